From an optimization exercise on the open Yosys and OpenROAD flow, aimed at small area, a short achievable clock period and few clock cycles; shortcuts taken in it are not production practice.
At most, simulation tests tie the RTL to the original design; equivalence was not proved.
Runs are listed by start time; runs that overlapped did not see each other's results, and the first one shown may already differ from the original design.
The series may have gaps, and a smaller design here may also do less where the tests do not look.
Function not checked in runs 3, 5 to 8, 11 and 12: the RTL went through the layout flow alone.

### flow/run.sh
#!/bin/bash
# synth_recipe.tcl (not shown) runs the flow's synth.tcl, then flattens the netlist and writes it again
# the make line also repeats each setting of config.mk as NAME=value (left out here)
make -C /OpenROAD-flow-scripts/flow DESIGN_CONFIG=/design/flow/config.mk WORK_HOME=/design/flow/orfs CLKGATE_MAP_FILE= SYNTH_SCRIPT=/design/flow/synth_recipe.tcl finish
### flow/config.mk
export PLATFORM = sky130hd
export DESIGN_NAME = tpfc
export DESIGN_NICKNAME = tpfc
export VERILOG_FILES = /design/flow/design.v
export SDC_FILE = /design/flow/constraint.sdc
export NUM_CORES = 4
export LEC_CHECK = 0
export CAP_MARGIN = 20
export CORE_MARGIN = 2
export CORE_UTILIZATION = 25
export PLACE_DENSITY = 0.5
export SLEW_MARGIN = 20
### flow/design.v
module tpfc (
    input  wire        clk,
    input  wire        rst,
    output wire        ready,
    input  wire        reg_req,
    input  wire        reg_we,
    input  wire [5:0]  reg_addr,
    input  wire [31:0] reg_wdata,
    output reg  [31:0] reg_rdata,
    input  wire        fb_req,
    input  wire        fb_we,
    input  wire [16:0] fb_addr,
    input  wire [7:0]  fb_wdata,
    output reg  [7:0]  fb_rdata,
    input  wire        cmd_valid,
    input  wire [15:0] cmd
);
    localparam integer FB_SIZE     = 40;
    localparam integer MAX_PAYLOAD = 32;
    localparam [7:0]   TPIDX_MAX   = 8'd1;
    localparam [7:0]   SYNC1       = 8'hB5;
    localparam [7:0]   SYNC2       = 8'h62;
    localparam [3:0] E_OK     = 4'd0;
    localparam [3:0] E_RATIO  = 4'd1;
    localparam [3:0] E_INDEX  = 4'd2;
    localparam [3:0] E_TRUNC  = 4'd3;
    localparam [3:0] E_SYNC   = 4'd4;
    localparam [3:0] E_LENGTH = 4'd5;
    localparam [3:0] E_CKSUM  = 4'd6;
    localparam [3:0] E_ILLEGAL= 4'd7;
    localparam [3:0] E_RANGE  = 4'd8;
    localparam [2:0] S_IDLE  = 3'd0;
    localparam [2:0] S_R2F   = 3'd1;
    localparam [2:0] S_TP1   = 3'd2;
    localparam [2:0] S_TP2   = 3'd3;
    localparam [2:0] S_RST   = 3'd4;
    localparam [2:0] S_POLL  = 3'd5;
    localparam [2:0] S_HDR   = 3'd6;
    localparam [2:0] S_SUM   = 3'd7;
    localparam [1:0] M_RANGE = 2'd0;
    localparam [1:0] M_FRAME = 2'd1;
    localparam [1:0] M_VAL   = 2'd2;
    reg [3:0]  err;
    reg        sealed;
    reg [7:0]  ck_a, ck_b;
    reg [7:0]  cls, id;
    reg [15:0] plen;
    reg [16:0] flen;
    reg [16:0] rstart, rcount;
    reg [7:0]  tpidx;
    reg [31:0] freq, freqlock, ratio, ratiolock;
    reg [15:0] antdelay, rfdelay;
    reg [31:0] userdelay, flags;
    reg [15:0] navbbr;
    reg [7:0]  resetmode;
    reg [31:0] fixed;
    wire [7:0] fb [0:FB_SIZE-1];      
    reg [2:0]  state;
    reg [1:0]  mode;
    reg        conv_sel;      
    reg [5:0]  idx;           
    reg [5:0]  cnt;           
    reg [7:0]  sa, sb;        
    reg [31:0] r1;            
    assign ready = (state == S_IDLE);
    wire acc_cmd = ready && !rst && cmd_valid;
    wire acc_reg = ready && !rst && !cmd_valid && reg_req;
    wire acc_fb  = ready && !rst && !cmd_valid && !reg_req && fb_req;
    wire [31:0] conv_in = conv_sel ? ratiolock : ratio;
    wire        cv_s = conv_in[31];
    wire [7:0]  cv_e = conv_in[30:23];
    wire [22:0] cv_t = conv_in[22:0];
    wire [23:0] cv_m = {1'b1, cv_t};
    wire cv_invalid = (cv_e == 8'd255) ||
                      (cv_s && (cv_e != 8'd0 || cv_t != 23'd0)) ||
                      (cv_e >= 8'd127);
    wire [7:0]  cv_k = cv_e - 8'd118;         
    wire [7:0]  cv_j = 8'd118 - cv_e;         
    wire [33:0] cv_rnd = {10'd0, cv_m} + (34'd1 << (cv_j - 8'd1));
    wire [33:0] cv_rsh = cv_rnd >> cv_j;
    wire [31:0] cv_lsh = {8'd0, cv_m} << cv_k[3:0];
    reg [31:0] cv_out;
    always @(*) begin
        if (cv_e == 8'd0)
            cv_out = 32'd0;
        else if (cv_e >= 8'd118)
            cv_out = cv_lsh;
        else if (cv_j > 8'd25)
            cv_out = 32'd0;
        else
            cv_out = cv_rsh[31:0];
    end
    wire [7:0] op  = cmd[15:8];
    wire [7:0] imm = cmd[7:0];
    wire d_ckclr   = (op == 8'h01) && (imm == 8'h00);
    wire d_ckbyte  = (op == 8'h02);
    wire d_ckrange = (op == 8'h03) && (imm == 8'h00);
    wire d_r2f     = (op == 8'h10) && (imm[7:1] == 7'd0);
    wire d_encode  = (op == 8'h20) && (imm == 8'h00);
    wire d_valid   = (op == 8'h21) && (imm == 8'h00);
    wire d_bldtp   = (op == 8'h30) && (imm == 8'h00);
    wire d_bldrst  = (op == 8'h31) && (imm == 8'h00);
    wire d_bldpoll = (op == 8'h32) && (imm == 8'h00);
    wire [7:0] ckb_a = ck_a + imm;
    wire [7:0] ckb_b = ck_b + ckb_a;
    wire [7:0] sum_byte = fb[idx];
    wire [7:0] nsa = sa + sum_byte;
    wire [7:0] nsb = sb + nsa;
    wire [17:0] range_end = {1'b0, rstart} + {1'b0, rcount};
    wire [15:0] fb_len    = {fb[5], fb[4]};
    wire [16:0] flen_m8   = flen - 17'd8;
    reg [31:0] rd_mux;
    always @(*) begin
        case (reg_addr)
            6'h00: rd_mux = {27'd0, sealed, err};
            6'h01: rd_mux = {16'd0, ck_b, ck_a};
            6'h02: rd_mux = {24'd0, cls};
            6'h03: rd_mux = {24'd0, id};
            6'h04: rd_mux = {16'd0, plen};
            6'h05: rd_mux = {15'd0, flen};
            6'h06: rd_mux = {15'd0, rstart};
            6'h07: rd_mux = {15'd0, rcount};
            6'h08: rd_mux = {24'd0, tpidx};
            6'h09: rd_mux = freq;
            6'h0A: rd_mux = freqlock;
            6'h0B: rd_mux = ratio;
            6'h0C: rd_mux = ratiolock;
            6'h0D: rd_mux = {16'd0, antdelay};
            6'h0E: rd_mux = {16'd0, rfdelay};
            6'h0F: rd_mux = userdelay;
            6'h10: rd_mux = flags;
            6'h11: rd_mux = {16'd0, navbbr};
            6'h12: rd_mux = {24'd0, resetmode};
            6'h13: rd_mux = fixed;
            6'h14: rd_mux = {6'd0, 1'b0, 1'b0, TPIDX_MAX, SYNC2, SYNC1};
            6'h15: rd_mux = MAX_PAYLOAD;
            default: rd_mux = 32'd0;
        endcase
    end
    always @(posedge clk) begin
        if (acc_reg && !reg_we)
            reg_rdata <= rd_mux;
        if (acc_fb && !fb_we)
            fb_rdata <= (fb_addr < 17'd40) ? fb[fb_addr[5:0]] : 8'd0;
    end
    wire wr_host = acc_fb && fb_we && (fb_addr < 17'd40);
    wire wr_hdr  = (state == S_HDR);
    wire wr_tp   = (state == S_TP2) && !cv_invalid && (tpidx <= TPIDX_MAX);
    wire wr_rst  = (state == S_RST);
    wire wr_poll = (state == S_POLL);
    wire wr_ck   = (state == S_SUM) && (cnt == 6'd0) && (mode == M_FRAME);
    wire [255:0] tp_payload = {flags, userdelay, cv_out, r1, freqlock, freq,
                               rfdelay, antdelay, 16'h0000, 8'h01, tpidx};
    wire [31:0]  rst_payload = {8'h00, resetmode, navbbr};
    wire [8*FB_SIZE-1:0] tp_image  = {16'd0, tp_payload, 48'd0};
    wire [8*FB_SIZE-1:0] rst_image = {240'd0, rst_payload, 48'd0};
    genvar g;
    generate
        for (g = 0; g < FB_SIZE; g = g + 1) begin : g_fb
            reg [7:0] b;
            assign fb[g] = b;
            always @(posedge clk) begin
                if (wr_host && fb_addr[5:0] == g)
                    b <= fb_wdata;
                if (wr_hdr) begin
                    if (g == 0) b <= SYNC1;
                    if (g == 1) b <= SYNC2;
                    if (g == 2) b <= cls;
                    if (g == 3) b <= id;
                    if (g == 4) b <= plen[7:0];
                    if (g == 5) b <= plen[15:8];
                end
                if (wr_tp && g >= 6 && g < 38)
                    b <= tp_image[g*8 +: 8];
                if (wr_rst && g >= 6 && g < 10)
                    b <= rst_image[g*8 +: 8];
                if (wr_poll && g == 6)
                    b <= tpidx;
                if (wr_ck && idx == g)
                    b <= sa;
                if (wr_ck && idx + 6'd1 == g)
                    b <= sb;
            end
        end
    endgenerate
    always @(posedge clk) begin
        if (rst) begin
            state     <= S_IDLE;
            mode      <= M_RANGE;
            conv_sel  <= 1'b0;
            idx       <= 6'd0;
            cnt       <= 6'd0;
            sa        <= 8'd0;
            sb        <= 8'd0;
            r1        <= 32'd0;
            err       <= E_OK;
            sealed    <= 1'b0;
            ck_a      <= 8'd0;
            ck_b      <= 8'd0;
            cls       <= 8'd0;
            id        <= 8'd0;
            plen      <= 16'd0;
            flen      <= 17'd0;
            rstart    <= 17'd0;
            rcount    <= 17'd0;
            tpidx     <= 8'd0;
            freq      <= 32'd0;
            freqlock  <= 32'd0;
            ratio     <= 32'd0;
            ratiolock <= 32'd0;
            antdelay  <= 16'd0;
            rfdelay   <= 16'd0;
            userdelay <= 32'd0;
            flags     <= 32'd0;
            navbbr    <= 16'd0;
            resetmode <= 8'd0;
            fixed     <= 32'd0;
        end else begin
            if (acc_reg && reg_we) begin
                case (reg_addr)
                    6'h02: cls       <= reg_wdata[7:0];
                    6'h03: id        <= reg_wdata[7:0];
                    6'h04: plen      <= reg_wdata[15:0];
                    6'h05: begin
                        flen   <= reg_wdata[16:0];
                        sealed <= 1'b0;
                    end
                    6'h06: rstart    <= reg_wdata[16:0];
                    6'h07: rcount    <= reg_wdata[16:0];
                    6'h08: tpidx     <= reg_wdata[7:0];
                    6'h09: freq      <= reg_wdata;
                    6'h0A: freqlock  <= reg_wdata;
                    6'h0B: ratio     <= reg_wdata;
                    6'h0C: ratiolock <= reg_wdata;
                    6'h0D: antdelay  <= reg_wdata[15:0];
                    6'h0E: rfdelay   <= reg_wdata[15:0];
                    6'h0F: userdelay <= reg_wdata;
                    6'h10: flags     <= reg_wdata;
                    6'h11: navbbr    <= reg_wdata[15:0];
                    6'h12: resetmode <= reg_wdata[7:0];
                    default: ;
                endcase
            end
            if (acc_fb && fb_we)
                sealed <= 1'b0;
            case (state)
                S_IDLE: begin
                    if (acc_cmd) begin
                        if (d_ckclr) begin
                            ck_a <= 8'd0;
                            ck_b <= 8'd0;
                            err  <= E_OK;
                        end else if (d_ckbyte) begin
                            ck_a <= ckb_a;
                            ck_b <= ckb_b;
                            err  <= E_OK;
                        end else if (d_ckrange) begin
                            if (range_end > FB_SIZE) begin
                                err <= E_RANGE;
                            end else begin
                                idx   <= rstart[5:0];
                                cnt   <= rcount[5:0];
                                sa    <= 8'd0;
                                sb    <= 8'd0;
                                mode  <= M_RANGE;
                                state <= S_SUM;
                            end
                        end else if (d_r2f) begin
                            conv_sel <= imm[0];
                            state    <= S_R2F;
                        end else if (d_encode) begin
                            if (plen > MAX_PAYLOAD)
                                err <= E_RANGE;
                            else
                                state <= S_HDR;
                        end else if (d_valid) begin
                            if (flen > FB_SIZE) begin
                                err    <= E_RANGE;
                                sealed <= 1'b0;
                            end else if (flen < 17'd8) begin
                                err    <= E_TRUNC;
                                sealed <= 1'b0;
                            end else if (fb[0] != SYNC1 || fb[1] != SYNC2) begin
                                err    <= E_SYNC;
                                sealed <= 1'b0;
                            end else if ({1'b0, fb_len} != flen_m8) begin
                                err    <= E_LENGTH;
                                sealed <= 1'b0;
                            end else begin
                                idx   <= 6'd2;
                                cnt   <= flen[5:0] - 6'd4;
                                sa    <= 8'd0;
                                sb    <= 8'd0;
                                mode  <= M_VAL;
                                state <= S_SUM;
                            end
                        end else if (d_bldtp) begin
                            conv_sel <= 1'b0;
                            state    <= S_TP1;
                        end else if (d_bldrst) begin
                            state <= S_RST;
                        end else if (d_bldpoll) begin
                            if (tpidx > TPIDX_MAX)
                                err <= E_INDEX;
                            else
                                state <= S_POLL;
                        end else begin
                            err <= E_ILLEGAL;
                        end
                    end
                end
                S_R2F: begin
                    if (cv_invalid) begin
                        err <= E_RATIO;
                    end else begin
                        fixed <= cv_out;
                        err   <= E_OK;
                    end
                    state <= S_IDLE;
                end
                S_TP1: begin
                    if (cv_invalid) begin
                        err   <= E_RATIO;
                        state <= S_IDLE;
                    end else begin
                        r1       <= cv_out;
                        conv_sel <= 1'b1;
                        state    <= S_TP2;
                    end
                end
                S_TP2: begin
                    if (cv_invalid) begin
                        err   <= E_RATIO;
                        state <= S_IDLE;
                    end else if (tpidx > TPIDX_MAX) begin
                        err   <= E_INDEX;
                        state <= S_IDLE;
                    end else begin
                        cls   <= 8'h06;
                        id    <= 8'h31;
                        plen  <= 16'd32;
                        state <= S_HDR;
                    end
                end
                S_RST: begin
                    cls   <= 8'h06;
                    id    <= 8'h04;
                    plen  <= 16'd4;
                    state <= S_HDR;
                end
                S_POLL: begin
                    cls   <= 8'h06;
                    id    <= 8'h31;
                    plen  <= 16'd1;
                    state <= S_HDR;
                end
                S_HDR: begin
                    idx   <= 6'd2;
                    cnt   <= plen[5:0] + 6'd4;
                    sa    <= 8'd0;
                    sb    <= 8'd0;
                    mode  <= M_FRAME;
                    state <= S_SUM;
                end
                S_SUM: begin
                    if (cnt != 6'd0) begin
                        sa  <= nsa;
                        sb  <= nsb;
                        idx <= idx + 6'd1;
                        cnt <= cnt - 6'd1;
                    end else begin
                        state <= S_IDLE;
                        case (mode)
                            M_RANGE: begin
                                ck_a <= sa;
                                ck_b <= sb;
                                err  <= E_OK;
                            end
                            M_FRAME: begin
                                ck_a   <= sa;
                                ck_b   <= sb;
                                flen   <= {1'b0, plen} + 17'd8;
                                sealed <= 1'b1;
                                err    <= E_OK;
                            end
                            default: begin  
                                ck_a <= sa;
                                ck_b <= sb;
                                if (sa == fb[idx] && sb == fb[idx + 6'd1]) begin
                                    cls    <= fb[2];
                                    id     <= fb[3];
                                    plen   <= fb_len;
                                    sealed <= 1'b1;
                                    err    <= E_OK;
                                end else begin
                                    sealed <= 1'b0;
                                    err    <= E_CKSUM;
                                end
                            end
                        endcase
                    end
                end
                default: state <= S_IDLE;
            endcase
        end
    end
endmodule
### flow/constraint.sdc
create_clock -name core_clock -period 8.0 [get_ports {clk}]
set_input_delay 1.6000 -clock core_clock [delete_from_list [all_inputs] [get_ports {clk}]]
set_output_delay 1.6000 -clock core_clock [all_outputs]
set_load 0.01 [all_outputs]
==> summary.txt, run 1 <==
Timing
  • Final setup fails: 0
  • TNS Setup: 0 ps
  • Highest Clock Rate: 131 MHz
  • Final Cycle Share: 95.3%
  • WHS: 457 ps
  • Worst Setup Slack, final: 380 ps
  • Slew @ Worst Pin: 1330 ps
  • Hold Vio Cnt, Final: 0
  • Final Max Tran Viols: 0
  • RSZ-0062 raised after global routing: no
  • Tmin final: 7620 ps
  • Max-slew headroom: 11.0%
  • Clk_skew: 113 ps

Final layout
  • Share of layout cells above drive strength 1: 11.8%
  • Post-layout nets: 7321
  • Synth-to-Final Area Change: 17.5%
  • Most common cell after layout, fill and taps aside: nand2_1
  • Commonest non-fill, non-tap cells in the layout: 1317 x nand2_1, 700 x a21oi_1, 470 x nor2_1
  • Post-route cell area: 65900 um^2

Route
  • 1st-iter DRT viols: 12800
  • DRC viols: 0
  • DR vias/cell: 6.62
  • Post-DRT Antenna Nets: 0
  • Vias: 67800
  • Wire length per cell: 45.8 um
  • Final WL: 469000 um
  • DR pass1 iterations: 7

Critical path
  • CP Capture Type: flop
  • Critical path type: flop to flop
  • Arrival time worst endpoint: 8080 ps
  • Worst-path fanout max: 5
  • Worst endpoint required time: 8460 ps
  • Startpoint Class: flop

CTS
  • CTS max path bufs: 3
  • Clock transition at path regs: 60 ps
  • Num CTS Buffers: 101
  • CTS Sinks: 818
  • Resized Gates After CTS: 0
  • Postcts setup bufs: 0
  • Worst-skew pair later-pin latency: 830 ps
  • H-tree depth: 3
  • CTS tree: done
  • Root Buffer: clkbuf_16
  • Cts hold-fix bufs: 0

Synthesis
  • Gate Count Post-Synth: 7154
  • Sequential fraction of the synthesis area: 35.6%
  • Distinct cell type count after synthesis: 105
  • Synth Cell Area: 56100 um^2
  • Post-synth EDFFs: 360
  • Main synth FF type: dfxtp_1
  • Mean area per synthesized cell: 7.84 um^2
  • Syn nets: 7335
  • Async SR Flop Fraction: 0%
  • Dominant cells by area after synthesis: edfxtp_1 19%, dfxtp_1 16%, nand2_1 8.9%
  • Top-area cell type share of the netlist area: 19.3%
  • Post-synthesis register bit count: 818
  • Synth area leader: edfxtp_1
  • Yosys warns: 1

Global route
  • Global route overflow: 0
  • Vias in the first global route: 60200
  • Initial antenna violation count: 60
  • Gr usage total: 39.4%
  • First-pass GRT wire length: 608000 um
  • Largest net degree at the start of global routing: 119

Floorplanning
  • Die area: 228000 um^2
  • Chip width: 478 um
  • Core Area: 223000 um^2
  • Die height: 478 um
  • # rows: 173
  • # IOs: 127
  • Initial core utilization: 25.2%

Min path
  • Type of the worst min-delay path: flop to flop

Place
  • DP Area: 62300 um^2
  • Port buffer count: 126
  • Final HPWL DP: 358000 um
  • Dpl ws: 449 ps
  • GP Congestion: 1.16

Status
  • Status: no timing/DRC/antenna violations

Job
  • # Max-Cap Violations: 0
[registers in the layout (all words and copies together), names as in the netlist, 16 cells and up]
name,flops
freqlock,32
fixed,32
flags,32
navbbr,16
r1,32
plen,16
rcount,17
freq,32
ratio,32
flen,17
g_fb.b,320
rstart,17
antdelay,16
ratiolock,32
reg_rdata,32
userdelay,32
rfdelay,16
[critical path, cell delays in order (launching register included)]
cell and delay (ps):
dfxtp_2 420, mux2i_2 290, clkinv_1 160, ha_1 340
a211oi_1 420, a21oi_1 90, buf_4 170, xnor2_1 200
or2_2 400, o21ai_0 330, nand2_1 240, or3_1 510
nor3_1 210, ha_1 330, a21o_1 220, or4_1 490
a21o_1 200, a32oi_1 360, nor2b_1 320, a31o_2 180
a31oi_1 90, a21oi_1 270, o22ai_1 220, a22oi_1 590
o221ai_1 250
[layer usage]
metal	track usage [%]	up-vias	part of all wire, %
met3	12.4	1297	12
met4	26.1	14	8.4
met1	51.1	33700	40
met2	55.6	5817	40
met5	0	-	0.019
li1	-	26900	-
[cell usage after synthesis (20+ instances only)]
| cell type | number |
|---|---|
| nand2_1 | 1324 |
| a22oi_1 | 274 |
| a32oi_1 | 42 |
| a21o_1 | 63 |
| o211ai_1 | 68 |
| nor3_1 | 110 |
| nand3_1 | 206 |
| buf_2 | 29 |
| nand4_1 | 134 |
| xor2_1 | 35 |
| a311oi_1 | 45 |
| nor2_1 | 538 |
| and2_1 | 63 |
| mux2i_1 | 131 |
| edfxtp_1 | 360 |
| nand2b_1 | 34 |
| ha_1 | 89 |
| and3_1 | 46 |
| a31oi_1 | 52 |
| or3_1 | 50 |
| o21ai_2 | 20 |
| a21oi_1 | 707 |
| o31ai_1 | 87 |
| o221ai_1 | 20 |
| buf_1 | 43 |
| inv_1 | 82 |
| a221oi_1 | 200 |
| a222oi_1 | 41 |
| nor4_1 | 59 |
| dfxtp_1 | 458 |
| xnor2_1 | 58 |
| a211oi_1 | 119 |
| a22o_1 | 130 |
| o21ai_0 | 403 |
| clkbuf_1 | 557 |
| nor2b_1 | 26 |
| o22ai_1 | 29 |
| mux2_2 | 74 |
[final timing paths]
kind | slack [ps] | from | end | cells past startpoint
setup reg to reg | 380 | conv_sel$_SDFFE_PP0P_ | g_fb[28].b[1]$_DFFE_PP_ | 24
setup / recovery | 380 | conv_sel$_SDFFE_PP0P_ | g_fb[28].b[1]$_DFFE_PP_ | 24
hold reg to reg | 460 | r1[25]$_SDFFE_PP0P_ | r1[25]$_SDFFE_PP0P_ | 2
hold / removal | 460 | r1[25]$_SDFFE_PP0P_ | r1[25]$_SDFFE_PP0P_ | 2
[cells by family (layout without fill, tap and decap cells)]
kind of cell	count (synthesis)	in the layout	synth area share (%)
adders and majority gates	95	95	2.20
xor gates and xnor gates	95	95	1.53
muxes	207	207	3.90
buffers and inverters	734	806	5.10
DFF	818	818	35.6
AOI/OAI and AO/OA	2501	2501	30.1
and+or+nand+nor	2704	2704	21.5
other	0	31	0
[final cells by class]
| type | instances | area (um^2) |
|---|---|---|
| clock buffer | 139 | 2860 |
| inverter | 90 | 338 |
| multi-input combinational | 5602 | 33900 |
| clock inverter | 50 | 599 |
| timing repair buffer | 527 | 4390 |
| antenna | 31 | 77.6 |
| tap | 2975 | 3720 |
| sequential | 818 | 20000 |
| fill | 23800 | 157000 |
[per-stage QoR]
| step | util (%) | std cells |
|---|---|---|
| 2_1_floorplan | - | 7154 |
| 3_3_place_gp | 27.9 | 10000 |
| 3_5_place_dp | 27.9 | 10000 |
| 4_1_cts | 29.5 | 10200 |
| 5_1_grt | 29.6 | 10200 |
| 6_report | 29.6 | 10200 |
Testbench counts, summed over its fixed seeds: cycles 159,769.
Power of run 1 is not shown: the default activity estimate is doubtful for this run.
==> run 2: changes to the inputs <==
==> flow/design.v (replaced) <==
module tpfc (
    input  wire        clk,
    input  wire        rst,
    output wire        ready,
    input  wire        reg_req,
    input  wire        reg_we,
    input  wire [5:0]  reg_addr,
    input  wire [31:0] reg_wdata,
    output reg  [31:0] reg_rdata,
    input  wire        fb_req,
    input  wire        fb_we,
    input  wire [16:0] fb_addr,
    input  wire [7:0]  fb_wdata,
    output reg  [7:0]  fb_rdata,
    input  wire        cmd_valid,
    input  wire [15:0] cmd
);
    localparam integer FB_SIZE     = 40;
    localparam integer MAX_PAYLOAD = 32;
    localparam [7:0]   TPIDX_MAX   = 8'd1;
    localparam [7:0]   SYNC1       = 8'hB5;
    localparam [7:0]   SYNC2       = 8'h62;
    localparam [3:0] E_OK     = 4'd0;
    localparam [3:0] E_RATIO  = 4'd1;
    localparam [3:0] E_INDEX  = 4'd2;
    localparam [3:0] E_TRUNC  = 4'd3;
    localparam [3:0] E_SYNC   = 4'd4;
    localparam [3:0] E_LENGTH = 4'd5;
    localparam [3:0] E_CKSUM  = 4'd6;
    localparam [3:0] E_ILLEGAL= 4'd7;
    localparam [3:0] E_RANGE  = 4'd8;
    localparam [1:0] M_RANGE = 2'd0;
    localparam [1:0] M_FRAME = 2'd1;
    localparam [1:0] M_VAL   = 2'd2;
    reg [3:0]  err;
    reg        sealed;
    reg [7:0]  ck_a, ck_b;
    reg [7:0]  cls, id;
    reg [15:0] plen;
    reg [16:0] flen;
    reg [16:0] rstart, rcount;
    reg [7:0]  tpidx;
    reg [31:0] freq, freqlock, ratio, ratiolock;
    reg [15:0] antdelay, rfdelay;
    reg [31:0] userdelay, flags;
    reg [15:0] navbbr;
    reg [7:0]  resetmode;
    reg [31:0] fixed;
    wire [7:0] fb [0:FB_SIZE-1];      
    reg        busy;          
    reg        sum;           
    reg        fin;           
    reg        r2f1;          
    reg        tp2;           
    reg [1:0]  mode;
    reg        conv_sel;      
    reg        first;         
    reg [2:0]  vg;            
    reg [2:0]  vs_lo;         
    reg [5:0]  ve;            
    reg [5:0]  e;             
    reg [7:0]  sa, sb;        
    assign ready = !busy;
    wire acc_cmd = !busy && !rst && cmd_valid;
    wire acc_reg = !busy && !rst && !cmd_valid && reg_req;
    wire acc_fb  = !busy && !rst && !cmd_valid && !reg_req && fb_req;
    function invalid_ratio;
        input [31:0] p;
        begin
            invalid_ratio = (p[30:23] == 8'd255) ||
                            (p[31] && p[30:0] != 31'd0) ||
                            (p[30:23] >= 8'd127);
        end
    endfunction
    wire ratio_bad = invalid_ratio(ratio);
    wire lock_bad  = invalid_ratio(ratiolock);
    wire [31:0] conv_in = conv_sel ? ratiolock : ratio;
    wire [7:0]  cv_e = conv_in[30:23];
    wire [7:0]  cv_r = 8'd126 - cv_e;         
    wire [32:0] cv_x = {1'b1, conv_in[22:0], 9'd0};
    wire [32:0] cv_z = (cv_r[7:6] != 2'd0) ? 33'd0 : (cv_x >> cv_r[5:0]);
    wire [31:0] cv_out = cv_z[32:1] + {31'd0, cv_z[0]};
    wire [7:0] op  = cmd[15:8];
    wire [7:0] imm = cmd[7:0];
    wire d_ckclr   = (op == 8'h01) && (imm == 8'h00);
    wire d_ckbyte  = (op == 8'h02);
    wire d_ckrange = (op == 8'h03) && (imm == 8'h00);
    wire d_r2f     = (op == 8'h10) && (imm[7:1] == 7'd0);
    wire d_encode  = (op == 8'h20) && (imm == 8'h00);
    wire d_valid   = (op == 8'h21) && (imm == 8'h00);
    wire d_bldtp   = (op == 8'h30) && (imm == 8'h00);
    wire d_bldrst  = (op == 8'h31) && (imm == 8'h00);
    wire d_bldpoll = (op == 8'h32) && (imm == 8'h00);
    wire [7:0] ckb_a = ck_a + imm;
    wire [7:0] ckb_b = ck_b + ckb_a;
    wire [17:0] range_end = {1'b0, rstart} + {1'b0, rcount};
    wire        range_bad = range_end > FB_SIZE;
    wire        range_nil = (rcount == 17'd0);
    wire [5:0]  range_e   = rstart[5:0] + rcount[5:0] - 6'd1;
    wire        plen_bad  = plen > MAX_PAYLOAD;
    wire        tpidx_bad = tpidx > TPIDX_MAX;
    wire [15:0] fb_len    = {fb[5], fb[4]};
    wire [16:0] flen_m8   = flen - 17'd8;
    wire        v_range   = flen > FB_SIZE;
    wire        v_trunc   = flen < 17'd8;
    wire        v_sync    = fb[0] != SYNC1 || fb[1] != SYNC2;
    wire        v_length  = {1'b0, fb_len} != flen_m8;
    wire go_encode = acc_cmd && d_encode && !plen_bad;
    wire go_tp     = acc_cmd && d_bldtp && !ratio_bad && !lock_bad && !tpidx_bad;
    wire go_rst    = acc_cmd && d_bldrst;
    wire go_poll   = acc_cmd && d_bldpoll && !tpidx_bad;
    wire go_hdr    = go_encode || go_tp || go_rst || go_poll;
    reg [7:0] h_cls, h_id, h_len;
    always @(*) begin
        if (d_encode) begin
            h_cls = cls;   h_id = id;    h_len = plen[7:0];
        end else if (d_bldrst) begin
            h_cls = 8'h06; h_id = 8'h04; h_len = 8'd4;
        end else if (d_bldpoll) begin
            h_cls = 8'h06; h_id = 8'h31; h_len = 8'd1;
        end else begin
            h_cls = 8'h06; h_id = 8'h31; h_len = 8'd32;
        end
    end
    wire [7:0] h_lenhi = d_encode ? plen[15:8] : 8'd0;
    reg [63:0] grp;
    always @(*) begin
        case (vg)
            3'd1:    grp = {fb[9],  fb[8],  fb[7],  fb[6],  fb[5],  fb[4],  fb[3],  fb[2]};
            3'd2:    grp = {fb[17], fb[16], fb[15], fb[14], fb[13], fb[12], fb[11], fb[10]};
            3'd3:    grp = {fb[25], fb[24], fb[23], fb[22], fb[21], fb[20], fb[19], fb[18]};
            3'd4:    grp = {fb[33], fb[32], fb[31], fb[30], fb[29], fb[28], fb[27], fb[26]};
            default: grp = {fb[1],  fb[0],  fb[39], fb[38], fb[37], fb[36], fb[35], fb[34]};
        endcase
    end
    wire last = (vg == ve[5:3]);
    wire [7:0] y [0:7];
    genvar j;
    generate
        for (j = 0; j < 8; j = j + 1) begin : g_y
            wire m = (!first || j >= vs_lo) && (!last || j <= ve[2:0]);
            assign y[j] = grp[8*j +: 8] & {8{m}};
        end
    endgenerate
    wire [7:0] gsum = y[0] + y[1] + y[2] + y[3] + y[4] + y[5] + y[6] + y[7];
    wire [7:0] nsa  = sa + gsum;
    wire [7:0] nsb  = sb + {sa[4:0], 3'd0} + {y[0][4:0], 3'd0}
                    + {y[1][4:0], 3'd0} - y[1]
                    + {y[2][5:0], 2'd0} + {y[2][6:0], 1'b0}
                    + {y[3][5:0], 2'd0} + y[3]
                    + {y[4][5:0], 2'd0}
                    + {y[5][6:0], 1'b0} + y[5]
                    + {y[6][6:0], 1'b0}
                    + y[7];
    wire [2:0] tt = ~ve[2:0];
    wire [7:0] ta = (tt[0] ? sa : 8'd0) + (tt[1] ? {sa[6:0], 1'b0} : 8'd0)
                  + (tt[2] ? {sa[5:0], 2'd0} : 8'd0);
    wire [7:0] fa = sa;
    wire [7:0] fbv = sb - ta;
    wire [5:0] e1 = e + 6'd1;
    wire [5:0] e2 = e + 6'd2;
    wire [5:0] rd_idx   = busy ? (fin ? e2 : e1) : fb_addr[5:0];
    wire       rd_in    = busy || (fb_addr < 17'd40);
    wire [7:0] rd_byte  = rd_in ? fb[rd_idx] : 8'd0;
    wire       ck_match = (fa == fb_rdata) && (fbv == rd_byte);
    reg [31:0] rd_mux;
    always @(*) begin
        case (reg_addr)
            6'h00: rd_mux = {27'd0, sealed, err};
            6'h01: rd_mux = {16'd0, ck_b, ck_a};
            6'h02: rd_mux = {24'd0, cls};
            6'h03: rd_mux = {24'd0, id};
            6'h04: rd_mux = {16'd0, plen};
            6'h05: rd_mux = {15'd0, flen};
            6'h06: rd_mux = {15'd0, rstart};
            6'h07: rd_mux = {15'd0, rcount};
            6'h08: rd_mux = {24'd0, tpidx};
            6'h09: rd_mux = freq;
            6'h0A: rd_mux = freqlock;
            6'h0B: rd_mux = ratio;
            6'h0C: rd_mux = ratiolock;
            6'h0D: rd_mux = {16'd0, antdelay};
            6'h0E: rd_mux = {16'd0, rfdelay};
            6'h0F: rd_mux = userdelay;
            6'h10: rd_mux = flags;
            6'h11: rd_mux = {16'd0, navbbr};
            6'h12: rd_mux = {24'd0, resetmode};
            6'h13: rd_mux = fixed;
            6'h14: rd_mux = {6'd0, 1'b0, 1'b0, TPIDX_MAX, SYNC2, SYNC1};
            6'h15: rd_mux = MAX_PAYLOAD;
            default: rd_mux = 32'd0;
        endcase
    end
    always @(posedge clk) begin
        if (acc_reg && !reg_we)
            reg_rdata <= rd_mux;
        if ((acc_fb && !fb_we) || busy)
            fb_rdata <= rd_byte;
    end
    wire wr_host = acc_fb && fb_we && (fb_addr < 17'd40);
    wire wr_ck   = fin && (mode == M_FRAME);
    wire [255:0] tp_payload = {flags, userdelay, cv_out, cv_out, freqlock, freq,
                               rfdelay, antdelay, 16'h0000, 8'h01, tpidx};
    wire [31:0]  rst_payload = {8'h00, resetmode, navbbr};
    wire [8*FB_SIZE-1:0] tp_image  = {16'd0, tp_payload, 48'd0};
    wire [8*FB_SIZE-1:0] rst_image = {240'd0, rst_payload, 48'd0};
    wire [8*FB_SIZE-1:0] hdr_image = {272'd0, h_lenhi, h_len, h_id, h_cls, SYNC2, SYNC1};
    genvar g;
    generate
        for (g = 0; g < FB_SIZE; g = g + 1) begin : g_fb
            reg [7:0] b;
            assign fb[g] = b;
            always @(posedge clk) begin
                if (wr_host && fb_addr[5:0] == g)
                    b <= fb_wdata;
                if (go_hdr && g < 6)
                    b <= hdr_image[g*8 +: 8];
                if (go_tp && g >= 6 && g < 38 && !(g >= 26 && g < 30))
                    b <= tp_image[g*8 +: 8];
                if (tp2 && g >= 26 && g < 30)
                    b <= tp_image[g*8 +: 8];
                if (go_rst && g >= 6 && g < 10)
                    b <= rst_image[g*8 +: 8];
                if (go_poll && g == 6)
                    b <= tpidx;
                if (wr_ck && e1 == g)
                    b <= fa;
                if (wr_ck && e2 == g)
                    b <= fbv;
            end
        end
    endgenerate
    always @(posedge clk) begin
        if (rst) begin
            busy      <= 1'b0;
            sum       <= 1'b0;
            fin       <= 1'b0;
            r2f1      <= 1'b0;
            tp2       <= 1'b0;
            mode      <= M_RANGE;
            conv_sel  <= 1'b0;
            first     <= 1'b0;
            vg        <= 3'd0;
            vs_lo     <= 3'd0;
            ve        <= 6'd0;
            e         <= 6'd0;
            sa        <= 8'd0;
            sb        <= 8'd0;
            err       <= E_OK;
            sealed    <= 1'b0;
            ck_a      <= 8'd0;
            ck_b      <= 8'd0;
            cls       <= 8'd0;
            id        <= 8'd0;
            plen      <= 16'd0;
            flen      <= 17'd0;
            rstart    <= 17'd0;
            rcount    <= 17'd0;
            tpidx     <= 8'd0;
            freq      <= 32'd0;
            freqlock  <= 32'd0;
            ratio     <= 32'd0;
            ratiolock <= 32'd0;
            antdelay  <= 16'd0;
            rfdelay   <= 16'd0;
            userdelay <= 32'd0;
            flags     <= 32'd0;
            navbbr    <= 16'd0;
            resetmode <= 8'd0;
            fixed     <= 32'd0;
        end else begin
            if (acc_reg && reg_we) begin
                case (reg_addr)
                    6'h02: cls       <= reg_wdata[7:0];
                    6'h03: id        <= reg_wdata[7:0];
                    6'h04: plen      <= reg_wdata[15:0];
                    6'h05: begin
                        flen   <= reg_wdata[16:0];
                        sealed <= 1'b0;
                    end
                    6'h06: rstart    <= reg_wdata[16:0];
                    6'h07: rcount    <= reg_wdata[16:0];
                    6'h08: tpidx     <= reg_wdata[7:0];
                    6'h09: freq      <= reg_wdata;
                    6'h0A: freqlock  <= reg_wdata;
                    6'h0B: ratio     <= reg_wdata;
                    6'h0C: ratiolock <= reg_wdata;
                    6'h0D: antdelay  <= reg_wdata[15:0];
                    6'h0E: rfdelay   <= reg_wdata[15:0];
                    6'h0F: userdelay <= reg_wdata;
                    6'h10: flags     <= reg_wdata;
                    6'h11: navbbr    <= reg_wdata[15:0];
                    6'h12: resetmode <= reg_wdata[7:0];
                    default: ;
                endcase
            end
            if (acc_fb && fb_we)
                sealed <= 1'b0;
            tp2 <= 1'b0;
            if (acc_cmd) begin
                if (d_ckclr) begin
                    ck_a <= 8'd0;
                    ck_b <= 8'd0;
                    err  <= E_OK;
                end else if (d_ckbyte) begin
                    ck_a <= ckb_a;
                    ck_b <= ckb_b;
                    err  <= E_OK;
                end else if (d_ckrange) begin
                    if (range_bad) begin
                        err <= E_RANGE;
                    end else if (range_nil) begin
                        ck_a <= 8'd0;
                        ck_b <= 8'd0;
                        err  <= E_OK;
                    end else begin
                        busy  <= 1'b1;
                        sum   <= 1'b1;
                        first <= 1'b1;
                        mode  <= M_RANGE;
                        vg    <= (rstart[5:0] + 6'd6) >> 3;
                        vs_lo <= rstart[2:0] + 3'd6;
                        ve    <= range_e + 6'd6;
                        e     <= range_e;
                        sa    <= 8'd0;
                        sb    <= 8'd0;
                    end
                end else if (d_r2f) begin
                    if (imm[0] ? lock_bad : ratio_bad) begin
                        err <= E_RATIO;
                    end else if (!imm[0]) begin
                        fixed <= cv_out;
                        err   <= E_OK;
                    end else begin
                        busy     <= 1'b1;
                        r2f1     <= 1'b1;
                        conv_sel <= 1'b1;
                    end
                end else if (d_encode) begin
                    if (plen_bad) begin
                        err <= E_RANGE;
                    end else begin
                        busy  <= 1'b1;
                        sum   <= 1'b1;
                        first <= 1'b1;
                        mode  <= M_FRAME;
                        vg    <= 3'd1;
                        vs_lo <= 3'd0;
                        ve    <= plen[5:0] + 6'd11;
                        e     <= plen[5:0] + 6'd5;
                        sa    <= 8'd0;
                        sb    <= 8'd0;
                    end
                end else if (d_valid) begin
                    if (v_range) begin
                        err    <= E_RANGE;
                        sealed <= 1'b0;
                    end else if (v_trunc) begin
                        err    <= E_TRUNC;
                        sealed <= 1'b0;
                    end else if (v_sync) begin
                        err    <= E_SYNC;
                        sealed <= 1'b0;
                    end else if (v_length) begin
                        err    <= E_LENGTH;
                        sealed <= 1'b0;
                    end else begin
                        busy  <= 1'b1;
                        sum   <= 1'b1;
                        first <= 1'b1;
                        mode  <= M_VAL;
                        vg    <= 3'd1;
                        vs_lo <= 3'd0;
                        ve    <= flen[5:0] + 6'd3;
                        e     <= flen[5:0] - 6'd3;
                        sa    <= 8'd0;
                        sb    <= 8'd0;
                    end
                end else if (d_bldtp) begin
                    if (ratio_bad || lock_bad) begin
                        err <= E_RATIO;
                    end else if (tpidx_bad) begin
                        err <= E_INDEX;
                    end else begin
                        cls      <= 8'h06;
                        id       <= 8'h31;
                        plen     <= 16'd32;
                        conv_sel <= 1'b1;
                        tp2      <= 1'b1;
                        busy     <= 1'b1;
                        sum      <= 1'b1;
                        first    <= 1'b1;
                        mode     <= M_FRAME;
                        vg       <= 3'd1;
                        vs_lo    <= 3'd0;
                        ve       <= 6'd43;
                        e        <= 6'd37;
                        sa       <= 8'd0;
                        sb       <= 8'd0;
                    end
                end else if (d_bldrst) begin
                    cls   <= 8'h06;
                    id    <= 8'h04;
                    plen  <= 16'd4;
                    busy  <= 1'b1;
                    sum   <= 1'b1;
                    first <= 1'b1;
                    mode  <= M_FRAME;
                    vg    <= 3'd1;
                    vs_lo <= 3'd0;
                    ve    <= 6'd15;
                    e     <= 6'd9;
                    sa    <= 8'd0;
                    sb    <= 8'd0;
                end else if (d_bldpoll) begin
                    if (tpidx_bad) begin
                        err <= E_INDEX;
                    end else begin
                        cls   <= 8'h06;
                        id    <= 8'h31;
                        plen  <= 16'd1;
                        busy  <= 1'b1;
                        sum   <= 1'b1;
                        first <= 1'b1;
                        mode  <= M_FRAME;
                        vg    <= 3'd1;
                        vs_lo <= 3'd0;
                        ve    <= 6'd12;
                        e     <= 6'd6;
                        sa    <= 8'd0;
                        sb    <= 8'd0;
                    end
                end else begin
                    err <= E_ILLEGAL;
                end
            end
            if (r2f1) begin
                fixed    <= cv_out;
                err      <= E_OK;
                r2f1     <= 1'b0;
                conv_sel <= 1'b0;
                busy     <= 1'b0;
            end
            if (tp2)
                conv_sel <= 1'b0;
            if (sum) begin
                sa    <= nsa;
                sb    <= nsb;
                first <= 1'b0;
                vg    <= vg + 3'd1;
                if (last) begin
                    sum <= 1'b0;
                    fin <= 1'b1;
                end
            end
            if (fin) begin
                fin  <= 1'b0;
                busy <= 1'b0;
                ck_a <= fa;
                ck_b <= fbv;
                case (mode)
                    M_RANGE: begin
                        err <= E_OK;
                    end
                    M_FRAME: begin
                        flen   <= {11'd0, e} + 17'd3;
                        sealed <= 1'b1;
                        err    <= E_OK;
                    end
                    default: begin
                        if (ck_match) begin
                            cls    <= fb[2];
                            id     <= fb[3];
                            plen   <= fb_len;
                            sealed <= 1'b1;
                            err    <= E_OK;
                        end else begin
                            sealed <= 1'b0;
                            err    <= E_CKSUM;
                        end
                    end
                endcase
            end
        end
    end
endmodule
==> run 2 against run 1 <==
Against the previous run:
- now fails the layout checks on slew limit
- setup slack improved by 150 ps
- via count is 11% lower
- clock-buffer cell count shrank 10
- global-route usage down 6.3 points
- flip-flop and latch count is 24 lower
- utilization fell by 0.49 points
- sequential share of layout area shrank 0.084 points
- wire length fell by 17%
- first-iteration DRC count is 18% lower
- critical endpoint is now sb[7]$_SDFFE_PP0P_
- largest cell class unchanged
==> summary.txt, run 2 <==
Status
  • Status: complete, but fails checks
  • Blocking Checks: slew limit

Global route
  • Initial antenna violation count: 56
  • Largest net degree at the start of global routing: 208
  • First-pass GRT wire length: 510000 um
  • Global route overflow: 0
  • Gr usage total: 33.1%
  • Vias in the first global route: 54600

Floorplanning
  • Core Area: 222000 um^2
  • # IOs: 127
  • Die area: 226000 um^2
  • Initial core utilization: 25.1%
  • # rows: 173
  • Die height: 475 um
  • Chip width: 475 um

CTS
  • H-tree depth: 3
  • CTS Sinks: 794
  • Root Buffer: clkbuf_16
  • CTS max path bufs: 3
  • Clock transition at path regs: 60 ps
  • Cts hold-fix bufs: 0
  • Resized Gates After CTS: 0
  • Postcts setup bufs: 0
  • Worst-skew pair later-pin latency: 790 ps
  • Num CTS Buffers: 97
  • CTS tree: done

Synthesis
  • Main synth FF type: dfxtp_1
  • Synth Cell Area: 55600 um^2
  • Distinct cell type count after synthesis: 106
  • Most common cell in the synthesized netlist: nand2_1
  • Yosys warns: 1
  • Mean area per synthesized cell: 8.02 um^2
  • Syn nets: 7225
  • Post-synth EDFFs: 360
  • Synth top cells by count: 1126 x nand2_1, 907 x a21oi_1, 588 x nor2_1
  • Async SR Flop Fraction: 0%
  • Dominant cells by area after synthesis: edfxtp_1 19%, dfxtp_1 16%, a21oi_1 8.2%
  • Synth area leader: edfxtp_1
  • Gate Count Post-Synth: 6925
  • Sequential fraction of the synthesis area: 35.1%
  • Post-synthesis register bit count: 794
  • Top-area cell type share of the netlist area: 19.5%

Timing
  • Hold Vio Cnt, Final: 0
  • Highest Clock Rate: 134 MHz
  • TNS Setup: 0 ps
  • Final Cycle Share: 93.3%
  • Worst Setup Slack, final: 534 ps
  • Tmin final: 7470 ps
  • Clk_skew: 36.3 ps
  • Final setup fails: 0
  • Final Max Tran Viols: 69
  • Max-slew headroom: -3.69%
  • Slew @ Worst Pin: 1560 ps
  • RSZ-0062 raised after global routing: no

Final layout
  • Layout Cells excl Fill: 9945
  • Max reg flops: 320
  • Fillers: 23800
  • Most common cell after layout, fill and taps aside: nand2_1
  • Post-route cell area: 64500 um^2
  • Synth-to-Final Area Change: 16.1%
  • Top reg by flops: g_fb.b
  • Share of layout cells above drive strength 1: 9.97%
  • Commonest non-fill, non-tap cells in the layout: 1123 x nand2_1, 903 x a21oi_1, 571 x nor2_1
  • Post-layout nets: 7161

Min path
  • Hold Path Depth: 2
  • Min-delay src: fixed[28]$_SDFFE_PP0P_
  • Type of the worst min-delay path: flop to flop

Place
  • Final HPWL DP: 303000 um
  • Port buffer count: 126
  • Dpl ws: 516 ps
  • DP Area: 61100 um^2
  • # placed instances: 9737
  • GP Congestion: 1.12

Critical path
  • Arrival time worst endpoint: 8160 ps
  • CP Capture Type: flop
  • FF-to-FF path depth: 26
  • Critical path type: flop to flop
  • Worst-path fanout max: 34
  • Reg2reg start: vg[0]$_SDFFE_PP0P_
  • CP max stage delay: 660 ps
  • Setup crit end: sb[7]$_SDFFE_PP0P_
  • Startpoint Class: flop
  • CP most frequent cell: fa_1
  • R2R Setup Slk: 530 ps
  • Crit path from: vg[0]$_SDFFE_PP0P_
  • Crit-path slowest cell: nor3_1
  • Worst endpoint required time: 8700 ps
  • Reg2reg end: sb[7]$_SDFFE_PP0P_

Route
  • DRC viols: 0
  • Wire length per cell: 38.9 um
  • Post-DRT Antenna Nets: 0
  • 1st-iter DRT viols: 10500
  • DR pass1 iterations: 9
  • DR vias/cell: 6.09
  • Vias: 60600
  • Final WL: 387000 um

Job
  • # Max-Cap Violations: 0
==> run 2: cell count changes after synthesis, moves of 50 or more <==
cell,delta
mux2i_1,+52
nor2_1,+50
nand2_1,-198
a21oi_1,+200
nand4_1,-78
inv_1,+150
clkbuf_1,-51
a221oi_1,-87
a22oi_1,-89
fa_1,+112
o31ai_1,-69
xnor2_1,+71
a22o_1,-92
==> run 2: cells by family (layout without fill, tap and decap cells) <==
| family | Yosys count | count (layout) | synth area share (%) |
|---|---|---|---|
| AOI/OAI and AO/OA | 2161 | 2161 | 24.5 |
| xor gates and xnor gates | 185 | 185 | 3.02 |
| adders and majority gates | 214 | 214 | 6.41 |
| buffers and inverters | 840 | 859 | 5.90 |
| DFF | 794 | 794 | 35.1 |
| muxes | 264 | 264 | 5.31 |
| other | 0 | 26 | 0 |
| and+or+nand+nor | 2467 | 2467 | 19.7 |
==> run 2: how the worst min path moves through the flow <==
| stage | end | slack, ps |
|---|---|---|
| 3_3_place_gp | fixed[30]$_SDFFE_PP0P_ | 440 |
| 6_report | fixed[28]$_SDFFE_PP0P_ | 460 |
| 5_1_grt | fixed[13]$_SDFFE_PP0P_ | 470 |
| 4_1_cts | fixed[29]$_SDFFE_PP0P_ | 460 |
| 2_1_floorplan | fixed[0]$_SDFFE_PP0P_ | 430 |
| 3_5_place_dp | fixed[29]$_SDFFE_PP0P_ | 450 |
==> run 2: area by class of cell <==
type	count	area, um^2	area share [%]
antenna	26	65.1	0.101
inverter	238	901	1.40
clock inverter	53	606	0.939
sequential	794	19500	30.2
multi-input combinational	5291	33200	51.5
tap	2975	3720	5.77
clock buffer	129	2700	4.18
timing repair buffer	439	3780	5.85
==> run 2: worst max-delay path: cells and delay by family, from the launching register on <==
kind,cells,cell delay [ps]
AO/OA/AOI/OAI,3,510
XOR/XNOR,4,750
adder cells (fa/ha/maj),8,3250
buffers and inverters,5,700
flip-flops,1,460
AND/OR/NAND/NOR,6,1700
==> run 2: per-layer routing <==
| layer | routed length, um | global-route usage [%] |
|---|---|---|
| met1 | 153000 | 42.9 |
| met2 | 158000 | 47.6 |
| met3 | 46000 | 10.2 |
| met4 | 30400 | 20.9 |
| met5 | 348 | 0 |
==> run 2: through the flow <==
step | utilization, % | hold slack (ps)
4_1_cts | 29.1 | 457
3_3_place_gp | 27.6 | 443
3_5_place_dp | 27.6 | 449
5_1_grt | 29.1 | 474
2_1_floorplan | - | 432
6_report | 29.1 | 455
Testbench counts for the RTL of run 2, summed over its fixed seeds: cycles 111,433.
Power of run 2 is not shown: the default activity estimate is doubtful for this run.
==> run 3: changes to the inputs <==
==> flow/design.v (replaced) <==
module tpfc (
    input  wire        clk,
    input  wire        rst,
    output wire        ready,
    input  wire        reg_req,
    input  wire        reg_we,
    input  wire [5:0]  reg_addr,
    input  wire [31:0] reg_wdata,
    output reg  [31:0] reg_rdata,
    input  wire        fb_req,
    input  wire        fb_we,
    input  wire [16:0] fb_addr,
    input  wire [7:0]  fb_wdata,
    output reg  [7:0]  fb_rdata,
    input  wire        cmd_valid,
    input  wire [15:0] cmd
);
    localparam integer FB_SIZE     = 40;
    localparam integer MAX_PAYLOAD = 32;
    localparam [7:0]   TPIDX_MAX   = 8'd1;
    localparam [7:0]   SYNC1       = 8'hB5;
    localparam [7:0]   SYNC2       = 8'h62;
    localparam [3:0] E_OK     = 4'd0;
    localparam [3:0] E_RATIO  = 4'd1;
    localparam [3:0] E_INDEX  = 4'd2;
    localparam [3:0] E_TRUNC  = 4'd3;
    localparam [3:0] E_SYNC   = 4'd4;
    localparam [3:0] E_LENGTH = 4'd5;
    localparam [3:0] E_CKSUM  = 4'd6;
    localparam [3:0] E_ILLEGAL= 4'd7;
    localparam [3:0] E_RANGE  = 4'd8;
    localparam [1:0] M_RANGE = 2'd0;
    localparam [1:0] M_FRAME = 2'd1;
    localparam [1:0] M_VAL   = 2'd2;
    function [15:0] csa;
        input [7:0] a, b, c;
        begin
            csa[7:0]  = a ^ b ^ c;
            csa[15:8] = {((a[6:0] & b[6:0]) | (a[6:0] & c[6:0]) | (b[6:0] & c[6:0])), 1'b0};
        end
    endfunction
    reg [3:0]  err;
    reg        sealed;
    reg [7:0]  ck_a, ck_b;
    reg [7:0]  cls, id;
    reg [15:0] plen;
    reg [16:0] flen;
    reg [16:0] rstart, rcount;
    reg [7:0]  tpidx;
    reg [31:0] freq, freqlock, ratio, ratiolock;
    reg [15:0] antdelay, rfdelay;
    reg [31:0] userdelay, flags;
    reg [15:0] navbbr;
    reg [7:0]  resetmode;
    reg [31:0] fixed;
    wire [7:0] fb [0:FB_SIZE-1];      
    reg        busy;          
    reg        s1;            
    reg        s2;            
    reg        s2l;           
    reg        fin;           
    reg        val2;          
    reg        ma;            
    reg        r2f1;          
    reg        r2fl;          
    reg        tp1;           
    reg        tp2;           
    reg [1:0]  mode;
    reg        conv_sel;      
    reg [2:0]  vg;            
    reg        lastq;         
    reg [4:0]  gsel;          
    reg [7:0]  gmask;         
    reg [5:0]  ve;            
    reg [5:0]  e1;            
    reg [5:0]  raddr;         
    reg [7:0]  gq0, gq1, gq2;         
    reg [7:0]  wq0, wq1, wq2, wq3;    
    reg [32:0] cz;            
    assign ready = !busy;
    wire acc_cmd = !busy && !rst && cmd_valid;
    wire acc_reg = !busy && !rst && !cmd_valid && reg_req;
    wire acc_fb  = !busy && !rst && !cmd_valid && !reg_req && fb_req;
    function invalid_ratio;
        input [31:0] p;
        begin
            invalid_ratio = (p[30:23] == 8'd255) ||
                            (p[31] && p[30:0] != 31'd0) ||
                            (p[30:23] >= 8'd127);
        end
    endfunction
    wire ratio_bad = invalid_ratio(ratio);
    wire lock_bad  = invalid_ratio(ratiolock);
    wire [31:0] conv_in = conv_sel ? ratiolock : ratio;
    wire [7:0]  cv_r = 8'd126 - conv_in[30:23];    
    wire [32:0] cv_x0 = {1'b1, conv_in[22:0], 9'd0};
    wire [32:0] cv_x1 = cv_r[0] ? {1'd0,  cv_x0[32:1]}  : cv_x0;
    wire [32:0] cv_x2 = cv_r[1] ? {2'd0,  cv_x1[32:2]}  : cv_x1;
    wire [32:0] cv_x3 = cv_r[2] ? {4'd0,  cv_x2[32:4]}  : cv_x2;
    wire [32:0] cv_x4 = cv_r[3] ? {8'd0,  cv_x3[32:8]}  : cv_x3;
    wire [32:0] cv_x5 = cv_r[4] ? {16'd0, cv_x4[32:16]} : cv_x4;
    wire [32:0] cv_x6 = cv_r[5] ? {32'd0, cv_x5[32]}    : cv_x5;
    wire [32:0] cv_z  = (cv_r[7:6] != 2'd0) ? 33'd0 : cv_x6;
    wire [31:0] cv_out = cz[32:1] + {31'd0, cz[0]};
    always @(posedge clk)
        cz <= cv_z;
    always @(posedge clk) begin
        gq0 <= g3[7:0];
        gq1 <= g3[15:8];
        gq2 <= g2b[15:8];
        wq0 <= w3a[7:0];
        wq1 <= w3a[15:8];
        wq2 <= w3b[7:0];
        wq3 <= w3b[15:8];
    end
    wire [7:0] op  = cmd[15:8];
    wire [7:0] imm = cmd[7:0];
    wire       imm0 = (imm == 8'h00);
    wire d_ckclr   = (op == 8'h01) && imm0;
    wire d_ckbyte  = (op == 8'h02);
    wire d_ckrange = (op == 8'h03) && imm0;
    wire d_r2f     = (op == 8'h10) && (imm[7:1] == 7'd0);
    wire d_encode  = (op == 8'h20) && imm0;
    wire d_valid   = (op == 8'h21) && imm0;
    wire d_bldtp   = (op == 8'h30) && imm0;
    wire d_bldrst  = (op == 8'h31) && imm0;
    wire d_bldpoll = (op == 8'h32) && imm0;
    wire [7:0] ck_ab = ck_a + ck_b;
    wire [7:0] ckb_a = ck_a + imm;
    wire [7:0] ckb_b = ck_ab + imm;
    wire [17:0] range_end = {1'b0, rstart} + {1'b0, rcount};
    wire        range_bad = range_end > FB_SIZE;
    wire        range_nil = (rcount == 17'd0);
    wire [5:0]  range_e   = rstart[5:0] + rcount[5:0] - 6'd1;
    wire        plen_bad  = plen > MAX_PAYLOAD;
    wire        tpidx_bad = tpidx > TPIDX_MAX;
    wire        tp_ok     = !ratio_bad && !lock_bad && !tpidx_bad;
    wire [15:0] fb_len    = {fb[5], fb[4]};
    wire [16:0] flen_m8   = flen - 17'd8;
    wire        v_range   = flen > FB_SIZE;
    wire        v_trunc   = flen < 17'd8;
    wire        v_sync    = fb[0] != SYNC1 || fb[1] != SYNC2;
    wire        v_length  = {1'b0, fb_len} != flen_m8;
    wire        v_ok      = !v_range && !v_trunc && !v_sync && !v_length;
    wire go_encode = acc_cmd && d_encode && !plen_bad;
    wire go_tp     = acc_cmd && d_bldtp && tp_ok;
    wire go_rst    = acc_cmd && d_bldrst;
    wire go_poll   = acc_cmd && d_bldpoll && !tpidx_bad;
    wire go_hdr    = go_encode || go_tp || go_rst || go_poll;
    wire [7:0] h_cls   = d_encode ? cls : 8'h06;
    wire [7:0] h_id    = d_encode ? id : (d_bldrst ? 8'h04 : 8'h31);
    wire [7:0] h_len   = d_encode ? plen[7:0] :
                         (d_bldrst ? 8'd4 : (d_bldpoll ? 8'd1 : 8'd32));
    wire [7:0] h_lenhi = d_encode ? plen[15:8] : 8'd0;
    function [5:0] slot_byte;
        input integer sg, sj;
        begin
            if (sg == 0)
                slot_byte = (sj < 6) ? 34 + sj : sj - 6;
            else
                slot_byte = 8 * sg - 6 + sj;
        end
    endfunction
    wire [7:0] y [0:7];
    genvar j, q;
    generate
        for (j = 0; j < 8; j = j + 1) begin : g_y
            wire [7:0] t [0:4];
            for (q = 0; q < 5; q = q + 1) begin : g_q
                wire en = gsel[q] & gmask[j];
                assign t[q] = fb[slot_byte(q, j)] & {8{en}};
            end
            assign y[j] = t[0] | t[1] | t[2] | t[3] | t[4];
        end
    endgenerate
    wire [15:0] g1a = csa(y[0], y[1], y[2]);
    wire [15:0] g1b = csa(y[3], y[4], y[5]);
    wire [15:0] g2a = csa(g1a[7:0], g1a[15:8], g1b[7:0]);
    wire [15:0] g2b = csa(g1b[15:8], y[6], y[7]);
    wire [15:0] g3  = csa(g2a[7:0], g2a[15:8], g2b[7:0]);
    wire [7:0] w00 = {y[0][4:0], 3'd0};
    wire [7:0] w01 = y[1];
    wire [7:0] w02 = {y[1][6:0], 1'b0};
    wire [7:0] w03 = {y[1][5:0], 2'd0};
    wire [7:0] w04 = {y[2][6:0], 1'b0};
    wire [7:0] w05 = {y[2][5:0], 2'd0};
    wire [7:0] w06 = y[3];
    wire [7:0] w07 = {y[3][5:0], 2'd0};
    wire [7:0] w08 = {y[4][5:0], 2'd0};
    wire [7:0] w09 = y[5];
    wire [7:0] w10 = {y[5][6:0], 1'b0};
    wire [7:0] w11 = {y[6][6:0], 1'b0};
    wire [7:0] w12 = y[7];
    wire [15:0] w1a = csa(w00, w03, w05);
    wire [15:0] w1b = csa(w07, w08, w02);
    wire [15:0] w1c = csa(w04, w10, w11);
    wire [15:0] w1d = csa(w01, w06, w09);
    wire [15:0] w2a = csa(w1a[7:0], w1a[15:8], w1b[7:0]);
    wire [15:0] w2b = csa(w1b[15:8], w1c[7:0], w1c[15:8]);
    wire [15:0] w2c = csa(w1d[7:0], w1d[15:8], w12);
    wire [15:0] w3a = csa(w2a[7:0], w2a[15:8], w2b[7:0]);
    wire [15:0] w3b = csa(w2b[15:8], w2c[7:0], w2c[15:8]);
    wire [15:0] a1  = csa(ck_a, gq0, gq1);
    wire [15:0] a2  = csa(a1[7:0], a1[15:8], gq2);
    wire [7:0]  nsa = a2[7:0] + a2[15:8];
    wire [15:0] b1a = csa(ck_b, {ck_a[4:0], 3'd0}, wq0);
    wire [15:0] b1b = csa(wq1, wq2, wq3);
    wire [15:0] b2a = csa(b1a[7:0], b1a[15:8], b1b[7:0]);
    wire [15:0] b3a = csa(b2a[7:0], b2a[15:8], b1b[15:8]);
    wire [7:0]  nsb = b3a[7:0] + b3a[15:8];
    wire [2:0] tt  = ~ve[2:0];
    wire [7:0] fta = (tt[0] ? ck_a : 8'd0) + (tt[1] ? {ck_a[6:0], 1'b0} : 8'd0)
                   + (tt[2] ? {ck_a[5:0], 2'd0} : 8'd0);
    wire [7:0] fb_b = ck_b - fta;
    wire [5:0] rd_idx   = busy ? raddr : fb_addr[5:0];
    wire       rd_in    = busy || (fb_addr < 17'd40);
    wire [7:0] rd_byte  = rd_in ? fb[rd_idx] : 8'd0;
    wire [63:0] ra;      
    genvar k;
    generate
        for (k = 0; k < 64; k = k + 1) begin : g_ra
            assign ra[k] = (reg_addr == k);
        end
    endgenerate
    wire [31:0] rd_mux =
          ({32{ra[6'h00]}} & {27'd0, sealed, err})
        | ({32{ra[6'h01]}} & {16'd0, ck_b, ck_a})
        | ({32{ra[6'h02]}} & {24'd0, cls})
        | ({32{ra[6'h03]}} & {24'd0, id})
        | ({32{ra[6'h04]}} & {16'd0, plen})
        | ({32{ra[6'h05]}} & {15'd0, flen})
        | ({32{ra[6'h06]}} & {15'd0, rstart})
        | ({32{ra[6'h07]}} & {15'd0, rcount})
        | ({32{ra[6'h08]}} & {24'd0, tpidx})
        | ({32{ra[6'h09]}} & freq)
        | ({32{ra[6'h0A]}} & freqlock)
        | ({32{ra[6'h0B]}} & ratio)
        | ({32{ra[6'h0C]}} & ratiolock)
        | ({32{ra[6'h0D]}} & {16'd0, antdelay})
        | ({32{ra[6'h0E]}} & {16'd0, rfdelay})
        | ({32{ra[6'h0F]}} & userdelay)
        | ({32{ra[6'h10]}} & flags)
        | ({32{ra[6'h11]}} & {16'd0, navbbr})
        | ({32{ra[6'h12]}} & {24'd0, resetmode})
        | ({32{ra[6'h13]}} & fixed)
        | ({32{ra[6'h14]}} & {6'd0, 1'b0, 1'b0, TPIDX_MAX, SYNC2, SYNC1})
        | ({32{ra[6'h15]}} & MAX_PAYLOAD);
    always @(posedge clk) begin
        if (acc_reg && !reg_we)
            reg_rdata <= rd_mux;
        if ((acc_fb && !fb_we) || (busy && !val2))
            fb_rdata <= rd_byte;
    end
    wire wr_host = acc_fb && fb_we && (fb_addr < 17'd40);
    wire wr_ck   = fin && (mode == M_FRAME);
    wire [7:0] bus_ev = !busy ? fb_wdata : (e1[0] ? fb_b : ck_a);
    wire [7:0] bus_od = !busy ? fb_wdata : (e1[0] ? ck_a : fb_b);
    wire [255:0] tp_payload = {flags, userdelay, cv_out, cv_out, freqlock, freq,
                               rfdelay, antdelay, 16'h0000, 8'h01, tpidx};
    wire [31:0]  rst_payload = {8'h00, resetmode, navbbr};
    wire [8*FB_SIZE-1:0] tp_image  = {16'd0, tp_payload, 48'd0};
    wire [8*FB_SIZE-1:0] rst_image = {240'd0, rst_payload, 48'd0};
    wire [8*FB_SIZE-1:0] hdr_image = {272'd0, h_lenhi, h_len, h_id, h_cls, SYNC2, SYNC1};
    genvar g;
    generate
        for (g = 0; g < FB_SIZE; g = g + 1) begin : g_fb
            reg [7:0] b;
            assign fb[g] = b;
            wire sel_hdr = go_hdr && g < 6;
            wire sel_tp  = (go_tp && g >= 6 && g < 10) ||
                           (tp1 && g >= 10 && g < 26) ||
                           (tp1 && g >= 30 && g < 38) ||
                           (tp2 && g >= 26 && g < 30);
            wire sel_rst = go_rst && g >= 6 && g < 10;
            wire sel_pol = go_poll && g == 6;
            wire sel_bus = (wr_host && fb_addr[5:0] == g) ||
                           (wr_ck && (e1 == g || e1 + 6'd1 == g));
            always @(posedge clk) begin
                if (sel_hdr)
                    b <= hdr_image[g*8 +: 8];
                else if (sel_tp)
                    b <= tp_image[g*8 +: 8];
                else if (sel_rst)
                    b <= rst_image[g*8 +: 8];
                else if (sel_pol)
                    b <= tpidx;
                else if (sel_bus)
                    b <= (g % 2 == 0) ? bus_ev : bus_od;
            end
        end
    endgenerate
    wire [31:0] hw_data = rst ? 32'd0 : reg_wdata;
    wire        hw_we   = rst || (acc_reg && reg_we);
    always @(posedge clk) begin
        if (hw_we && (rst || reg_addr == 6'h06)) rstart    <= hw_data[16:0];
        if (hw_we && (rst || reg_addr == 6'h07)) rcount    <= hw_data[16:0];
        if (hw_we && (rst || reg_addr == 6'h08)) tpidx     <= hw_data[7:0];
        if (hw_we && (rst || reg_addr == 6'h09)) freq      <= hw_data;
        if (hw_we && (rst || reg_addr == 6'h0A)) freqlock  <= hw_data;
        if (hw_we && (rst || reg_addr == 6'h0B)) ratio     <= hw_data;
        if (hw_we && (rst || reg_addr == 6'h0C)) ratiolock <= hw_data;
        if (hw_we && (rst || reg_addr == 6'h0D)) antdelay  <= hw_data[15:0];
        if (hw_we && (rst || reg_addr == 6'h0E)) rfdelay   <= hw_data[15:0];
        if (hw_we && (rst || reg_addr == 6'h0F)) userdelay <= hw_data;
        if (hw_we && (rst || reg_addr == 6'h10)) flags     <= hw_data;
        if (hw_we && (rst || reg_addr == 6'h11)) navbbr    <= hw_data[15:0];
        if (hw_we && (rst || reg_addr == 6'h12)) resetmode <= hw_data[7:0];
    end
    function [4:0] slot_of;
        input [2:0] v;
        begin
            case (v)
                3'd1:    slot_of = 5'b00010;
                3'd2:    slot_of = 5'b00100;
                3'd3:    slot_of = 5'b01000;
                3'd4:    slot_of = 5'b10000;
                default: slot_of = 5'b00001;
            endcase
        end
    endfunction
    function [7:0] mask_from;
        input [2:0] lo;
        integer mj;
        begin
            for (mj = 0; mj < 8; mj = mj + 1)
                mask_from[mj] = (mj >= lo);
        end
    endfunction
    function [7:0] mask_to;
        input [2:0] hi;
        integer mj;
        begin
            for (mj = 0; mj < 8; mj = mj + 1)
                mask_to[mj] = (mj <= hi);
        end
    endfunction
    wire [5:0] rg_vs  = rstart[5:0] + 6'd6;
    wire [5:0] rg_ve  = range_e + 6'd6;
    wire       rg_one = (rg_vs[5:3] == rg_ve[5:3]);
    wire [7:0] rg_msk = mask_from(rg_vs[2:0]) & (rg_one ? mask_to(rg_ve[2:0]) : 8'hFF);
    wire [5:0] en_ve  = plen[5:0] + 6'd11;
    wire       en_one = (en_ve[5:3] == 3'd1);
    wire [7:0] en_msk = en_one ? mask_to(en_ve[2:0]) : 8'hFF;
    wire [5:0] va_ve  = flen[5:0] + 6'd3;
    wire       va_one = (va_ve[5:3] == 3'd1);
    wire [7:0] va_msk = va_one ? mask_to(va_ve[2:0]) : 8'hFF;
    wire [2:0] vg_n   = vg + 3'd1;
    wire       last_n = (vg_n == ve[5:3]);
    task start;
        input [2:0] t_vg;
        input       t_last;
        input [7:0] t_msk;
        input [5:0] t_ve;
        input [1:0] t_mode;
        begin
            busy  <= 1'b1;
            s1    <= 1'b1;
            mode  <= t_mode;
            vg    <= t_vg;
            lastq <= t_last;
            gsel  <= slot_of(t_vg);
            gmask <= t_msk;
            ve    <= t_ve;
            e1    <= t_ve - 6'd5;
            raddr <= t_ve - 6'd5;
            ck_a  <= 8'd0;
            ck_b  <= 8'd0;
        end
    endtask
    always @(posedge clk) begin
        if (rst) begin
            busy      <= 1'b0;
            s1        <= 1'b0;
            s2        <= 1'b0;
            s2l       <= 1'b0;
            fin       <= 1'b0;
            val2      <= 1'b0;
            ma        <= 1'b0;
            r2f1      <= 1'b0;
            r2fl      <= 1'b0;
            tp1       <= 1'b0;
            tp2       <= 1'b0;
            mode      <= M_RANGE;
            conv_sel  <= 1'b0;
            vg        <= 3'd0;
            lastq     <= 1'b0;
            gsel      <= 5'd0;
            gmask     <= 8'd0;
            ve        <= 6'd0;
            e1        <= 6'd0;
            raddr     <= 6'd0;
            err       <= E_OK;
            sealed    <= 1'b0;
            ck_a      <= 8'd0;
            ck_b      <= 8'd0;
            cls       <= 8'd0;
            id        <= 8'd0;
            plen      <= 16'd0;
            flen      <= 17'd0;
            fixed     <= 32'd0;
        end else begin
            if (acc_reg && reg_we) begin
                case (reg_addr)
                    6'h02: cls  <= reg_wdata[7:0];
                    6'h03: id   <= reg_wdata[7:0];
                    6'h04: plen <= reg_wdata[15:0];
                    6'h05: begin
                        flen   <= reg_wdata[16:0];
                        sealed <= 1'b0;
                    end
                    default: ;
                endcase
            end
            if (acc_fb && fb_we)
                sealed <= 1'b0;
            if (acc_cmd) begin
                if (d_ckclr) begin
                    ck_a <= 8'd0;
                    ck_b <= 8'd0;
                    err  <= E_OK;
                end else if (d_ckbyte) begin
                    ck_a <= ckb_a;
                    ck_b <= ckb_b;
                    err  <= E_OK;
                end else if (d_ckrange) begin
                    if (range_bad) begin
                        err <= E_RANGE;
                    end else if (range_nil) begin
                        ck_a <= 8'd0;
                        ck_b <= 8'd0;
                        err  <= E_OK;
                    end else begin
                        start(rg_vs[5:3], rg_one, rg_msk, rg_ve, M_RANGE);
                    end
                end else if (d_r2f) begin
                    if (imm[0] ? lock_bad : ratio_bad) begin
                        err <= E_RATIO;
                    end else begin
                        busy     <= 1'b1;
                        conv_sel <= imm[0];
                        r2fl     <= imm[0];
                        r2f1     <= !imm[0];
                    end
                end else if (d_encode) begin
                    if (plen_bad)
                        err <= E_RANGE;
                    else
                        start(3'd1, en_one, en_msk, en_ve, M_FRAME);
                end else if (d_valid) begin
                    if (!v_ok)
                        sealed <= 1'b0;
                    if (v_range)
                        err <= E_RANGE;
                    else if (v_trunc)
                        err <= E_TRUNC;
                    else if (v_sync)
                        err <= E_SYNC;
                    else if (v_length)
                        err <= E_LENGTH;
                    else
                        start(3'd1, va_one, va_msk, va_ve, M_VAL);
                end else if (d_bldtp) begin
                    if (ratio_bad || lock_bad) begin
                        err <= E_RATIO;
                    end else if (tpidx_bad) begin
                        err <= E_INDEX;
                    end else begin
                        cls      <= 8'h06;
                        id       <= 8'h31;
                        plen     <= 16'd32;
                        conv_sel <= 1'b1;
                        tp1      <= 1'b1;
                        start(3'd1, 1'b0, 8'hFF, 6'd43, M_FRAME);
                    end
                end else if (d_bldrst) begin
                    cls   <= 8'h06;
                    id    <= 8'h04;
                    plen  <= 16'd4;
                    start(3'd1, 1'b1, 8'hFF, 6'd15, M_FRAME);
                end else if (d_bldpoll) begin
                    if (tpidx_bad) begin
                        err <= E_INDEX;
                    end else begin
                        cls   <= 8'h06;
                        id    <= 8'h31;
                        plen  <= 16'd1;
                        start(3'd1, 1'b1, 8'h1F, 6'd12, M_FRAME);
                    end
                end else begin
                    err <= E_ILLEGAL;
                end
            end
            if (r2fl) begin
                r2fl <= 1'b0;
                r2f1 <= 1'b1;
            end
            if (r2f1) begin
                fixed    <= cv_out;
                err      <= E_OK;
                r2f1     <= 1'b0;
                conv_sel <= 1'b0;
                busy     <= 1'b0;
            end
            if (tp1) begin
                tp1 <= 1'b0;
                tp2 <= 1'b1;
            end
            if (tp2) begin
                tp2      <= 1'b0;
                conv_sel <= 1'b0;
            end
            s2  <= s1;
            s2l <= s1 && lastq;
            if (s1) begin
                vg    <= vg_n;
                lastq <= last_n;
                gsel  <= slot_of(vg_n);
                gmask <= last_n ? mask_to(ve[2:0]) : 8'hFF;
                if (lastq)
                    s1 <= 1'b0;
            end
            if (s2) begin
                ck_a <= nsa;
                ck_b <= nsb;
            end
            fin <= s2l;
            if (s2l)
                raddr <= e1 + 6'd1;
            if (fin) begin
                ck_b <= fb_b;
                ma   <= (ck_a == fb_rdata);
                case (mode)
                    M_RANGE: begin
                        busy <= 1'b0;
                        err  <= E_OK;
                    end
                    M_FRAME: begin
                        busy   <= 1'b0;
                        flen   <= {11'd0, e1} + 17'd2;
                        sealed <= 1'b1;
                        err    <= E_OK;
                    end
                    default: begin
                        val2 <= 1'b1;
                    end
                endcase
            end
            if (val2) begin
                val2 <= 1'b0;
                busy <= 1'b0;
                if (ma && ck_b == fb_rdata) begin
                    cls    <= fb[2];
                    id     <= fb[3];
                    plen   <= fb_len;
                    sealed <= 1'b1;
                    err    <= E_OK;
                end else begin
                    sealed <= 1'b0;
                    err    <= E_CKSUM;
                end
            end
        end
    end
endmodule
==> flow/config.mk (replaced) <==
export PLATFORM = sky130hd
export DESIGN_NAME = tpfc
export DESIGN_NICKNAME = tpfc
export VERILOG_FILES = /design/flow/design.v
export SDC_FILE = /design/flow/constraint.sdc
export NUM_CORES = 4
export LEC_CHECK = 0
export CAP_MARGIN = 30
export CORE_MARGIN = 2
export CORE_UTILIZATION = 40
export PLACE_DENSITY = 0.6
export SETUP_SLACK_MARGIN = 4.5
export SLEW_MARGIN = 30
==> run 3 against run 2 <==
Against the previous run:
- first-iteration DRC count shrank 19%
- cell area grew 2.6%
- via count shrank 18%
- hold slack lost 14 ps
- clock skew grew 19 ps
- critical path depth shrank 8
- cell count shrank 27%
- now clean on timing, DRC and antenna
- flip-flop and latch count grew 89
- setup slack gained 3400 ps
- clock-buffer cell count shrank 14
==> summary.txt, run 3 <==
Place
  • GP Congestion: 1.11
  • Port buffer count: 126
  • Final HPWL DP: 241000 um
  • Dpl ws: 2230 ps

Synthesis
  • Synth area leader: edfxtp_1
  • Yosys warns: 1
  • Top-area cell type share of the netlist area: 36.1%
  • Async SR Flop Fraction: 0%
  • Sequential fraction of the synthesis area: 46.9%
  • Gate Count Post-Synth: 5068
  • Dominant cells by area after synthesis: edfxtp_1 36%, dfxtp_1 11%, fa_1 5.2%
  • Syn nets: 5394
  • Post-synthesis register bit count: 883
  • Main synth FF type: edfxtp_1
  • Synth Cell Area: 50700 um^2
  • Most common cell in the synthesized netlist: edfxtp_1
  • Post-synth EDFFs: 610
  • Distinct cell type count after synthesis: 94
  • Synth top cells by count: 610 x edfxtp_1, 531 x nand2_1, 416 x nor2_1
  • Mean area per synthesized cell: 10.0 um^2

Route
  • WL met1: 117000 um
  • Vias: 49800
  • DRC viols: 0
  • Post-DRT Antenna Nets: 0
  • Met2 wire length: 131000 um
  • Final WL: 318000 um
  • DR pass1 iterations: 10
  • DR WL met3: 42500 um
  • 1st-iter DRT viols: 8446
  • Wire length per cell: 43.7 um
  • DR top layer: met5
  • DR vias/cell: 6.85

Timing
  • TNS Setup: 0 ps
  • Max-slew headroom: 13.8%
  • Final Max Tran Viols: 0
  • Hold Vio Cnt, Final: 0
  • RSZ-0062 raised after global routing: yes
  • Worst Setup Slack, final: 3970 ps
  • Tmin final: 4030 ps
  • Highest Clock Rate: 248 MHz
  • Final setup fails: 0
  • Clk_skew: 55.7 ps
  • Final Cycle Share: 50.4%
  • Slew @ Worst Pin: 1290 ps

Global route
  • Vias in the first global route: 45800
  • Gr usage total: 47.3%
  • Initial antenna violation count: 33
  • Global route overflow: 0
  • First-pass GRT wire length: 415000 um
  • Largest net degree at the start of global routing: 145

Floorplanning
  • Initial core utilization: 40.4%
  • # rows: 130
  • Die height: 360 um
  • Core Area: 126000 um^2
  • Die area: 130000 um^2
  • Chip width: 360 um
  • # IOs: 127

Final layout
  • Max reg flops: 320
  • Biggest regs: g_fb.b x320, cz x33
  • Synth-to-Final Area Change: 30.5%
  • Fillers: 11100
  • Commonest non-fill, non-tap cells in the layout: 610 x edfxtp_1, 463 x nand2_1, 350 x buf_4
  • Final Core Density: 52.7%
  • Share of layout cells above drive strength 1: 25.7%
  • Most common cell after layout, fill and taps aside: edfxtp_1
  • Post-layout nets: 5846
  • Top reg by flops: g_fb.b

Critical path
  • Crit path from: ck_a[2]$_SDFFE_PP0P_
  • CP Cell Sequence: clkinvlp_4 > buf_12 > nor2_4 > fa_1 > inv_2 > fa_1 > ha_4 > buf_6 > a21oi_4 > o21bai_1 > a21oi_2 > xor2_2 > a21oi_2 > o21bai_4 > buf_6 > buf_12 > nor2_4 > a21o_1
  • Setup crit end: g_fb[20].b[6]$_DFFE_PP_
  • R2R Setup Slk: 3970 ps
  • Worst-path fanout max: 5
  • Reg2reg end: g_fb[20].b[6]$_DFFE_PP_
  • Crit-path slowest cell: fa_1
  • Startpoint Class: flop
  • CP Capture Type: flop
  • Arrival time worst endpoint: 4520 ps
  • FF-to-FF path depth: 18
  • Reg2reg start: ck_a[2]$_SDFFE_PP0P_
  • Worst endpoint required time: 8480 ps
  • CP max stage delay: 570 ps
  • Critical path type: flop to flop

CTS
  • Worst-skew pair later-pin latency: 770 ps
  • CTS Sinks: 883
  • CTS max path bufs: 3
  • Clock transition at path regs: 60 ps
  • H-tree depth: 3
  • Cts hold-fix bufs: 0
  • Root Buffer: clkbuf_16
  • CTS tree: done
  • Num CTS Buffers: 101

Min path
  • Min-delay src: r2fl$_SDFF_PP0_
  • Type of the worst min-delay path: flop to flop

Job
  • # Max-Cap Violations: 0

Status
  • Status: no timing/DRC/antenna violations
run 3: cell count changes in the layout (fill, tap and decap cells not counted), moves of 61 or more:
cell,change
a21oi_1,-657
buf_6,+73
nand3_1,-111
nand2_1,-660
buf_12,+74
o211ai_1,-67
a221oi_1,-61
edfxtp_1,+250
nor2_1,-235
o21ai_0,-282
a21o_1,+72
dfxtp_1,-178
a22oi_1,+77
a21oi_2,+68
run 3: worst min path at each step:
stage / endpoint / slack [ps] / cells after the start
finish: r2fl$_SDFF_PP0_ / 440 / 1
global route: r2fl$_SDFF_PP0_ / 460 / 1
CTS: r2fl$_SDFF_PP0_ / 430 / 1
detailed placement: r2fl$_SDFF_PP0_ / 430 / 1
global placement: r2fl$_SDFF_PP0_ / 410 / 1
floorplan: r2fl$_SDFF_PP0_ / 400 / 1
run 3: metrics by stage:
stage	cells	hold WS (ps)	instance area [um^2]
global placement	6707	412	55700
CTS	7152	434	63900
floorplan	5068	399	52200
finish	7273	441	66200
global route	7259	457	66200
detailed placement	6709	427	55900
run 3: cell families (layout without fill, tap and decap cells):
logic type / count (synthesis) / in the layout / share of synthesized area, %
and+or+nand+nor: 1657 / 1666 / 15.6
AOI/OAI and AO/OA: 1354 / 1355 / 18.8
DFF: 883 / 883 / 46.9
buffers and inverters: 586 / 1116 / 4.38
adders and majority gates: 240 / 240 / 7.87
xor gates and xnor gates: 186 / 186 / 3.24
muxes: 162 / 162 / 3.28
other: 0 / 15 / 0
run 3: timing repair:
action	4_1_cts	5_1_grt
setup endpoints to repair	983	699
setup buffers	241	97
cloned	11	9
pin swaps	149	134
gates resized for setup	593	309
run 3: layout make-up:
type,instances,area (um^2),share of cell area [%]
Inverter,273,1070,1.61
Sequential cell,883,23900,36.0
Multi-Input combinational cell,3609,29100,43.9
Clock buffer,115,2600,3.93
Timing Repair Buffer,651,6720,10.1
Timing Repair inverter,1,7.51,0.0113
Tap cell,1650,2060,3.12
Antenna cell,15,37.5,0.0567
Clock inverter,76,781,1.18
run 3: metal layers:
layer,global-route usage [%],vias to the layer above
met2,68.8,4020
met1,60.5,25000
met5,0,-
met4,28.7,28
met3,16.1,1015
li1,-,19800
run 3: worst max-delay path: cells and delay by family, from the launching register on:
family	cells	cell delay, ps
XOR/XNOR	1	330
buffers and inverters	6	650
flip-flops	1	360
AND/OR/NAND/NOR	2	110
adder cells (fa/ha/maj)	3	1300
AO/OA/AOI/OAI	6	1020
Power of run 3 is not shown: the default activity estimate is doubtful for this run.
==> run 4: changes to the inputs <==
--- a/flow/design.v
+++ b/flow/design.v
@@ -74,8 +74,8 @@
     reg [5:0]  ve;            
     reg [5:0]  e1;            
     reg [5:0]  raddr;         
-    reg [7:0]  gq0, gq1, gq2;         
-    reg [7:0]  wq0, wq1, wq2, wq3;    
+    reg [7:0]  gq0, gq1, gq2;     
+    reg [7:0]  wq0, wq1, wq2;     
     reg [32:0] cz;            
     assign ready = !busy;
     wire acc_cmd = !busy && !rst && cmd_valid;
@@ -104,15 +104,6 @@
     wire [31:0] cv_out = cz[32:1] + {31'd0, cz[0]};
     always @(posedge clk)
         cz <= cv_z;
-    always @(posedge clk) begin
-        gq0 <= g3[7:0];
-        gq1 <= g3[15:8];
-        gq2 <= g2b[15:8];
-        wq0 <= w3a[7:0];
-        wq1 <= w3a[15:8];
-        wq2 <= w3b[7:0];
-        wq3 <= w3b[15:8];
-    end
     wire [7:0] op  = cmd[15:8];
     wire [7:0] imm = cmd[7:0];
     wire       imm0 = (imm == 8'h00);
@@ -125,9 +116,8 @@
     wire d_bldtp   = (op == 8'h30) && imm0;
     wire d_bldrst  = (op == 8'h31) && imm0;
     wire d_bldpoll = (op == 8'h32) && imm0;
-    wire [7:0] ck_ab = ck_a + ck_b;
     wire [7:0] ckb_a = ck_a + imm;
-    wire [7:0] ckb_b = ck_ab + imm;
+    wire [7:0] ckb_b = ck_b + ck_a + imm;
     wire [17:0] range_end = {1'b0, rstart} + {1'b0, rcount};
     wire        range_bad = range_end > FB_SIZE;
     wire        range_nil = (rcount == 17'd0);
@@ -200,14 +190,13 @@
     wire [15:0] w2c = csa(w1d[7:0], w1d[15:8], w12);
     wire [15:0] w3a = csa(w2a[7:0], w2a[15:8], w2b[7:0]);
     wire [15:0] w3b = csa(w2b[15:8], w2c[7:0], w2c[15:8]);
+    wire [15:0] w4  = csa(w3a[7:0], w3a[15:8], w3b[7:0]);
     wire [15:0] a1  = csa(ck_a, gq0, gq1);
-    wire [15:0] a2  = csa(a1[7:0], a1[15:8], gq2);
-    wire [7:0]  nsa = a2[7:0] + a2[15:8];
+    wire [7:0]  nsa = a1[7:0] + a1[15:8] + gq2;
     wire [15:0] b1a = csa(ck_b, {ck_a[4:0], 3'd0}, wq0);
-    wire [15:0] b1b = csa(wq1, wq2, wq3);
-    wire [15:0] b2a = csa(b1a[7:0], b1a[15:8], b1b[7:0]);
-    wire [15:0] b3a = csa(b2a[7:0], b2a[15:8], b1b[15:8]);
-    wire [7:0]  nsb = b3a[7:0] + b3a[15:8];
+    wire [15:0] b1b = csa(b1a[7:0], b1a[15:8], wq1);
+    wire [15:0] b1c = csa(b1b[7:0], b1b[15:8], wq2);
+    wire [7:0]  nsb = b1c[7:0] + b1c[15:8];
     wire [2:0] tt  = ~ve[2:0];
     wire [7:0] fta = (tt[0] ? ck_a : 8'd0) + (tt[1] ? {ck_a[6:0], 1'b0} : 8'd0)
                    + (tt[2] ? {ck_a[5:0], 2'd0} : 8'd0);
@@ -267,9 +256,8 @@
             reg [7:0] b;
             assign fb[g] = b;
             wire sel_hdr = go_hdr && g < 6;
-            wire sel_tp  = (go_tp && g >= 6 && g < 10) ||
-                           (tp1 && g >= 10 && g < 26) ||
-                           (tp1 && g >= 30 && g < 38) ||
+            wire sel_tp  = (go_tp && g >= 6 && g < 38 && !(g >= 22 && g < 30)) ||
+                           (tp1 && g >= 22 && g < 26) ||
                            (tp2 && g >= 26 && g < 30);
             wire sel_rst = go_rst && g >= 6 && g < 10;
             wire sel_pol = go_poll && g == 6;
@@ -389,6 +377,12 @@
             ve        <= 6'd0;
             e1        <= 6'd0;
             raddr     <= 6'd0;
+            gq0       <= 8'd0;
+            gq1       <= 8'd0;
+            gq2       <= 8'd0;
+            wq0       <= 8'd0;
+            wq1       <= 8'd0;
+            wq2       <= 8'd0;
             err       <= E_OK;
             sealed    <= 1'b0;
             ck_a      <= 8'd0;
@@ -512,6 +506,12 @@
             s2  <= s1;
             s2l <= s1 && lastq;
             if (s1) begin
+                gq0   <= g3[7:0];
+                gq1   <= g3[15:8];
+                gq2   <= g2b[15:8];
+                wq0   <= w4[7:0];
+                wq1   <= w4[15:8];
+                wq2   <= w3b[15:8];
                 vg    <= vg_n;
                 lastq <= last_n;
                 gsel  <= slot_of(vg_n);
==> run 4 against run 3 <==
Against the previous run:
- still clean
- global-route usage decreased by 0.26 points
- utilization decreased by 0.31 points
- clock-buffer cell count is 26 higher
- sequential share of layout area is 0.34 points lower
- critical endpoint is now wq0[3]$_SDFFE_PP0P_
==> summary.txt, run 4 <==
Floorplanning
  • Chip width: 361 um
  • Initial core utilization: 40.2%
  • # rows: 131
  • Die height: 361 um
  • Core Area: 127000 um^2
  • Die area: 130000 um^2
  • # IOs: 127

Route
  • Final WL: 316000 um
  • DR pass1 iterations: 8
  • Post-DRT Antenna Nets: 0
  • Vias: 49600
  • 1st-iter DRT viols: 8274
  • DR vias/cell: 6.85
  • DRC viols: 0
  • Wire length per cell: 43.6 um

Timing
  • Final setup fails: 0
  • Clk_skew: 57.4 ps
  • Final Max Tran Viols: 0
  • Tmin final: 4040 ps
  • TNS Setup: 0 ps
  • RSZ-0062 raised after global routing: yes
  • Slew @ Worst Pin: 1150 ps
  • Max-slew headroom: 23.6%
  • Final Cycle Share: 50.5%
  • Hold Vio Cnt, Final: 0
  • Highest Clock Rate: 247 MHz

CTS
  • Num CTS Buffers: 100
  • CTS Sinks: 876
  • Root Buffer: clkbuf_16
  • Worst-skew pair later-pin latency: 760 ps
  • Clock transition at path regs: 60 ps
  • H-tree depth: 3
  • Cts hold-fix bufs: 0
  • CTS max path bufs: 3
  • CTS tree: done

Synthesis
  • Synth Cell Area: 51000 um^2
  • Post-synth EDFFs: 610
  • Synth top cells by count: 610 x edfxtp_1, 481 x nand2_1, 473 x nor2_1
  • Synth area leader: edfxtp_1
  • Yosys warns: 1
  • Gate Count Post-Synth: 5053
  • Simple-gate share of the synthesized area: 15.1%
  • Top-area cell type share of the netlist area: 35.9%
  • Main combinational cell family by area after synthesis: compound AO/OA/AOI/OAI gates
  • Mean area per synthesized cell: 10.1 um^2
  • Most common cell in the synthesized netlist: edfxtp_1
  • Mux cell area share after synthesis: 3.89%
  • Distinct cell type count after synthesis: 95
  • Post-synthesis adder-cell area fraction: 7.86%
  • Post-synthesis register bit count: 876
  • Post-synthesis compound-gate area fraction: 19.8%
  • Post-synthesis xor/xnor area fraction: 3.22%
  • Async SR Flop Fraction: 0%
  • Sequential fraction of the synthesis area: 46.3%
  • Dominant cells by area after synthesis: edfxtp_1 36%, dfxtp_1 10%, fa_1 5.2%
  • Syn nets: 5380
  • Main synth FF type: edfxtp_1

Place
  • Port buffer count: 126
  • GP Congestion: 1.09
  • Final HPWL DP: 240000 um

Final layout
  • Most common cell after layout, fill and taps aside: edfxtp_1
  • Top reg by flops: g_fb.b
  • Fillers: 11200
  • Biggest regs: g_fb.b x320, cz x33
  • Post-layout nets: 5808
  • Max reg flops: 320
  • Synth-to-Final Area Change: 30.3%
  • Commonest non-fill, non-tap cells in the layout: 610 x edfxtp_1, 418 x nand2_1, 374 x nor2_1
  • Share of layout cells above drive strength 1: 27.3%

Global route
  • First-pass GRT wire length: 414000 um
  • Vias in the first global route: 45600
  • Initial antenna violation count: 24
  • Gr usage total: 47.0%
  • Largest net degree at the start of global routing: 64
  • Global route overflow: 0

Critical path
  • CP Capture Type: flop
  • Arrival time worst endpoint: 4680 ps
  • FF-to-FF path depth: 15
  • Startpoint Class: flop
  • Worst endpoint required time: 8640 ps
  • Worst-path fanout max: 10
  • Critical path type: flop to flop

Job
  • # Max-Cap Violations: 0

Status
  • Status: no timing/DRC/antenna violations

Min path
  • Type of the worst min-delay path: flop to flop
  • Hold Path Depth: 1
[run 4: worst max-delay path, stage by stage, from the launching register on]
cell and delay [ps]:
dfxtp_4 610, and2_4 270, buf_12 120, nand2_4 40, nand2_2 90, a221o_2 270
inv_4 80, fa_1 550, inv_2 50, fa_1 480, inv_2 50, fa_1 500
inv_2 50, fa_2 580, mux2i_1 70, nor2_1 120
[run 4: repair_timing]
| item | 4_1_cts | 5_1_grt |
|---|---|---|
| pin swaps | 194 | 159 |
| endpoints found under the setup margin | 1042 | 798 |
| hold endpoints to repair | 0 | 0 |
| gates resized for setup | 640 | 337 |
| cloned | 17 | 5 |
| setup buffers | 264 | 84 |
[run 4: layout make-up]
cell class	instances	area (um^2)	share of cell area [%]
Antenna cell	11	27.5	0.0414
Timing Repair Buffer	636	6370	9.59
Clock buffer	141	2910	4.38
Tap cell	1662	2080	3.13
Inverter	198	768	1.16
Sequential cell	876	23700	35.7
Clock inverter	46	657	0.988
Multi-Input combinational cell	3669	29900	45.0
[run 4: metal layers]
layer	part of all wire, %	up-vias	global-route usage (%)
met5	0.039	-	0
met4	7.9	18	28.8
met3	13	884	15.7
met2	41	3955	67.5
met1	37	24900	61.1
li1	-	19800	-
[run 4: kinds of logic after synthesis]
logic type / after synthesis
AO/OA/AOI/OAI: 1406
XOR/XNOR: 186
adder cells (fa/ha/maj): 241
buffers and inverters: 518
flip-flops: 876
multiplexers: 192
AND/OR/NAND/NOR: 1634
[run 4: metrics by stage]
stage	cell area, um^2	hold WS [ps]	setup slack, ps	utilization (%)	instances
floorplan	53100	397	3940	-	5053
global placement	55800	410	2030	43.9	6657
detailed placement	56000	416	2290	44.0	6670
CTS	64500	442	4010	50.7	7138
global route	66500	456	3870	52.3	7233
finish	66500	451	3960	52.3	7239
[run 4: final timing paths]
kind                              from             endpoint  slack (ps)
setup / recovery  gsel[1]$_SDFFE_PP0P_  wq0[3]$_SDFFE_PP0P_        3960
hold / removal         r2fl$_SDFF_PP0_      r2fl$_SDFF_PP0_         450
setup reg to reg  gsel[1]$_SDFFE_PP0P_  wq0[3]$_SDFFE_PP0P_        3960
hold reg to reg        r2fl$_SDFF_PP0_      r2fl$_SDFF_PP0_         450
Testbench counts for the RTL of run 4, summed over its fixed seeds: cycles 114,886.
Power of run 4 is not shown: the default activity estimate is doubtful for this run.
==> run 5: changes to the inputs <==
--- a/flow/design.v
+++ b/flow/design.v
@@ -58,6 +58,8 @@
     reg        s1;            
     reg        s2;            
     reg        s2l;           
+    reg        s1f;           
+    reg        s2f;           
     reg        fin;           
     reg        val2;          
     reg        ma;            
@@ -74,8 +76,8 @@
     reg [5:0]  ve;            
     reg [5:0]  e1;            
     reg [5:0]  raddr;         
-    reg [7:0]  gq0, gq1, gq2;     
-    reg [7:0]  wq0, wq1, wq2;     
+    reg [7:0]  gq0, gq1, gq2;         
+    reg [7:0]  wq0, wq1, wq2, wq3;    
     reg [32:0] cz;            
     assign ready = !busy;
     wire acc_cmd = !busy && !rst && cmd_valid;
@@ -104,6 +106,15 @@
     wire [31:0] cv_out = cz[32:1] + {31'd0, cz[0]};
     always @(posedge clk)
         cz <= cv_z;
+    always @(posedge clk) begin
+        gq0 <= g3[7:0];
+        gq1 <= g3[15:8];
+        gq2 <= g2b[15:8];
+        wq0 <= w3a[7:0];
+        wq1 <= w3a[15:8];
+        wq2 <= w3b[7:0];
+        wq3 <= w3b[15:8];
+    end
     wire [7:0] op  = cmd[15:8];
     wire [7:0] imm = cmd[7:0];
     wire       imm0 = (imm == 8'h00);
@@ -116,8 +127,9 @@
     wire d_bldtp   = (op == 8'h30) && imm0;
     wire d_bldrst  = (op == 8'h31) && imm0;
     wire d_bldpoll = (op == 8'h32) && imm0;
-    wire [7:0] ckb_a = ck_a + imm;
-    wire [7:0] ckb_b = ck_b + ck_a + imm;
+    wire [15:0] ckb_c = csa(ck_a, ck_b, imm);
+    wire [7:0]  ckb_a = ck_a + imm;
+    wire [7:0]  ckb_b = ckb_c[7:0] + ckb_c[15:8];
     wire [17:0] range_end = {1'b0, rstart} + {1'b0, rcount};
     wire        range_bad = range_end > FB_SIZE;
     wire        range_nil = (rcount == 17'd0);
@@ -190,17 +202,21 @@
     wire [15:0] w2c = csa(w1d[7:0], w1d[15:8], w12);
     wire [15:0] w3a = csa(w2a[7:0], w2a[15:8], w2b[7:0]);
     wire [15:0] w3b = csa(w2b[15:8], w2c[7:0], w2c[15:8]);
-    wire [15:0] w4  = csa(w3a[7:0], w3a[15:8], w3b[7:0]);
-    wire [15:0] a1  = csa(ck_a, gq0, gq1);
-    wire [7:0]  nsa = a1[7:0] + a1[15:8] + gq2;
-    wire [15:0] b1a = csa(ck_b, {ck_a[4:0], 3'd0}, wq0);
-    wire [15:0] b1b = csa(b1a[7:0], b1a[15:8], wq1);
-    wire [15:0] b1c = csa(b1b[7:0], b1b[15:8], wq2);
-    wire [7:0]  nsb = b1c[7:0] + b1c[15:8];
-    wire [2:0] tt  = ~ve[2:0];
-    wire [7:0] fta = (tt[0] ? ck_a : 8'd0) + (tt[1] ? {ck_a[6:0], 1'b0} : 8'd0)
-                   + (tt[2] ? {ck_a[5:0], 2'd0} : 8'd0);
-    wire [7:0] fb_b = ck_b - fta;
+    wire [7:0]  sa0 = s2f ? 8'd0 : ck_a;
+    wire [7:0]  sb0 = s2f ? 8'd0 : ck_b;
+    wire [15:0] a1  = csa(sa0, gq0, gq1);
+    wire [15:0] a2  = csa(a1[7:0], a1[15:8], gq2);
+    wire [7:0]  nsa = a2[7:0] + a2[15:8];
+    wire [15:0] b1a = csa(sb0, {sa0[4:0], 3'd0}, wq0);
+    wire [15:0] b1b = csa(wq1, wq2, wq3);
+    wire [15:0] b2a = csa(b1a[7:0], b1a[15:8], b1b[7:0]);
+    wire [15:0] b3a = csa(b2a[7:0], b2a[15:8], b1b[15:8]);
+    wire [7:0]  nsb = b3a[7:0] + b3a[15:8];
+    wire [2:0]  tt  = ~ve[2:0];
+    wire [15:0] f1  = csa(ck_b, ~(tt[0] ? ck_a : 8'd0), ~(tt[1] ? {ck_a[6:0], 1'b0} : 8'd0));
+    wire [15:0] f2  = csa(f1[7:0], f1[15:8], ~(tt[2] ? {ck_a[5:0], 2'd0} : 8'd0));
+    wire [15:0] f3  = csa(f2[7:0], f2[15:8], 8'd3);
+    wire [7:0]  fb_b = f3[7:0] + f3[15:8];
     wire [5:0] rd_idx   = busy ? raddr : fb_addr[5:0];
     wire       rd_in    = busy || (fb_addr < 17'd40);
     wire [7:0] rd_byte  = rd_in ? fb[rd_idx] : 8'd0;
@@ -256,8 +272,9 @@
             reg [7:0] b;
             assign fb[g] = b;
             wire sel_hdr = go_hdr && g < 6;
-            wire sel_tp  = (go_tp && g >= 6 && g < 38 && !(g >= 22 && g < 30)) ||
-                           (tp1 && g >= 22 && g < 26) ||
+            wire sel_tp  = (go_tp && g >= 6 && g < 10) ||
+                           (tp1 && g >= 10 && g < 26) ||
+                           (tp1 && g >= 30 && g < 38) ||
                            (tp2 && g >= 26 && g < 30);
             wire sel_rst = go_rst && g >= 6 && g < 10;
             wire sel_pol = go_poll && g == 6;
@@ -332,35 +349,81 @@
     wire [5:0] va_ve  = flen[5:0] + 6'd3;
     wire       va_one = (va_ve[5:3] == 3'd1);
     wire [7:0] va_msk = va_one ? mask_to(va_ve[2:0]) : 8'hFF;
+    reg [2:0] p_vg;
+    reg       p_last;
+    reg [7:0] p_msk;
+    reg [5:0] p_ve, p_e1;
+    reg [1:0] p_mode;
+    always @(*) begin
+        if (!op[5]) begin                        
+            p_vg = rg_vs[5:3]; p_last = rg_one; p_msk = rg_msk;
+            p_ve = rg_ve; p_e1 = range_e + 6'd1; p_mode = M_RANGE;
+        end else if (!op[4]) begin
+            if (!op[0]) begin                    
+                p_vg = 3'd1; p_last = en_one; p_msk = en_msk;
+                p_ve = en_ve; p_e1 = plen[5:0] + 6'd6; p_mode = M_FRAME;
+            end else begin                       
+                p_vg = 3'd1; p_last = va_one; p_msk = va_msk;
+                p_ve = va_ve; p_e1 = flen[5:0] - 6'd2; p_mode = M_VAL;
+            end
+        end else if (op[1]) begin                
+            p_vg = 3'd1; p_last = 1'b1; p_msk = 8'h1F;
+            p_ve = 6'd12; p_e1 = 6'd7; p_mode = M_FRAME;
+        end else if (op[0]) begin                
+            p_vg = 3'd1; p_last = 1'b1; p_msk = 8'hFF;
+            p_ve = 6'd15; p_e1 = 6'd10; p_mode = M_FRAME;
+        end else begin                           
+            p_vg = 3'd1; p_last = 1'b0; p_msk = 8'hFF;
+            p_ve = 6'd43; p_e1 = 6'd38; p_mode = M_FRAME;
+        end
+    end
+    wire go_fold = acc_cmd && ((d_ckrange && !range_bad && !range_nil) ||
+                               (d_encode && !plen_bad) || (d_valid && v_ok) ||
+                               (d_bldtp && tp_ok) || d_bldrst ||
+                               (d_bldpoll && !tpidx_bad));
+    wire       ck_byte = acc_cmd && d_ckbyte;
+    wire       ck_zero = acc_cmd && (d_ckclr || (d_ckrange && !range_bad && range_nil));
+    wire       cka_we  = rst || s2 || ck_byte || ck_zero;
+    wire       ckb_we  = cka_we || fin;
+    wire [7:0] cka_o   = ck_byte ? ckb_a : 8'd0;
+    wire [7:0] ckb_o   = fin ? fb_b : (ck_byte ? ckb_b : 8'd0);
+    wire [7:0] cka_d   = rst ? 8'd0 : (s2 ? nsa : cka_o);
+    wire [7:0] ckb_d   = rst ? 8'd0 : (s2 ? nsb : ckb_o);
+    always @(posedge clk) begin
+        if (cka_we) ck_a <= cka_d;
+        if (ckb_we) ck_b <= ckb_d;
+    end
+    always @(posedge clk) begin
+        if (!busy) begin
+            vg    <= p_vg;
+            lastq <= p_last;
+            gsel  <= slot_of(p_vg);
+            gmask <= p_msk;
+            ve    <= p_ve;
+            e1    <= p_e1;
+            raddr <= p_e1;
+            mode  <= p_mode;
+        end else begin
+            if (s1) begin
+                vg    <= vg_n;
+                lastq <= last_n;
+                gsel  <= slot_of(vg_n);
+                gmask <= last_n ? mask_to(ve[2:0]) : 8'hFF;
+            end
+            if (s2l)
+                raddr <= e1 + 6'd1;
+        end
+    end
     wire [2:0] vg_n   = vg + 3'd1;
     wire       last_n = (vg_n == ve[5:3]);
-    task start;
-        input [2:0] t_vg;
-        input       t_last;
-        input [7:0] t_msk;
-        input [5:0] t_ve;
-        input [1:0] t_mode;
-        begin
-            busy  <= 1'b1;
-            s1    <= 1'b1;
-            mode  <= t_mode;
-            vg    <= t_vg;
-            lastq <= t_last;
-            gsel  <= slot_of(t_vg);
-            gmask <= t_msk;
-            ve    <= t_ve;
-            e1    <= t_ve - 6'd5;
-            raddr <= t_ve - 6'd5;
-            ck_a  <= 8'd0;
-            ck_b  <= 8'd0;
-        end
-    endtask
     always @(posedge clk) begin
         if (rst) begin
             busy      <= 1'b0;
             s1        <= 1'b0;
             s2        <= 1'b0;
             s2l       <= 1'b0;
+            s1f       <= 1'b0;
+            s2f       <= 1'b0;
             fin       <= 1'b0;
             val2      <= 1'b0;
             ma        <= 1'b0;
@@ -368,25 +431,9 @@
             r2fl      <= 1'b0;
             tp1       <= 1'b0;
             tp2       <= 1'b0;
-            mode      <= M_RANGE;
             conv_sel  <= 1'b0;
-            vg        <= 3'd0;
-            lastq     <= 1'b0;
-            gsel      <= 5'd0;
-            gmask     <= 8'd0;
-            ve        <= 6'd0;
-            e1        <= 6'd0;
-            raddr     <= 6'd0;
-            gq0       <= 8'd0;
-            gq1       <= 8'd0;
-            gq2       <= 8'd0;
-            wq0       <= 8'd0;
-            wq1       <= 8'd0;
-            wq2       <= 8'd0;
             err       <= E_OK;
             sealed    <= 1'b0;
-            ck_a      <= 8'd0;
-            ck_b      <= 8'd0;
             cls       <= 8'd0;
             id        <= 8'd0;
             plen      <= 16'd0;
@@ -408,23 +455,15 @@
             if (acc_fb && fb_we)
                 sealed <= 1'b0;
             if (acc_cmd) begin
-                if (d_ckclr) begin
-                    ck_a <= 8'd0;
-                    ck_b <= 8'd0;
-                    err  <= E_OK;
-                end else if (d_ckbyte) begin
-                    ck_a <= ckb_a;
-                    ck_b <= ckb_b;
+                if (d_ckclr || d_ckbyte) begin
                     err  <= E_OK;
                 end else if (d_ckrange) begin
                     if (range_bad) begin
                         err <= E_RANGE;
                     end else if (range_nil) begin
-                        ck_a <= 8'd0;
-                        ck_b <= 8'd0;
                         err  <= E_OK;
                     end else begin
-                        start(rg_vs[5:3], rg_one, rg_msk, rg_ve, M_RANGE);
+                        busy <= 1'b1;
                     end
                 end else if (d_r2f) begin
                     if (imm[0] ? lock_bad : ratio_bad) begin
@@ -439,7 +478,7 @@
                     if (plen_bad)
                         err <= E_RANGE;
                     else
-                        start(3'd1, en_one, en_msk, en_ve, M_FRAME);
+                        busy <= 1'b1;
                 end else if (d_valid) begin
                     if (!v_ok)
                         sealed <= 1'b0;
@@ -452,7 +491,7 @@
                     else if (v_length)
                         err <= E_LENGTH;
                     else
-                        start(3'd1, va_one, va_msk, va_ve, M_VAL);
+                        busy <= 1'b1;
                 end else if (d_bldtp) begin
                     if (ratio_bad || lock_bad) begin
                         err <= E_RATIO;
@@ -464,13 +503,13 @@
                         plen     <= 16'd32;
                         conv_sel <= 1'b1;
                         tp1      <= 1'b1;
-                        start(3'd1, 1'b0, 8'hFF, 6'd43, M_FRAME);
+                        busy <= 1'b1;
                     end
                 end else if (d_bldrst) begin
                     cls   <= 8'h06;
                     id    <= 8'h04;
                     plen  <= 16'd4;
-                    start(3'd1, 1'b1, 8'hFF, 6'd15, M_FRAME);
+                    busy <= 1'b1;
                 end else if (d_bldpoll) begin
                     if (tpidx_bad) begin
                         err <= E_INDEX;
@@ -478,7 +517,7 @@
                         cls   <= 8'h06;
                         id    <= 8'h31;
                         plen  <= 16'd1;
-                        start(3'd1, 1'b1, 8'h1F, 6'd12, M_FRAME);
+                        busy <= 1'b1;
                     end
                 end else begin
                     err <= E_ILLEGAL;
@@ -503,31 +542,20 @@
                 tp2      <= 1'b0;
                 conv_sel <= 1'b0;
             end
+            if (go_fold) begin
+                s1  <= 1'b1;
+                s1f <= 1'b1;
+            end
             s2  <= s1;
+            s2f <= s1 && s1f;
             s2l <= s1 && lastq;
             if (s1) begin
-                gq0   <= g3[7:0];
-                gq1   <= g3[15:8];
-                gq2   <= g2b[15:8];
-                wq0   <= w4[7:0];
-                wq1   <= w4[15:8];
-                wq2   <= w3b[15:8];
-                vg    <= vg_n;
-                lastq <= last_n;
-                gsel  <= slot_of(vg_n);
-                gmask <= last_n ? mask_to(ve[2:0]) : 8'hFF;
+                s1f <= 1'b0;
                 if (lastq)
                     s1 <= 1'b0;
             end
-            if (s2) begin
-                ck_a <= nsa;
-                ck_b <= nsb;
-            end
             fin <= s2l;
-            if (s2l)
-                raddr <= e1 + 6'd1;
             if (fin) begin
-                ck_b <= fb_b;
                 ma   <= (ck_a == fb_rdata);
                 case (mode)
                     M_RANGE: begin
==> run 5 against run 4 <==
Against the previous run:
- still clean on timing, DRC and antenna
- setup slack worse by 140 ps
- synthesized area decreased by 1.5%
- non-clock buffer count is 8 lower
- cell area decreased by 2.1%
- critical path type unchanged
- highest routed layer unchanged
==> summary.txt, run 5 <==
Critical path
  • CP Capture Type: flop
  • Worst-path fanout max: 6
  • Arrival time worst endpoint: 4680 ps
  • CP Buf/Inv Count: 4
  • Worst endpoint required time: 8490 ps
  • Crit-path slowest cell: edfxtp_1
  • Startpoint Class: flop
  • Delay-heaviest family, CP: compound AO/OA/AOI/OAI gates
  • Critical path type: flop to flop
  • CP Cell Sequence: inv_1 > ha_1 > ha_1 > nand2_1 > ha_4 > a31o_4 > a21oi_4 > o21bai_2 > a21oi_2 > xnor2_2 > o221ai_2 > buf_6 > nor2_4 > buf_12 > buf_6 > a21o_1
  • CP max stage delay: 810 ps

Synthesis
  • Yosys warns: 1
  • Dominant cells by area after synthesis: edfxtp_1 40%, dfxtp_1 8.8%, fa_1 5.2%
  • Post-synthesis register bit count: 885
  • Synth Cell Area: 50300 um^2
  • Top-area cell type share of the netlist area: 39.6%
  • Post-synthesis adder-cell area fraction: 8.21%
  • Simple-gate share of the synthesized area: 14.2%
  • Syn nets: 5229
  • Async SR Flop Fraction: 0%
  • Main synth FF type: edfxtp_1
  • Sequential fraction of the synthesis area: 48.4%
  • Post-synth EDFFs: 663
  • Mean area per synthesized cell: 10.3 um^2
  • Synth top cells by count: 663 x edfxtp_1, 495 x nand2_1, 375 x nor2_1
  • Post-synthesis compound-gate area fraction: 18.0%
  • Post-synthesis xor/xnor area fraction: 3.45%
  • Distinct cell type count after synthesis: 91
  • Main combinational cell family by area after synthesis: compound AO/OA/AOI/OAI gates
  • Most common cell in the synthesized netlist: edfxtp_1
  • Synth area leader: edfxtp_1
  • Mux cell area share after synthesis: 3.06%
  • Gate Count Post-Synth: 4891

CTS
  • H-tree depth: 3
  • CTS tree: done
  • Clock transition at path regs: 60 ps
  • Root Buffer: clkbuf_16
  • CTS max path bufs: 3
  • Worst-skew pair later-pin latency: 750 ps
  • CTS Sinks: 885
  • Cts hold-fix bufs: 0
  • Num CTS Buffers: 99

Global route
  • Largest net degree at the start of global routing: 69
  • Gr usage total: 46.7%
  • Vias in the first global route: 43700
  • First-pass GRT wire length: 400000 um
  • Global route overflow: 0
  • Initial antenna violation count: 28

Final layout
  • Most common cell after layout, fill and taps aside: edfxtp_1
  • Multi-input gate area: 27700 um^2
  • Post-layout nets: 5663
  • Commonest non-fill, non-tap cells in the layout: 663 x edfxtp_1, 435 x nand2_1, 341 x buf_4
  • Biggest regs: g_fb.b x320, cz x33
  • Synth-to-Final Area Change: 29.6%
  • Max reg flops: 320
  • Fillers: 11000
  • Area occupied by registers: 24400 um^2
  • Final Core Density: 52.1%
  • Top reg by flops: g_fb.b
  • Share of layout cells above drive strength 1: 25.9%

Timing
  • Max-slew headroom: 22.6%
  • TNS Setup: 0 ps
  • Tmin final: 4190 ps
  • Final setup fails: 0
  • RSZ-0062 raised after global routing: yes
  • WHS: 424 ps
  • Clk_skew: 65.6 ps
  • Worst Setup Slack, final: 3810 ps
  • Hold Vio Cnt, Final: 0
  • Slew @ Worst Pin: 1160 ps
  • Final Max Tran Viols: 0
  • Final Cycle Share: 52.3%
  • Highest Clock Rate: 239 MHz

Route
  • DRC viols: 0
  • DR vias/cell: 6.76
  • Final WL: 308000 um
  • DR pass1 iterations: 7
  • Vias: 47800
  • Wire length per cell: 43.5 um
  • 1st-iter DRT viols: 8194
  • Post-DRT Antenna Nets: 0

Job
  • # Max-Cap Violations: 0

Floorplanning
  • # IOs: 127
  • Die area: 129000 um^2
  • Die height: 358 um
  • # rows: 130
  • Core Area: 125000 um^2
  • Chip width: 358 um
  • Initial core utilization: 40.2%

Place
  • Dpl ws: 2460 ps
  • GP Congestion: 1.09
  • Port buffer count: 126
  • Final HPWL DP: 232000 um

Min path
  • Type of the worst min-delay path: flop to flop

Status
  • Status: no timing/DRC/antenna violations
==> run 5: changes by cell type after synthesis, sizes merged, moves of 22 or more <==
cell,change
o21a,-62
nor2,-98
a21oi,+119
o21ai,-25
inv,+112
edfxtp,+53
mux2i,-39
nand3,-23
a32oi,+22
nor3,-29
a22oi,-34
a21o,-72
dfxtp,-44
==> run 5: cells by family after synthesis <==
family,count (synthesis)
adders and majority gates,252
buffers and inverters,613
DFF,885
xor gates and xnor gates,195
muxes,148
and+or+nand+nor,1503
AOI/OAI and AO/OA,1295
==> run 5: through the flow <==
stage / std cells / instance area, um^2
floorplan: 4891 / 51200
global placement: 6529 / 54600
detailed placement: 6530 / 54800
CTS: 6968 / 63100
global route: 7064 / 65100
finish: 7073 / 65100
==> run 5: timing repair <==
item,in CTS,in global routing
gates resized for setup,664,276
setup endpoints to repair,989,749
endpoints found under the hold margin,0,0
pin swaps,160,147
cloned,9,5
setup buffers,242,88
==> run 5: final timing paths <==
kind / end / slack [ps] / from / cells after the start
worst max register to register: g_fb[36].b[6]$_DFFE_PP_ / 3810 / ck_b[0]$_SDFFCE_PP0P_ / 16
worst max-delay path: g_fb[36].b[6]$_DFFE_PP_ / 3810 / ck_b[0]$_SDFFCE_PP0P_ / 16
worst min-delay path: r2fl$_SDFF_PP0_ / 420 / r2fl$_SDFF_PP0_ / 1
worst min register to register: r2fl$_SDFF_PP0_ / 420 / r2fl$_SDFF_PP0_ / 1
==> run 5: final cells by class <==
cell class	instances	share of cell area [%]
multi-input combinational	3399	42.6
sequential	885	37.4
timing repair buffer	628	9.78
clock buffer	142	4.35
tap	1650	3.17
inverter	311	1.86
clock inverter	45	0.782
antenna	12	0.0461
timing repair inverter	1	0.00768
==> run 5: per-layer routing <==
layer / vias up / share of wire, % / track usage [%]
met5: - / 0.074 / 0.667
met3: 934 / 13 / 15.5
met1: 24100 / 38 / 60.6
met2: 3727 / 41 / 67.0
met4: 28 / 8.1 / 29.0
li1: 19000 / - / -
Power of run 5 is not shown: the default activity estimate is doubtful for this run.
==> run 6: changes to the inputs <==
--- a/flow/config.mk
+++ b/flow/config.mk
@@ -7,7 +7,7 @@
 export LEC_CHECK = 0
 export CAP_MARGIN = 30
 export CORE_MARGIN = 2
-export CORE_UTILIZATION = 40
-export PLACE_DENSITY = 0.6
-export SETUP_SLACK_MARGIN = 4.5
+export CORE_UTILIZATION = 55
+export PLACE_DENSITY = 0.7
+export SETUP_SLACK_MARGIN = 5
 export SLEW_MARGIN = 30
==> run 6 against run 5 <==
Against the previous run:
- the flow now stops in 5_1_grt
- synthesized cell count is the same
- synthesized area is the same
==> summary.txt, run 6 <==
Status
  • Status: did not finish
  • Exit stage: 5_1_grt
  • First error: [ERROR GRT-0232] Routing congestion too high. Check the congestion heatmap in the GUI.

Timing
  • Worst_ep grt: g_fb[33].b[7]$_DFFE_PP_/D
  • Worst endpoint type: register input

Synthesis
  • Async SR Flop Fraction: 0%
  • Dominant cells by area after synthesis: edfxtp_1 40%, dfxtp_1 8.8%, fa_1 5.2%
  • Post-synth EDFFs: 663
  • Syn nets: 5229
  • Synth area leader: edfxtp_1
  • Sequential fraction of the synthesis area: 48.4%
  • Yosys warns: 1
  • Main synth FF type: edfxtp_1
  • Mean area per synthesized cell: 10.3 um^2
  • Top-area cell type share of the netlist area: 39.6%
  • Synth Cell Area: 50300 um^2
  • Post-synthesis register bit count: 885
  • Distinct cell type count after synthesis: 91
  • Most common cell in the synthesized netlist: edfxtp_1
  • Gate Count Post-Synth: 4891
  • Synth top cells by count: 663 x edfxtp_1, 495 x nand2_1, 375 x nor2_1

Global route
  • Largest net degree at the start of global routing: 84
  • Global route overflow: 154
  • Gr usage total: 78.0%

Floorplanning
  • # rows: 110
  • Initial core utilization: 55.7%
  • # IOs: 127
  • Chip width: 306 um
  • Die height: 306 um

Place
  • Final HPWL DP: 208000 um
  • DP Area: 54700 um^2
  • # placed instances: 5973
  • Port buffer count: 126
  • GP Congestion: 1.17

CTS
  • CTS Sinks: 885
  • Cts hold-fix bufs: 0
  • Root Buffer: clkbuf_16
  • H-tree depth: 3
  • Num CTS Buffers: 93
  • CTS max path bufs: 3
run 6: cell counts after synthesis:
Identical to the previous run, type by type.
run 6: through the flow:
stage	hold slack, ps	worst slack, ps
after CTS	435	3830
after detailed placement	421	2640
after global placement	407	2710
after floorplan	399	4170
run 6: cell families after synthesis:
| family | after synthesis | synth area share, % |
|---|---|---|
| fa+ha+maj | 252 | 8.21 |
| buf+inv | 613 | 4.63 |
| compound gates | 1295 | 18.0 |
| flops | 885 | 48.4 |
| simple gates | 1503 | 14.2 |
| xor+xnor | 195 | 3.45 |
| mux | 148 | 3.06 |
run 6: per-layer routing:
layer / GRT overflow / global-route usage (%)
met1: 1 / 80.6
met2: 92 / 91.5
met3: 3 / 64.6
met4: 58 / 74.2
met5: 0 / 34.0
run 6: worst max path at each step:
stage                                    to  cells past startpoint
global placement     g_fb[2].b[2]$_DFFE_PP_                      9
CTS                 g_fb[13].b[7]$_DFFE_PP_                     18
floorplan           g_fb[11].b[6]$_DFFE_PP_                     15
detailed placement   g_fb[2].b[2]$_DFFE_PP_                      9
run 6: what timing repair did:
item	4_1_cts
setup endpoints to repair	1291
gates resized for setup	1114
cloned	27
pin swaps	328
setup buffers	505
==> run 7: changes to the inputs <==
--- a/flow/design.v
+++ b/flow/design.v
@@ -59,6 +59,9 @@
     reg        s2;            
     reg        s2l;           
     reg        s1f;           
+    reg        ckr1, ckr2;    
+    reg        rbad, rnil;    
+    reg [2:0]  vslo;          
     reg        s2f;           
     reg        fin;           
     reg        val2;          
@@ -76,6 +79,7 @@
     reg [5:0]  ve;            
     reg [5:0]  e1;            
     reg [5:0]  raddr;         
+    reg [7:0]  acc_a, acc_b;          
     reg [7:0]  gq0, gq1, gq2;         
     reg [7:0]  wq0, wq1, wq2, wq3;    
     reg [32:0] cz;            
@@ -133,7 +137,6 @@
     wire [17:0] range_end = {1'b0, rstart} + {1'b0, rcount};
     wire        range_bad = range_end > FB_SIZE;
     wire        range_nil = (rcount == 17'd0);
-    wire [5:0]  range_e   = rstart[5:0] + rcount[5:0] - 6'd1;
     wire        plen_bad  = plen > MAX_PAYLOAD;
     wire        tpidx_bad = tpidx > TPIDX_MAX;
     wire        tp_ok     = !ratio_bad && !lock_bad && !tpidx_bad;
@@ -202,8 +205,8 @@
     wire [15:0] w2c = csa(w1d[7:0], w1d[15:8], w12);
     wire [15:0] w3a = csa(w2a[7:0], w2a[15:8], w2b[7:0]);
     wire [15:0] w3b = csa(w2b[15:8], w2c[7:0], w2c[15:8]);
-    wire [7:0]  sa0 = s2f ? 8'd0 : ck_a;
-    wire [7:0]  sb0 = s2f ? 8'd0 : ck_b;
+    wire [7:0]  sa0 = s2f ? 8'd0 : acc_a;
+    wire [7:0]  sb0 = s2f ? 8'd0 : acc_b;
     wire [15:0] a1  = csa(sa0, gq0, gq1);
     wire [15:0] a2  = csa(a1[7:0], a1[15:8], gq2);
     wire [7:0]  nsa = a2[7:0] + a2[15:8];
@@ -213,10 +216,10 @@
     wire [15:0] b3a = csa(b2a[7:0], b2a[15:8], b1b[15:8]);
     wire [7:0]  nsb = b3a[7:0] + b3a[15:8];
     wire [2:0]  tt  = ~ve[2:0];
-    wire [15:0] f1  = csa(ck_b, ~(tt[0] ? ck_a : 8'd0), ~(tt[1] ? {ck_a[6:0], 1'b0} : 8'd0));
-    wire [15:0] f2  = csa(f1[7:0], f1[15:8], ~(tt[2] ? {ck_a[5:0], 2'd0} : 8'd0));
-    wire [15:0] f3  = csa(f2[7:0], f2[15:8], 8'd3);
-    wire [7:0]  fb_b = f3[7:0] + f3[15:8];
+    wire [15:0] f1  = csa(acc_b, ~(tt[0] ? acc_a : 8'd0), ~(tt[1] ? {acc_a[6:0], 1'b0} : 8'd0));
+    wire [15:0] f2  = csa(f1[7:0], {f1[15:9], 1'b1}, ~(tt[2] ? {acc_a[5:0], 2'd0} : 8'd0));
+    wire [8:0]  f3  = {f2[7:0], 1'b1} + {f2[15:9], 1'b1, 1'b1};
+    wire [7:0]  fb_b = f3[8:1];
     wire [5:0] rd_idx   = busy ? raddr : fb_addr[5:0];
     wire       rd_in    = busy || (fb_addr < 17'd40);
     wire [7:0] rd_byte  = rd_in ? fb[rd_idx] : 8'd0;
@@ -258,8 +261,8 @@
     end
     wire wr_host = acc_fb && fb_we && (fb_addr < 17'd40);
     wire wr_ck   = fin && (mode == M_FRAME);
-    wire [7:0] bus_ev = !busy ? fb_wdata : (e1[0] ? fb_b : ck_a);
-    wire [7:0] bus_od = !busy ? fb_wdata : (e1[0] ? ck_a : fb_b);
+    wire [7:0] bus_ev = !busy ? fb_wdata : (e1[0] ? fb_b : acc_a);
+    wire [7:0] bus_od = !busy ? fb_wdata : (e1[0] ? acc_a : fb_b);
     wire [255:0] tp_payload = {flags, userdelay, cv_out, cv_out, freqlock, freq,
                                rfdelay, antdelay, 16'h0000, 8'h01, tpidx};
     wire [31:0]  rst_payload = {8'h00, resetmode, navbbr};
@@ -340,9 +343,10 @@
         end
     endfunction
     wire [5:0] rg_vs  = rstart[5:0] + 6'd6;
-    wire [5:0] rg_ve  = range_e + 6'd6;
-    wire       rg_one = (rg_vs[5:3] == rg_ve[5:3]);
-    wire [7:0] rg_msk = mask_from(rg_vs[2:0]) & (rg_one ? mask_to(rg_ve[2:0]) : 8'hFF);
+    wire [5:0] rg_e1  = rstart[5:0] + rcount[5:0];
+    wire [5:0] rg_ve  = rg_e1 + 6'd5;
+    wire       rg_one = (vg == ve[5:3]);
+    wire [7:0] rg_msk = mask_from(vslo) & (rg_one ? mask_to(ve[2:0]) : 8'hFF);
     wire [5:0] en_ve  = plen[5:0] + 6'd11;
     wire       en_one = (en_ve[5:3] == 3'd1);
     wire [7:0] en_msk = en_one ? mask_to(en_ve[2:0]) : 8'hFF;
@@ -355,10 +359,7 @@
     reg [5:0] p_ve, p_e1;
     reg [1:0] p_mode;
     always @(*) begin
-        if (!op[5]) begin                        
-            p_vg = rg_vs[5:3]; p_last = rg_one; p_msk = rg_msk;
-            p_ve = rg_ve; p_e1 = range_e + 6'd1; p_mode = M_RANGE;
-        end else if (!op[4]) begin
+        if (!op[4]) begin
             if (!op[0]) begin                    
                 p_vg = 3'd1; p_last = en_one; p_msk = en_msk;
                 p_ve = en_ve; p_e1 = plen[5:0] + 6'd6; p_mode = M_FRAME;
@@ -377,21 +378,30 @@
             p_ve = 6'd43; p_e1 = 6'd38; p_mode = M_FRAME;
         end
     end
-    wire go_fold = acc_cmd && ((d_ckrange && !range_bad && !range_nil) ||
-                               (d_encode && !plen_bad) || (d_valid && v_ok) ||
+    wire go_fold = (ckr2 && !rbad && !rnil) ||
+                   acc_cmd && ((d_encode && !plen_bad) || (d_valid && v_ok) ||
                                (d_bldtp && tp_ok) || d_bldrst ||
                                (d_bldpoll && !tpidx_bad));
     wire       ck_byte = acc_cmd && d_ckbyte;
-    wire       ck_zero = acc_cmd && (d_ckclr || (d_ckrange && !range_bad && range_nil));
-    wire       cka_we  = rst || s2 || ck_byte || ck_zero;
-    wire       ckb_we  = cka_we || fin;
-    wire [7:0] cka_o   = ck_byte ? ckb_a : 8'd0;
-    wire [7:0] ckb_o   = fin ? fb_b : (ck_byte ? ckb_b : 8'd0);
-    wire [7:0] cka_d   = rst ? 8'd0 : (s2 ? nsa : cka_o);
-    wire [7:0] ckb_d   = rst ? 8'd0 : (s2 ? nsb : ckb_o);
+    wire       ck_zero = (acc_cmd && d_ckclr) || (ckr2 && !rbad && rnil);
     always @(posedge clk) begin
-        if (cka_we) ck_a <= cka_d;
-        if (ckb_we) ck_b <= ckb_d;
+        if (rst) begin
+            ck_a <= 8'd0;
+            ck_b <= 8'd0;
+        end else if (fin) begin
+            ck_a <= acc_a;
+            ck_b <= fb_b;
+        end else if (ck_byte) begin
+            ck_a <= ckb_a;
+            ck_b <= ckb_b;
+        end else if (ck_zero) begin
+            ck_a <= 8'd0;
+            ck_b <= 8'd0;
+        end
+    end
+    always @(posedge clk) begin
+        acc_a <= nsa;
+        acc_b <= nsb;
     end
     always @(posedge clk) begin
         if (!busy) begin
@@ -403,6 +413,19 @@
             e1    <= p_e1;
             raddr <= p_e1;
             mode  <= p_mode;
+        end else if (ckr1) begin
+            vg    <= rg_vs[5:3];
+            vslo  <= rg_vs[2:0];
+            ve    <= rg_ve;
+            e1    <= rg_e1;
+            raddr <= rg_e1;
+            mode  <= M_RANGE;
+            rbad  <= range_bad;
+            rnil  <= range_nil;
+        end else if (ckr2) begin
+            lastq <= rg_one;
+            gsel  <= slot_of(vg);
+            gmask <= rg_msk;
         end else begin
             if (s1) begin
                 vg    <= vg_n;
@@ -423,6 +446,8 @@
             s2        <= 1'b0;
             s2l       <= 1'b0;
             s1f       <= 1'b0;
+            ckr1      <= 1'b0;
+            ckr2      <= 1'b0;
             s2f       <= 1'b0;
             fin       <= 1'b0;
             val2      <= 1'b0;
@@ -458,13 +483,8 @@
                 if (d_ckclr || d_ckbyte) begin
                     err  <= E_OK;
                 end else if (d_ckrange) begin
-                    if (range_bad) begin
-                        err <= E_RANGE;
-                    end else if (range_nil) begin
-                        err  <= E_OK;
-                    end else begin
-                        busy <= 1'b1;
-                    end
+                    busy <= 1'b1;
+                    ckr1 <= 1'b1;
                 end else if (d_r2f) begin
                     if (imm[0] ? lock_bad : ratio_bad) begin
                         err <= E_RATIO;
@@ -542,6 +562,18 @@
                 tp2      <= 1'b0;
                 conv_sel <= 1'b0;
             end
+            if (ckr1)
+                ckr1 <= 1'b0;
+            ckr2 <= ckr1;
+            if (ckr2) begin
+                if (rbad) begin
+                    err  <= E_RANGE;
+                    busy <= 1'b0;
+                end else if (rnil) begin
+                    err  <= E_OK;
+                    busy <= 1'b0;
+                end
+            end
             if (go_fold) begin
                 s1  <= 1'b1;
                 s1f <= 1'b1;
@@ -556,7 +588,7 @@
             end
             fin <= s2l;
             if (fin) begin
-                ma   <= (ck_a == fb_rdata);
+                ma   <= (acc_a == fb_rdata);
                 case (mode)
                     M_RANGE: begin
                         busy <= 1'b0;
--- a/flow/config.mk
+++ b/flow/config.mk
@@ -7,7 +7,7 @@
 export LEC_CHECK = 0
 export CAP_MARGIN = 30
 export CORE_MARGIN = 2
-export CORE_UTILIZATION = 55
-export PLACE_DENSITY = 0.7
-export SETUP_SLACK_MARGIN = 5
+export CORE_UTILIZATION = 40
+export PLACE_DENSITY = 0.6
+export SETUP_SLACK_MARGIN = 4.5
 export SLEW_MARGIN = 30
==> run 7 against run 6 <==
Against the previous run:
- the run now finishes clean
- synthesized area down 1.1%
- synthesized cell count down 1.3%
==> summary.txt, run 7 <==
Place
  • Final HPWL DP: 226000 um
  • Port buffer count: 126
  • Dpl ws: 2550 ps
  • GP Congestion: 1.13
  • DP Area: 54000 um^2

CTS
  • Cts hold-fix bufs: 0
  • CTS max path bufs: 3
  • CTS tree: done
  • CTS Sinks: 907
  • Clock transition at path regs: 60 ps
  • H-tree depth: 3
  • Root Buffer: clkbuf_16
  • Worst-skew pair later-pin latency: 790 ps
  • Num CTS Buffers: 103

Critical path
  • CP most frequent cell: buf_6
  • CP max stage delay: 510 ps
  • CP Buf/Inv Count: 7
  • Worst-path fanout max: 6
  • Crit path depth: 18
  • Startpoint Class: flop
  • Delay-heaviest family, CP: adder cells
  • Reg2reg start: ve[0]$_DFFE_PP_
  • FF-to-FF path depth: 18
  • Crit-path slowest cell: fa_1
  • Critical path type: flop to flop
  • Worst endpoint required time: 8460 ps
  • CP Cell Sequence: buf_6 > nand2b_4 > fa_1 > inv_2 > fa_1 > ha_2 > inv_2 > fa_2 > buf_6 > xnor2_4 > buf_6 > nand2_2 > o211ai_1 > nand2_2 > nor2_4 > buf_12 > buf_12 > a21oi_1
  • Crit path from: ve[0]$_DFFE_PP_
  • Arrival time worst endpoint: 4680 ps
  • CP Capture Type: flop

Global route
  • Gr usage total: 44.8%
  • First-pass GRT wire length: 381000 um
  • Largest net degree at the start of global routing: 149
  • Vias in the first global route: 41900
  • Global route overflow: 0
  • Initial antenna violation count: 25

Timing
  • WHS: 442 ps
  • RSZ-0062 raised after global routing: yes
  • Highest Clock Rate: 237 MHz
  • Clk_skew: 89.0 ps
  • Max-slew headroom: 25.9%
  • Tmin final: 4220 ps
  • TNS Setup: 0 ps
  • Slew @ Worst Pin: 1110 ps
  • Final Max Tran Viols: 0
  • Worst Setup Slack, final: 3780 ps
  • Hold Vio Cnt, Final: 0
  • Final setup fails: 0
  • Final Cycle Share: 52.7%

Route
  • DR vias/cell: 6.66
  • Final WL: 290000 um
  • DR pass1 iterations: 7
  • DRC viols: 0
  • 1st-iter DRT viols: 8214
  • Wire length per cell: 42.4 um
  • Post-DRT Antenna Nets: 0
  • Vias: 45600

Floorplanning
  • Chip width: 357 um
  • # rows: 129
  • # IOs: 127
  • Die height: 357 um
  • Initial core utilization: 40.3%
  • Die area: 127000 um^2
  • Core Area: 123000 um^2

Min path
  • Type of the worst min-delay path: flop to flop
  • Hold Path Depth: 1
  • Min-delay src: r2fl$_SDFF_PP0_

Final layout
  • Biggest regs: g_fb.b x320, cz x33
  • Share of layout cells above drive strength 1: 20.3%
  • Fillers: 11200
  • Top reg by flops: g_fb.b
  • Most common cell after layout, fill and taps aside: edfxtp_1
  • Post-layout nets: 5426
  • Commonest non-fill, non-tap cells in the layout: 644 x edfxtp_1, 454 x nand2_1, 314 x nor2_1
  • Post-route cell area: 61900 um^2
  • Max reg flops: 320
  • Synth-to-Final Area Change: 24.6%

Status
  • Status: no timing/DRC/antenna violations

Synthesis
  • Syn nets: 5144
  • Yosys warns: 1
  • Async SR Flop Fraction: 0%
  • Gate Count Post-Synth: 4825
  • Dominant cells by area after synthesis: edfxtp_1 39%, dfxtp_1 11%, fa_1 5.2%
  • Sequential fraction of the synthesis area: 49.5%
  • Post-synth EDFFs: 644
  • Post-synthesis register bit count: 907
  • Most common cell in the synthesized netlist: edfxtp_1
  • Mean area per synthesized cell: 10.3 um^2
  • Synth Cell Area: 49700 um^2
  • Top-area cell type share of the netlist area: 38.9%
  • Main synth FF type: edfxtp_1
  • Distinct cell type count after synthesis: 84
  • Synth area leader: edfxtp_1
  • Synth top cells by count: 644 x edfxtp_1, 510 x nand2_1, 401 x nor2_1

Job
  • # Max-Cap Violations: 0
[run 7: cell families after synthesis]
| family | count (synthesis) | share of synthesized area, % |
|---|---|---|
| XOR/XNOR | 182 | 3.23 |
| adder cells (fa/ha/maj) | 233 | 7.83 |
| buffers and inverters | 584 | 4.43 |
| AND/OR/NAND/NOR | 1491 | 13.9 |
| AO/OA/AOI/OAI | 1275 | 17.9 |
| flip-flops | 907 | 49.5 |
| multiplexers | 153 | 3.16 |
[run 7: path summary, 6_finish.rpt]
check                           slack [ps]                 endpoint
worst max register to register        3780  g_fb[36].b[4]$_DFFE_PP_
worst max-delay path                  3780  g_fb[36].b[4]$_DFFE_PP_
worst min-delay path                   440          r2fl$_SDFF_PP0_
worst min register to register         440          r2fl$_SDFF_PP0_
[run 7: final cells by class]
| class | instances | area [um^2] | area share (%) |
|---|---|---|---|
| Clock buffer | 137 | 2910 | 4.70 |
| Sequential cell | 907 | 24600 | 39.8 |
| Timing Repair Buffer | 465 | 4750 | 7.67 |
| Timing Repair inverter | 1 | 7.51 | 0.0121 |
| Antenna cell | 7 | 17.5 | 0.0283 |
| Tap cell | 1637 | 2050 | 3.31 |
| Inverter | 294 | 1130 | 1.82 |
| Clock inverter | 58 | 619 | 1.00 |
| Multi-Input combinational cell | 3335 | 25800 | 41.7 |
[run 7: through the flow]
| step | utilization (%) | instances |
|---|---|---|
| floorplan | - | 4825 |
| global placement | 43.6 | 6420 |
| detailed placement | 43.7 | 6425 |
| CTS | 49.0 | 6761 |
| global route | 50.2 | 6834 |
| finish | 50.2 | 6841 |
[run 7: metal layers]
layer	share of wire, %	global-route usage (%)	vias up
met2	41	63.7	3492
met4	7.7	26.6	16
met1	38	59.2	22900
met5	0.035	0	-
met3	13	14.5	805
li1	-	-	18400
[run 7: repair_timing]
| action | 4_1_cts | 5_1_grt |
|---|---|---|
| setup buffers | 136 | 70 |
| cloned | 5 | 3 |
| pin swaps | 91 | 81 |
| resized for setup | 505 | 174 |
| endpoints found under the setup margin | 986 | 656 |
Power of run 7 is not shown: the default activity estimate is doubtful for this run.
==> run 8: changes to the inputs <==
--- a/flow/config.mk
+++ b/flow/config.mk
@@ -9,5 +9,5 @@
 export CORE_MARGIN = 2
 export CORE_UTILIZATION = 40
 export PLACE_DENSITY = 0.6
-export SETUP_SLACK_MARGIN = 4.5
+export SETUP_SLACK_MARGIN = 5
 export SLEW_MARGIN = 30
==> run 8 against run 7 <==
Against the previous run:
- register-to-register slack improved by 60 ps
- global-route usage rose by 0.57 points
- critical path depth fell by 1
- via count rose by 5.2%
- wire length rose by 1.8%
- flip-flop and latch count did not move
- clock-buffer cell count fell by 5
- synthesized cell count did not move
- cell area rose by 10%
- first-iteration DRC count fell by 5.2%
- utilization rose by 5.1 points
- setup slack improved by 57 ps
- critical endpoint is now g_fb[2].b[7]$_DFFE_PP_
- highest routed layer unchanged
==> summary.txt, run 8 <==
Global route
  • Vias in the first global route: 44700
  • Initial antenna violation count: 37
  • Met3 GRT Util: 18.3%
  • Global route overflow: 0
  • Gr usage total: 45.3%
  • First-pass GRT wire length: 389000 um
  • Global routing usage on met2: 63.8%
  • Grt peak-use layer: met2
  • GR Util met1: 57.2%
  • Largest net degree at the start of global routing: 141

Final layout
  • Post-layout nets: 5787
  • Max reg flops: 320
  • Most common cell after layout, fill and taps aside: edfxtp_1
  • Biggest regs: g_fb.b x320, cz x33
  • Synth-to-Final Area Change: 37.3%
  • Commonest non-fill, non-tap cells in the layout: 644 x edfxtp_1, 420 x nand2_1, 368 x buf_4
  • Top reg by flops: g_fb.b
  • Share of layout cells above drive strength 1: 33.0%
  • Fillers: 10600
  • Post-route cell area: 68300 um^2

CTS
  • CTS tree: done
  • Root Buffer: clkbuf_16
  • CTS Sinks: 907
  • Num CTS Buffers: 101
  • Clock transition at path regs: 70 ps
  • H-tree depth: 3
  • Worst-skew pair later-pin latency: 790 ps
  • Cts hold-fix bufs: 0
  • CTS max path bufs: 3

Critical path
  • Delay-heaviest family, CP: adder cells
  • Crit-path slowest cell: or4_4
  • Crit path depth: 17
  • Worst-path fanout max: 7
  • Critical path type: flop to flop
  • CP most frequent cell: a21o_1
  • CP Capture Type: flop
  • Startpoint Class: flop
  • Worst endpoint required time: 8650 ps
  • CP Cell Sequence: buf_12 > nand2b_4 > fa_1 > inv_1 > fa_1 > inv_2 > ha_4 > a21o_1 > a21o_1 > a21o_1 > a21o_1 > or4_4 > nand3_4 > buf_12 > buf_8 > and2_4 > a21o_1
  • CP max stage delay: 570 ps
  • CP Buf/Inv Count: 5
  • Arrival time worst endpoint: 4810 ps
  • FF-to-FF path depth: 17

Floorplanning
  • Core Area: 123000 um^2
  • Chip width: 357 um
  • Die height: 357 um
  • Initial core utilization: 40.3%
  • Die area: 127000 um^2
  • # rows: 129
  • # IOs: 127

Route
  • DRC viols: 0
  • Wire length per cell: 41.0 um
  • DR vias/cell: 6.65
  • Post-DRT Antenna Nets: 0
  • DR pass1 iterations: 7
  • Final WL: 295000 um
  • Vias: 48000
  • 1st-iter DRT viols: 7789

Synthesis
  • Distinct cell type count after synthesis: 84
  • Post-synth EDFFs: 644
  • Yosys warns: 1
  • Gate Count Post-Synth: 4825
  • Sequential fraction of the synthesis area: 49.5%
  • Synth top cells by count: 644 x edfxtp_1, 510 x nand2_1, 401 x nor2_1
  • Main synth FF type: edfxtp_1
  • Dominant cells by area after synthesis: edfxtp_1 39%, dfxtp_1 11%, fa_1 5.2%
  • Synth area leader: edfxtp_1
  • Top-area cell type share of the netlist area: 38.9%
  • Synth Cell Area: 49700 um^2
  • Mean area per synthesized cell: 10.3 um^2
  • Async SR Flop Fraction: 0%
  • Most common cell in the synthesized netlist: edfxtp_1
  • Post-synthesis register bit count: 907
  • Syn nets: 5144

Timing
  • Clk_skew: 56.6 ps
  • Highest Clock Rate: 240 MHz
  • Final setup fails: 0
  • Final Max Tran Viols: 0
  • RSZ-0062 raised after global routing: yes
  • TNS Setup: 0 ps
  • Hold Vio Cnt, Final: 0
  • Max-slew headroom: 25.3%
  • Slew @ Worst Pin: 1110 ps
  • Worst Setup Slack, final: 3840 ps
  • Tmin final: 4160 ps
  • Final Cycle Share: 52.0%

Job
  • # Max-Cap Violations: 0

Status
  • Status: no timing/DRC/antenna violations

Min path
  • Hold Path Depth: 1
  • Type of the worst min-delay path: flop to flop

Place
  • Port buffer count: 126
  • Final HPWL DP: 217000 um
  • Dpl ws: 2620 ps
  • DP Area: 54600 um^2
  • GP Congestion: 1.13
-- run 8: cell counts after synthesis --
Identical to the previous run, type by type.
-- run 8: kinds of logic after synthesis --
group / count (synthesis) / share of synthesized area [%]
xor gates and xnor gates: 182 / 3.23
AOI/OAI and AO/OA: 1275 / 17.9
muxes: 153 / 3.16
buffers and inverters: 584 / 4.43
and+or+nand+nor: 1491 / 13.9
adders and majority gates: 233 / 7.83
DFF: 907 / 49.5
-- run 8: worst paths after layout --
path                                               end  slack, ps             from
worst min-delay path                   r2fl$_SDFF_PP0_        440  r2fl$_SDFF_PP0_
worst min register to register         r2fl$_SDFF_PP0_        440  r2fl$_SDFF_PP0_
worst max-delay path            g_fb[2].b[7]$_DFFE_PP_       3840  ve[1]$_DFFE_PP_
worst max register to register  g_fb[2].b[7]$_DFFE_PP_       3840  ve[1]$_DFFE_PP_
-- run 8: routing by layer --
| metal | wire (um) | up-vias |
|---|---|---|
| met5 | 320 | - |
| met4 | 25100 | 28 |
| met3 | 42400 | 982 |
| met2 | 120000 | 3867 |
| met1 | 108000 | 24000 |
| li1 | - | 19100 |
-- run 8: area by class of cell --
cell class / count / area [um^2] / area share [%]
clock buffers: 132 / 2810 / 4.12
repair buffers: 818 / 8800 / 12.9
well taps: 1637 / 2050 / 3.00
repair inverters: 2 / 23.8 / 0.0348
flip-flops and latches: 907 / 24700 / 36.1
diodes: 17 / 42.5 / 0.0623
multi-input cells: 3344 / 28000 / 41.0
inverters: 294 / 1170 / 1.72
clock inverters: 59 / 702 / 1.03
-- run 8: worst register-to-register path, delay by kind of cell, from the launching register on --
family / cells / cell delay, ps
compound gates: 5 / 760
fa+ha+maj: 3 / 1200
buf+inv: 5 / 580
flops: 1 / 430
simple gates: 4 / 1070
-- run 8: metrics by stage --
stage | util, % | std cells | hold WS [ps]
after floorplan | - | 4825 | 401
after global placement | 44.1 | 6398 | 427
after detailed placement | 44.2 | 6405 | 424
after CTS | 53.5 | 7068 | 438
after global routing | 55.3 | 7194 | 457
final | 55.3 | 7210 | 444
-- run 8: repair_timing --
item / 4_1_cts / 5_1_grt
pin swaps: 341 / 227
resized for setup: 1141 / 313
setup endpoints to repair: 1184 / 791
setup buffers: 448 / 120
gates cloned: 24 / 5
Power of run 8 is not shown: the default activity estimate is doubtful for this run.
==> run 9: changes to the inputs <==
--- a/flow/design.v
+++ b/flow/design.v
@@ -64,6 +64,7 @@
     reg [2:0]  vslo;          
     reg        s2f;           
     reg        fin;           
+    reg        fin2;          
     reg        val2;          
     reg        ma;            
     reg        r2f1;          
@@ -260,9 +261,8 @@
             fb_rdata <= rd_byte;
     end
     wire wr_host = acc_fb && fb_we && (fb_addr < 17'd40);
-    wire wr_ck   = fin && (mode == M_FRAME);
-    wire [7:0] bus_ev = !busy ? fb_wdata : (e1[0] ? fb_b : acc_a);
-    wire [7:0] bus_od = !busy ? fb_wdata : (e1[0] ? acc_a : fb_b);
+    wire wr_ck   = fin && (mode == M_FRAME);      
+    wire [7:0] bus = !busy ? fb_wdata : (fin2 ? ck_b : acc_a);
     wire [255:0] tp_payload = {flags, userdelay, cv_out, cv_out, freqlock, freq,
                                rfdelay, antdelay, 16'h0000, 8'h01, tpidx};
     wire [31:0]  rst_payload = {8'h00, resetmode, navbbr};
@@ -282,7 +282,8 @@
             wire sel_rst = go_rst && g >= 6 && g < 10;
             wire sel_pol = go_poll && g == 6;
             wire sel_bus = (wr_host && fb_addr[5:0] == g) ||
-                           (wr_ck && (e1 == g || e1 + 6'd1 == g));
+                           (wr_ck && e1 == g) ||
+                           (fin2 && e1 == g - 1);
             always @(posedge clk) begin
                 if (sel_hdr)
                     b <= hdr_image[g*8 +: 8];
@@ -293,7 +294,7 @@
                 else if (sel_pol)
                     b <= tpidx;
                 else if (sel_bus)
-                    b <= (g % 2 == 0) ? bus_ev : bus_od;
+                    b <= bus;
             end
         end
     endgenerate
@@ -450,6 +451,7 @@
             ckr2      <= 1'b0;
             s2f       <= 1'b0;
             fin       <= 1'b0;
+            fin2      <= 1'b0;
             val2      <= 1'b0;
             ma        <= 1'b0;
             r2f1      <= 1'b0;
@@ -595,16 +597,20 @@
                         err  <= E_OK;
                     end
                     M_FRAME: begin
-                        busy   <= 1'b0;
-                        flen   <= {11'd0, e1} + 17'd2;
-                        sealed <= 1'b1;
-                        err    <= E_OK;
+                        fin2 <= 1'b1;
                     end
                     default: begin
                         val2 <= 1'b1;
                     end
                 endcase
             end
+            if (fin2) begin
+                fin2   <= 1'b0;
+                busy   <= 1'b0;
+                flen   <= {11'd0, e1} + 17'd2;
+                sealed <= 1'b1;
+                err    <= E_OK;
+            end
             if (val2) begin
                 val2 <= 1'b0;
                 busy <= 1'b0;
--- a/flow/config.mk
+++ b/flow/config.mk
@@ -9,5 +9,5 @@
 export CORE_MARGIN = 2
 export CORE_UTILIZATION = 40
 export PLACE_DENSITY = 0.6
-export SETUP_SLACK_MARGIN = 5
+export SETUP_SLACK_MARGIN = 4.2
 export SLEW_MARGIN = 30
==> run 9 against run 8 <==
Against the previous run:
- still clean on timing, DRC and antenna
- die area about the same
- synthesized cell count decreased by 3.7%
- via count decreased by 7.9%
- cell count decreased by 9.6%
==> summary.txt, run 9 <==
Final layout
  • Top reg by flops: g_fb.b
  • Share of layout cells above drive strength 1: 13.5%
  • Synth-to-Final Area Change: 17.2%
  • Most common cell after layout, fill and taps aside: edfxtp_1
  • Max reg flops: 320
  • Commonest non-fill, non-tap cells in the layout: 644 x edfxtp_1, 396 x nor2_1, 367 x nand2_1
  • Biggest regs: g_fb.b x320, cz x33
  • Post-layout nets: 5099
  • Fillers: 11400

Critical path
  • CP max stage delay: 560 ps
  • Arrival time worst endpoint: 4280 ps
  • CP Cell Sequence: ha_1 > o21ai_0 > nor2_1 > o21a_1 > nor2_1 > xor2_4 > o2111ai_1 > nor4_1 > nand4_1
  • Startpoint Class: flop
  • Crit-path slowest cell: nand4_1
  • CP Capture Type: flop
  • Critical path type: flop to flop
  • Worst endpoint required time: 8320 ps
  • Worst-path fanout max: 5
  • CP Buf/Inv Count: 0
  • CP most frequent cell: nor2_1
  • Delay-heaviest family, CP: simple AND/OR/NAND/NOR gates

Global route
  • Largest net degree at the start of global routing: 194
  • Gr usage total: 44.7%
  • Initial antenna violation count: 22
  • First-pass GRT wire length: 380000 um
  • Vias in the first global route: 41000
  • Global route overflow: 0

Timing
  • Highest Clock Rate: 253 MHz
  • Hold Vio Cnt, Final: 0
  • Final setup fails: 0
  • RSZ-0062 raised after global routing: yes
  • Final Max Tran Viols: 0
  • Final Cycle Share: 49.5%
  • Tmin final: 3960 ps
  • Clk_skew: 81.7 ps
  • Max-slew headroom: 21.6%
  • TNS Setup: 0 ps
  • Slew @ Worst Pin: 1170 ps

Floorplanning
  • Initial core utilization: 40.2%
  • Core Area: 123000 um^2
  • # rows: 129
  • Die height: 356 um
  • # IOs: 127
  • Chip width: 356 um
  • Die area: 127000 um^2

Route
  • Vias: 44200
  • Final WL: 288000 um
  • DRC viols: 0
  • Wire length per cell: 44.3 um
  • Post-DRT Antenna Nets: 0
  • DR vias/cell: 6.78
  • DR pass1 iterations: 7
  • 1st-iter DRT viols: 7732

Min path
  • Type of the worst min-delay path: flop to flop

Synthesis
  • Sequential fraction of the synthesis area: 49.5%
  • Yosys warns: 1
  • Distinct cell type count after synthesis: 92
  • Main synth FF type: edfxtp_1
  • Post-synth EDFFs: 644
  • Top-area cell type share of the netlist area: 38.9%
  • Synth area leader: edfxtp_1
  • Syn nets: 4963
  • Synth top cells by count: 644 x edfxtp_1, 420 x nor2_1, 386 x nand2_1
  • Most common cell in the synthesized netlist: edfxtp_1
  • Mean area per synthesized cell: 10.7 um^2
  • Gate Count Post-Synth: 4645
  • Async SR Flop Fraction: 0%
  • Post-synthesis register bit count: 908
  • Dominant cells by area after synthesis: edfxtp_1 39%, dfxtp_1 11%, fa_1 5.2%
  • Synth Cell Area: 49700 um^2

CTS
  • CTS max path bufs: 3
  • Root Buffer: clkbuf_16
  • Cts hold-fix bufs: 0
  • CTS tree: done
  • CTS Sinks: 908
  • Num CTS Buffers: 102
  • Clock transition at path regs: 70 ps
  • H-tree depth: 3
  • Worst-skew pair later-pin latency: 790 ps

Place
  • GP Congestion: 1.11
  • Port buffer count: 126
  • Final HPWL DP: 228000 um

Job
  • # Max-Cap Violations: 0

Status
  • Status: no timing/DRC/antenna violations
run 9: through the flow:
| step | cells | utilization [%] | hold slack (ps) | instance area [um^2] | setup slack [ps] |
|---|---|---|---|---|---|
| floorplan | 4645 | - | 398 | 49800 | 4020 |
| global placement | 6246 | 43.2 | 411 | 53300 | 2160 |
| detailed placement | 6251 | 43.3 | 412 | 53500 | 2020 |
| CTS | 6485 | 46.8 | 420 | 57800 | 4090 |
| global route | 6505 | 47.2 | 453 | 58200 | 4020 |
| finish | 6515 | 47.2 | 428 | 58300 | 4040 |
run 9: layout make-up:
| class | instances | area [um^2] | area share, % |
|---|---|---|---|
| antenna | 10 | 25.0 | 0.0430 |
| clock buffer | 135 | 2790 | 4.79 |
| clock inverter | 56 | 474 | 0.814 |
| inverter | 191 | 733 | 1.26 |
| multi-input combinational | 3237 | 24300 | 41.8 |
| sequential | 908 | 24600 | 42.3 |
| tap | 1637 | 2050 | 3.52 |
| timing repair buffer | 341 | 3200 | 5.49 |
run 9: kinds of logic (layout without fill, tap and decap cells):
kind of cell    Yosys count  after routing  synth area share [%]
compound gates         1287           1288                  18.9
other cells               0             10                     0
fa+ha+maj               232            232                  7.80
simple gates           1386           1386                  13.3
xor+xnor                183            183                  3.25
mux                     148            148                  3.31
buf+inv                 501            723                  3.92
flops                   908            908                  49.5
run 9: repair_timing:
item / CTS / global route
pin swaps: 29 / 14
setup buffers: 42 / 19
resized for setup: 126 / 91
setup endpoints to repair: 557 / 329
gates cloned: 1 / 0
run 9: path summary, 6_finish.rpt:
check                                      end                 from  cells after the start  slack, ps
worst max-delay path            rbad$_DFFE_PP_  rstart[2]$_DFFE_PP_                      9       4040
worst min-delay path            fin$_SDFF_PP0_       s2l$_SDFF_PP0_                      2        430
worst max register to register  rbad$_DFFE_PP_  rstart[2]$_DFFE_PP_                      9       4040
worst min register to register  fin$_SDFF_PP0_       s2l$_SDFF_PP0_                      2        430
run 9: routing by layer:
metal  share of wire, %  global-route usage [%]  vias up  wire length [um]
met1                 39                    60.0    22400            113000
li1                   -                       -    17700                 -
met3                 12                    13.3      703             35200
met4                7.3                    25.6       12             21000
met5              0.027                       0        -                77
met2                 41                    64.0     3295            119000
run 9: worst reg2reg max path, cell delays in order, from the launching register on:
cell and delay [ps]:
edfxtp_1 550, ha_1 480, o21ai_0 300, nor2_1 140, o21a_1 190, nor2_1 270
xor2_4 490, o2111ai_1 200, nor4_1 320, nand4_1 560
Testbench counts for the RTL of run 9, summed over its fixed seeds: cycles 117,248.
Power of run 9 is not shown: the default activity estimate is doubtful for this run.
==> run 10: changes to the inputs <==
--- a/flow/config.mk
+++ b/flow/config.mk
@@ -9,5 +9,5 @@
 export CORE_MARGIN = 2
 export CORE_UTILIZATION = 40
 export PLACE_DENSITY = 0.6
-export SETUP_SLACK_MARGIN = 4.2
+export SETUP_SLACK_MARGIN = 4.5
 export SLEW_MARGIN = 30
==> run 10 against run 9 <==
Against the previous run:
- non-clock buffer count up 103
- wire length up 2.0%
- flip-flop and latch count unchanged
- register-to-register slack better by 230 ps
- clock-buffer cell count down 10
- setup slack better by 230 ps
==> summary.txt, run 10 <==
Status
  • Status: no timing/DRC/antenna violations

Synthesis
  • Synth top cells by count: 644 x edfxtp_1, 420 x nor2_1, 386 x nand2_1
  • Yosys warns: 1
  • Synth area leader: edfxtp_1
  • Most common cell in the synthesized netlist: edfxtp_1
  • Mean area per synthesized cell: 10.7 um^2
  • Syn nets: 4963
  • Top-area cell type share of the netlist area: 38.9%
  • Post-synth EDFFs: 644
  • Post-synthesis register bit count: 908
  • Main synth FF type: edfxtp_1
  • Gate Count Post-Synth: 4645
  • Sequential fraction of the synthesis area: 49.5%
  • Synth Cell Area: 49700 um^2
  • Async SR Flop Fraction: 0%
  • Dominant cells by area after synthesis: edfxtp_1 39%, dfxtp_1 11%, fa_1 5.2%
  • Distinct cell type count after synthesis: 92

Floorplanning
  • Chip width: 356 um
  • # IOs: 127
  • Die area: 127000 um^2
  • # rows: 129
  • Die height: 356 um
  • Core Area: 123000 um^2
  • Initial core utilization: 40.2%

Timing
  • Hold Vio Cnt, Final: 0
  • Tmin final: 3730 ps
  • Highest Clock Rate: 268 MHz
  • Max-slew headroom: 25.3%
  • TNS Setup: 0 ps
  • WHS: 400 ps
  • RSZ-0062 raised after global routing: yes
  • Slew @ Worst Pin: 1120 ps
  • Final Cycle Share: 46.6%
  • Final setup fails: 0
  • Clk_skew: 66.6 ps
  • Final Max Tran Viols: 0

Final layout
  • Share of layout cells above drive strength 1: 18.2%
  • Max reg flops: 320
  • Biggest regs: g_fb.b x320, cz x33
  • Commonest non-fill, non-tap cells in the layout: 644 x edfxtp_1, 390 x nor2_1, 357 x nand2_1
  • Post-layout nets: 5207
  • Top reg by flops: g_fb.b
  • Most common cell after layout, fill and taps aside: edfxtp_1
  • Synth-to-Final Area Change: 22.2%

Global route
  • Largest net degree at the start of global routing: 145
  • Gr usage total: 45.1%
  • Vias in the first global route: 41500
  • First-pass GRT wire length: 382000 um
  • Global route overflow: 0
  • Initial antenna violation count: 21

CTS
  • CTS tree: done
  • Root Buffer: clkbuf_16
  • Num CTS Buffers: 101
  • Clock transition at path regs: 70 ps
  • CTS max path bufs: 3
  • Cts hold-fix bufs: 0
  • H-tree depth: 3
  • CTS Sinks: 908
  • Worst-skew pair later-pin latency: 770 ps

Critical path
  • Critical path type: flop to flop
  • R2R Setup Slk: 4270 ps
  • CP Capture Type: flop
  • Arrival time worst endpoint: 3990 ps
  • Worst-path fanout max: 5
  • Startpoint Class: flop
  • Worst endpoint required time: 8260 ps

Route
  • Post-DRT Antenna Nets: 0
  • Final WL: 294000 um
  • Wire length per cell: 44.4 um
  • Vias: 45300
  • 1st-iter DRT viols: 8005
  • DR pass1 iterations: 9
  • DRC viols: 0
  • DR vias/cell: 6.83

Place
  • Port buffer count: 126
  • Final HPWL DP: 227000 um
  • GP Congestion: 1.13

Job
  • # Max-Cap Violations: 0

Min path
  • Type of the worst min-delay path: flop to flop
## run 10: per-stage QoR
step                      std cells  setup WS [ps]  instance area, um^2  utilization [%]
after CTS                      6550           4340                59500             48.2
after floorplan                4645           4180                50500                -
after detailed placement       6246           2380                53900             43.6
after global placement         6238           2490                53700             43.5
final                          6626           4270                60700             49.2
after global routing           6614           4260                60700             49.2
## run 10: cell type report
class                      count  area [um^2]
fill                       11300        62700
multi-input combinational   3242        25300
sequential                   908        24700
timing repair buffer         444         4540
clock buffer                 125         2670
tap                         1637         2050
clock inverter                65          749
inverter                     191          736
antenna                       13         32.5
timing repair inverter         1         8.76
## run 10: repair_timing
action | CTS | global route
resized for setup | 297 | 148
pin swaps | 69 | 63
cloned | 8 | 7
endpoints found under the setup margin | 828 | 532
setup buffers | 106 | 56
## run 10: worst paths after layout
check | from | cells past startpoint | end
hold / removal | tp2$_SDFF_PP0_ | 1 | tp2$_SDFF_PP0_
setup / recovery | rcount[1]$_DFFE_PP_ | 8 | rbad$_DFFE_PP_
setup reg to reg | rcount[1]$_DFFE_PP_ | 8 | rbad$_DFFE_PP_
hold reg to reg | tp2$_SDFF_PP0_ | 1 | tp2$_SDFF_PP0_
## run 10: cell families (layout without fill, tap and decap cells)
family | Yosys count | count (layout) | share of synthesized area [%]
other cells | 0 | 13 | 0
simple gates | 1386 | 1389 | 13.3
flops | 908 | 908 | 49.5
buf+inv | 501 | 826 | 3.92
compound gates | 1287 | 1290 | 18.9
xor+xnor | 183 | 183 | 3.25
mux | 148 | 148 | 3.31
fa+ha+maj | 232 | 232 | 7.80
## run 10: routing by layer
| layer | up-vias | GRT usage (%) | part of all wire (%) |
|---|---|---|---|
| met5 | - | 0 | 0.033 |
| met4 | 14 | 27.0 | 7.4 |
| met3 | 781 | 13.3 | 13 |
| met2 | 3515 | 64.5 | 41 |
| met1 | 23000 | 60.2 | 39 |
| li1 | 18000 | - | - |
## run 10: worst max-delay path: stages, from the launching register on
cell and delay [ps]:
edfxtp_1 570, fa_2 470, buf_4 160, xor2_2 270
or2_4 340, a21oi_4 360, o2111ai_2 190, nor4_2 270
nand4_1 570
Power of run 10 is not shown: the default activity estimate is doubtful for this run.
==> run 11: changes to the inputs <==
--- a/flow/design.v
+++ b/flow/design.v
@@ -60,7 +60,8 @@
     reg        s2l;           
     reg        s1f;           
     reg        ckr1, ckr2;    
-    reg        rbad, rnil;    
+    reg        rhi, rcar;     
+    reg        rnil;          
     reg [2:0]  vslo;          
     reg        s2f;           
     reg        fin;           
@@ -79,7 +80,6 @@
     reg [7:0]  gmask;         
     reg [5:0]  ve;            
     reg [5:0]  e1;            
-    reg [5:0]  raddr;         
     reg [7:0]  acc_a, acc_b;          
     reg [7:0]  gq0, gq1, gq2;         
     reg [7:0]  wq0, wq1, wq2, wq3;    
@@ -135,9 +135,9 @@
     wire [15:0] ckb_c = csa(ck_a, ck_b, imm);
     wire [7:0]  ckb_a = ck_a + imm;
     wire [7:0]  ckb_b = ckb_c[7:0] + ckb_c[15:8];
-    wire [17:0] range_end = {1'b0, rstart} + {1'b0, rcount};
-    wire        range_bad = range_end > FB_SIZE;
+    wire        range_hi  = (rstart[16:6] != 11'd0) || (rcount[16:6] != 11'd0);
     wire        range_nil = (rcount == 17'd0);
+    wire        rbad      = rhi || ({rcar, e1} > FB_SIZE);    
     wire        plen_bad  = plen > MAX_PAYLOAD;
     wire        tpidx_bad = tpidx > TPIDX_MAX;
     wire        tp_ok     = !ratio_bad && !lock_bad && !tpidx_bad;
@@ -221,9 +221,8 @@
     wire [15:0] f2  = csa(f1[7:0], {f1[15:9], 1'b1}, ~(tt[2] ? {acc_a[5:0], 2'd0} : 8'd0));
     wire [8:0]  f3  = {f2[7:0], 1'b1} + {f2[15:9], 1'b1, 1'b1};
     wire [7:0]  fb_b = f3[8:1];
-    wire [5:0] rd_idx   = busy ? raddr : fb_addr[5:0];
-    wire       rd_in    = busy || (fb_addr < 17'd40);
-    wire [7:0] rd_byte  = rd_in ? fb[rd_idx] : 8'd0;
+    wire [7:0] rd_byte  = (fb_addr < 17'd40) ? fb[fb_addr[5:0]] : 8'd0;
+    wire [7:0] yor = y[0] | y[1] | y[2] | y[3] | y[4] | y[5] | y[6] | y[7];
     wire [63:0] ra;      
     genvar k;
     generate
@@ -257,7 +256,7 @@
     always @(posedge clk) begin
         if (acc_reg && !reg_we)
             reg_rdata <= rd_mux;
-        if ((acc_fb && !fb_we) || (busy && !val2))
+        if (acc_fb && !fb_we)
             fb_rdata <= rd_byte;
     end
     wire wr_host = acc_fb && fb_we && (fb_addr < 17'd40);
@@ -412,16 +411,14 @@
             gmask <= p_msk;
             ve    <= p_ve;
             e1    <= p_e1;
-            raddr <= p_e1;
             mode  <= p_mode;
         end else if (ckr1) begin
             vg    <= rg_vs[5:3];
             vslo  <= rg_vs[2:0];
             ve    <= rg_ve;
-            e1    <= rg_e1;
-            raddr <= rg_e1;
+            {rcar, e1} <= {1'b0, rstart[5:0]} + {1'b0, rcount[5:0]};
             mode  <= M_RANGE;
-            rbad  <= range_bad;
+            rhi   <= range_hi;
             rnil  <= range_nil;
         end else if (ckr2) begin
             lastq <= rg_one;
@@ -434,10 +431,18 @@
                 gsel  <= slot_of(vg_n);
                 gmask <= last_n ? mask_to(ve[2:0]) : 8'hFF;
             end
-            if (s2l)
-                raddr <= e1 + 6'd1;
+            if (s2l) begin
+                gsel  <= slot_of(x1_v[5:3]);
+                gmask <= 8'd1 << x1_v[2:0];
+            end
+            if (fin) begin
+                gsel  <= slot_of(x2_v[5:3]);
+                gmask <= 8'd1 << x2_v[2:0];
+            end
         end
     end
+    wire [5:0] x1_v = e1 + 6'd6;       
+    wire [5:0] x2_v = e1 + 6'd7;       
     wire [2:0] vg_n   = vg + 3'd1;
     wire       last_n = (vg_n == ve[5:3]);
     always @(posedge clk) begin
@@ -590,7 +595,7 @@
             end
             fin <= s2l;
             if (fin) begin
-                ma   <= (acc_a == fb_rdata);
+                ma   <= (acc_a == yor);
                 case (mode)
                     M_RANGE: begin
                         busy <= 1'b0;
@@ -614,7 +619,7 @@
             if (val2) begin
                 val2 <= 1'b0;
                 busy <= 1'b0;
-                if (ma && ck_b == fb_rdata) begin
+                if (ma && ck_b == yor) begin
                     cls    <= fb[2];
                     id     <= fb[3];
                     plen   <= fb_len;
==> run 11 against run 10 <==
Against the previous run:
- clock skew grew 2.2 ps
- wire length shrank 5.3%
- register-to-register slack lost 430 ps
- utilization shrank 0.36 points
- cell area shrank 1.8%
==> summary.txt, run 11 <==
Status
  • Status: no timing/DRC/antenna violations

Timing
  • Max-slew headroom: 16.4%
  • Hold Vio Cnt, Final: 0
  • RSZ-0062 raised after global routing: yes
  • Highest Clock Rate: 240 MHz
  • TNS Setup: 0 ps
  • Slew @ Worst Pin: 1240 ps
  • Final Max Tran Viols: 0
  • Final setup fails: 0
  • Final Cycle Share: 52.0%
  • Clk_skew: 68.8 ps
  • Tmin final: 4160 ps

Synthesis
  • Synth Cell Area: 49400 um^2
  • Top-area cell type share of the netlist area: 38.8%
  • Main synth FF type: edfxtp_1
  • Mean area per synthesized cell: 10.8 um^2
  • Post-synthesis register bit count: 903
  • Sequential fraction of the synthesis area: 49.5%
  • Dominant cells by area after synthesis: edfxtp_1 39%, dfxtp_1 11%, fa_1 5.4%
  • Gate Count Post-Synth: 4589
  • Post-synthesis xor/xnor area fraction: 3.01%
  • Distinct cell type count after synthesis: 80
  • Synth area leader: edfxtp_1
  • Yosys warns: 1
  • Syn nets: 4908
  • Simple-gate share of the synthesized area: 11.9%
  • Post-synthesis adder-cell area fraction: 7.94%
  • Mux cell area share after synthesis: 4.31%
  • Async SR Flop Fraction: 0%
  • Most common cell in the synthesized netlist: edfxtp_1
  • Post-synthesis compound-gate area fraction: 19.2%
  • Post-synth EDFFs: 639
  • Main combinational cell family by area after synthesis: compound AO/OA/AOI/OAI gates
  • Synth top cells by count: 639 x edfxtp_1, 334 x nor2_1, 318 x nand2_1

CTS
  • H-tree depth: 3
  • Num CTS Buffers: 102
  • Cts hold-fix bufs: 0
  • CTS Sinks: 903
  • Clock transition at path regs: 60 ps
  • Worst-skew pair later-pin latency: 770 ps
  • CTS tree: done
  • Root Buffer: clkbuf_16
  • CTS max path bufs: 3

Place
  • Port buffer count: 126
  • GP Congestion: 1.09
  • Final HPWL DP: 207000 um

Critical path
  • CP Buf/Inv Count: 2
  • CP Cell Sequence: buf_12 > a222oi_1 > a21boi_2 > or4_4 > or3_1 > a211o_1 > or4_4 > or2_4 > buf_12 > mux2_4
  • Critical path type: flop to flop
  • CP Capture Type: flop
  • Arrival time worst endpoint: 4810 ps
  • Worst endpoint required time: 8650 ps
  • Worst-path fanout max: 6
  • Delay-heaviest family, CP: simple AND/OR/NAND/NOR gates
  • CP max stage delay: 680 ps
  • Startpoint Class: flop
  • Crit-path slowest cell: a222oi_1

Route
  • Final WL: 279000 um
  • Post-DRT Antenna Nets: 0
  • DR pass1 iterations: 13
  • Wire length per cell: 42.4 um
  • 1st-iter DRT viols: 8605
  • Vias: 44900
  • DR vias/cell: 6.83
  • DRC viols: 0

Final layout
  • Top reg by flops: g_fb.b
  • Multi-input gate area: 24500 um^2
  • Commonest non-fill, non-tap cells in the layout: 639 x edfxtp_1, 294 x nand2_1, 289 x nor2_1
  • Biggest regs: g_fb.b x320, cz x33
  • Area occupied by registers: 24500 um^2
  • Max reg flops: 320
  • Synth-to-Final Area Change: 20.8%
  • Share of layout cells above drive strength 1: 16.8%
  • Fillers: 11100
  • Post-layout nets: 5154
  • Most common cell after layout, fill and taps aside: edfxtp_1

Job
  • # Max-Cap Violations: 0

Floorplanning
  • Chip width: 355 um
  • # IOs: 127
  • # rows: 128
  • Core Area: 122000 um^2
  • Initial core utilization: 40.4%
  • Die height: 355 um
  • Die area: 126000 um^2

Global route
  • Vias in the first global route: 41200
  • Initial antenna violation count: 26
  • Largest net degree at the start of global routing: 186
  • Global route overflow: 0
  • First-pass GRT wire length: 369000 um
  • Gr usage total: 43.1%

Min path
  • Type of the worst min-delay path: flop to flop
## run 11: cell types whose count changed after synthesis, moves of 24 or more
| cell | before | now |
|---|---|---|
| mux2i_1 | 97 | 187 |
| o21ai_0 | 102 | 127 |
| nor3_1 | 64 | 96 |
| clkbuf_1 | 257 | 223 |
| nand2_1 | 386 | 318 |
| and2_1 | 57 | 29 |
| mux2_2 | 42 | 18 |
| nor2_1 | 420 | 334 |
| inv_1 | 188 | 222 |
| a32oi_1 | 52 | 1 |
| o21ai_1 | 2 | 30 |
| a222oi_1 | 52 | 92 |
## run 11: layer usage
metal	global-route usage (%)	up-vias	routed length, um
met1	56.2	22400	105000
met3	16.4	755	40400
met4	24.9	14	20300
met2	60.8	3854	113000
met5	0	-	114
li1	-	17800	-
## run 11: what timing repair did
action | 4_1_cts | 5_1_grt
setup buffers | 98 | 32
resized for setup | 247 | 124
pin swaps | 75 | 50
gates cloned | 12 | 4
endpoints found under the setup margin | 743 | 341
## run 11: final timing paths
check	from	endpoint	slack [ps]	depth (start not counted)
setup reg to reg	gsel[2]$_SDFFE_PN0P_	id[2]$_SDFF_PP0_	3840	10
setup / recovery	gsel[2]$_SDFFE_PN0P_	id[2]$_SDFF_PP0_	3840	10
hold / removal	r2fl$_SDFF_PP0_	r2fl$_SDFF_PP0_	430	1
hold reg to reg	r2fl$_SDFF_PP0_	r2fl$_SDFF_PP0_	430	1
## run 11: cells by family (layout without fill, tap and decap cells)
logic type / Yosys count / in the layout
AO/OA/AOI/OAI: 1328 / 1330
AND/OR/NAND/NOR: 1223 / 1225
flip-flops: 903 / 903
buffers and inverters: 524 / 855
adder cells (fa/ha/maj): 233 / 233
multiplexers: 208 / 208
XOR/XNOR: 170 / 170
other: 0 / 17
## run 11: layout make-up
type,count,share of cell area (%)
diodes,17,0.0713
clock buffers,131,4.74
clock inverters,62,1.07
inverters,226,1.45
multi-input cells,3166,41.1
flip-flops and latches,903,41.1
well taps,1625,3.41
repair buffers,435,7.09
repair inverters,1,0.0126
## run 11: worst reg2reg max path: stages, from the launching register on
cell	delay, ps
dfxtp_4	410
buf_12	170
a222oi_1	690
a21boi_2	200
or4_4	550
or3_1	330
a211o_1	280
or4_4	640
or2_4	350
buf_12	160
mux2_4	300
## run 11: through the flow
step	setup slack [ps]	hold slack, ps	std cells	util (%)	cell area [um^2]
global placement	2530	412	6206	43.6	53300
detailed placement	2550	417	6210	43.7	53400
floorplan	4120	400	4589	-	49900
global route	3910	442	6549	48.8	59600
finish	3840	425	6566	48.8	59700
CTS	3890	425	6513	48.2	58900
Power of run 11 is not shown: the default activity estimate is doubtful for this run.
==> run 12: changes to the inputs <==
--- a/flow/design.v
+++ b/flow/design.v
@@ -153,11 +153,10 @@
     wire go_rst    = acc_cmd && d_bldrst;
     wire go_poll   = acc_cmd && d_bldpoll && !tpidx_bad;
     wire go_hdr    = go_encode || go_tp || go_rst || go_poll;
-    wire [7:0] h_cls   = d_encode ? cls : 8'h06;
-    wire [7:0] h_id    = d_encode ? id : (d_bldrst ? 8'h04 : 8'h31);
-    wire [7:0] h_len   = d_encode ? plen[7:0] :
-                         (d_bldrst ? 8'd4 : (d_bldpoll ? 8'd1 : 8'd32));
-    wire [7:0] h_lenhi = d_encode ? plen[15:8] : 8'd0;
+    wire [7:0] h_cls   = op[4] ? 8'h06 : cls;
+    wire [7:0] h_id    = op[4] ? (op[0] ? 8'h04 : 8'h31) : id;
+    wire [7:0] h_len   = op[4] ? (op[1] ? 8'd1 : (op[0] ? 8'd4 : 8'd32)) : plen[7:0];
+    wire [7:0] h_lenhi = op[4] ? 8'd0 : plen[15:8];
     function [5:0] slot_byte;
         input integer sg, sj;
         begin
@@ -525,25 +524,16 @@
                     end else if (tpidx_bad) begin
                         err <= E_INDEX;
                     end else begin
-                        cls      <= 8'h06;
-                        id       <= 8'h31;
-                        plen     <= 16'd32;
                         conv_sel <= 1'b1;
                         tp1      <= 1'b1;
                         busy <= 1'b1;
                     end
                 end else if (d_bldrst) begin
-                    cls   <= 8'h06;
-                    id    <= 8'h04;
-                    plen  <= 16'd4;
                     busy <= 1'b1;
                 end else if (d_bldpoll) begin
                     if (tpidx_bad) begin
                         err <= E_INDEX;
                     end else begin
-                        cls   <= 8'h06;
-                        id    <= 8'h31;
-                        plen  <= 16'd1;
                         busy <= 1'b1;
                     end
                 end else begin
@@ -610,6 +600,9 @@
                 endcase
             end
             if (fin2) begin
+                cls    <= fb[2];
+                id     <= fb[3];
+                plen   <= fb_len;
                 fin2   <= 1'b0;
                 busy   <= 1'b0;
                 flen   <= {11'd0, e1} + 17'd2;
==> run 12 against run 11 <==
Against the previous run:
- wire length is 3.4% lower
- critical endpoint is now id[3]$_SDFF_PP0_
- hold slack improved by 7.3 ps
- critical path depth rose by 6
- cell area is 0.73% lower
- first-iteration DRC count decreased by 8.1%
- largest cell class unchanged
- synthesized cell count is 2.9% lower
- non-clock buffer count down 31
- clock-buffer cell count decreased by 14
==> summary.txt, run 12 <==
CTS
  • Num CTS Buffers: 100
  • Clock transition at path regs: 60 ps
  • Cts hold-fix bufs: 0
  • CTS max path bufs: 3
  • Root Buffer: clkbuf_16
  • H-tree depth: 3
  • Worst-skew pair later-pin latency: 760 ps
  • CTS tree: done
  • CTS Sinks: 903

Synthesis
  • Synth area leader: edfxtp_1
  • Distinct cell type count after synthesis: 86
  • Yosys warns: 1
  • Gate Count Post-Synth: 4455
  • Async SR Flop Fraction: 0%
  • Dominant cells by area after synthesis: edfxtp_1 39%, dfxtp_1 11%, fa_1 5.4%
  • Most common cell in the synthesized netlist: edfxtp_1
  • Top-area cell type share of the netlist area: 38.9%
  • Synth Cell Area: 49300 um^2
  • Post-synthesis register bit count: 903
  • Mean area per synthesized cell: 11.1 um^2
  • Post-synth EDFFs: 639
  • Sequential fraction of the synthesis area: 49.7%
  • Synth top cells by count: 639 x edfxtp_1, 294 x nor2_1, 264 x dfxtp_1
  • Syn nets: 4774
  • Main synth FF type: edfxtp_1

Critical path
  • Startpoint Class: flop
  • Worst-path fanout max: 8
  • Worst endpoint required time: 8660 ps
  • Critical path type: flop to flop
  • R2R Setup Slk: 4010 ps
  • Arrival time worst endpoint: 4650 ps
  • CP Capture Type: flop

Final layout
  • Post-layout nets: 4998
  • Area occupied by registers: 24500 um^2
  • Fillers: 11000
  • Multi-input gate area: 24200 um^2
  • Most common cell after layout, fill and taps aside: edfxtp_1
  • Share of layout cells above drive strength 1: 16.9%
  • Top reg by flops: g_fb.b
  • Biggest regs: g_fb.b x320, cz x33
  • Commonest non-fill, non-tap cells in the layout: 639 x edfxtp_1, 268 x nor2_1, 244 x dfxtp_1
  • Synth-to-Final Area Change: 20.2%
  • Max reg flops: 320

Floorplanning
  • Chip width: 355 um
  • Initial core utilization: 40.4%
  • Die height: 355 um
  • Core Area: 122000 um^2
  • # IOs: 127
  • Die area: 126000 um^2
  • # rows: 128

Place
  • GP Congestion: 1.10
  • Port buffer count: 126
  • Final HPWL DP: 200000 um
  • Dpl ws: 2030 ps

Min path
  • Type of the worst min-delay path: flop to flop

Timing
  • Max-slew headroom: 17.7%
  • TNS Setup: 0 ps
  • RSZ-0062 raised after global routing: yes
  • Final Max Tran Viols: 0
  • Final Cycle Share: 49.8%
  • Worst Setup Slack, final: 4010 ps
  • Slew @ Worst Pin: 1220 ps
  • Highest Clock Rate: 251 MHz
  • Tmin final: 3990 ps
  • Clk_skew: 45.2 ps
  • Final setup fails: 0
  • Hold Vio Cnt, Final: 0

Route
  • Vias: 43700
  • Final WL: 269000 um
  • DR pass1 iterations: 10
  • 1st-iter DRT viols: 7905
  • DRC viols: 0
  • Post-DRT Antenna Nets: 0
  • DR vias/cell: 6.83
  • Wire length per cell: 42.1 um

Global route
  • First-pass GRT wire length: 356000 um
  • Global route overflow: 0
  • Vias in the first global route: 40600
  • Gr usage total: 41.5%
  • Largest net degree at the start of global routing: 178
  • Initial antenna violation count: 11

Job
  • # Max-Cap Violations: 0

Status
  • Status: no timing/DRC/antenna violations
## run 12: cell types whose count changed in the layout (fill, tap and decap cells not counted), sizes merged, moves of 31 or more
cell    delta
a211oi    +37
mux2i     -31
a221oi    +43
o21ai     -89
nor2      -39
buf       -33
nand2     -83
## run 12: layer usage
metal  routed length (um)  GRT usage (%)  part of all wire, %  vias to the layer above
met5                  248              0                0.092                        -
met4                24000           27.1                  8.9                       12
met3                36700           15.1                   14                      911
met2               110000           59.5                   41                     3589
met1                98200           52.7                   36                    21800
li1                     -              -                    -                    17400
## run 12: kinds of logic (layout without fill, tap and decap cells)
kind of cell | after synthesis | after routing | synth area share, %
multiplexers | 166 | 166 | 3.40
AO/OA/AOI/OAI | 1330 | 1337 | 20.2
adder cells (fa/ha/maj) | 233 | 233 | 7.96
flip-flops | 903 | 903 | 49.7
AND/OR/NAND/NOR | 1116 | 1119 | 11.5
other | 0 | 7 | 0
buffers and inverters | 538 | 840 | 4.35
XOR/XNOR | 169 | 169 | 3.00
## run 12: final timing paths
path | from | endpoint | cells after the start
max reg2reg | gsel[2]$_SDFFE_PN0P_ | id[3]$_SDFF_PP0_ | 16
min | r2fl$_SDFF_PP0_ | r2fl$_SDFF_PP0_ | 1
max | gsel[2]$_SDFFE_PN0P_ | id[3]$_SDFF_PP0_ | 16
min reg2reg | r2fl$_SDFF_PP0_ | r2fl$_SDFF_PP0_ | 1
## run 12: worst max-delay path, cell delays in order (launching register included)
cell and delay [ps]:
dfxtp_4 420, buf_12 160, buf_12 130, buf_4 130
a222oi_1 990, a21boi_2 250, nor4b_4 300, buf_4 180
buf_6 110, nand3_4 80, nand2_4 110, nor4_4 40
buf_4 160, a21o_4 290, buf_6 160, buf_16 150
a221oi_2 240
## run 12: final cells by class
type / instances / area share (%)
clock buffer: 117 / 4.49
clock inverter: 73 / 1.40
timing repair buffer: 404 / 6.76
sequential: 903 / 41.4
inverter: 246 / 1.59
tap: 1625 / 3.43
multi-input combinational: 3024 / 40.9
antenna: 7 / 0.0296
## run 12: stage by stage
stage                     utilization, %  hold slack (ps)  area (um^2)  instances
after global routing                48.5              458        59200       6392
final                               48.5              433        59200       6399
after detailed placement            43.3              417        52900       6060
after global placement              43.3              423        52800       6055
after floorplan                        -              399        49500       4455
after CTS                           47.9              432        58400       6353
## run 12: what timing repair did
action / in CTS / in global routing
cloned: 14 / 11
resized for setup: 262 / 122
pin swaps: 77 / 78
setup buffers: 89 / 26
endpoints found under the setup margin: 764 / 407
Power of run 12 is not shown: the default activity estimate is doubtful for this run.
==> run 13: changes to the inputs <==
--- a/flow/design.v
+++ b/flow/design.v
@@ -222,6 +222,9 @@
     wire [7:0]  fb_b = f3[8:1];
     wire [7:0] rd_byte  = (fb_addr < 17'd40) ? fb[fb_addr[5:0]] : 8'd0;
     wire [7:0] yor = y[0] | y[1] | y[2] | y[3] | y[4] | y[5] | y[6] | y[7];
+    reg  [7:0] xq;       
+    always @(posedge clk)
+        xq <= yor;
     wire [63:0] ra;      
     genvar k;
     generate
@@ -424,17 +427,17 @@
             gsel  <= slot_of(vg);
             gmask <= rg_msk;
         end else begin
-            if (s1) begin
+            if (s1 && !lastq) begin
                 vg    <= vg_n;
                 lastq <= last_n;
                 gsel  <= slot_of(vg_n);
                 gmask <= last_n ? mask_to(ve[2:0]) : 8'hFF;
             end
-            if (s2l) begin
+            if (s1 && lastq) begin
                 gsel  <= slot_of(x1_v[5:3]);
                 gmask <= 8'd1 << x1_v[2:0];
             end
-            if (fin) begin
+            if (s2l) begin
                 gsel  <= slot_of(x2_v[5:3]);
                 gmask <= 8'd1 << x2_v[2:0];
             end
@@ -585,7 +588,7 @@
             end
             fin <= s2l;
             if (fin) begin
-                ma   <= (acc_a == yor);
+                ma   <= (acc_a == xq);
                 case (mode)
                     M_RANGE: begin
                         busy <= 1'b0;
@@ -612,7 +615,7 @@
             if (val2) begin
                 val2 <= 1'b0;
                 busy <= 1'b0;
-                if (ma && ck_b == yor) begin
+                if (ma && ck_b == xq) begin
                     cls    <= fb[2];
                     id     <= fb[3];
                     plen   <= fb_len;
==> run 13 against run 12 <==
Against the previous run:
- still clean on timing, DRC and antenna
- die area rose by 0.33%
- clock-buffer cell count is 23 higher
- cell count is 1.8% higher
- highest routed layer unchanged
==> summary.txt, run 13 <==
Critical path
  • Reg2reg end: wq0[7]$_DFF_P_
  • Crit path from: cmd_valid
  • FF-to-FF path depth: 15
  • CP Capture Type: flop
  • Reg2reg start: gmask[2]$_DFFE_PP_
  • Critical path type: input port to flop
  • Arrival time worst endpoint: 4040 ps
  • R2R Setup Slk: 4510 ps
  • Worst endpoint required time: 8450 ps
  • Startpoint Class: input port
  • Worst-path fanout max: 40
  • Setup crit end: g_fb[20].b[5]$_DFFE_PP_

Final layout
  • Most common cell after layout, fill and taps aside: edfxtp_1
  • Area occupied by registers: 24700 um^2
  • Fillers: 11200
  • Synth-to-Final Area Change: 18.7%
  • Max reg flops: 320
  • Layout Cells excl Fill: 6515
  • Commonest non-fill, non-tap cells in the layout: 639 x edfxtp_1, 379 x nand2_1, 306 x nor2_1
  • Top reg by flops: g_fb.b
  • Biggest regs: g_fb.b x320, cz x33
  • Multi-input gate area: 24200 um^2
  • Share of layout cells above drive strength 1: 15.0%
  • Post-layout nets: 5112

Floorplanning
  • Initial core utilization: 40.5%
  • Die height: 356 um
  • Chip width: 356 um
  • # rows: 128
  • # IOs: 127
  • Die area: 126000 um^2
  • Core Area: 122000 um^2

Place
  • GP Congestion: 1.15
  • Port buffer count: 126
  • Final HPWL DP: 212000 um
  • # placed instances: 6211

Timing
  • Final Max Tran Viols: 0
  • WHS: 440 ps
  • Slew @ Worst Pin: 1230 ps
  • Hold Vio Cnt, Final: 0
  • Highest Clock Rate: 279 MHz
  • TNS Setup: 0 ps
  • Final setup fails: 0
  • Max-slew headroom: 17.6%
  • Final Cycle Share: 44.8%
  • Tmin final: 3580 ps
  • Clk_skew: 80.8 ps
  • RSZ-0062 raised after global routing: yes

Synthesis
  • Main synth FF type: edfxtp_1
  • Async SR Flop Fraction: 0%
  • Sequential fraction of the synthesis area: 49.8%
  • Mean area per synthesized cell: 10.7 um^2
  • Synth top cells by count: 639 x edfxtp_1, 401 x nand2_1, 341 x nor2_1
  • Dominant cells by area after synthesis: edfxtp_1 39%, dfxtp_1 11%, fa_1 5.4%
  • Gate Count Post-Synth: 4614
  • Synth area leader: edfxtp_1
  • Most common cell in the synthesized netlist: edfxtp_1
  • Top-area cell type share of the netlist area: 38.8%
  • Post-synthesis register bit count: 911
  • Distinct cell type count after synthesis: 85
  • Post-synth EDFFs: 639
  • Syn nets: 4933
  • Synth Cell Area: 49400 um^2
  • Yosys warns: 1

Global route
  • Initial antenna violation count: 27
  • First-pass GRT wire length: 365000 um
  • Vias in the first global route: 40600
  • Global route overflow: 0
  • Largest net degree at the start of global routing: 75
  • Gr usage total: 42.7%

Route
  • WL met1: 104000 um
  • Wire length per cell: 42.2 um
  • Met2 wire length: 114000 um
  • DR pass1 iterations: 6
  • Final WL: 275000 um
  • DR vias/cell: 6.74
  • DR WL met3: 35700 um
  • DR top layer: met5
  • Post-DRT Antenna Nets: 0
  • 1st-iter DRT viols: 7524
  • DRC viols: 0
  • Vias: 43900

CTS
  • CTS Sinks: 911
  • Cts hold-fix bufs: 0
  • H-tree depth: 3
  • Root Buffer: clkbuf_16
  • CTS max path bufs: 3
  • Num CTS Buffers: 102
  • Clock transition at path regs: 60 ps
  • Worst-skew pair later-pin latency: 790 ps
  • CTS tree: done

Min path
  • Min-delay src: r2fl$_SDFF_PP0_
  • Type of the worst min-delay path: flop to flop

Job
  • # Max-Cap Violations: 0

Status
  • Status: no timing/DRC/antenna violations
run 13: cell type report:
| cell class | instances | share of cell area, % |
|---|---|---|
| clock buffer | 140 | 4.92 |
| clock inverter | 53 | 0.991 |
| sequential | 911 | 42.0 |
| tap | 1625 | 3.46 |
| inverter | 207 | 1.35 |
| timing repair buffer | 379 | 5.94 |
| antenna | 8 | 0.0341 |
| multi-input combinational | 3192 | 41.3 |
run 13: timing repair:
| action | CTS | global route |
|---|---|---|
| pin swaps | 33 | 39 |
| setup buffers | 62 | 33 |
| endpoints found under the setup margin | 814 | 582 |
| resized for setup | 218 | 111 |
| gates cloned | 5 | 1 |
run 13: worst max-delay path, stage by stage:
cell and delay (ps):
clkdlybuf4s50_1 500, nor3_4 340, and3b_2 360, and3_1 240, buf_12 270, nand2_1 110, o211ai_1 300, buf_4 270
run 13: worst min path at each step:
| stage | to | slack [ps] | cells after the start |
|---|---|---|---|
| floorplan | r2fl$_SDFF_PP0_ | 400 | 1 |
| global placement | r2fl$_SDFF_PP0_ | 410 | 1 |
| detailed placement | r2fl$_SDFF_PP0_ | 420 | 1 |
| CTS | r2fl$_SDFF_PP0_ | 420 | 1 |
| global route | r2fl$_SDFF_PP0_ | 450 | 1 |
| finish | r2fl$_SDFF_PP0_ | 440 | 1 |
run 13: metrics by stage:
step,utilization [%],setup slack (ps),area [um^2]
after floorplan,-,3950,49800
after global placement,43.5,2710,53200
after detailed placement,43.6,2580,53300
after CTS,47.5,4380,58000
after global routing,48.0,4380,58700
final,48.0,4420,58700
run 13: logic make-up after synthesis:
logic type | count (synthesis) | synth area share [%]
buffers and inverters | 512 | 3.94
flip-flops | 911 | 49.8
adder cells (fa/ha/maj) | 233 | 7.93
XOR/XNOR | 173 | 3.09
AND/OR/NAND/NOR | 1355 | 13.2
multiplexers | 167 | 3.41
AO/OA/AOI/OAI | 1263 | 18.6
run 13: layer usage:
| metal | vias up | track usage [%] |
|---|---|---|
| met5 | - | 0 |
| met4 | 18 | 26.5 |
| met3 | 744 | 14.0 |
| met2 | 3389 | 61.3 |
| met1 | 22100 | 55.6 |
| li1 | 17600 | - |
Testbench counts for the RTL of run 13, summed over its fixed seeds: cycles 117,248.
Power of run 13 is not shown: the default activity estimate is doubtful for this run.
==> run 14: changes to the inputs <==
==> flow/flow/run.sh (new file) <==
#!/bin/bash
# Standard layout, with the port buffers made of plain buffers (buf_4)
# instead of the cell buffer_ports picks on its own.
set -euo pipefail
export BUFFER_PORTS_ARGS="-buffer_cell sky130_fd_sc_hd__buf_4"
bash standard.sh finish > layout.log 2>&1
==> flow/standard.sh (new file) <==
#!/bin/bash
# synth_recipe.tcl (not shown) runs the flow's synth.tcl, then flattens the netlist and writes it again
# the make line also repeats each setting of config.mk as NAME=value (left out here)
make -C /OpenROAD-flow-scripts/flow DESIGN_CONFIG=/design/flow/config.mk WORK_HOME=/design/flow/orfs CLKGATE_MAP_FILE= SYNTH_SCRIPT=/design/flow/synth_recipe.tcl "${@:-finish}"
removed: flow/run.sh
==> run 14 against run 13 <==
Against the previous run:
- setup slack got worse by 17 ps
- flip-flop and latch count stayed put
- largest cell class unchanged
- critical path depth stayed put
- first-iteration DRC count grew 3.9%
- clock-buffer cell count is 13 lower
- non-clock buffer count shrank 35
- synthesized area unchanged
- highest routed layer unchanged
- wire length grew 2.3%
- die area stayed put
- utilization shrank 0.51 points
- maximum frequency decreased by 0.48%
==> summary.txt, run 14 <==
Final layout
  • Area occupied by registers: 24700 um^2
  • Commonest non-fill, non-tap cells in the layout: 639 x edfxtp_1, 383 x nand2_1, 306 x nor2_1, 306 x buf_4, 258 x dfxtp_1
  • Synth-to-Final Area Change: 17.4%
  • Post-layout nets: 5076
  • Top reg by flops: g_fb.b
  • Max reg flops: 320
  • Biggest regs: g_fb.b x320, cz x33
  • Most common cell after layout, fill and taps aside: edfxtp_1
  • Fillers: 11300
  • Multi-input gate area: 24100 um^2
  • Share of layout cells above drive strength 1: 16.2%

Job
  • # Max-Cap Violations: 0

Synthesis
  • Mean area per synthesized cell: 10.7 um^2
  • Yosys warns: 1
  • Most common cell in the synthesized netlist: edfxtp_1
  • Dominant cells by area after synthesis: edfxtp_1 39%, dfxtp_1 11%, fa_1 5.4%
  • Synth top cells by count: 639 x edfxtp_1, 401 x nand2_1, 341 x nor2_1
  • Main synth FF type: edfxtp_1
  • Sequential fraction of the synthesis area: 49.8%
  • Distinct cell type count after synthesis: 85
  • Post-synthesis register bit count: 911
  • Synth area leader: edfxtp_1
  • Gate Count Post-Synth: 4614
  • Post-synth EDFFs: 639
  • Async SR Flop Fraction: 0%
  • Syn nets: 4933
  • Synth Cell Area: 49400 um^2
  • Top-area cell type share of the netlist area: 38.8%

Critical path
  • FF-to-FF path depth: 10
  • Reg2reg start: flen[3]$_SDFFE_PP0P_
  • Worst endpoint required time: 8430 ps
  • Critical path type: input port to flop
  • Reg2reg end: err[0]$_SDFF_PP0_
  • CP Capture Type: flop
  • Crit path from: fb_addr[3]
  • Arrival time worst endpoint: 4030 ps
  • Setup crit end: fb_rdata[7]$_SDFFCE_PP0P_
  • Startpoint Class: input port
  • CP Cell Sequence: buf_4 > nand2b_1 > nor2_1 > a22o_1 > a221oi_1 > nand3_1 > nor4_1 > a31oi_1
  • R2R Setup Slk: 4440 ps
  • Crit-path slowest cell: nor4_1
  • CP max stage delay: 480 ps
  • Worst-path fanout max: 9

Floorplanning
  • Chip width: 356 um
  • # rows: 128
  • Initial core utilization: 40.5%
  • Core Area: 122000 um^2
  • Die height: 356 um
  • # IOs: 127
  • Die area: 126000 um^2

Place
  • Port buffer count: 126
  • Final HPWL DP: 220000 um
  • GP Congestion: 1.08
  • Dpl ws: 3080 ps

Global route
  • Global route overflow: 0
  • First-pass GRT wire length: 370000 um
  • Gr usage total: 43.6%
  • Largest net degree at the start of global routing: 98
  • Vias in the first global route: 40500
  • Initial antenna violation count: 25

Timing
  • Final setup fails: 0
  • Worst Setup Slack, final: 4400 ps
  • Final Cycle Share: 45.0%
  • RSZ-0062 raised after global routing: yes
  • Slew @ Worst Pin: 1080 ps
  • Hold Vio Cnt, Final: 0
  • Highest Clock Rate: 278 MHz
  • TNS Setup: 0 ps
  • Max-slew headroom: 27.4%
  • Tmin final: 3600 ps
  • Final Max Tran Viols: 0
  • Clk_skew: 78.2 ps

Route
  • Final WL: 281000 um
  • DR pass1 iterations: 8
  • DR vias/cell: 6.75
  • DRC viols: 0
  • 1st-iter DRT viols: 7814
  • Vias: 43800
  • Wire length per cell: 43.4 um
  • Post-DRT Antenna Nets: 0

CTS
  • Root Buffer: clkbuf_16
  • Worst-skew pair later-pin latency: 770 ps
  • CTS max path bufs: 3
  • CTS Sinks: 911
  • Clock transition at path regs: 70 ps
  • H-tree depth: 3
  • Cts hold-fix bufs: 0
  • Num CTS Buffers: 102
  • CTS tree: done

Status
  • Status: no timing/DRC/antenna violations

Min path
  • Type of the worst min-delay path: flop to flop
run 14: cell counts after synthesis:
Identical to the previous run, type by type.
run 14: stage by stage:
step	cells	utilization [%]	hold WS (ps)	cell area, um^2
after detailed placement	6212	43.5	415	53100
after global placement	6201	43.3	413	52900
after CTS	6445	47.1	423	57500
after global routing	6472	47.5	448	58000
final	6480	47.5	421	58100
after floorplan	4614	-	397	49800
run 14: final cells by class:
cell class              count  share of cell area [%]
repair buffers            344                    4.98
well taps                1625                    3.50
flip-flops and latches    911                    42.5
multi-input cells        3191                    41.5
diodes                      8                  0.0345
inverters                 207                    1.35
clock buffers             127                    4.77
clock inverters            67                    1.43
run 14: critical path: cells and delay by family:
family                 cells  cell delay [ps]
AOI/OAI and AO/OA          3             1010
buffers and inverters      1              100
and+or+nand+nor            4             1310
run 14: worst min-delay path by stage:
stage                     slack [ps]  cells after the start            start              end
after global routing             450                      1  r2fl$_SDFF_PP0_  r2fl$_SDFF_PP0_
after floorplan                  400                      1  r2fl$_SDFF_PP0_  r2fl$_SDFF_PP0_
after detailed placement         410                      1  r2fl$_SDFF_PP0_  r2fl$_SDFF_PP0_
final                            420                      1  r2fl$_SDFF_PP0_  r2fl$_SDFF_PP0_
after CTS                        420                      1  r2fl$_SDFF_PP0_  r2fl$_SDFF_PP0_
after global placement           410                      1  r2fl$_SDFF_PP0_  r2fl$_SDFF_PP0_
run 14: logic make-up (layout without fill, tap and decap cells):
family | Yosys count | after routing | synth area share, %
simple gates | 1355 | 1355 | 13.2
fa+ha+maj | 233 | 233 | 7.93
buf+inv | 512 | 745 | 3.94
compound gates | 1263 | 1263 | 18.6
other cells | 0 | 8 | 0
mux | 167 | 167 | 3.41
flops | 911 | 911 | 49.8
xor+xnor | 173 | 173 | 3.09
run 14: repair_timing:
action | CTS | global route
gates resized for setup | 103 | 75
setup endpoints to repair | 421 | 197
hold endpoints to repair | 0 | 0
pin swaps | 17 | 21
gates cloned | 0 | 2
setup buffers | 39 | 24
run 14: routing by layer:
layer  track usage, %  vias to the layer above  wire length [um]
met1             57.8                    22200            108000
li1                 -                    17600                 -
met4             23.7                       20             19400
met5                0                        -               139
met2             64.0                     3306            119000
met3             12.7                      679             34600
Power of run 14 is not shown: the default activity estimate is doubtful for this run.
==> run 15: changes to the inputs <==
==> flow/run.sh (new file) <==
#!/bin/bash
# synth_recipe.tcl (not shown) runs the flow's synth.tcl, then flattens the netlist and writes it again
# the make line also repeats each setting of config.mk as NAME=value (left out here)
make -C /OpenROAD-flow-scripts/flow DESIGN_CONFIG=/design/flow/config.mk WORK_HOME=/design/flow/orfs CLKGATE_MAP_FILE= SYNTH_SCRIPT=/design/flow/synth_recipe.tcl finish
--- a/flow/config.mk
+++ b/flow/config.mk
@@ -7,7 +7,7 @@
 export LEC_CHECK = 0
 export CAP_MARGIN = 30
 export CORE_MARGIN = 2
-export CORE_UTILIZATION = 40
-export PLACE_DENSITY = 0.6
+export CORE_UTILIZATION = 45
+export PLACE_DENSITY = 0.65
 export SETUP_SLACK_MARGIN = 4.5
 export SLEW_MARGIN = 30
removed: flow/flow/run.sh
removed: flow/standard.sh
==> run 15 against run 14 <==
Against the previous run:
- via count is 1.2% higher
- still clean on timing, DRC and antenna
- synthesized cell count unchanged
- cell area rose by 1.2%
- clock skew decreased by 15 ps
- sequential share of layout area fell by 0.52 points
- wire length decreased by 2.3%
- setup slack got worse by 39 ps
- global-route usage is 4.4 points higher
- cell count is 2.5% lower
- flip-flop and latch count stayed put
==> summary.txt, run 15 <==
CTS
  • CTS max path bufs: 3
  • Clock transition at path regs: 70 ps
  • Cts hold-fix bufs: 0
  • Num CTS Buffers: 100
  • Root Buffer: clkbuf_16
  • CTS Sinks: 911
  • H-tree depth: 3
  • Worst-skew pair later-pin latency: 740 ps
  • CTS tree: done

Timing
  • RSZ-0062 raised after global routing: yes
  • Hold Vio Cnt, Final: 0
  • Final Cycle Share: 45.5%
  • TNS Setup: 0 ps
  • Highest Clock Rate: 275 MHz
  • Final setup fails: 0
  • WHS: 402 ps
  • Clk_skew: 63.3 ps
  • Tmin final: 3640 ps
  • Final Max Tran Viols: 0
  • Slew @ Worst Pin: 1180 ps
  • Max-slew headroom: 21.4%

Synthesis
  • Syn nets: 4933
  • Top-area cell type share of the netlist area: 38.8%
  • Post-synthesis register bit count: 911
  • Main synth FF type: edfxtp_1
  • Synth top cells by count: 639 x edfxtp_1, 401 x nand2_1, 341 x nor2_1
  • Yosys warns: 1
  • Most common cell in the synthesized netlist: edfxtp_1
  • Mean area per synthesized cell: 10.7 um^2
  • Dominant cells by area after synthesis: edfxtp_1 39%, dfxtp_1 11%, fa_1 5.4%
  • Distinct cell type count after synthesis: 85
  • Gate Count Post-Synth: 4614
  • Synth area leader: edfxtp_1
  • Sequential fraction of the synthesis area: 49.8%
  • Async SR Flop Fraction: 0%
  • Post-synth EDFFs: 639
  • Synth Cell Area: 49400 um^2

Critical path
  • Crit path from: e1[3]$_DFFE_PP_
  • Arrival time worst endpoint: 3990 ps
  • Setup crit end: g_fb[23].b[4]$_DFFE_PP_
  • R2R Setup Slk: 4360 ps
  • Reg2reg start: e1[3]$_DFFE_PP_
  • Worst-path fanout max: 23
  • Reg2reg end: g_fb[23].b[4]$_DFFE_PP_
  • Critical path type: flop to flop
  • Worst endpoint required time: 8350 ps
  • FF-to-FF path depth: 5
  • Startpoint Class: flop
  • CP Capture Type: flop

Route
  • Vias: 44300
  • WL met1: 101000 um
  • 1st-iter DRT viols: 7614
  • DR top layer: met5
  • Met2 wire length: 111000 um
  • Post-DRT Antenna Nets: 0
  • DR vias/cell: 7.02
  • DRC viols: 0
  • Final WL: 275000 um
  • DR pass1 iterations: 8
  • Wire length per cell: 43.5 um
  • DR WL met3: 39200 um

Final layout
  • Share of layout cells above drive strength 1: 15.9%
  • Post-layout nets: 5122
  • Max reg flops: 320
  • Fillers: 9394
  • Most common cell after layout, fill and taps aside: edfxtp_1
  • Commonest non-fill, non-tap cells in the layout: 639 x edfxtp_1, 380 x nand2_1, 305 x nor2_1
  • Top reg by flops: g_fb.b
  • Biggest regs: g_fb.b x320, cz x33
  • Post-route cell area: 58800 um^2
  • Layout Cells excl Fill: 6317
  • Synth-to-Final Area Change: 18.9%

Place
  • Port buffer count: 126
  • DP Area: 53100 um^2
  • Final HPWL DP: 212000 um
  • # placed instances: 5999
  • GP Congestion: 1.11

Global route
  • Gr usage total: 47.9%
  • Vias in the first global route: 40900
  • Largest net degree at the start of global routing: 208
  • Global route overflow: 0
  • Initial antenna violation count: 32
  • First-pass GRT wire length: 362000 um

Floorplanning
  • # rows: 121
  • Die area: 113000 um^2
  • Initial core utilization: 45.4%
  • Core Area: 109000 um^2
  • Die height: 335 um
  • # IOs: 127
  • Chip width: 335 um

Status
  • Status: no timing/DRC/antenna violations

Min path
  • Type of the worst min-delay path: flop to flop

Job
  • # Max-Cap Violations: 0
==> run 15: cell types whose count changed in the layout (fill, tap and decap cells not counted), moves of 7 or more <==
cell | previous run | this run
a221oi_1 | 94 | 84
a221oi_2 | 16 | 23
buf_4 | 306 | 219
clkbuf_2 | 0 | 7
clkdlybuf4s50_1 | 0 | 99
clkinv_1 | 15 | 8
dlygate4sd2_1 | 0 | 7
==> run 15: what timing repair did <==
action | CTS | global route
cloned | 7 | 2
setup endpoints to repair | 739 | 511
gates resized for setup | 234 | 95
pin swaps | 43 | 31
setup buffers | 75 | 32
==> run 15: worst min-delay path by stage <==
stage	start	to	slack (ps)	depth (start not counted)
CTS	tp2$_SDFF_PP0_	tp2$_SDFF_PP0_	400	1
global placement	tp2$_SDFF_PP0_	tp2$_SDFF_PP0_	390	1
floorplan	r2fl$_SDFF_PP0_	r2fl$_SDFF_PP0_	400	1
finish	tp2$_SDFF_PP0_	tp2$_SDFF_PP0_	400	1
detailed placement	tp2$_SDFF_PP0_	tp2$_SDFF_PP0_	390	1
global route	tp2$_SDFF_PP0_	tp2$_SDFF_PP0_	420	1
==> run 15: cell type report <==
cell class                      instances  area [um^2]  share of cell area [%]
Timing Repair Buffer                  391         3690                    6.28
Antenna cell                           13         32.5                  0.0553
Multi-Input combinational cell       3192        24400                    41.5
Sequential cell                       911        24700                    42.0
Tap cell                             1414         1770                    3.01
Clock buffer                          133         2830                    4.82
Clock inverter                         56          583                   0.992
Inverter                              207          791                    1.35
==> run 15: critical path: stages, from the launching register on <==
cell and delay [ps]:
edfxtp_1 330, buf_4 380, nand2b_1 830, nor2_1 440, a221oi_2 760, nand2_1 470
==> run 15: kinds of logic after synthesis <==
kind of cell / synth area share [%]
multiplexers: 3.41
AND/OR/NAND/NOR: 13.2
XOR/XNOR: 3.09
adder cells (fa/ha/maj): 7.93
flip-flops: 49.8
AO/OA/AOI/OAI: 18.6
buffers and inverters: 3.94
==> run 15: layer usage <==
metal,vias up,GRT usage [%]
met5,-,0
met4,10,31.1
met3,826,18.4
met2,3639,67.8
met1,22200,61.0
li1,17700,-
==> run 15: stage by stage <==
step           utilization (%)  setup WS, ps
6_report                  54.0          4360
3_3_place_gp              48.6          2730
5_1_grt                   54.0          4390
2_1_floorplan                -          3950
4_1_cts                   53.4          4460
3_5_place_dp              48.8          2660
Power of run 15 is not shown: the default activity estimate is doubtful for this run.
==> run 16: changes to the inputs <==
--- a/flow/config.mk
+++ b/flow/config.mk
@@ -7,7 +7,7 @@
 export LEC_CHECK = 0
 export CAP_MARGIN = 30
 export CORE_MARGIN = 2
-export CORE_UTILIZATION = 45
-export PLACE_DENSITY = 0.65
-export SETUP_SLACK_MARGIN = 4.5
+export CORE_UTILIZATION = 40
+export PLACE_DENSITY = 0.6
+export SETUP_SLACK_MARGIN = 4.8
 export SLEW_MARGIN = 30
==> run 16 against run 15 <==
Against the previous run:
- setup slack better by 32 ps
- critical path depth increased by 4
- register-to-register slack better by 30 ps
- clock-buffer cell count shrank 3
- cell area increased by 5.1%
- die area up 12%
- maximum frequency is 0.90% higher
- utilization shrank 3.5 points
- largest cell class is now multi-input gates
==> summary.txt, run 16 <==
Status
  • Status: no timing/DRC/antenna violations

Job
  • # Max-Cap Violations: 0

Synthesis
  • Top-area cell type share of the netlist area: 38.8%
  • Distinct cell type count after synthesis: 85
  • Dominant cells by area after synthesis: edfxtp_1 39%, dfxtp_1 11%, fa_1 5.4%
  • Main synth FF type: edfxtp_1
  • Sequential fraction of the synthesis area: 49.8%
  • Most common cell in the synthesized netlist: edfxtp_1
  • Synth top cells by count: 639 x edfxtp_1, 401 x nand2_1, 341 x nor2_1
  • Synth Cell Area: 49400 um^2
  • Post-synth EDFFs: 639
  • Gate Count Post-Synth: 4614
  • Mean area per synthesized cell: 10.7 um^2
  • Post-synthesis register bit count: 911
  • Syn nets: 4933
  • Yosys warns: 1
  • Synth area leader: edfxtp_1
  • Async SR Flop Fraction: 0%

Critical path
  • Worst-path fanout max: 8
  • Critical path type: flop to flop
  • R2R Setup Slk: 4390 ps
  • Setup crit end: g_fb[2].b[1]$_DFFE_PP_
  • Startpoint Class: flop
  • Reg2reg end: g_fb[2].b[1]$_DFFE_PP_
  • CP Capture Type: flop
  • FF-to-FF path depth: 9
  • Crit path from: ratiolock[16]$_DFFE_PP_
  • Arrival time worst endpoint: 4030 ps
  • Reg2reg start: ratiolock[16]$_DFFE_PP_
  • Worst endpoint required time: 8430 ps

Floorplanning
  • Die height: 356 um
  • Core Area: 122000 um^2
  • Die area: 126000 um^2
  • Chip width: 356 um
  • # IOs: 127
  • Initial core utilization: 40.5%
  • # rows: 128

Timing
  • Max-slew headroom: 17.9%
  • Highest Clock Rate: 277 MHz
  • TNS Setup: 0 ps
  • Final Max Tran Viols: 0
  • Final Cycle Share: 45.1%
  • Hold Vio Cnt, Final: 0
  • Final setup fails: 0
  • WHS: 434 ps
  • Clk_skew: 58.4 ps
  • Slew @ Worst Pin: 1230 ps
  • RSZ-0062 raised after global routing: yes
  • Tmin final: 3610 ps

Route
  • DR pass1 iterations: 8
  • Wire length per cell: 42.1 um
  • DRC viols: 0
  • Vias: 44900
  • DR vias/cell: 6.76
  • Post-DRT Antenna Nets: 0
  • 1st-iter DRT viols: 7404
  • Final WL: 280000 um

CTS
  • CTS max path bufs: 3
  • H-tree depth: 3
  • Worst-skew pair later-pin latency: 770 ps
  • Root Buffer: clkbuf_16
  • Clock transition at path regs: 70 ps
  • CTS tree: done
  • Num CTS Buffers: 103
  • Cts hold-fix bufs: 0
  • CTS Sinks: 911

Place
  • GP Congestion: 1.12
  • DP Area: 53800 um^2
  • Final HPWL DP: 213000 um
  • Port buffer count: 126

Final layout
  • Biggest regs: g_fb.b x320, cz x33
  • Share of layout cells above drive strength 1: 21.8%
  • Post-route cell area: 61800 um^2
  • Max reg flops: 320
  • Synth-to-Final Area Change: 24.9%
  • Most common cell after layout, fill and taps aside: edfxtp_1
  • Top reg by flops: g_fb.b
  • Commonest non-fill, non-tap cells in the layout: 639 x edfxtp_1, 351 x nand2_1, 277 x nor2_1
  • Post-layout nets: 5239

Global route
  • Gr usage total: 43.1%
  • First-pass GRT wire length: 368000 um
  • Vias in the first global route: 41500
  • Largest net degree at the start of global routing: 71
  • Global route overflow: 0
  • Initial antenna violation count: 29

Min path
  • Type of the worst min-delay path: flop to flop
  • Hold Path Depth: 1
## run 16: per-layer routing
layer  vias to the layer above  global-route usage [%]  part of all wire (%)
met5                         -                       0                 0.042
met2                      3455                    63.0                    42
met1                     22700                    55.6                    37
li1                      17900                       -                     -
met3                       804                    14.4                    13
met4                        16                    25.1                   7.4
## run 16: logic make-up after synthesis
logic type	share of synthesized area, %
AOI/OAI and AO/OA	18.6
xor gates and xnor gates	3.09
adders and majority gates	7.93
buffers and inverters	3.94
DFF	49.8
muxes	3.41
and+or+nand+nor	13.2
## run 16: layout make-up
class / instances / area (um^2)
tap: 1625 / 2030
clock buffer: 130 / 2780
inverter: 207 / 800
sequential: 911 / 24700
antenna: 11 / 27.5
multi-input combinational: 3195 / 25700
clock inverter: 64 / 779
fill: 10900 / 60400
timing repair buffer: 502 / 4920
## run 16: worst min-delay path by stage
stage,start,endpoint
final,r2fl$_SDFF_PP0_,r2fl$_SDFF_PP0_
after global routing,r2fl$_SDFF_PP0_,r2fl$_SDFF_PP0_
after CTS,r2fl$_SDFF_PP0_,r2fl$_SDFF_PP0_
after detailed placement,r2fl$_SDFF_PP0_,r2fl$_SDFF_PP0_
after global placement,r2fl$_SDFF_PP0_,r2fl$_SDFF_PP0_
after floorplan,r2fl$_SDFF_PP0_,r2fl$_SDFF_PP0_
## run 16: what timing repair did
action	in CTS	in global routing
setup buffers	168	58
pin swaps	115	117
cloned	7	6
endpoints found under the setup margin	988	533
resized for setup	471	224
## run 16: per-stage QoR
| stage | util, % | instances | setup slack (ps) |
|---|---|---|---|
| floorplan | - | 4614 | 3950 |
| global placement | 43.9 | 6194 | 2590 |
| detailed placement | 44.0 | 6201 | 2700 |
| CTS | 49.4 | 6570 | 4580 |
| global route | 50.5 | 6634 | 4420 |
| finish | 50.5 | 6645 | 4390 |
## run 16: critical path, stage by stage (launching register included)
cell and delay [ps]:
edfxtp_1 500, nor4_1 690, nand4_1 330, o21ai_1 220, buf_4 260, nand2_1 210
o31ai_4 390, buf_4 180, a21o_4 170, a221o_2 300
Power of run 16 is not shown: the default activity estimate is doubtful for this run.
==> run 17: changes to the inputs <==
--- a/flow/design.v
+++ b/flow/design.v
@@ -138,15 +138,15 @@
     wire        range_hi  = (rstart[16:6] != 11'd0) || (rcount[16:6] != 11'd0);
     wire        range_nil = (rcount == 17'd0);
     wire        rbad      = rhi || ({rcar, e1} > FB_SIZE);    
-    wire        plen_bad  = plen > MAX_PAYLOAD;
+    wire        plen_bad  = (plen[15:6] != 10'd0) || (plen[5:0] > MAX_PAYLOAD);
     wire        tpidx_bad = tpidx > TPIDX_MAX;
     wire        tp_ok     = !ratio_bad && !lock_bad && !tpidx_bad;
     wire [15:0] fb_len    = {fb[5], fb[4]};
-    wire [16:0] flen_m8   = flen - 17'd8;
-    wire        v_range   = flen > FB_SIZE;
-    wire        v_trunc   = flen < 17'd8;
+    wire        v_range   = (flen[16:6] != 11'd0) || (flen[5:0] > FB_SIZE);
+    wire        v_trunc   = (flen[16:3] == 14'd0);
     wire        v_sync    = fb[0] != SYNC1 || fb[1] != SYNC2;
-    wire        v_length  = {1'b0, fb_len} != flen_m8;
+    wire [5:0]  flen_m8   = flen[5:0] - 6'd8;
+    wire        v_length  = (fb[5] != 8'd0) || (fb[4] != {2'd0, flen_m8});
     wire        v_ok      = !v_range && !v_trunc && !v_sync && !v_length;
     wire go_encode = acc_cmd && d_encode && !plen_bad;
     wire go_tp     = acc_cmd && d_bldtp && tp_ok;
--- a/flow/config.mk
+++ b/flow/config.mk
@@ -8,6 +8,8 @@
 export CAP_MARGIN = 30
 export CORE_MARGIN = 2
 export CORE_UTILIZATION = 40
+export CTS_BUF_LIST = sky130_fd_sc_hd__clkbuf_8
+export CTS_CLUSTER_SIZE = 25
 export PLACE_DENSITY = 0.6
-export SETUP_SLACK_MARGIN = 4.8
+export SETUP_SLACK_MARGIN = 4.5
 export SLEW_MARGIN = 30
==> run 17 against run 16 <==
Against the previous run:
- register-to-register slack got worse by 70 ps
- synthesized area is 0.20% lower
- flip-flop and latch count unchanged
- utilization down 3.0 points
- non-clock buffer count fell by 157
- still clean on timing, DRC and antenna
- critical path depth shrank 4
- hold slack lost 1.1 ps
- synthesized cell count fell by 0.48%
- critical endpoint is now g_fb[32].b[1]$_DFFE_PP_
- sequential share of layout area increased by 2.6 points
- global-route usage increased by 0.13 points
==> summary.txt, run 17 <==
Route
  • DRC viols: 0
  • Final WL: 278000 um
  • DR vias/cell: 6.69
  • Post-DRT Antenna Nets: 0
  • Vias: 44000
  • DR pass1 iterations: 9
  • 1st-iter DRT viols: 7404
  • Wire length per cell: 42.2 um

Min path
  • Type of the worst min-delay path: flop to flop

Global route
  • Gr usage total: 43.2%
  • Largest net degree at the start of global routing: 176
  • Global route overflow: 0
  • Vias in the first global route: 40800
  • Initial antenna violation count: 25
  • First-pass GRT wire length: 367000 um

Floorplanning
  • Core Area: 122000 um^2
  • # rows: 128
  • Die height: 355 um
  • Die area: 126000 um^2
  • Chip width: 355 um
  • # IOs: 127
  • Initial core utilization: 40.4%

Synthesis
  • Yosys warns: 1
  • Synth top cells by count: 639 x edfxtp_1, 379 x nand2_1, 330 x nor2_1
  • Synth area leader: edfxtp_1
  • Distinct cell type count after synthesis: 83
  • Top-area cell type share of the netlist area: 38.9%
  • Post-synthesis register bit count: 911
  • Syn nets: 4913
  • Post-synth EDFFs: 639
  • Dominant cells by area after synthesis: edfxtp_1 39%, dfxtp_1 11%, fa_1 5.4%
  • Synth Cell Area: 49300 um^2
  • Main synth FF type: edfxtp_1
  • Most common cell in the synthesized netlist: edfxtp_1
  • Gate Count Post-Synth: 4592
  • Mean area per synthesized cell: 10.7 um^2
  • Sequential fraction of the synthesis area: 49.9%
  • Async SR Flop Fraction: 0%

Critical path
  • Worst endpoint required time: 8520 ps
  • Startpoint Class: flop
  • CP max stage delay: 840 ps
  • Critical path type: flop to flop
  • CP Capture Type: flop
  • Arrival time worst endpoint: 4200 ps
  • CP Cell Sequence: nor2b_1 > and2_0 > nand2_1 > o21ai_0 > a211o_1
  • Worst-path fanout max: 16
  • Crit-path slowest cell: o21ai_0

CTS
  • CTS tree: done
  • Worst-skew pair later-pin latency: 920 ps
  • Num CTS Buffers: 161
  • CTS max path bufs: 3
  • Root Buffer: clkbuf_8
  • CTS Sinks: 911
  • Clock transition at path regs: 80 ps
  • Cts hold-fix bufs: 0
  • H-tree depth: 4

Final layout
  • Fillers: 11300
  • Most common cell after layout, fill and taps aside: edfxtp_1
  • Commonest non-fill, non-tap cells in the layout: 639 x edfxtp_1, 373 x nand2_1, 307 x nor2_1
  • Post-route cell area: 58000 um^2
  • Biggest regs: g_fb.b x320, cz x33
  • Max reg flops: 320
  • Area occupied by registers: 24700 um^2
  • Multi-input gate area: 24000 um^2
  • Top reg by flops: g_fb.b
  • Synth-to-Final Area Change: 17.5%
  • Share of layout cells above drive strength 1: 15.4%
  • Post-layout nets: 5128

Place
  • DP Area: 53200 um^2
  • Port buffer count: 126
  • GP Congestion: 1.09
  • Final HPWL DP: 213000 um

Timing
  • Final setup fails: 0
  • Max-slew headroom: 23.4%
  • TNS Setup: 0 ps
  • Final Cycle Share: 46.0%
  • Final Max Tran Viols: 0
  • RSZ-0062 raised after global routing: yes
  • Slew @ Worst Pin: 1140 ps
  • Hold Vio Cnt, Final: 0
  • Highest Clock Rate: 272 MHz
  • Clk_skew: 69.5 ps
  • Tmin final: 3680 ps

Job
  • # Max-Cap Violations: 0

Status
  • Status: no timing/DRC/antenna violations
[run 17: critical path: cells and delay by family, from the launching register on]
kind | cells | cell delay, ps
AOI/OAI and AO/OA | 2 | 1390
and+or+nand+nor | 3 | 1170
DFF | 1 | 740
[run 17: cell families after synthesis]
kind of cell / share of synthesized area (%)
and+or+nand+nor: 13.4
AOI/OAI and AO/OA: 18.2
DFF: 49.9
buffers and inverters: 3.96
adders and majority gates: 8.00
xor gates and xnor gates: 2.89
muxes: 3.66
[run 17: layout make-up]
class / count / area share [%]
antenna: 16 / 0.0690
tap: 1625 / 3.51
clock buffer: 183 / 4.34
timing repair buffer: 345 / 5.36
sequential: 911 / 42.5
clock inverter: 115 / 1.38
multi-input combinational: 3176 / 41.4
inverter: 212 / 1.38
[run 17: per-stage QoR]
stage	std cells	utilization [%]	hold WS [ps]	worst slack, ps
2_1_floorplan	4592	-	398	3780
3_3_place_gp	6183	43.5	412	1990
3_5_place_dp	6195	43.6	415	2290
4_1_cts	6549	47.2	425	4490
5_1_grt	6568	47.5	453	4360
6_report	6583	47.5	433	4320
[run 17: timing repair]
item / CTS / global route
cloned: 7 / 2
pin swaps: 29 / 29
resized for setup: 160 / 89
setup buffers: 49 / 15
setup endpoints to repair: 676 / 284
[run 17: path summary, 6_finish.rpt]
kind | slack [ps] | startpoint | cells past startpoint | endpoint
worst max-delay path | 4320 | e1[5]$_DFFE_PP_ | 5 | g_fb[32].b[1]$_DFFE_PP_
worst min-delay path | 430 | r2fl$_SDFF_PP0_ | 1 | r2fl$_SDFF_PP0_
worst min register to register | 430 | r2fl$_SDFF_PP0_ | 1 | r2fl$_SDFF_PP0_
worst max register to register | 4320 | e1[5]$_DFFE_PP_ | 5 | g_fb[32].b[1]$_DFFE_PP_
[run 17: layer usage]
metal	part of all wire [%]	vias to the layer above	track usage (%)	routed length (um)
met4	7.1	10	24.1	19700
li1	-	17700	-	-
met2	42	3387	63.6	117000
met5	0.025	-	0	70
met3	12	703	13.6	33900
met1	38	22200	56.3	107000
Testbench counts for the RTL of run 17, summed over its fixed seeds: cycles 117,248.
Power of run 17 is not shown: the default activity estimate is doubtful for this run.
==> run 18: changes to the inputs <==
--- a/flow/config.mk
+++ b/flow/config.mk
@@ -8,8 +8,6 @@
 export CAP_MARGIN = 30
 export CORE_MARGIN = 2
 export CORE_UTILIZATION = 40
-export CTS_BUF_LIST = sky130_fd_sc_hd__clkbuf_8
-export CTS_CLUSTER_SIZE = 25
 export PLACE_DENSITY = 0.6
 export SETUP_SLACK_MARGIN = 4.5
 export SLEW_MARGIN = 30
==> run 18 against run 17 <==
Against the previous run:
- still clean
- setup slack improved by 55 ps
- register-to-register slack better by 60 ps
- first-iteration DRC count rose by 1.3%
==> summary.txt, run 18 <==
Status
  • Status: no timing/DRC/antenna violations

Route
  • Final WL: 277000 um
  • DRC viols: 0
  • DR vias/cell: 6.72
  • Vias: 43600
  • DR pass1 iterations: 9
  • Post-DRT Antenna Nets: 0
  • 1st-iter DRT viols: 7499
  • Wire length per cell: 42.7 um

Critical path
  • CP Cell Sequence: and2_4 > buf_4 > buf_4 > a22oi_2 > nand2_1 > a221o_2 > buf_6 > fa_1 > fa_1 > fa_2
  • CP Capture Type: flop
  • Crit-path slowest cell: fa_2
  • Reg2reg start: gmask[1]$_DFFE_PP_
  • Startpoint Class: flop
  • Critical path type: flop to flop
  • FF-to-FF path depth: 10
  • Worst-path fanout max: 5
  • CP max stage delay: 570 ps
  • Arrival time worst endpoint: 4300 ps
  • Worst endpoint required time: 8680 ps
  • R2R Setup Slk: 4380 ps
  • Reg2reg end: wq0[3]$_DFF_P_

Final layout
  • Share of layout cells above drive strength 1: 15.0%
  • Biggest regs: g_fb.b x320, cz x33
  • Synth-to-Final Area Change: 18.4%
  • Max reg flops: 320
  • Commonest non-fill, non-tap cells in the layout: 639 x edfxtp_1, 372 x nand2_1, 305 x nor2_1
  • Most common cell after layout, fill and taps aside: edfxtp_1
  • Post-layout nets: 5087
  • Top reg by flops: g_fb.b

Floorplanning
  • Chip width: 355 um
  • # IOs: 127
  • Die height: 355 um
  • # rows: 128
  • Die area: 126000 um^2
  • Initial core utilization: 40.4%
  • Core Area: 122000 um^2

Global route
  • Vias in the first global route: 40300
  • Gr usage total: 43.1%
  • Initial antenna violation count: 23
  • Global route overflow: 0
  • Largest net degree at the start of global routing: 176
  • First-pass GRT wire length: 366000 um

Synthesis
  • Synth area leader: edfxtp_1
  • Mean area per synthesized cell: 10.7 um^2
  • Synth Cell Area: 49300 um^2
  • Synth top cells by count: 639 x edfxtp_1, 379 x nand2_1, 330 x nor2_1
  • Post-synth EDFFs: 639
  • Syn nets: 4913
  • Gate Count Post-Synth: 4592
  • Dominant cells by area after synthesis: edfxtp_1 39%, dfxtp_1 11%, fa_1 5.4%
  • Top-area cell type share of the netlist area: 38.9%
  • Post-synthesis register bit count: 911
  • Main synth FF type: edfxtp_1
  • Sequential fraction of the synthesis area: 49.9%
  • Async SR Flop Fraction: 0%
  • Distinct cell type count after synthesis: 83
  • Most common cell in the synthesized netlist: edfxtp_1
  • Yosys warns: 1

Timing
  • Highest Clock Rate: 276 MHz
  • Final setup fails: 0
  • TNS Setup: 0 ps
  • Hold Vio Cnt, Final: 0
  • Clk_skew: 31.6 ps
  • RSZ-0062 raised after global routing: yes
  • Final Max Tran Viols: 0
  • Tmin final: 3620 ps
  • Max-slew headroom: 28.0%
  • Final Cycle Share: 45.3%
  • Slew @ Worst Pin: 1080 ps

Min path
  • Type of the worst min-delay path: flop to flop
  • Worst hold path endpoint: r2fl$_SDFF_PP0_
  • Hold Path Depth: 1
  • Min-delay src: r2fl$_SDFF_PP0_

CTS
  • H-tree depth: 3
  • Cts hold-fix bufs: 0
  • Root Buffer: clkbuf_16
  • CTS max path bufs: 3
  • Clock transition at path regs: 60 ps
  • Num CTS Buffers: 101
  • Worst-skew pair later-pin latency: 760 ps
  • CTS Sinks: 911
  • CTS tree: done

Place
  • GP Congestion: 1.09
  • Port buffer count: 126
  • Final HPWL DP: 213000 um

Job
  • # Max-Cap Violations: 0
run 18: cell count changes in the layout (fill, tap and decap cells not counted), sizes merged, moves of 2 or more:
cell / before / now
clkinv: 36 / 33
clkinvlp: 6 / 3
clkdlybuf4s15: 3 / 6
bufinv: 9 / 6
diode: 16 / 11
inv: 276 / 211
dlygate4sd2: 13 / 6
clkdlybuf4s50: 97 / 99
clkbuf: 188 / 158
dlymetal6s2s: 6 / 4
buf: 219 / 235
run 18: metal layers:
metal | track usage [%] | share of wire [%] | up-vias
met3 | 12.9 | 12 | 659
li1 | - | - | 17600
met1 | 56.5 | 38 | 22100
met4 | 23.9 | 7.2 | 18
met2 | 63.6 | 42 | 3259
met5 | 0 | 0.047 | -
run 18: area by class of cell:
| cell class | instances | area, um^2 |
|---|---|---|
| Inverter | 212 | 802 |
| Timing Repair Buffer | 362 | 3340 |
| Sequential cell | 911 | 24700 |
| Antenna cell | 11 | 27.5 |
| Clock inverter | 41 | 460 |
| Tap cell | 1625 | 2030 |
| Fill cell | 11200 | 63600 |
| Clock buffer | 148 | 2940 |
| Multi-Input combinational cell | 3178 | 24100 |
run 18: worst max path at each step:
stage,slack [ps],endpoint,depth (start not counted),from
after floorplan,3780,g_fb[3].b[0]$_DFFE_PP_,8,cmd[15]
after global placement,1990,g_fb[2].b[6]$_DFFE_PP_,8,cmd[4]
after detailed placement,2290,g_fb[2].b[6]$_DFFE_PP_,8,cmd[4]
after CTS,4460,g_fb[7].b[0]$_SDFFE_PP1P_,8,cmd_valid
after global routing,4340,wq0[7]$_DFF_P_,14,gmask[1]$_DFFE_PP_
final,4380,wq0[3]$_DFF_P_,10,gmask[1]$_DFFE_PP_
run 18: through the flow:
step	cells	util [%]	hold slack, ps	worst slack (ps)	instance area, um^2
finish	6488	47.9	429	4380	58400
global route	6477	47.8	451	4340	58400
CTS	6445	47.4	423	4460	57800
detailed placement	6195	43.6	415	2290	53200
global placement	6183	43.5	412	1990	53100
floorplan	4592	-	398	3780	49700
run 18: timing repair:
item | 4_1_cts | 5_1_grt
cloned | 9 | 2
endpoints found under the setup margin | 779 | 313
resized for setup | 200 | 95
pin swaps | 37 | 43
setup buffers | 52 | 29
run 18: cells by family after synthesis:
logic type      Yosys count  synth area share, %
buf+inv                 512                 3.96
compound gates         1259                 18.2
fa+ha+maj               235                 8.00
xor+xnor                163                 2.89
simple gates           1359                 13.4
flops                   911                 49.9
mux                     153                 3.66
run 18: critical path, delay by kind of cell, from the launching register on:
family	cells	cell delay [ps]
fa+ha+maj	3	1630
simple gates	2	370
buf+inv	3	430
compound gates	2	580
flops	1	550
Power of run 18 is not shown: the default activity estimate is doubtful for this run.
==> run 19: changes to the inputs <==
--- a/flow/config.mk
+++ b/flow/config.mk
@@ -5,9 +5,10 @@
 export SDC_FILE = /design/flow/constraint.sdc
 export NUM_CORES = 4
 export LEC_CHECK = 0
-export CAP_MARGIN = 30
+export CAP_MARGIN = 20
 export CORE_MARGIN = 2
 export CORE_UTILIZATION = 40
 export PLACE_DENSITY = 0.6
 export SETUP_SLACK_MARGIN = 4.5
-export SLEW_MARGIN = 30
+export SLEW_MARGIN = 20
+export TNS_END_PERCENT = 100
==> run 19 against run 18 <==
Against the previous run:
- critical path depth down 3
- hold slack worse by 2.2 ps
- clock skew rose by 3.8 ps
- non-clock buffer count decreased by 10
- wire length rose by 0.47%
- synthesized cell count stayed put
- cell count is essentially flat
- utilization grew 0.14 points
- global-route usage up 0.22 points
- sequential share of layout area is 0.12 points lower
- maximum frequency increased by 0.41%
- first-iteration DRC count grew 1.5%
==> summary.txt, run 19 <==
Status
  • Status: no timing/DRC/antenna violations

Place
  • DP Area: 53100 um^2
  • Port buffer count: 126
  • Final HPWL DP: 213000 um
  • GP Congestion: 1.09
  • # placed instances: 6186

Floorplanning
  • # rows: 128
  • Initial core utilization: 40.4%
  • # IOs: 127
  • Chip width: 355 um
  • Die height: 355 um
  • Core Area: 122000 um^2
  • Die area: 126000 um^2

Job
  • # Max-Cap Violations: 0

Critical path
  • Reg2reg start: g_fb[12].b[2]$_DFFE_PP_
  • CP Cell Sequence: a222oi_1 > a21boi_1 > fa_1 > inv_1 > fa_1 > inv_1 > fa_1
  • Crit path from: g_fb[12].b[2]$_DFFE_PP_
  • Crit-path slowest cell: a222oi_1
  • Setup crit end: wq0[4]$_DFF_P_
  • FF-to-FF path depth: 7
  • Arrival time worst endpoint: 4220 ps
  • Worst endpoint required time: 8620 ps
  • CP Capture Type: flop
  • CP max stage delay: 890 ps
  • Critical path type: flop to flop
  • Worst-path fanout max: 3
  • R2R Setup Slk: 4390 ps
  • Startpoint Class: flop
  • Reg2reg end: wq0[4]$_DFF_P_
  • CP most frequent cell: fa_1

Global route
  • Largest net degree at the start of global routing: 176
  • Global route overflow: 0
  • Vias in the first global route: 40700
  • First-pass GRT wire length: 368000 um
  • Initial antenna violation count: 24
  • Gr usage total: 43.3%

CTS
  • Num CTS Buffers: 101
  • CTS Sinks: 911
  • Worst-skew pair later-pin latency: 750 ps
  • CTS max path bufs: 3
  • CTS tree: done
  • Clock transition at path regs: 70 ps
  • H-tree depth: 3
  • Root Buffer: clkbuf_16
  • Cts hold-fix bufs: 0

Final layout
  • Top reg by flops: g_fb.b
  • Biggest regs: g_fb.b x320, cz x33
  • Area occupied by registers: 24700 um^2
  • Most common cell after layout, fill and taps aside: edfxtp_1
  • Post-layout nets: 5079
  • Max reg flops: 320
  • Post-route cell area: 58600 um^2
  • Synth-to-Final Area Change: 18.7%
  • Layout Cells excl Fill: 6482
  • Share of layout cells above drive strength 1: 14.9%
  • Fillers: 11200
  • Multi-input gate area: 24200 um^2
  • Commonest non-fill, non-tap cells in the layout: 639 x edfxtp_1, 371 x nand2_1, 305 x nor2_1

Synthesis
  • Distinct cell type count after synthesis: 83
  • Post-synthesis register bit count: 911
  • Post-synth EDFFs: 639
  • Dominant cells by area after synthesis: edfxtp_1 39%, dfxtp_1 11%, fa_1 5.4%
  • Sequential fraction of the synthesis area: 49.9%
  • Synth area leader: edfxtp_1
  • Synth Cell Area: 49300 um^2
  • Async SR Flop Fraction: 0%
  • Syn nets: 4913
  • Mean area per synthesized cell: 10.7 um^2
  • Yosys warns: 1
  • Main synth FF type: edfxtp_1
  • Synth top cells by count: 639 x edfxtp_1, 379 x nand2_1, 330 x nor2_1
  • Most common cell in the synthesized netlist: edfxtp_1
  • Gate Count Post-Synth: 4592
  • Top-area cell type share of the netlist area: 38.9%

Timing
  • Highest Clock Rate: 277 MHz
  • Final setup fails: 0
  • Slew @ Worst Pin: 1180 ps
  • RSZ-0062 raised after global routing: yes
  • WHS: 427 ps
  • Final Cycle Share: 45.1%
  • Clk_skew: 35.3 ps
  • Final Max Tran Viols: 0
  • TNS Setup: 0 ps
  • Tmin final: 3610 ps
  • Hold Vio Cnt, Final: 0
  • Max-slew headroom: 21.1%

Min path
  • Type of the worst min-delay path: flop to flop

Route
  • DRC viols: 0
  • Wire length per cell: 43.0 um
  • DR pass1 iterations: 7
  • Final WL: 279000 um
  • 1st-iter DRT viols: 7610
  • Post-DRT Antenna Nets: 0
  • Vias: 43700
  • DR vias/cell: 6.75
## run 19: cells by family after synthesis
group / share of synthesized area, %
flops: 49.9
mux: 3.66
simple gates: 13.4
compound gates: 18.2
xor+xnor: 2.89
fa+ha+maj: 8.00
buf+inv: 3.96
## run 19: final cells by class
type	instances	share of cell area, %
clock buffers	131	4.77
multi-input cells	3180	41.3
diodes	10	0.0427
repair buffers	352	5.72
clock inverters	61	1.23
well taps	1625	3.47
inverters	212	1.37
flip-flops and latches	911	42.1
## run 19: worst min path at each step
stage                                  to  slack, ps       startpoint  cells after the start
after global routing      r2fl$_SDFF_PP0_        440  r2fl$_SDFF_PP0_                      1
after detailed placement  r2fl$_SDFF_PP0_        410  r2fl$_SDFF_PP0_                      1
final                     r2fl$_SDFF_PP0_        430  r2fl$_SDFF_PP0_                      1
after CTS                 r2fl$_SDFF_PP0_        420  r2fl$_SDFF_PP0_                      1
after global placement    r2fl$_SDFF_PP0_        410  r2fl$_SDFF_PP0_                      1
after floorplan           r2fl$_SDFF_PP0_        400  r2fl$_SDFF_PP0_                      1
## run 19: per-layer routing
layer | GRT usage [%] | vias up | routed length (um)
met5 | 0 | - | 161
met1 | 56.3 | 22100 | 105000
met4 | 27.3 | 22 | 22300
met2 | 62.8 | 3304 | 116000
li1 | - | 17600 | -
met3 | 13.2 | 760 | 34500
## run 19: timing repair
item,in CTS,in global routing
setup endpoints to repair,781,401
pin swaps,34,41
resized for setup,220,97
setup buffers,57,23
cloned,12,1
## run 19: through the flow
| stage | utilization (%) | setup WS (ps) |
|---|---|---|
| 2_1_floorplan | - | 3780 |
| 3_5_place_dp | 43.5 | 2010 |
| 4_1_cts | 47.5 | 4440 |
| 5_1_grt | 48.0 | 4450 |
| 3_3_place_gp | 43.5 | 1990 |
| 6_report | 48.0 | 4390 |
## run 19: critical path, delay by kind of cell, from the launching register on
| family | cells | cell delay (ps) |
|---|---|---|
| fa+ha+maj | 3 | 1580 |
| buf+inv | 2 | 110 |
| compound gates | 2 | 1200 |
| flops | 1 | 560 |
Power of run 19 is not shown: the default activity estimate is doubtful for this run.

[separate check: timing with driven ports]
No port has a modelled driver above. Below, the same layouts with a new extraction and two added sets of constraints. Step 1 assumes that a clkbuf_16 drives the clock port and a buf_2 every other input. Step 2 also shifts input and output timing later by t, the mid clock arrival at the registers, as if the neighbouring blocks saw the same clock. Three values: ideal ports, drivers, drivers and shift; two values: the first two.
run	t, ns	setup WS [ns]	worst setup path after step 2	worst register clock-pin slew, ns	worst slew at a driven data input, ns
run 1	0.866	0.380 / 0.380 / 0.380	register to register	0.08 / 0.08	0.10
run 2	0.859	0.534 / 0.534 / 0.534	register to register	0.07 / 0.07	0.06
run 3	0.819	3.968 / 3.968 / 3.313	input to register	0.07 / 0.07	0.27
run 4	0.814	3.958 / 3.958 / 3.530	input to register	0.07 / 0.07	0.05
run 5	0.797	3.814 / 3.814 / 3.646	input to register	0.07 / 0.07	0.06
run 7	0.818	3.784 / 3.784 / 3.434	input to register	0.07 / 0.07	0.09
run 8	0.836	3.841 / 3.841 / 3.455	input to register	0.07 / 0.07	0.28
run 9	0.823	4.040 / 4.040 / 3.396	input to register	0.07 / 0.07	0.09
run 10	0.816	4.268 / 4.268 / 3.569	input to register	0.07 / 0.07	0.09
run 11	0.814	3.840 / 3.840 / 3.504	input to register	0.07 / 0.07	0.07
run 12	0.819	4.014 / 4.014 / 3.517	input to register	0.07 / 0.07	0.07
run 13	0.833	4.416 / 4.480 / 3.647	input to register	0.07 / 0.07	0.07
run 14	0.813	4.399 / 4.444 / 3.635	input to register	0.08 / 0.08	0.09
run 15	0.785	4.360 / 4.360 / 3.607	input to register	0.08 / 0.08	0.07
run 16	0.821	4.392 / 4.392 / 3.680	input to register	0.07 / 0.07	0.08
run 17	0.960	4.320 / 4.320 / 3.453	input to register	0.08 / 0.08	0.05
run 18	0.825	4.376 / 4.376 / 3.680	input to register	0.07 / 0.07	0.06
run 19	0.813	4.390 / 4.390 / 3.654	input to register	0.08 / 0.08	0.06
The setup slack of run 17, which loses most, moves by 0.000 ns with the drivers and by -0.867 ns with both steps.
